What follows belongs to an exercise in optimizing a design on an open flow for small area, a short achievable clock period and few clock cycles per item; a production flow would make more cautious choices.
RTL that was checked went through simulation tests only; none was proved equivalent to the original.
Runs are listed by start time; runs that overlapped did not see each other's results, and the first one shown may already differ from the original design.
Some runs may be left out. An edit can pass the tests and still lose a function that they never use.
Only the layout flow was run in runs 3 and 4; the RTL was not checked for function there.
No activity file was given, so power comes from the tool's default toggle rates.

File: flow/config.mk
export PLATFORM = sky130hd
export DESIGN_NAME = meshcode_enc
export DESIGN_NICKNAME = meshcode_enc
export VERILOG_FILES = /design/flow/design.v
export SDC_FILE = /design/flow/constraint.sdc
export NUM_CORES = 4
export LEC_CHECK = 0
export CAP_MARGIN = 20
export CORE_MARGIN = 2
export CORE_UTILIZATION = 30
export PLACE_DENSITY = 0.5
export SLEW_MARGIN = 20
File: flow/constraint.sdc
create_clock -name core_clock -period 20.0 [get_ports {clk}]
set_input_delay 4.0000 -clock core_clock [delete_from_list [all_inputs] [get_ports {clk}]]
set_output_delay 4.0000 -clock core_clock [all_outputs]
set_load 0.01 [all_outputs]
File: flow/design.v
module mc_quant (
    input  wire [63:0] v,
    output wire [22:0] mag
);
    wire [10:0] e = v[62:52];
    wire [52:0] m = {1'b1, v[51:0]};
    wire [64:0] p1 = m * 12'd3600;
    wire [52:0] m1_t = p1[64] ? p1[64:12] : p1[63:11];
    wire        g1   = p1[64] ? p1[11]    : p1[10];
    wire        s1b  = p1[64] ? |p1[10:0] : |p1[9:0];
    wire [4:0]  sh1  = p1[64] ? 5'd12     : 5'd11;
    wire        r1   = g1 & (s1b | m1_t[0]);
    wire [53:0] m1_r = {1'b0, m1_t} + r1;
    wire [52:0] m1   = m1_r[53] ? m1_r[53:1] : m1_r[52:0];
    wire [4:0]  x1   = sh1 + m1_r[53];
    wire [56:0] p2 = m1 * 4'd10;
    wire [52:0] m2_t = p2[56] ? p2[56:4] : p2[55:3];
    wire        g2   = p2[56] ? p2[3]    : p2[2];
    wire        s2b  = p2[56] ? |p2[2:0] : |p2[1:0];
    wire [4:0]  sh2  = p2[56] ? 5'd4     : 5'd3;
    wire        r2   = g2 & (s2b | m2_t[0]);
    wire [53:0] m2_r = {1'b0, m2_t} + r2;
    wire [52:0] m2   = m2_r[53] ? m2_r[53:1] : m2_r[52:0];
    wire [4:0]  x2   = sh2 + m2_r[53];
    wire [11:0] sh = 12'd1075 - {1'b0, e} - x1 - x2;
    wire [52:0] q  = m2 >> sh[6:0];
    assign mag = (e < 11'd1000 || sh > 12'd127) ? 23'd0 : q[22:0];
endmodule
module mc_scale #(
    parameter [9:0] K = 10'd960
) (
    input  wire [63:0] v,
    output wire [17:0] n
);
    wire [10:0] e = v[62:52];
    wire [52:0] m = {1'b1, v[51:0]};
    wire [62:0] p = m * K;
    wire [11:0] sh = 12'd1075 - {1'b0, e};
    wire [62:0] q = p >> sh[6:0];
    assign n = (e < 11'd1000 || sh > 12'd127) ? 18'd0 : q[17:0];
endmodule
module meshcode_enc (
    input  wire         clk,
    input  wire         rst,
    input  wire         in_valid,
    output wire         in_ready,
    input  wire [63:0]  in_lat,
    input  wire [63:0]  in_long,
    input  wire [2:0]   in_level,
    output wire         out_valid,
    input  wire         out_ready,
    output reg  [2:0]   out_err,
    output reg  [63:0]  out_place,
    output reg  [3:0]   out_len,
    output reg  [103:0] out_mesh
);
    localparam [2:0] ERR_OK = 3'd0, ERR_RANGE = 3'd1, ERR_LEVEL = 3'd6;
    localparam [1:0] S_IDLE = 2'd0, S_CALC = 2'd1, S_OUT = 2'd2;
    reg [1:0]  state;
    reg [63:0] lat, lon;
    reg [2:0]  level;
    assign in_ready  = (state == S_IDLE);
    assign out_valid = (state == S_OUT);
    always @(posedge clk) begin
        if (rst) begin
            state <= S_IDLE;
        end else begin
            case (state)
                S_IDLE: if (in_valid) state <= S_CALC;
                S_CALC: state <= S_OUT;
                S_OUT:  if (out_ready) state <= S_IDLE;
                default: state <= S_IDLE;
            endcase
        end
    end
    always @(posedge clk) begin
        if (state == S_IDLE && in_valid) begin
            lat   <= in_lat;
            lon   <= in_long;
            level <= in_level;
        end
    end
    wire lat_ok  = lat[62:0] <= 63'h4056800000000000;    
    wire lon_ok  = lon[62:0] <= 63'h4066800000000000;    
    wire valid   = lat_ok & lon_ok;
    wire xs      = lat[63] & (lat[62:0] != 63'd0);
    wire ys      = lon[63] & (lon[62:0] != 63'd0);
    wire [22:0] lat_mag, lon_mag;
    mc_quant u_qlat (.v(lat), .mag(lat_mag));
    mc_quant u_qlon (.v(lon), .mag(lon_mag));
    wire [63:0] place = {2'b00, xs, lat_mag[21:0], ys, lon_mag, 15'd0};
    wire [17:0] n_lat, m_lon0;
    mc_scale #(.K(10'd960)) u_slat (.v(lat), .n(n_lat));
    mc_scale #(.K(10'd640)) u_slon (.v(lon), .n(m_lon0));
    wire        zs    = (m_lon0 >= 18'd64000);
    wire [17:0] m_lon = zs ? (m_lon0 - 18'd64000) : m_lon0;
    wire [17:0] p  = n_lat / 640;
    wire [3:0]  q  = (n_lat / 80) % 8;
    wire [3:0]  r  = (n_lat / 8) % 10;
    wire [17:0] u  = m_lon / 640;
    wire [3:0]  vv = (m_lon / 80) % 8;
    wire [3:0]  w  = (m_lon / 8) % 10;
    wire [3:0]  s2 = 2 * n_lat[2] + m_lon[2] + 1;
    wire [3:0]  s4 = 2 * n_lat[1] + m_lon[1] + 1;
    wire [3:0]  s8 = 2 * n_lat[0] + m_lon[0] + 1;
    wire [3:0]  oct = 4 * xs + 2 * ys + zs + 1;
    function [7:0] asc(input [3:0] d);
        asc = 8'h30 + {4'd0, d};
    endfunction
    wire [103:0] mesh13 = {
        asc(s8), asc(s4), asc(s2),
        asc(w), asc(r), asc(vv), asc(q),
        asc(u % 10), asc(u / 10),
        asc(p % 10), asc((p / 10) % 10), asc(p / 100),
        asc(oct)
    };
    reg [3:0] len;
    always @(*) begin
        case (level)
            3'd1: len = 4'd6;
            3'd2: len = 4'd8;
            3'd3: len = 4'd10;
            3'd4: len = 4'd11;
            3'd5: len = 4'd12;
            3'd6: len = 4'd13;
            default: len = 4'd0;
        endcase
    end
    reg [103:0] mask;
    integer k;
    always @(*) begin
        for (k = 0; k < 13; k = k + 1)
            mask[8*k +: 8] = (k < len) ? 8'hff : 8'h00;
    end
    always @(posedge clk) begin
        if (state == S_CALC) begin
            if (len == 4'd0) begin
                out_err   <= ERR_LEVEL;
                out_place <= 64'd0;
                out_len   <= 4'd0;
                out_mesh  <= 104'd0;
            end else if (!valid) begin
                out_err   <= ERR_RANGE;
                out_place <= 64'd0;
                out_len   <= len;
                out_mesh  <= {13{8'h39}} & mask;
            end else begin
                out_err   <= ERR_OK;
                out_place <= place;
                out_len   <= len;
                out_mesh  <= mesh13 & mask;
            end
        end
    end
endmodule
File: flow/run.sh
#!/bin/bash
# synth_recipe.tcl (not shown) runs the flow's synth.tcl, then flattens the netlist and writes it again
# the make line also repeats each setting of config.mk as NAME=value (left out here)
make -C /OpenROAD-flow-scripts/flow DESIGN_CONFIG=/design/flow/config.mk WORK_HOME=/design/flow/orfs CLKGATE_MAP_FILE= SYNTH_SCRIPT=/design/flow/synth_recipe.tcl finish
==> results of run 1 <==
[logic make-up after synthesis]
group | count (synthesis) | synth area share
fa+ha+maj | 1073 | 0.195
mux | 274 | 0.0408
compound gates | 3355 | 0.298
flops | 250 | 0.0955
other cells | 1 | 0.0000478
simple gates | 3829 | 0.237
buf+inv | 1381 | 0.0709
xor+xnor | 559 | 0.0627
[state kept, by name, indices dropped and copies added, names as in the netlist]
register   flops
lat           64
level          3
lon           64
out_err        2
out_len        3
out_mesh      65
out_place     47
state          2
[through the flow]
| step | worst slack [ns] | hold slack [ns] | instances | TNS, ns |
|---|---|---|---|---|
| 2_1_floorplan | 0.0427 | 0.619 | 10800 | 0 |
| 3_3_place_gp | 0.276 | 0.606 | 14200 | 0 |
| 3_5_place_dp | -0.0771 | 0.610 | 14200 | -0.0771 |
| 4_1_cts | 0.0394 | 0.626 | 14300 | 0 |
| 5_1_grt | -0.0779 | 0.643 | 14300 | -0.491 |
| 6_report | 1.30 | 0.626 | 14300 | 0 |
[how the worst max path moves through the flow]
| stage | to | slack, ns | cells after the start |
|---|---|---|---|
| after CTS | out_place[41]$_SDFFCE_PP0N_ | 0.04 | 85 |
| final | out_place[41]$_SDFFCE_PP0N_ | 1.30 | 87 |
| after detailed placement | out_place[41]$_SDFFCE_PP0N_ | -0.08 | 85 |
| after global placement | out_place[41]$_SDFFCE_PP0N_ | 0.28 | 85 |
| after global routing | out_place[50]$_SDFFCE_PP0N_ | -0.08 | 88 |
| after floorplan | out_place[19]$_SDFFCE_PP0N_ | 0.04 | 98 |
[critical path: cells and delay by family, from the launching register on]
family                     cells  cell delay [ns]
DFF                            1             0.34
and+or+nand+nor               23             4.93
muxes                          4             0.88
xor gates and xnor gates       1             0.28
buffers and inverters          7             0.92
AOI/OAI and AO/OA             44             8.18
adders and majority gates      8             2.89
[final cells by class]
| type | instances | area share |
|---|---|---|
| antenna | 9 | 0.000255 |
| clock buffer | 40 | 0.0106 |
| clock inverter | 27 | 0.00407 |
| inverter | 800 | 0.0341 |
| multi-input combinational | 9133 | 0.752 |
| sequential | 250 | 0.0848 |
| tap | 3402 | 0.0482 |
| timing repair buffer | 671 | 0.0662 |
[cell usage in the layout, fill, tap and decap left out, types with 312 or more instances in the layout]
master / n
sky130_fd_sc_hd__a21oi_1: 688
sky130_fd_sc_hd__buf_4: 392
sky130_fd_sc_hd__ha_1: 809
sky130_fd_sc_hd__inv_1: 785
sky130_fd_sc_hd__nand2_1: 1040
sky130_fd_sc_hd__nand3_1: 375
sky130_fd_sc_hd__nor2_1: 982
sky130_fd_sc_hd__nor3_1: 312
sky130_fd_sc_hd__o21ai_0: 577
sky130_fd_sc_hd__xnor2_1: 359
[repair_timing]
action / CTS / global route
gates cloned: 0 / 1
endpoints found under the setup margin: 6 / 45
setup buffers: 0 / 16
resized for setup: 2 / 144
pin swaps: 0 / 20
[metal layers]
layer,vias to the layer above,GRT usage,wire (µm)
met5,-,0,127
li1,40100,-,-
met2,3415,0.395,153000
met4,12,0.0639,9350
met3,440,0.0290,22700
met1,41600,0.364,163000
==> run_summary.xml, run 1 <==
<?xml version="1.0" encoding="UTF-8"?>
<metrics>
  <group name="worst_setup_path">
    <metric name="worstSetupPathType" unit="">flop to flop</metric>
    <metric name="r2r_end" unit="">out_place[41]$_SDFFCE_PP0N_</metric>
    <metric name="cp-startpoint" unit="">lat[2]$_DFFE_PP_</metric>
    <metric name="cp_data_arrival_time" unit="ns">19.12</metric>
    <metric name="rr_worst_depth" unit="">87</metric>
    <metric name="critPathSlowestCell" unit="">sky130_fd_sc_hd__or4_4</metric>
    <metric name="reg2reg_from" unit="">lat[2]$_DFFE_PP_</metric>
    <metric name="worst-r2r-setup-slack" unit="ns">1.30</metric>
    <metric name="timing.critical_path.required" unit="ns">20.42</metric>
    <metric name="cp_common_cell" unit="">sky130_fd_sc_hd__o21ai_1</metric>
    <metric name="timing.critical_path.to_type" unit="">flop</metric>
    <metric name="worst_setup_sp_type" unit="">flop</metric>
    <metric name="worstPathMaxFanout" unit="">16</metric>
    <metric name="critical-path-max-stage-delay" unit="ns">0.62</metric>
  </group>
  <group name="min_path">
    <metric name="hp-class" unit="">flop to flop</metric>
    <metric name="min_delay_worst_endpoint" unit="">out_mesh[34]$_SDFFCE_PP0N_</metric>
    <metric name="timing.hold.worst_path_depth" unit="">1</metric>
    <metric name="worst_hold_startpoint" unit="">state[1]$_SDFFE_PP0P_</metric>
  </group>
  <group name="logic_synthesis">
    <metric name="dominantRegCellSynth" unit="">sky130_fd_sc_hd__edfxtp_1</metric>
    <metric name="synthesis.area_per_instance" unit="µm²">7.31</metric>
    <metric name="postSynthCellCount" unit="">10700</metric>
    <metric name="ys_seq_elements" unit="">250</metric>
    <metric name="synth_top_area_frac" unit="">0.129</metric>
    <metric name="synth-async-reset-ratio" unit="">0</metric>
    <metric name="yosys_warnings" unit="">1</metric>
    <metric name="synth_area" unit="µm²">78400</metric>
    <metric name="synth.most_common_cell" unit="">sky130_fd_sc_hd__nand2_1</metric>
    <metric name="synth_top_cells_by_area" unit="">sky130_fd_sc_hd__ha_1 13%, sky130_fd_sc_hd__edfxtp_1 9.5%, sky130_fd_sc_hd__fa_1 6.4%, sky130_fd_sc_hd__nand2_1 5.0%, sky130_fd_sc_hd__nor2_1 4.8%</metric>
    <metric name="synthDistinctLibCells" unit="">145</metric>
    <metric name="synth.cells.most_frequent" unit="">1,041 x sky130_fd_sc_hd__nand2_1, 992 x sky130_fd_sc_hd__nor2_1, 809 x sky130_fd_sc_hd__ha_1</metric>
    <metric name="synth_sequential_area_ratio" unit="">0.0955</metric>
    <metric name="yosys.area.top_type" unit="">sky130_fd_sc_hd__ha_1</metric>
    <metric name="synth-edff-count" unit="">248</metric>
  </group>
  <group name="final_layout">
    <metric name="final_core_utilization" unit="">0.340</metric>
    <metric name="post_route_cells_drive_above_1_share" unit="">0.0891</metric>
    <metric name="area_growth_syn_to_layout" unit="%">12.6</metric>
    <metric name="nets" unit="">12100</metric>
    <metric name="multiInputGateArea" unit="µm²">66300</metric>
    <metric name="regArea" unit="µm²">7490</metric>
    <metric name="post-route-cell-area" unit="µm²">88300</metric>
    <metric name="fillerInstances" unit="">27700</metric>
  </group>
  <group name="cts">
    <metric name="clock_sink_count" unit="">250</metric>
    <metric name="clk_pin_slew" unit="ns">0.07</metric>
    <metric name="cts.htree.levels" unit="">2</metric>
    <metric name="cts_made_buffers" unit="">37</metric>
    <metric name="post_cts_hold_buffer_count" unit="">0</metric>
    <metric name="clock_root_buffer" unit="">sky130_fd_sc_hd__clkbuf_16</metric>
    <metric name="worst_skew_pair.late_latency" unit="ns">0.70</metric>
    <metric name="cts.path.max_buffers" unit="">3</metric>
    <metric name="tritoncts" unit="">built</metric>
  </group>
  <group name="floorplanning">
    <metric name="fp.dieArea" unit="µm²">265000</metric>
    <metric name="fp-row-count" unit="">187</metric>
    <metric name="i_o_pins" unit="">312</metric>
    <metric name="die_w" unit="µm">515</metric>
    <metric name="initial_utilization" unit="">0.302</metric>
    <metric name="die_height" unit="µm">515</metric>
    <metric name="core_region_area" unit="µm²">260000</metric>
  </group>
  <group name="sta">
    <metric name="tightestPinTransition" unit="ns">1.16</metric>
    <metric name="period_minus_slack" unit="ns">18.70</metric>
    <metric name="maxSlewViolCount" unit="">0</metric>
    <metric name="final_min_period_over_clock_period" unit="">0.935</metric>
    <metric name="final-setup-viol-count" unit="">0</metric>
    <metric name="worst_slew_margin_rel" unit="">0.218</metric>
    <metric name="timing.clock.skew" unit="ns">0.0847</metric>
    <metric name="fmax" unit="MHz">53.5</metric>
    <metric name="finalHoldViolations" unit="">0</metric>
  </group>
  <group name="detailed_routing">
    <metric name="vias" unit="">85600</metric>
    <metric name="routedWlPerCell" unit="µm">24.3</metric>
    <metric name="detailedRoute.firstIterationViolations" unit="">8958</metric>
    <metric name="drt_pass1_iterations" unit="">10</metric>
    <metric name="via_per_inst" unit="">5.97</metric>
    <metric name="totalWireLength" unit="mm">349</metric>
    <metric name="ant_nets" unit="">0</metric>
    <metric name="drcViolationCount" unit="">0</metric>
  </group>
  <group name="placement">
    <metric name="numPortBuffers" unit="">268</metric>
    <metric name="place_hpwl" unit="mm">286</metric>
    <metric name="dpl_cell_area" unit="µm²">86300</metric>
    <metric name="routabilityCongestion" unit="">0.974</metric>
  </group>
  <group name="global_route">
    <metric name="antenna_found_initial" unit="">17</metric>
    <metric name="grt-ovfl-total" unit="">0</metric>
    <metric name="grt_max_degree" unit="">70</metric>
    <metric name="grt_util_all_layers" unit="">0.252</metric>
    <metric name="grt_pass1_vias" unit="">80300</metric>
    <metric name="grt_pass1_wl" unit="mm">522</metric>
  </group>
  <group name="outcome">
    <metric name="run_status" unit="">finished clean</metric>
  </group>
  <group name="flow_run">
    <metric name="maxCapViolCount" unit="">0</metric>
  </group>
</metrics>
Testbench counts, summed over its fixed seeds: cycles 72,000, items 24,000.
Power of run 1 is not shown: default switching activity piles up to over one toggle a cycle in this logic, so the estimate is an artifact.
==> run 2, diff against run 1 <==
==> flow/design.v (replaced) <==
module mc_quant (
    input  wire [10:0] e,
    input  wire [52:0] m,
    input  wire [60:0] p1,       
    output wire [22:0] mag
);
    wire        h1   = p1[60];
    wire [52:0] m1_t = h1 ? p1[60:8] : p1[59:7];
    wire        g1   = h1 ? p1[7]    : p1[6];
    wire        s1   = h1 ? |m[6:0]  : |m[5:0];
    wire        r1   = g1 & (s1 | m1_t[0]);
    wire [55:0] p2   = {1'b0, m1_t, 2'b00} + {3'b000, m1_t} + {53'd0, r1, 1'b0, r1};
    wire        h2   = p2[55];
    wire [52:0] m2_t = h2 ? p2[55:3] : p2[54:2];
    wire        g2   = h2 ? p2[2]    : p2[1];
    wire        s2   = h2 ? |p2[1:0] : p2[0];
    wire        r2   = g2 & (s2 | m2_t[0]);
    wire [53:0] m2   = {1'b0, m2_t} + r2;
    wire [11:0] sh   = 12'd1031 - {1'b0, e} - h1 - h2;      
    wire [23:0] top  = m2[53:30];
    wire [23:0] q    = top >> sh[4:0];
    assign mag = (sh[11] || sh[10:5] != 6'd0) ? 23'd0 : q[22:0];
endmodule
module meshcode_enc (
    input  wire         clk,
    input  wire         rst,
    input  wire         in_valid,
    output wire         in_ready,
    input  wire [63:0]  in_lat,
    input  wire [63:0]  in_long,
    input  wire [2:0]   in_level,
    output wire         out_valid,
    input  wire         out_ready,
    output reg  [2:0]   out_err,
    output reg  [63:0]  out_place,
    output reg  [3:0]   out_len,
    output reg  [103:0] out_mesh
);
    localparam [2:0] ERR_OK = 3'd0, ERR_RANGE = 3'd1, ERR_LEVEL = 3'd6;
    reg        v1, v2;
    reg [63:0] lat, lon;
    reg [2:0]  level;
    wire en = ~(v2 & ~out_ready);
    assign in_ready  = en;
    assign out_valid = v2;
    always @(posedge clk) begin
        if (rst) begin
            v1 <= 1'b0;
            v2 <= 1'b0;
        end else if (en) begin
            v1 <= in_valid;
            v2 <= v1;
        end
    end
    always @(posedge clk) begin
        if (en) begin
            lat   <= in_lat;
            lon   <= in_long;
            level <= in_level;
        end
    end
    wire lat_ok = lat[62:0] <= 63'h4056800000000000;    
    wire lon_ok = lon[62:0] <= 63'h4066800000000000;    
    wire valid  = lat_ok & lon_ok;
    wire xs     = lat[63] & (lat[62:0] != 63'd0);
    wire ys     = lon[63] & (lon[62:0] != 63'd0);
    wire [10:0] ea = lat[62:52];
    wire [10:0] eo = lon[62:52];
    wire [52:0] ma = {1'b1, lat[51:0]};
    wire [52:0] mo = {1'b1, lon[51:0]};
    wire [56:0] a15  = {ma, 4'd0} - {4'd0, ma};                  
    wire [60:0] a225 = {a15, 4'd0} - {4'd0, a15};                
    wire [55:0] o5   = {1'b0, mo, 2'd0} + {3'd0, mo};            
    wire [60:0] o225 = {mo, 8'd0} - {3'd0, mo, 5'd0} + {8'd0, mo};   
    wire [22:0] lat_mag, lon_mag;
    mc_quant u_qlat (.e(ea), .m(ma), .p1(a225), .mag(lat_mag));
    mc_quant u_qlon (.e(eo), .m(mo), .p1(o225), .mag(lon_mag));
    wire [63:0] place = {2'b00, xs, lat_mag[21:0], ys, lon_mag, 15'd0};
    wire [11:0] tn  = 12'd1029 - {1'b0, ea};
    wire [16:0] nq  = a15[56:40] >> tn[4:0];
    wire [16:0] n   = (tn[11] || tn[10:5] != 6'd0) ? 17'd0 : nq;
    wire [11:0] tm  = 12'd1030 - {1'b0, eo};
    wire [17:0] mq  = o5[55:38] >> tm[4:0];
    wire [16:0] m0  = (tm[11] || tm[10:5] != 6'd0) ? 17'd0 : mq[16:0];
    wire        zs  = (m0 >= 17'd64000);
    wire [16:0] mm  = zs ? (m0 - 17'd64000) : m0;
    wire [9:0]  nh   = n[16:7];                      
    wire [17:0] nh5  = nh * 8'd205;
    wire [7:0]  p    = nh5[17:10];                   
    wire [2:0]  rho  = nh - p * 5;
    wire [6:0]  nl   = {rho, n[6:3]};                
    wire [3:0]  q    = nl / 10;
    wire [3:0]  r    = nl % 10;
    wire [8:0]  mh   = mm[15:7];                     
    wire [16:0] mh5  = mh * 8'd205;
    wire [6:0]  u    = mh5[16:10];                   
    wire [2:0]  rhm  = mh - u * 5;
    wire [6:0]  ml   = {rhm, mm[6:3]};
    wire [3:0]  vv   = ml / 10;
    wire [3:0]  w    = ml % 10;
    wire [3:0]  s2  = {1'b0, n[2], mm[2]} + 4'd1;
    wire [3:0]  s4  = {1'b0, n[1], mm[1]} + 4'd1;
    wire [3:0]  s8  = {1'b0, n[0], mm[0]} + 4'd1;
    wire [3:0]  oct = {xs, ys, zs} + 4'd1;
    wire [3:0]  p2d = (p >= 8'd100) ? 4'd1 : 4'd0;
    wire [6:0]  p01 = (p >= 8'd100) ? p - 8'd100 : p;
    wire [3:0]  p1d = p01 / 10;
    wire [3:0]  p0d = p01 % 10;
    wire [3:0]  u1d = u / 10;
    wire [3:0]  u0d = u % 10;
    wire [51:0] dig = {s8, s4, s2, w, r, vv, q, u0d, u1d, p0d, p1d, p2d, oct};
    reg [3:0] len;
    always @(*) begin
        case (level)
            3'd1: len = 4'd6;
            3'd2: len = 4'd8;
            3'd3: len = 4'd10;
            3'd4: len = 4'd11;
            3'd5: len = 4'd12;
            3'd6: len = 4'd13;
            default: len = 4'd0;
        endcase
    end
    reg [103:0] mesh;
    integer k;
    always @(*) begin
        for (k = 0; k < 13; k = k + 1)
            mesh[8*k +: 8] = (k < len) ? {4'h3, valid ? dig[4*k +: 4] : 4'h9} : 8'h00;
    end
    always @(posedge clk) begin
        if (en) begin
            out_err   <= (len == 4'd0) ? ERR_LEVEL : (valid ? ERR_OK : ERR_RANGE);
            out_place <= (len != 4'd0 && valid) ? place : 64'd0;
            out_len   <= len;
            out_mesh  <= mesh;
        end
    end
endmodule
==> run 2 against run 1 <==
Critical endpoint is now out_place[39]$_SDFFCE_PP0N_. Still clean on timing, DRC and antenna. Setup slack improved by 3.3 ns. Sequential share of layout area increased by 5.4 points. Global-route usage shrank 5.7 points. Final area decreased by 40%.
==> run_summary.xml, run 2 <==
<?xml version="1.0" encoding="UTF-8"?>
<metrics>
  <group name="logic_synthesis">
    <metric name="synth-edff-count" unit="">246</metric>
    <metric name="synthDistinctLibCells" unit="">134</metric>
    <metric name="synth_top_cells_by_area" unit="">sky130_fd_sc_hd__edfxtp_1 15%, sky130_fd_sc_hd__ha_1 15%, sky130_fd_sc_hd__a21oi_1 5.2%, sky130_fd_sc_hd__inv_1 3.9%, sky130_fd_sc_hd__xnor2_1 3.8%</metric>
    <metric name="synth.cells.most_frequent" unit="">588 x sky130_fd_sc_hd__ha_1, 502 x sky130_fd_sc_hd__inv_1, 500 x sky130_fd_sc_hd__a21oi_1</metric>
    <metric name="dominantRegCellSynth" unit="">sky130_fd_sc_hd__edfxtp_1</metric>
    <metric name="synth-async-reset-ratio" unit="">0</metric>
    <metric name="yosys_warnings" unit="">1</metric>
    <metric name="synth.most_common_cell" unit="">sky130_fd_sc_hd__ha_1</metric>
    <metric name="synth_top_area_frac" unit="">0.155</metric>
    <metric name="synthesis.area_per_instance" unit="µm²">7.87</metric>
    <metric name="synth_area" unit="µm²">47800</metric>
    <metric name="synth_sequential_area_ratio" unit="">0.156</metric>
    <metric name="yosys.area.top_type" unit="">sky130_fd_sc_hd__edfxtp_1</metric>
    <metric name="ys_seq_elements" unit="">248</metric>
    <metric name="postSynthCellCount" unit="">6067</metric>
  </group>
  <group name="cts">
    <metric name="number_of_instances_resized_during_post_cts_repair" unit="">0</metric>
    <metric name="cts_made_buffers" unit="">34</metric>
    <metric name="tritoncts" unit="">built</metric>
    <metric name="cts.path.max_buffers" unit="">3</metric>
    <metric name="cts.htree.levels" unit="">2</metric>
    <metric name="clock_sink_count" unit="">248</metric>
    <metric name="post_cts_hold_buffer_count" unit="">0</metric>
    <metric name="cts_post_setup_buffers_inserted" unit="">0</metric>
    <metric name="worst_skew_pair.late_latency" unit="ns">0.61</metric>
    <metric name="clk_pin_slew" unit="ns">0.07</metric>
    <metric name="clock_root_buffer" unit="">sky130_fd_sc_hd__clkbuf_16</metric>
  </group>
  <group name="sta">
    <metric name="setup_total_negative_slack" unit="ns">0</metric>
    <metric name="maxSlewViolCount" unit="">0</metric>
    <metric name="period_minus_slack" unit="ns">15.45</metric>
    <metric name="final_min_period_over_clock_period" unit="">0.772</metric>
    <metric name="grt_setup_unrepaired" unit="">no</metric>
    <metric name="fmax" unit="MHz">64.7</metric>
    <metric name="worst_slew_margin_rel" unit="">0.263</metric>
    <metric name="finalHoldViolations" unit="">0</metric>
    <metric name="tightestPinTransition" unit="ns">1.11</metric>
    <metric name="timing.clock.skew" unit="ns">0.0360</metric>
    <metric name="final-setup-viol-count" unit="">0</metric>
  </group>
  <group name="detailed_routing">
    <metric name="ant_nets" unit="">0</metric>
    <metric name="vias" unit="">46600</metric>
    <metric name="drt_pass1_iterations" unit="">6</metric>
    <metric name="routedWlPerCell" unit="µm">20.0</metric>
    <metric name="totalWireLength" unit="mm">166</metric>
    <metric name="via_per_inst" unit="">5.63</metric>
    <metric name="drcViolationCount" unit="">0</metric>
    <metric name="detailedRoute.firstIterationViolations" unit="">3568</metric>
  </group>
  <group name="floorplanning">
    <metric name="core_region_area" unit="µm²">158000</metric>
    <metric name="fp.dieArea" unit="µm²">162000</metric>
    <metric name="die_height" unit="µm">403</metric>
    <metric name="die_w" unit="µm">403</metric>
    <metric name="i_o_pins" unit="">312</metric>
    <metric name="fp-row-count" unit="">146</metric>
    <metric name="initial_utilization" unit="">0.302</metric>
  </group>
  <group name="final_layout">
    <metric name="post-route-cell-area" unit="µm²">53400</metric>
    <metric name="layout_common_cells" unit="">588 x sky130_fd_sc_hd__ha_1, 502 x sky130_fd_sc_hd__inv_1, 499 x sky130_fd_sc_hd__a21oi_1</metric>
    <metric name="instances_no_fill" unit="">8288</metric>
    <metric name="fillerInstances" unit="">16800</metric>
    <metric name="nets" unit="">6990</metric>
    <metric name="area_growth_syn_to_layout" unit="%">11.7</metric>
    <metric name="top_regs" unit="">lat: 64 flops, lon: 64 flops, out_mesh: 63 flops</metric>
    <metric name="regArea" unit="µm²">7430</metric>
    <metric name="post_route_cells_drive_above_1_share" unit="">0.0605</metric>
    <metric name="layout.cells.most_common" unit="">sky130_fd_sc_hd__ha_1</metric>
    <metric name="multiInputGateArea" unit="µm²">37300</metric>
  </group>
  <group name="global_route">
    <metric name="grt_pass1_wl" unit="mm">256</metric>
    <metric name="grt_pass1_vias" unit="">44700</metric>
    <metric name="busiest_layer_in_global_routing" unit="">met2</metric>
    <metric name="grt_util_met1" unit="">0.255</metric>
    <metric name="grt-ovfl-total" unit="">0</metric>
    <metric name="grt_max_degree" unit="">82</metric>
    <metric name="grt_util_all_layers" unit="">0.195</metric>
    <metric name="antenna_found_initial" unit="">5</metric>
    <metric name="met2_demand_to_capacity_share_in_global_routing" unit="">0.345</metric>
    <metric name="grt_use_met3" unit="">0.0211</metric>
  </group>
  <group name="placement">
    <metric name="numPlacedInstances" unit="">8222</metric>
    <metric name="dpl_cell_area" unit="µm²">52200</metric>
    <metric name="numPortBuffers" unit="">266</metric>
    <metric name="routabilityCongestion" unit="">0.935</metric>
    <metric name="place_hpwl" unit="mm">137</metric>
  </group>
  <group name="worst_setup_path">
    <metric name="worstSetupPathType" unit="">flop to flop</metric>
    <metric name="timing.critical_path.required" unit="ns">20.45</metric>
    <metric name="timing.critical_path.to_type" unit="">flop</metric>
    <metric name="cp_common_cell" unit="">sky130_fd_sc_hd__nor2_1</metric>
    <metric name="worstPathMaxFanout" unit="">72</metric>
    <metric name="critPathSlowestCell" unit="">sky130_fd_sc_hd__a2111oi_0</metric>
    <metric name="cp_data_arrival_time" unit="ns">15.90</metric>
    <metric name="critical-path-max-stage-delay" unit="ns">0.72</metric>
    <metric name="worst_setup_sp_type" unit="">flop</metric>
  </group>
  <group name="flow_run">
    <metric name="maxCapViolCount" unit="">0</metric>
  </group>
  <group name="min_path">
    <metric name="hp-class" unit="">flop to flop</metric>
  </group>
  <group name="outcome">
    <metric name="run_status" unit="">finished clean</metric>
  </group>
</metrics>
-- run 2: cell count changes after synthesis, sizes merged, moves of 122 or more --
cell	before	now
a21oi	714	509
o21ai	655	326
a211oi	220	78
ha	809	588
nor3	331	184
o211ai	183	61
nand2	1047	478
inv	793	511
xnor2	381	208
nand3	386	183
clkbuf	389	150
fa	251	81
nor2	1003	439
-- run 2: metal layers --
metal	part of all wire	vias to the layer above
met5	0	-
met2	0.49	1240
li1	-	22800
met3	0.050	145
met4	0.016	0
met1	0.45	22400
-- run 2: critical path: cells and delay by family, from the launching register on --
| kind | cells | cell delay, ns |
|---|---|---|
| buf+inv | 5 | 1.63 |
| fa+ha+maj | 8 | 2.28 |
| compound gates | 33 | 7.33 |
| xor+xnor | 1 | 0.21 |
| flops | 1 | 0.49 |
| simple gates | 19 | 3.23 |
-- run 2: area by class of cell --
type                    instances  area share
diodes                          4    0.000188
flip-flops and latches        248       0.139
clock buffers                  38      0.0162
multi-input cells            5076       0.699
clock inverters                24     0.00485
repair buffers                311      0.0562
well taps                    2072      0.0486
inverters                     515      0.0362
-- run 2: kinds of logic (layout without fill, tap and decap cells) --
kind of cell,count (synthesis),in the layout,share of synthesized area
buf+inv,787,888,0.0682
other cells,1,49,0.0000785
flops,248,248,0.156
compound gates,1890,1890,0.274
simple gates,1921,1921,0.201
fa+ha+maj,674,674,0.189
mux,213,213,0.0498
xor+xnor,333,333,0.0621
-- run 2: stage by stage --
stage,hold slack [ns],util,setup WS [ns]
floorplan,0.419,-,5.99
global placement,0.429,0.330,4.80
detailed placement,0.437,0.330,4.69
CTS,0.449,0.337,4.59
global route,0.490,0.337,3.20
finish,0.452,0.337,4.55
-- run 2: worst paths after layout --
check / startpoint / end / slack, ns / depth (start not counted)
worst min register to register: v1$_SDFFE_PP0N_ / v2$_SDFFE_PP0N_ / 0.45 / 2
worst min-delay path: v1$_SDFFE_PP0N_ / v2$_SDFFE_PP0N_ / 0.45 / 2
worst max-delay path: lat[2]$_DFFE_PN_ / out_place[39]$_SDFFCE_PP0N_ / 4.55 / 66
worst max register to register: lat[2]$_DFFE_PN_ / out_place[39]$_SDFFCE_PP0N_ / 4.55 / 66
Testbench counts for the RTL of run 2, summed over its fixed seeds: cycles 24,016, items 24,000.
Power of run 2 is left out for the same reason.
==> run 3, diff against run 2 <==
==> flow/design.v (replaced) <==
module mc_ge #(
    parameter [63:0] K = 64'd0
) (
    input  wire [63:0] x,
    output wire        ge
);
    reg [63:0] g, q;
    integer l, i;
    always @(*) begin
        g = x & ~K;
        q = ~(x ^ K);
        for (l = 0; l < 6; l = l + 1)
            for (i = 0; i < (32 >> l); i = i + 1) begin
                g[i] = g[2*i+1] | (q[2*i+1] & g[2*i]);
                q[i] = q[2*i+1] & q[2*i];
            end
    end
    assign ge = g[0] | q[0];
endmodule
module mc_add64 (
    input  wire [63:0] a,
    input  wire [63:0] b,
    input  wire        cin,
    output wire [63:0] s
);
    reg [63:0] g, p, G, P;
    integer d, i;
    always @(*) begin
        g = a & b;
        p = a ^ b;
        G = g;
        P = p;
        G[0] = g[0] | (p[0] & cin);
        for (d = 1; d < 64; d = d * 2)
            for (i = 2*d - 1; i < 64; i = i + 2*d) begin
                G[i] = G[i] | (P[i] & G[i-d]);
                P[i] = P[i] & P[i-d];
            end
        for (d = 16; d >= 1; d = d / 2)
            for (i = 3*d - 1; i < 64; i = i + 2*d) begin
                G[i] = G[i] | (P[i] & G[i-d]);
                P[i] = P[i] & P[i-d];
            end
    end
    assign s = p ^ {G[62:0], cin};
endmodule
module mc_quant_a (
    input  wire [52:0] m,
    output wire [23:0] vh,       
    output wire        inc       
);
    wire h1, h2b;
    mc_ge #(.K(64'h00123456789abce0)) u_h1 (.x({11'd0, m}), .ge(h1));
    mc_ge #(.K(64'h001d208a5a912e32)) u_h2 (.x({11'd0, m}), .ge(h2b));
    wire h2 = ~h1 | h2b;
    wire [11:0] ml  = m[11:0];
    wire [11:0] p12 = {ml[3:0], 8'd0} - {ml[6:0], 5'd0} + ml;
    wire        r1_0 = p12[6] & ((|p12[5:0]) | p12[7]);
    wire [4:0]  a_0  = {p12[9:7], 2'b00} + p12[11:7];             
    wire [9:0]  l5_0 = {1'b0, p12[6:0], 2'b00} + {3'd0, p12[6:0]};    
    wire        ov_0 = ({1'b0, a_0, 7'd0} + {3'b000, l5_0}) >= 13'd4096 ? 1'b1 : 1'b0;
    wire [5:0]  e_0  = {1'b0, a_0} + (r1_0 ? 6'd5 : 6'd0) + 6'd4;     
    wire        dp_0 = ~ov_0 & (e_0 >= 6'd32);
    wire        r1_1 = p12[7] & ((|p12[6:0]) | p12[8]);
    wire [3:0]  a_1  = {p12[9:8], 2'b00} + p12[11:8];             
    wire [10:0] l5_1 = {1'b0, p12[7:0], 2'b00} + {3'd0, p12[7:0]};
    wire        ov_1 = ({1'b0, a_1, 8'd0} + {2'b00, l5_1}) >= 13'd4096 ? 1'b1 : 1'b0;
    wire [5:0]  e_1a = {2'b00, a_1} + (r1_1 ? 6'd5 : 6'd0) + 6'd2;    
    wire [5:0]  e_1b = {2'b00, a_1} + (r1_1 ? 6'd5 : 6'd0) + 6'd4;    
    wire        dp_1 = ~ov_1 & (h2 ? (e_1b >= 6'd16) : (e_1a >= 6'd16));
    wire        dplus = h1 ? dp_1 : dp_0;
    wire [63:0] o0 = {1'd0, m, 10'd0};
    wire [63:0] o1 = {5'd0, m, 6'd0};
    wire [63:0] o2 = {6'd0, m, 5'd0};
    wire [63:0] o3 = {9'd0, m, 2'd0};
    wire [63:0] o4 = {11'd0, m};
    wire [63:0] s1 = o0 ^ o1 ^ o2;
    wire [63:0] c1 = ((o0 & o1) | (o0 & o2) | (o1 & o2)) << 1;
    wire [63:0] s2 = o3 ^ o4 ^ s1;
    wire [63:0] c2 = ((o3 & o4) | (o3 & s1) | (o4 & s1)) << 1;
    wire [63:0] s3 = s2 ^ c2 ^ c1;
    wire [63:0] c3 = ((s2 & c2) | (s2 & c1) | (c2 & c1)) << 1;
    wire [63:0] x;
    mc_add64 u_add (.a(s3), .b(c3), .cin(1'b0), .s(x));
    assign vh  = x[63:40];
    assign inc = (&x[39:12]) & dplus;
endmodule
module mc_dec3 (
    input  wire [7:0] x,
    output reg        h,
    output reg  [3:0] t,
    output reg  [3:0] o
);
    integer i;
    always @(*) begin
        h = 1'b0; t = 4'd0; o = 4'd0;
        for (i = 0; i < 200; i = i + 1)
            if (x == i) begin
                h = (i >= 100);
                t = (i % 100) / 10;
                o = i % 10;
            end
    end
endmodule
module mc_scale #(
    parameter        SUB = 0,        
    parameter        SH  = 4,
    parameter        LO  = 40,
    parameter        W   = 17,
    parameter [11:0] HI  = 12'd1029
) (
    input  wire [52:0] m,
    input  wire [10:0] e,
    output wire [W-1:0] y
);
    wire [63:0] a = {11'd0, m} << SH;
    wire [63:0] b = SUB ? ~{11'd0, m} : {11'd0, m};
    wire [63:0] s;
    mc_add64 u_add (.a(a), .b(b), .cin(SUB ? 1'b1 : 1'b0), .s(s));
    wire [W-1:0] top = s[LO+W-1:LO];
    wire [11:0]  t   = HI - {1'b0, e};
    wire [W-1:0] q   = top >> t[4:0];
    assign y = (t[11] || t[10:5] != 6'd0) ? {W{1'b0}} : q;
endmodule
module meshcode_enc (
    input  wire         clk,
    input  wire         rst,
    input  wire         in_valid,
    output wire         in_ready,
    input  wire [63:0]  in_lat,
    input  wire [63:0]  in_long,
    input  wire [2:0]   in_level,
    output wire         out_valid,
    input  wire         out_ready,
    output wire [2:0]   out_err,
    output wire [63:0]  out_place,
    output wire [3:0]   out_len,
    output wire [103:0] out_mesh
);
    reg v1, v2, vo, vs;
    wire go  = ~vs;                      
    wire oen = ~vo | out_ready;          
    assign in_ready  = go;
    assign out_valid = vo;
    always @(posedge clk) begin
        if (rst) begin
            v1 <= 1'b0;
            v2 <= 1'b0;
            vo <= 1'b0;
            vs <= 1'b0;
        end else begin
            if (go) begin
                v1 <= in_valid;
                v2 <= v1;
            end
            if (vs) begin
                if (oen) begin
                    vo <= 1'b1;
                    vs <= 1'b0;
                end
            end else begin
                if (oen) vo <= v2;
                else     vs <= v2;
            end
        end
    end
    reg [63:0] lat, lon;
    reg [2:0]  level;
    always @(posedge clk) begin
        if (go) begin
            lat   <= in_lat;
            lon   <= in_long;
            level <= in_level;
        end
    end
    wire lat_big, lon_big;
    mc_ge #(.K(64'h4056800000000001)) u_rlat (.x({1'b0, lat[62:0]}), .ge(lat_big));
    mc_ge #(.K(64'h4066800000000001)) u_rlon (.x({1'b0, lon[62:0]}), .ge(lon_big));
    wire valid_a = ~lat_big & ~lon_big;
    wire xs_a    = lat[63] & (lat[62:0] != 63'd0);
    wire ys_a    = lon[63] & (lon[62:0] != 63'd0);
    wire [10:0] ea = lat[62:52];
    wire [10:0] eo = lon[62:52];
    wire [52:0] ma = {1'b1, lat[51:0]};
    wire [52:0] mo = {1'b1, lon[51:0]};
    wire [23:0] vha, vho;
    wire        ia, io;
    mc_quant_a u_qa (.m(ma), .vh(vha), .inc(ia));
    mc_quant_a u_qo (.m(mo), .vh(vho), .inc(io));
    wire [11:0] sha = 12'd1030 - {1'b0, ea};
    wire [11:0] sho = 12'd1030 - {1'b0, eo};
    wire        za  = sha[11] | (sha[10:5] != 6'd0) | (sha[4:3] == 2'b11);
    wire        zo  = sho[11] | (sho[10:5] != 6'd0) | (sho[4:3] == 2'b11);
    wire [16:0] n_a;     
    wire [10:0] j_a;     
    wire [17:0] m0_a;    
    mc_scale #(.SUB(1), .SH(4), .LO(40), .W(17), .HI(12'd1029)) u_n  (.m(ma), .e(ea), .y(n_a));
    mc_scale #(.SUB(0), .SH(1), .LO(44), .W(11), .HI(12'd1029)) u_j  (.m(ma), .e(ea), .y(j_a));
    mc_scale #(.SUB(0), .SH(2), .LO(38), .W(18), .HI(12'd1030)) u_m0 (.m(mo), .e(eo), .y(m0_a));
    wire [11:0] tf   = 12'd1030 - {1'b0, eo};
    wire [10:0] f8q  = mo[52:42] >> tf[4:0];
    wire [10:0] f8_a = (tf[11] || tf[10:5] != 6'd0) ? 11'd0 : f8q;    
    reg [23:0] vha2, vho2;
    reg        ia2, io2;
    reg [4:0]  sha2, sho2;
    reg        za2, zo2;
    reg [7:0]  p2, c2;
    reg [2:0]  q2, v2d;
    reg [6:0]  nb2, mb2;
    reg        xs2, ys2, valid2;
    reg [2:0]  level2;
    always @(posedge clk) begin
        if (go) begin
            vha2 <= vha;   ia2 <= ia;
            vho2 <= vho;   io2 <= io;
            sha2 <= sha[4:0];  za2 <= za;
            sho2 <= sho[4:0];  zo2 <= zo;
            p2   <= j_a[10:3];
            q2   <= j_a[2:0];
            nb2  <= n_a[6:0];
            c2   <= f8_a[10:3];
            v2d  <= f8_a[2:0];
            mb2  <= m0_a[6:0];
            xs2  <= xs_a;
            ys2  <= ys_a;
            valid2 <= valid_a;
            level2 <= level;
        end
    end
    wire [23:0] qa = vha2 + {23'd0, ia2};
    wire [23:0] qo = vho2 + {23'd0, io2};
    wire [3:0] r2 = nb2[6:3] - {q2, 1'b0} - {q2[0], 3'd0};
    wire [3:0] w2 = mb2[6:3] - {v2d, 1'b0} - {v2d[0], 3'd0};
    wire [23:0] maga = za2 ? 24'd0 : (qa >> sha2);
    wire [23:0] mago = zo2 ? 24'd0 : (qo >> sho2);
    wire       ph, zs;
    wire [3:0] pt, po, ut, uo;
    mc_dec3 u_pd (.x(p2), .h(ph), .t(pt), .o(po));
    mc_dec3 u_ud (.x(c2), .h(zs), .t(ut), .o(uo));
    reg [3:0] len;
    always @(*) begin
        case (level2)
            3'd1: len = 4'd6;
            3'd2: len = 4'd8;
            3'd3: len = 4'd10;
            3'd4: len = 4'd11;
            3'd5: len = 4'd12;
            3'd6: len = 4'd13;
            default: len = 4'd0;
        endcase
    end
    wire bad = (level2 == 3'd0) | (level2 == 3'd7);
    wire ok  = ~bad & valid2;            
    wire inv = ~bad & ~valid2;           
    wire [5:0] mk = {len == 4'd13, len >= 4'd12, len >= 4'd11, len >= 4'd10, len >= 4'd8, ~bad};
    wire [3:0] oct = {1'b0, xs2, ys2, zs} + 4'd1;
    wire [3:0] s2d = {1'b0, nb2[2], mb2[2]} + 4'd1;
    wire [3:0] s4d = {1'b0, nb2[1], mb2[1]} + 4'd1;
    wire [3:0] s8d = {1'b0, nb2[0], mb2[0]} + 4'd1;
    function [3:0] dsel(input m, input [3:0] d);
        dsel = m ? (ok ? d : 4'd9) : 4'd0;
    endfunction
    wire [107:0] res = {
        bad, inv,                                    
        len,                                         
        ok & xs2, ok ? maga[21:0] : 22'd0,           
        ok & ys2, ok ? mago[22:0] : 23'd0,           
        mk,                                          
        dsel(mk[0], oct),                            
        inv, ok ? ph : inv,                          
        dsel(mk[0], pt), dsel(mk[0], po),            
        dsel(mk[0], ut), dsel(mk[0], uo),            
        mk[1] & inv,                                 
        ok & mk[1] ? q2  : (inv & mk[1] ? 3'd1 : 3'd0),    
        ok & mk[1] ? v2d : (inv & mk[1] ? 3'd1 : 3'd0),    
        dsel(mk[2], r2), dsel(mk[2], w2),            
        dsel(mk[3], s2d), dsel(mk[4], s4d), dsel(mk[5], s8d)   
    };
    reg [107:0] sk, ro;
    always @(posedge clk) begin
        if (go) sk <= res;
        if (oen) ro <= vs ? sk : res;
    end
    function [7:0] chr(input m, input [3:0] d);
        chr = {2'b00, m, m, d};
    endfunction
    assign out_err   = {ro[107], ro[107], ro[106]};
    assign out_len   = ro[105:102];
    assign out_place = {2'b00, ro[101:55], 15'd0};
    assign out_mesh  = {
        chr(ro[54], ro[3:0]),   chr(ro[53], ro[7:4]),   chr(ro[52], ro[11:8]),
        chr(ro[51], ro[15:12]), chr(ro[51], ro[19:16]),
        chr(ro[50], {ro[26], ro[22:20]}), chr(ro[50], {ro[26], ro[25:23]}),
        chr(ro[49], ro[30:27]), chr(ro[49], ro[34:31]),
        chr(ro[49], ro[38:35]), chr(ro[49], ro[42:39]),
        chr(ro[49], {ro[44], 2'b00, ro[43]}),
        chr(ro[49], ro[48:45])
    };
endmodule
==> run 3 against run 2 <==
Hold slack worse by 0.028 ns. Final area down 5.6%. Setup slack better by 8.7 ns. Count of clock-buffer cells in the layout up 39. Clock skew down 0.012 ns. Register-to-register slack better by 8.7 ns. Wire length down 21%. Core utilization up 0.83 points. Sequential share of layout area up 11 points. Area after synthesis down 7.7%. Largest cell class unchanged.
==> run_summary.xml, run 3 <==
<?xml version="1.0" encoding="UTF-8"?>
<metrics>
  <group name="outcome">
    <metric name="run_status" unit="">finished clean</metric>
  </group>
  <group name="placement">
    <metric name="numPortBuffers" unit="">266</metric>
    <metric name="numPlacedInstances" unit="">6619</metric>
    <metric name="dpl_cell_area" unit="µm²">48500</metric>
    <metric name="place_hpwl" unit="mm">102</metric>
    <metric name="routabilityCongestion" unit="">0.891</metric>
  </group>
  <group name="cts">
    <metric name="post_cts_hold_buffer_count" unit="">0</metric>
    <metric name="cts.path.max_buffers" unit="">3</metric>
    <metric name="clock_root_buffer" unit="">sky130_fd_sc_hd__clkbuf_16</metric>
    <metric name="cts_post_setup_buffers_inserted" unit="">0</metric>
    <metric name="cts.htree.levels" unit="">2</metric>
    <metric name="tritoncts" unit="">built</metric>
    <metric name="number_of_instances_resized_during_post_cts_repair" unit="">0</metric>
    <metric name="clock_sink_count" unit="">455</metric>
    <metric name="cts_made_buffers" unit="">57</metric>
    <metric name="worst_skew_pair.late_latency" unit="ns">0.67</metric>
    <metric name="clk_pin_slew" unit="ns">0.06</metric>
  </group>
  <group name="flow_run">
    <metric name="maxCapViolCount" unit="">0</metric>
  </group>
  <group name="detailed_routing">
    <metric name="vias" unit="">33800</metric>
    <metric name="routedWlPerCell" unit="µm">19.4</metric>
    <metric name="ant_nets" unit="">0</metric>
    <metric name="detailedRoute.firstIterationViolations" unit="">2389</metric>
    <metric name="drcViolationCount" unit="">0</metric>
    <metric name="drt_pass1_iterations" unit="">6</metric>
    <metric name="via_per_inst" unit="">5.02</metric>
    <metric name="totalWireLength" unit="mm">131</metric>
  </group>
  <group name="sta">
    <metric name="final_min_period_over_clock_period" unit="">0.340</metric>
    <metric name="holdWs" unit="ns">0.425</metric>
    <metric name="grt_setup_unrepaired" unit="">no</metric>
    <metric name="tightestPinTransition" unit="ns">1.07</metric>
    <metric name="setup_total_negative_slack" unit="ns">0</metric>
    <metric name="fmax" unit="MHz">147</metric>
    <metric name="worst_slew_margin_rel" unit="">0.280</metric>
    <metric name="final-setup-viol-count" unit="">0</metric>
    <metric name="period_minus_slack" unit="ns">6.79</metric>
    <metric name="finalHoldViolations" unit="">0</metric>
    <metric name="maxSlewViolCount" unit="">0</metric>
    <metric name="timing.clock.skew" unit="ns">0.0240</metric>
  </group>
  <group name="worst_setup_path">
    <metric name="endpoint" unit="">io2$_DFFE_PN_</metric>
    <metric name="r2r_end" unit="">io2$_DFFE_PN_</metric>
    <metric name="timing.critical_path.required" unit="ns">20.52</metric>
    <metric name="worst-r2r-setup-slack" unit="ns">13.21</metric>
    <metric name="worstSetupPathType" unit="">flop to flop</metric>
    <metric name="rr_worst_depth" unit="">22</metric>
    <metric name="cp_data_arrival_time" unit="ns">7.31</metric>
    <metric name="worstPathMaxFanout" unit="">10</metric>
    <metric name="reg2reg_from" unit="">lon[5]$_DFFE_PN_</metric>
    <metric name="worst_setup_sp_type" unit="">flop</metric>
    <metric name="timing.critical_path.to_type" unit="">flop</metric>
    <metric name="cp-startpoint" unit="">lon[5]$_DFFE_PN_</metric>
  </group>
  <group name="global_route">
    <metric name="grt-ovfl-total" unit="">0</metric>
    <metric name="antenna_found_initial" unit="">6</metric>
    <metric name="grt_pass1_wl" unit="mm">206</metric>
    <metric name="grt_pass1_vias" unit="">34100</metric>
    <metric name="grt_util_all_layers" unit="">0.172</metric>
    <metric name="grt_max_degree" unit="">67</metric>
  </group>
  <group name="logic_synthesis">
    <metric name="synth_top_cells_by_area" unit="">sky130_fd_sc_hd__edfxtp_1 23%, sky130_fd_sc_hd__fa_1 16%, sky130_fd_sc_hd__ha_1 13%, sky130_fd_sc_hd__inv_1 5.1%, sky130_fd_sc_hd__dfxtp_1 5.1%</metric>
    <metric name="synth_top_area_frac" unit="">0.234</metric>
    <metric name="postSynthCellCount" unit="">4597</metric>
    <metric name="synth-edff-count" unit="">343</metric>
    <metric name="synth.cells.most_frequent" unit="">604 x sky130_fd_sc_hd__inv_1, 443 x sky130_fd_sc_hd__ha_1, 363 x sky130_fd_sc_hd__fa_1</metric>
    <metric name="synthDistinctLibCells" unit="">95</metric>
    <metric name="synth.most_common_cell" unit="">sky130_fd_sc_hd__inv_1</metric>
    <metric name="synth_area" unit="µm²">44100</metric>
    <metric name="synth-async-reset-ratio" unit="">0</metric>
    <metric name="synthesis.area_per_instance" unit="µm²">9.59</metric>
    <metric name="dominantRegCellSynth" unit="">sky130_fd_sc_hd__edfxtp_1</metric>
    <metric name="synth_sequential_area_ratio" unit="">0.284</metric>
    <metric name="ys_seq_elements" unit="">455</metric>
    <metric name="yosys_warnings" unit="">7</metric>
    <metric name="yosys.area.top_type" unit="">sky130_fd_sc_hd__edfxtp_1</metric>
  </group>
  <group name="floorplanning">
    <metric name="core_region_area" unit="µm²">146000</metric>
    <metric name="fp.dieArea" unit="µm²">150000</metric>
    <metric name="i_o_pins" unit="">312</metric>
    <metric name="fp-row-count" unit="">140</metric>
    <metric name="initial_utilization" unit="">0.303</metric>
    <metric name="die_w" unit="µm">387</metric>
    <metric name="die_height" unit="µm">387</metric>
  </group>
  <group name="final_layout">
    <metric name="post-route-cell-area" unit="µm²">50400</metric>
    <metric name="nets" unit="">5702</metric>
    <metric name="top_regs" unit="">ro: 108 flops, sk: 108 flops</metric>
    <metric name="area_growth_syn_to_layout" unit="%">14.2</metric>
    <metric name="layout_common_cells" unit="">603 x sky130_fd_sc_hd__inv_1, 443 x sky130_fd_sc_hd__ha_1, 363 x sky130_fd_sc_hd__fa_1</metric>
    <metric name="antennaDiodeCount" unit="">0</metric>
    <metric name="fillerInstances" unit="">14900</metric>
    <metric name="post_route_cells_drive_above_1_share" unit="">0.0422</metric>
    <metric name="layout.cells.most_common" unit="">sky130_fd_sc_hd__inv_1</metric>
    <metric name="instances_no_fill" unit="">6726</metric>
  </group>
  <group name="min_path">
    <metric name="worst_hold_startpoint" unit="">level[1]$_DFFE_PN_</metric>
    <metric name="hp-class" unit="">flop to flop</metric>
  </group>
  <group name="power">
    <metric name="power-per-cell-area" unit="nW/µm²">87.0</metric>
    <metric name="total_power" unit="W">0.00438</metric>
    <metric name="worst_ir_drop_vdd" unit="µV">68.0</metric>
    <metric name="total_leakage_power" unit="nW">21.6</metric>
  </group>
</metrics>
-- run 3: cell count changes after synthesis, moves of 133 or more --
| cell | previous run | this run |
|---|---|---|
| sky130_fd_sc_hd__fa_1 | 81 | 363 |
| sky130_fd_sc_hd__a21oi_1 | 500 | 268 |
| sky130_fd_sc_hd__nand2_1 | 476 | 328 |
| sky130_fd_sc_hd__xnor2_1 | 207 | 60 |
| sky130_fd_sc_hd__ha_1 | 588 | 443 |
| sky130_fd_sc_hd__nor2_1 | 437 | 295 |
| sky130_fd_sc_hd__a21o_1 | 217 | 84 |
-- run 3: cell families (layout without fill, tap and decap cells) --
group,count (synthesis),in the layout,share of synthesized area
buffers and inverters,853,1021,0.0786
adders and majority gates,806,806,0.290
other,1,45,0.0000850
DFF,455,455,0.284
xor gates and xnor gates,148,148,0.0297
AOI/OAI and AO/OA,1100,1100,0.164
and+or+nand+nor,1109,1109,0.120
muxes,125,125,0.0325
-- run 3: final cells by class --
type | count | area, µm² | area share
Multi-Input combinational cell | 3333 | 28300 | 0.561
Sequential cell | 455 | 12500 | 0.249
Timing Repair Buffer | 304 | 2950 | 0.0585
Tap cell | 1917 | 2400 | 0.0476
Inverter | 610 | 2300 | 0.0456
Clock buffer | 77 | 1590 | 0.0316
Clock inverter | 30 | 328 | 0.00651
-- run 3: metrics by stage --
step / utilization / setup slack (ns)
3_5_place_dp: 0.332 / 13.29
6_report: 0.346 / 13.21
2_1_floorplan: - / 10.90
4_1_cts: 0.346 / 13.22
3_3_place_gp: 0.332 / 13.24
5_1_grt: 0.346 / 12.65
-- run 3: power breakdown --
part	total (W)	internal [W]	leakage (nW)	switching, W
Combinational	0.00203	0.000879	15.9	0.00115
Clock	0.00106	0.000614	0.931	0.000442
Sequential	0.00129	0.00114	4.72	0.000152
-- run 3: how the worst min path moves through the flow --
| stage | endpoint | slack (ns) | cells after the start |
|---|---|---|---|
| floorplan | level2[0]$_DFFE_PN_ | 0.40 | 0 |
| global placement | level2[2]$_DFFE_PN_ | 0.41 | 0 |
| detailed placement | level2[1]$_DFFE_PN_ | 0.41 | 0 |
| CTS | level2[1]$_DFFE_PN_ | 0.42 | 0 |
| global route | level2[2]$_DFFE_PN_ | 0.44 | 0 |
| finish | level2[1]$_DFFE_PN_ | 0.42 | 0 |
-- run 3: layer usage --
layer	routed length (µm)	GRT usage
met5	19	0
met2	57200	0.265
met3	5610	0.0220
met1	65300	0.255
met4	2360	0.0389
-- run 3: worst max-delay path: stages (launching register included) --
cell and delay [ns]:
sky130_fd_sc_hd__edfxtp_1 0.67, sky130_fd_sc_hd__inv_1 0.21, sky130_fd_sc_hd__fa_1 0.57, sky130_fd_sc_hd__fa_1 0.54, sky130_fd_sc_hd__inv_1 0.06, sky130_fd_sc_hd__fa_1 0.49, sky130_fd_sc_hd__ha_1 0.23, sky130_fd_sc_hd__nor4_1 0.29
sky130_fd_sc_hd__o221ai_1 0.16, sky130_fd_sc_hd__a31oi_1 0.44, sky130_fd_sc_hd__nor2b_1 0.20, sky130_fd_sc_hd__a21o_1 0.24, sky130_fd_sc_hd__o21a_1 0.20, sky130_fd_sc_hd__a21o_1 0.20, sky130_fd_sc_hd__a21o_1 0.18, sky130_fd_sc_hd__a21o_1 0.20
sky130_fd_sc_hd__a31oi_1 0.23, sky130_fd_sc_hd__fa_1 0.43, sky130_fd_sc_hd__nand4b_1 0.23, sky130_fd_sc_hd__nor4_1 0.25, sky130_fd_sc_hd__nand3_1 0.10, sky130_fd_sc_hd__nor4_1 0.32, sky130_fd_sc_hd__o311a_1 0.21
==> run 4, diff against run 3 <==
--- a/flow/config.mk
+++ b/flow/config.mk
@@ -8,5 +8,6 @@
 export CAP_MARGIN = 20
 export CORE_MARGIN = 2
-export CORE_UTILIZATION = 30
-export PLACE_DENSITY = 0.5
+export CORE_UTILIZATION = 65
+export GPL_TIMING_DRIVEN = 1
+export PLACE_DENSITY = 0.75
 export SLEW_MARGIN = 20
==> run 4 against run 3 <==
Die area fell by 53%. Final cell count decreased by 16%. Final area decreased by 3.2%. Maximum frequency increased by 1.2%. Via count increased by 2.4%. Critical path depth is the same. Non-clock buffer count decreased by 5. Sequential share of layout area rose by 0.82 points. Highest routed layer unchanged.
==> run_summary.xml, run 4 <==
<?xml version="1.0" encoding="UTF-8"?>
<metrics>
  <group name="global_route">
    <metric name="grt_util_all_layers" unit="">0.317</metric>
    <metric name="grt-ovfl-total" unit="">0</metric>
    <metric name="antenna_found_initial" unit="">4</metric>
    <metric name="grt_pass1_vias" unit="">33800</metric>
    <metric name="grt_pass1_wl" unit="mm">179</metric>
    <metric name="grt_max_degree" unit="">76</metric>
  </group>
  <group name="worst_setup_path">
    <metric name="reg2reg_from" unit="">lon[5]$_DFFE_PN_</metric>
    <metric name="cp_num_cells" unit="">22</metric>
    <metric name="worst-path-buf-inv" unit="">2</metric>
    <metric name="worstPathMaxFanout" unit="">10</metric>
    <metric name="timing.critical_path.max_delay_family" unit="">adder cells</metric>
    <metric name="worst_setup_sp_type" unit="">flop</metric>
    <metric name="r2r_end" unit="">io2$_DFFE_PN_</metric>
    <metric name="crit_path_cell_trace" unit="">inv_1 &gt; fa_1 &gt; fa_1 &gt; inv_1 &gt; fa_1 &gt; ha_1 &gt; nor4_1 &gt; o221ai_1 &gt; a31oi_1 &gt; nor2b_1 &gt; a21o_1 &gt; o21a_1 &gt; a21o_1 &gt; a21o_1 &gt; a21o_1 &gt; a31oi_1 &gt; fa_1 &gt; nand4b_1 &gt; nor4_1 &gt; nand3_1 &gt; nor4_1 &gt; o311a_1</metric>
    <metric name="worstSetupPathType" unit="">flop to flop</metric>
    <metric name="critical-path-max-stage-delay" unit="ns">0.63</metric>
    <metric name="timing.critical_path.required" unit="ns">20.49</metric>
    <metric name="rr_worst_depth" unit="">22</metric>
    <metric name="timing.critical_path.to_type" unit="">flop</metric>
    <metric name="cp_data_arrival_time" unit="ns">7.20</metric>
    <metric name="endpoint" unit="">io2$_DFFE_PN_</metric>
    <metric name="cp-startpoint" unit="">lon[5]$_DFFE_PN_</metric>
    <metric name="worst-r2r-setup-slack" unit="ns">13.29</metric>
    <metric name="critPathSlowestCell" unit="">sky130_fd_sc_hd__edfxtp_1</metric>
  </group>
  <group name="power">
    <metric name="total_power" unit="W">0.00426</metric>
    <metric name="worst_ir_drop_vdd" unit="µV">72.7</metric>
    <metric name="power-per-cell-area" unit="nW/µm²">87.3</metric>
    <metric name="total_leakage_power" unit="nW">21.4</metric>
  </group>
  <group name="logic_synthesis">
    <metric name="synth-edff-count" unit="">343</metric>
    <metric name="synth.most_common_cell" unit="">sky130_fd_sc_hd__inv_1</metric>
    <metric name="yosys_warnings" unit="">7</metric>
    <metric name="synth_top_cells_by_area" unit="">sky130_fd_sc_hd__edfxtp_1 23%, sky130_fd_sc_hd__fa_1 16%, sky130_fd_sc_hd__ha_1 13%, sky130_fd_sc_hd__inv_1 5.1%, sky130_fd_sc_hd__dfxtp_1 5.1%</metric>
    <metric name="dominantRegCellSynth" unit="">sky130_fd_sc_hd__edfxtp_1</metric>
    <metric name="postSynthCellCount" unit="">4597</metric>
    <metric name="synthesis.area_per_instance" unit="µm²">9.59</metric>
    <metric name="synthDistinctLibCells" unit="">95</metric>
    <metric name="synth_area" unit="µm²">44100</metric>
    <metric name="synth.cells.most_frequent" unit="">604 x sky130_fd_sc_hd__inv_1, 443 x sky130_fd_sc_hd__ha_1, 363 x sky130_fd_sc_hd__fa_1</metric>
    <metric name="ys_seq_elements" unit="">455</metric>
    <metric name="synth_sequential_area_ratio" unit="">0.284</metric>
    <metric name="synth-async-reset-ratio" unit="">0</metric>
    <metric name="yosys.area.top_type" unit="">sky130_fd_sc_hd__edfxtp_1</metric>
    <metric name="synth_top_area_frac" unit="">0.234</metric>
  </group>
  <group name="sta">
    <metric name="tightestPinTransition" unit="ns">1.11</metric>
    <metric name="period_minus_slack" unit="ns">6.71</metric>
    <metric name="final-setup-viol-count" unit="">0</metric>
    <metric name="grt_setup_unrepaired" unit="">no</metric>
    <metric name="fmax" unit="MHz">149</metric>
    <metric name="finalHoldViolations" unit="">0</metric>
    <metric name="worst_slew_margin_rel" unit="">0.253</metric>
    <metric name="setup_total_negative_slack" unit="ns">0</metric>
    <metric name="final_min_period_over_clock_period" unit="">0.336</metric>
    <metric name="maxSlewViolCount" unit="">0</metric>
    <metric name="holdWs" unit="ns">0.425</metric>
    <metric name="timing.clock.skew" unit="ns">0.0273</metric>
  </group>
  <group name="detailed_routing">
    <metric name="drcViolationCount" unit="">0</metric>
    <metric name="routedWlPerCell" unit="µm">19.6</metric>
    <metric name="met2_length" unit="mm">49.5</metric>
    <metric name="ant_nets" unit="">0</metric>
    <metric name="met1Wirelength" unit="mm">49.3</metric>
    <metric name="vias" unit="">34600</metric>
    <metric name="totalWireLength" unit="mm">111</metric>
    <metric name="via_per_inst" unit="">6.11</metric>
    <metric name="top_layer_used" unit="">met5</metric>
    <metric name="drt_pass1_iterations" unit="">6</metric>
    <metric name="met3_wl_post_dr" unit="mm">9.05</metric>
    <metric name="detailedRoute.firstIterationViolations" unit="">3103</metric>
  </group>
  <group name="cts">
    <metric name="post_cts_hold_buffer_count" unit="">0</metric>
    <metric name="cts.htree.levels" unit="">2</metric>
    <metric name="clock_root_buffer" unit="">sky130_fd_sc_hd__clkbuf_16</metric>
    <metric name="cts.path.max_buffers" unit="">3</metric>
    <metric name="worst_skew_pair.late_latency" unit="ns">0.63</metric>
    <metric name="clock_sink_count" unit="">455</metric>
    <metric name="number_of_instances_resized_during_post_cts_repair" unit="">0</metric>
    <metric name="cts_made_buffers" unit="">48</metric>
    <metric name="clk_pin_slew" unit="ns">0.07</metric>
    <metric name="tritoncts" unit="">built</metric>
    <metric name="cts_post_setup_buffers_inserted" unit="">0</metric>
  </group>
  <group name="final_layout">
    <metric name="instances_no_fill" unit="">5660</metric>
    <metric name="area_growth_syn_to_layout" unit="%">10.6</metric>
    <metric name="layout.cells.most_common" unit="">sky130_fd_sc_hd__inv_1</metric>
    <metric name="top_regs" unit="">ro: 108 flops, sk: 108 flops</metric>
    <metric name="layout_common_cells" unit="">603 x sky130_fd_sc_hd__inv_1, 443 x sky130_fd_sc_hd__ha_1, 363 x sky130_fd_sc_hd__fa_1</metric>
    <metric name="post_route_cells_drive_above_1_share" unit="">0.0389</metric>
    <metric name="nets" unit="">5688</metric>
    <metric name="final_core_utilization" unit="">0.726</metric>
    <metric name="fillerInstances" unit="">5151</metric>
  </group>
  <group name="floorplanning">
    <metric name="i_o_pins" unit="">312</metric>
    <metric name="fp.dieArea" unit="µm²">69900</metric>
    <metric name="die_w" unit="µm">264</metric>
    <metric name="initial_utilization" unit="">0.657</metric>
    <metric name="core_region_area" unit="µm²">67200</metric>
    <metric name="fp-row-count" unit="">95</metric>
    <metric name="die_height" unit="µm">264</metric>
  </group>
  <group name="min_path">
    <metric name="hp-class" unit="">flop to flop</metric>
  </group>
  <group name="outcome">
    <metric name="run_status" unit="">finished clean</metric>
  </group>
  <group name="placement">
    <metric name="numPortBuffers" unit="">266</metric>
    <metric name="routabilityCongestion" unit="">0.957</metric>
    <metric name="numPlacedInstances" unit="">5570</metric>
    <metric name="place_hpwl" unit="mm">86.0</metric>
  </group>
  <group name="flow_run">
    <metric name="maxCapViolCount" unit="">0</metric>
  </group>
</metrics>
[run 4: final cells by class]
type,count,area [µm²],area share
clock inverters,25,313,0.00641
clock buffers,64,1350,0.0278
diodes,1,2.50,0.0000513
repair buffers,299,2910,0.0597
inverters,610,2300,0.0471
flip-flops and latches,455,12500,0.257
well taps,873,1090,0.0224
multi-input cells,3333,28300,0.579
[run 4: per-layer routing]
| metal | GRT usage | vias to the layer above |
|---|---|---|
| met4 | 0.0918 | 4 |
| met1 | 0.458 | 16500 |
| met2 | 0.492 | 1397 |
| met5 | 0 | - |
| li1 | - | 16400 |
| met3 | 0.0569 | 209 |
[run 4: metrics by stage]
| step | worst slack (ns) | area [µm²] |
|---|---|---|
| floorplan | 10.90 | 44300 |
| global placement | 13.41 | 47100 |
| detailed placement | 13.25 | 47100 |
| CTS | 13.23 | 48800 |
| global route | 12.82 | 48800 |
| finish | 13.29 | 48800 |
[run 4: worst reg2reg max path: cells and delay by family (launching register included)]
family                   cells  cell delay (ns)
adder cells (fa/ha/maj)      5             2.21
buffers and inverters        2             0.26
AO/OA/AOI/OAI                9             2.11
AND/OR/NAND/NOR              6             1.38
flip-flops                   1             0.63
[run 4: kinds of logic (layout without fill, tap and decap cells)]
kind of cell	Yosys count	in the layout	share of synthesized area
muxes	125	125	0.0325
buffers and inverters	853	998	0.0786
AOI/OAI and AO/OA	1100	1100	0.164
DFF	455	455	0.284
and+or+nand+nor	1109	1109	0.120
other	1	46	0.0000850
xor gates and xnor gates	148	148	0.0297
adders and majority gates	806	806	0.290
[run 4: how the worst min path moves through the flow]
| stage | start | endpoint | slack [ns] | cells past startpoint |
|---|---|---|---|---|
| 2_1_floorplan | level[0]$_DFFE_PN_ | level2[0]$_DFFE_PN_ | 0.40 | 0 |
| 4_1_cts | level[1]$_DFFE_PN_ | level2[1]$_DFFE_PN_ | 0.42 | 0 |
| 3_3_place_gp | level[1]$_DFFE_PN_ | level2[1]$_DFFE_PN_ | 0.42 | 0 |
| 5_1_grt | level[1]$_DFFE_PN_ | level2[1]$_DFFE_PN_ | 0.43 | 0 |
| 6_report | level[1]$_DFFE_PN_ | level2[1]$_DFFE_PN_ | 0.42 | 0 |
| 3_5_place_dp | level[1]$_DFFE_PN_ | level2[1]$_DFFE_PN_ | 0.41 | 0 |
[run 4: power by group]
group | internal, W | switching [W]
clock | 0.000548 | 0.000398
sequential | 0.00114 | 0.000148
combinational | 0.000880 | 0.00114
total | 0.00257 | 0.00169
==> run 5, diff against run 4 <==
--- a/flow/design.v
+++ b/flow/design.v
@@ -45,4 +45,37 @@
     assign s = p ^ {G[62:0], cin};
 endmodule
+module mc_addtop (
+    input  wire [63:0] a,
+    input  wire [63:0] b,
+    output wire [23:0] s,
+    output wire        c12
+);
+    reg [39:0] g, p;
+    reg [23:0] gh, ph, G, P;
+    integer d, i;
+    always @(*) begin
+        g = a[39:0] & b[39:0];
+        p = a[39:0] ^ b[39:0];
+        for (d = 1; d < 64; d = d * 2)
+            for (i = 2*d - 1; i < 40; i = i + 2*d) begin
+                g[i] = g[i] | (p[i] & g[i-d]);
+                p[i] = p[i] & p[i-d];
+            end
+        gh = a[63:40] & b[63:40];
+        ph = a[63:40] ^ b[63:40];
+        G = gh;
+        P = ph;
+        for (d = 1; d < 32; d = d * 2)
+            for (i = 0; i < 24; i = i + 1)
+                if ((i & d) != 0) begin
+                    G[i] = G[i] | (P[i] & G[(i & ~(d - 1)) - 1]);
+                    P[i] = P[i] & P[(i & ~(d - 1)) - 1];
+                end
+    end
+    wire c40 = g[39] | (p[39] & g[31]);
+    assign c12 = g[11] | (p[11] & g[7]);
+    wire [23:0] cin = {G[22:0] | (P[22:0] & {23{c40}}), c40};
+    assign s = ph ^ cin;
+endmodule
 module mc_quant_a (
     input  wire [52:0] m,
@@ -81,25 +114,30 @@
     wire [63:0] s3 = s2 ^ c2 ^ c1;
     wire [63:0] c3 = ((s2 & c2) | (s2 & c1) | (c2 & c1)) << 1;
-    wire [63:0] x;
-    mc_add64 u_add (.a(s3), .b(c3), .cin(1'b0), .s(x));
-    assign vh  = x[63:40];
-    assign inc = (&x[39:12]) & dplus;
+    wire c12;
+    mc_addtop u_add (.a(s3), .b(c3), .s(vh), .c12(c12));
+    wire [27:0] hx = s3[39:12] ^ c3[39:12];
+    wire [26:0] ax = s3[38:12] & c3[38:12];
+    wire ones = (c12 == ~hx[0]) & (&(ax ^ hx[27:1]));
+    assign inc = ones & dplus;
 endmodule
 module mc_dec3 (
     input  wire [7:0] x,
-    output reg        h,
-    output reg  [3:0] t,
-    output reg  [3:0] o
+    output wire       h,
+    output wire [3:0] t,
+    output wire [3:0] o
 );
+    reg [16:0] s;
     integer i;
     always @(*) begin
-        h = 1'b0; t = 4'd0; o = 4'd0;
-        for (i = 0; i < 200; i = i + 1)
-            if (x == i) begin
-                h = (i >= 100);
-                t = (i % 100) / 10;
-                o = i % 10;
-            end
+        s = {9'd0, x};
+        for (i = 0; i < 8; i = i + 1) begin
+            if (s[11:8] >= 4'd5)  s[11:8]  = s[11:8] + 4'd3;
+            if (s[15:12] >= 4'd5) s[15:12] = s[15:12] + 4'd3;
+            s = s << 1;
+        end
     end
+    assign o = s[11:8];
+    assign t = s[15:12];
+    assign h = s[16];
 endmodule
 module mc_scale #(
@@ -139,14 +177,31 @@
 );
     reg v1, v2, vo, vs;
+    reg rdy, ovq;                        
     wire go  = ~vs;                      
     wire oen = ~vo | out_ready;          
-    assign in_ready  = go;
-    assign out_valid = vo;
+    assign in_ready  = rdy;
+    assign out_valid = ovq;
+    reg vo_n, vs_n;
+    always @(*) begin
+        vo_n = vo;
+        vs_n = vs;
+        if (vs) begin
+            if (oen) begin
+                vo_n = 1'b1;
+                vs_n = 1'b0;
+            end
+        end else begin
+            if (oen) vo_n = v2;
+            else     vs_n = v2;
+        end
+    end
     always @(posedge clk) begin
         if (rst) begin
-            v1 <= 1'b0;
-            v2 <= 1'b0;
-            vo <= 1'b0;
-            vs <= 1'b0;
+            v1  <= 1'b0;
+            v2  <= 1'b0;
+            vo  <= 1'b0;
+            vs  <= 1'b0;
+            ovq <= 1'b0;
+            rdy <= 1'b1;
         end else begin
             if (go) begin
@@ -154,13 +209,8 @@
                 v2 <= v1;
             end
-            if (vs) begin
-                if (oen) begin
-                    vo <= 1'b1;
-                    vs <= 1'b0;
-                end
-            end else begin
-                if (oen) vo <= v2;
-                else     vs <= v2;
-            end
+            vo  <= vo_n;
+            vs  <= vs_n;
+            ovq <= vo_n;
+            rdy <= ~vs_n;
         end
     end
--- a/flow/config.mk
+++ b/flow/config.mk
@@ -8,6 +8,5 @@
 export CAP_MARGIN = 20
 export CORE_MARGIN = 2
-export CORE_UTILIZATION = 65
-export GPL_TIMING_DRIVEN = 1
-export PLACE_DENSITY = 0.75
+export CORE_UTILIZATION = 30
+export PLACE_DENSITY = 0.5
 export SLEW_MARGIN = 20
==> run 5 against run 4 <==
Clock skew up 0.042 ns. Final area is 0.22% higher. Count of clock-buffer cells in the layout increased by 3. Largest cell class unchanged. Highest routed layer unchanged.
==> run_summary.xml, run 5 <==
<?xml version="1.0" encoding="UTF-8"?>
<metrics>
  <group name="global_route">
    <metric name="grt_max_degree" unit="">78</metric>
    <metric name="grt_pass1_vias" unit="">31500</metric>
    <metric name="grt_pass1_wl" unit="mm">186</metric>
    <metric name="antenna_found_initial" unit="">15</metric>
    <metric name="grt_util_all_layers" unit="">0.162</metric>
    <metric name="grt-ovfl-total" unit="">0</metric>
  </group>
  <group name="power">
    <metric name="clock_power_frac" unit="">0.247</metric>
    <metric name="total_power" unit="W">0.00417</metric>
    <metric name="pwr-share-comb" unit="">0.444</metric>
    <metric name="worst_ir_drop_vdd" unit="µV">60.7</metric>
    <metric name="internal_power" unit="W">0.00254</metric>
    <metric name="seq_power_share" unit="">0.309</metric>
    <metric name="total_leakage_power" unit="nW">21.4</metric>
    <metric name="power-per-cell-area" unit="nW/µm²">85.3</metric>
    <metric name="switching_share" unit="">0.390</metric>
    <metric name="net-switching-power" unit="W">0.00163</metric>
  </group>
  <group name="sta">
    <metric name="tightestPinTransition" unit="ns">1.07</metric>
    <metric name="layout_setup_ws" unit="ns">14.03</metric>
    <metric name="setup_total_negative_slack" unit="ns">0</metric>
    <metric name="fmax" unit="MHz">167</metric>
    <metric name="final-setup-viol-count" unit="">0</metric>
    <metric name="timing.clock.skew" unit="ns">0.0688</metric>
    <metric name="period_minus_slack" unit="ns">5.97</metric>
    <metric name="finalHoldViolations" unit="">0</metric>
    <metric name="maxSlewViolCount" unit="">0</metric>
    <metric name="final_min_period_over_clock_period" unit="">0.299</metric>
    <metric name="worst_slew_margin_rel" unit="">0.288</metric>
    <metric name="grt_setup_unrepaired" unit="">no</metric>
  </group>
  <group name="worst_setup_path">
    <metric name="cp_data_arrival_time" unit="ns">6.36</metric>
    <metric name="endpoint" unit="">ro[41]$_DFFE_PN_</metric>
    <metric name="r2r_end" unit="">ro[41]$_DFFE_PN_</metric>
    <metric name="reg2reg_from" unit="">p2[6]$_SDFFCE_PP0N_</metric>
    <metric name="rr_worst_depth" unit="">28</metric>
    <metric name="cp-startpoint" unit="">p2[6]$_SDFFCE_PP0N_</metric>
    <metric name="cp_common_cell" unit="">sky130_fd_sc_hd__ha_1</metric>
    <metric name="worstPathMaxFanout" unit="">6</metric>
    <metric name="timing.critical_path.to_type" unit="">flop</metric>
    <metric name="worstSetupPathType" unit="">flop to flop</metric>
    <metric name="critPathSlowestCell" unit="">sky130_fd_sc_hd__or4_1</metric>
    <metric name="critical-path-max-stage-delay" unit="ns">0.53</metric>
    <metric name="timing.critical_path.required" unit="ns">20.39</metric>
    <metric name="worst_setup_sp_type" unit="">flop</metric>
    <metric name="worst-r2r-setup-slack" unit="ns">14.03</metric>
  </group>
  <group name="floorplanning">
    <metric name="fp-row-count" unit="">138</metric>
    <metric name="initial_utilization" unit="">0.302</metric>
    <metric name="fp.dieArea" unit="µm²">145000</metric>
    <metric name="die_w" unit="µm">381</metric>
    <metric name="i_o_pins" unit="">312</metric>
    <metric name="die_height" unit="µm">381</metric>
    <metric name="core_region_area" unit="µm²">141000</metric>
  </group>
  <group name="detailed_routing">
    <metric name="drcViolationCount" unit="">0</metric>
    <metric name="vias" unit="">31300</metric>
    <metric name="routedWlPerCell" unit="µm">18.6</metric>
    <metric name="met1Wirelength" unit="mm">60.9</metric>
    <metric name="detailedRoute.firstIterationViolations" unit="">1996</metric>
    <metric name="ant_nets" unit="">0</metric>
    <metric name="met3_wl_post_dr" unit="mm">5.42</metric>
    <metric name="met2_length" unit="mm">50.2</metric>
    <metric name="via_per_inst" unit="">4.92</metric>
    <metric name="totalWireLength" unit="mm">118</metric>
    <metric name="top_layer_used" unit="">met5</metric>
    <metric name="drt_pass1_iterations" unit="">6</metric>
  </group>
  <group name="logic_synthesis">
    <metric name="postSynthCellCount" unit="">4213</metric>
    <metric name="synthDistinctLibCells" unit="">102</metric>
    <metric name="synth-async-reset-ratio" unit="">0</metric>
    <metric name="dominantRegCellSynth" unit="">sky130_fd_sc_hd__edfxtp_1</metric>
    <metric name="synth_area" unit="µm²">42500</metric>
    <metric name="ys_seq_elements" unit="">456</metric>
    <metric name="yosys.area.top_type" unit="">sky130_fd_sc_hd__edfxtp_1</metric>
    <metric name="synth_sequential_area_ratio" unit="">0.295</metric>
    <metric name="synth.most_common_cell" unit="">sky130_fd_sc_hd__inv_1</metric>
    <metric name="synth_top_cells_by_area" unit="">sky130_fd_sc_hd__edfxtp_1 24%, sky130_fd_sc_hd__fa_1 16%, sky130_fd_sc_hd__ha_1 14%, sky130_fd_sc_hd__inv_1 5.4%, sky130_fd_sc_hd__dfxtp_1 5.3%</metric>
    <metric name="synthesis.area_per_instance" unit="µm²">10.1</metric>
    <metric name="synth-edff-count" unit="">343</metric>
    <metric name="yosys_warnings" unit="">8</metric>
    <metric name="synth_top_area_frac" unit="">0.242</metric>
    <metric name="synth.cells.most_frequent" unit="">609 x sky130_fd_sc_hd__inv_1, 475 x sky130_fd_sc_hd__ha_1, 343 x sky130_fd_sc_hd__edfxtp_1, 343 x sky130_fd_sc_hd__fa_1, 270 x sky130_fd_sc_hd__nand2_1</metric>
  </group>
  <group name="cts">
    <metric name="worst_skew_pair.late_latency" unit="ns">0.70</metric>
    <metric name="tritoncts" unit="">built</metric>
    <metric name="post_cts_hold_buffer_count" unit="">0</metric>
    <metric name="clk_pin_slew" unit="ns">0.07</metric>
    <metric name="clock_sink_count" unit="">456</metric>
    <metric name="cts_post_setup_buffers_inserted" unit="">0</metric>
    <metric name="number_of_instances_resized_during_post_cts_repair" unit="">0</metric>
    <metric name="clock_root_buffer" unit="">sky130_fd_sc_hd__clkbuf_16</metric>
    <metric name="cts.htree.levels" unit="">2</metric>
    <metric name="cts.path.max_buffers" unit="">3</metric>
    <metric name="cts_made_buffers" unit="">55</metric>
  </group>
  <group name="min_path">
    <metric name="worst_hold_startpoint" unit="">level[1]$_DFFE_PN_</metric>
    <metric name="hp-class" unit="">flop to flop</metric>
  </group>
  <group name="placement">
    <metric name="place_hpwl" unit="mm">94.6</metric>
    <metric name="numPortBuffers" unit="">266</metric>
    <metric name="routabilityCongestion" unit="">0.880</metric>
    <metric name="dpl_cell_area" unit="µm²">47000</metric>
    <metric name="numPlacedInstances" unit="">6265</metric>
    <metric name="detailedPlace.worstSlack" unit="ns">13.75</metric>
  </group>
  <group name="final_layout">
    <metric name="area_growth_syn_to_layout" unit="%">14.9</metric>
    <metric name="layout.cells.most_common" unit="">sky130_fd_sc_hd__inv_1</metric>
    <metric name="post-route-cell-area" unit="µm²">48900</metric>
    <metric name="layout_common_cells" unit="">608 x sky130_fd_sc_hd__inv_1, 475 x sky130_fd_sc_hd__ha_1, 343 x sky130_fd_sc_hd__fa_1, 343 x sky130_fd_sc_hd__edfxtp_1, 270 x sky130_fd_sc_hd__nand2_1</metric>
    <metric name="top_regs" unit="">ro: 108 flops, sk: 108 flops</metric>
    <metric name="post_route_cells_drive_above_1_share" unit="">0.0440</metric>
    <metric name="instances_no_fill" unit="">6369</metric>
    <metric name="nets" unit="">5385</metric>
  </group>
  <group name="outcome">
    <metric name="run_status" unit="">finished clean</metric>
  </group>
  <group name="flow_run">
    <metric name="maxCapViolCount" unit="">0</metric>
  </group>
</metrics>
[run 5: cell types whose count changed after synthesis, moves of 18 or more]
| cell | previous run | this run |
|---|---|---|
| sky130_fd_sc_hd__o21a_1 | 35 | 15 |
| sky130_fd_sc_hd__nor3_1 | 90 | 72 |
| sky130_fd_sc_hd__xnor2_1 | 60 | 80 |
| sky130_fd_sc_hd__nand2_1 | 328 | 270 |
| sky130_fd_sc_hd__nor2_1 | 295 | 201 |
| sky130_fd_sc_hd__a31oi_1 | 66 | 43 |
| sky130_fd_sc_hd__a21oi_1 | 268 | 220 |
| sky130_fd_sc_hd__clkbuf_1 | 142 | 77 |
| sky130_fd_sc_hd__fa_1 | 363 | 343 |
| sky130_fd_sc_hd__ha_1 | 443 | 475 |
| sky130_fd_sc_hd__nand4_1 | 51 | 74 |
| sky130_fd_sc_hd__o21ai_0 | 228 | 174 |
| sky130_fd_sc_hd__o22ai_1 | 31 | 13 |
[run 5: power groups by stage]
stage	clock network, W	logic (W)	registers [W]
finish	0.00103	0.00185	0.00129
global route	0.00110	0.00212	0.00131
CTS	0.00107	0.00187	0.00129
detailed placement	0	0.00185	0.00131
global placement	0	0.00184	0.00131
floorplan	0	0.00141	0.00124
[run 5: logic make-up after synthesis]
| logic type | synth area share |
|---|---|
| simple gates | 0.109 |
| mux | 0.0380 |
| fa+ha+maj | 0.301 |
| xor+xnor | 0.0366 |
| compound gates | 0.144 |
| flops | 0.295 |
| buf+inv | 0.0757 |
| other cells | 0.0000882 |
[run 5: per-stage QoR]
stage / util / hold WS (ns)
after detailed placement: 0.333 / 0.413
after CTS: 0.347 / 0.423
after global placement: 0.333 / 0.406
after floorplan: - / 0.400
final: 0.347 / 0.420
after global routing: 0.347 / 0.436
[run 5: routing by layer]
layer / GRT usage / vias up
met4: 0.0309 / 14
met5: 0 / -
met1: 0.245 / 15300
met3: 0.0227 / 100
li1: - / 15200
met2: 0.244 / 686
[run 5: worst min path at each step]
stage                     slack, ns                  end  cells after the start
after floorplan                0.40  level2[0]$_DFFE_PN_                      0
after global placement         0.41  level2[0]$_DFFE_PN_                      0
after detailed placement       0.41  level2[1]$_DFFE_PN_                      0
after CTS                      0.42  level2[1]$_DFFE_PN_                      0
after global routing           0.44  level2[2]$_DFFE_PN_                      0
final                          0.42  level2[1]$_DFFE_PN_                      0
[run 5: worst max-delay path: cells and delay by family, from the launching register on]
kind,cells,cell delay [ns]
buffers and inverters,5,0.42
AO/OA/AOI/OAI,5,1.18
AND/OR/NAND/NOR,10,1.85
adder cells (fa/ha/maj),6,1.42
multiplexers,1,0.22
flip-flops,1,0.45
XOR/XNOR,1,0.20
[run 5: final cells by class]
type	count	area, µm²
fillers	14300	92200
inverters	615	2320
flip-flops and latches	456	12600
diodes	1	2.50
clock buffers	67	1470
well taps	1890	2360
repair buffers	289	2840
multi-input cells	3015	26900
clock inverters	36	397
Testbench counts for the RTL of run 5, summed over its fixed seeds: cycles 24,024, items 24,000.
==> run 6, diff against run 5 <==
--- a/flow/design.v
+++ b/flow/design.v
@@ -127,17 +127,29 @@
     output wire [3:0] o
 );
-    reg [16:0] s;
-    integer i;
-    always @(*) begin
-        s = {9'd0, x};
-        for (i = 0; i < 8; i = i + 1) begin
-            if (s[11:8] >= 4'd5)  s[11:8]  = s[11:8] + 4'd3;
-            if (s[15:12] >= 4'd5) s[15:12] = s[15:12] + 4'd3;
-            s = s << 1;
+    wire [20:0] th;
+    genvar k;
+    generate
+        for (k = 0; k < 21; k = k + 1) begin : g_th
+            assign th[k] = (x >= 10 * k);
         end
+    endgenerate
+    wire [19:0] oh = th[19:0] & ~th[20:1];      
+    assign h    = th[10];
+    assign t[0] = oh[1] | oh[3] | oh[5] | oh[7] | oh[9] | oh[11] | oh[13] | oh[15] | oh[17] | oh[19];
+    assign t[1] = oh[2] | oh[3] | oh[6] | oh[7] | oh[12] | oh[13] | oh[16] | oh[17];
+    assign t[2] = oh[4] | oh[5] | oh[6] | oh[7] | oh[14] | oh[15] | oh[16] | oh[17];
+    assign t[3] = oh[8] | oh[9] | oh[18] | oh[19];
+    wire [4:0] s5 = x[7:4] + x[3:0];
+    reg  [2:0] r5;
+    always @(*) begin
+        case (s5)
+            5'd0, 5'd5, 5'd10, 5'd15, 5'd20, 5'd25, 5'd30: r5 = 3'd0;
+            5'd1, 5'd6, 5'd11, 5'd16, 5'd21, 5'd26, 5'd31: r5 = 3'd1;
+            5'd2, 5'd7, 5'd12, 5'd17, 5'd22, 5'd27:        r5 = 3'd2;
+            5'd3, 5'd8, 5'd13, 5'd18, 5'd23, 5'd28:        r5 = 3'd3;
+            default:                                       r5 = 3'd4;
+        endcase
     end
-    assign o = s[11:8];
-    assign t = s[15:12];
-    assign h = s[16];
+    assign o = {1'b0, r5} + ((r5[0] ^ x[0]) ? 4'd5 : 4'd0);
 endmodule
 module mc_scale #(
==> run 6 against run 5 <==
Total power fell by 1.1%. Highest routed layer unchanged. Non-clock buffer count fell by 4. Global-route usage barely moved. Still clean on timing, DRC and antenna. Register-to-register slack improved by 0.12 ns. Critical path depth fell by 12. Maximum frequency rose by 2.0%. Combinational power fell by 4%.
==> run_summary.xml, run 6 <==
<?xml version="1.0" encoding="UTF-8"?>
<metrics>
  <group name="floorplanning">
    <metric name="fp-row-count" unit="">137</metric>
    <metric name="die_height" unit="µm">377</metric>
    <metric name="core_region_area" unit="µm²">139000</metric>
    <metric name="fp.dieArea" unit="µm²">142000</metric>
    <metric name="die_w" unit="µm">377</metric>
    <metric name="initial_utilization" unit="">0.301</metric>
    <metric name="i_o_pins" unit="">312</metric>
  </group>
  <group name="power">
    <metric name="power-per-cell-area" unit="nW/µm²">85.5</metric>
    <metric name="worst_ir_drop_vdd" unit="µV">70.5</metric>
    <metric name="total_leakage_power" unit="nW">21.0</metric>
  </group>
  <group name="logic_synthesis">
    <metric name="synth_sequential_area_ratio" unit="">0.300</metric>
    <metric name="synth.cells.most_frequent" unit="">601 x sky130_fd_sc_hd__inv_1, 472 x sky130_fd_sc_hd__ha_1, 345 x sky130_fd_sc_hd__fa_1</metric>
    <metric name="dominantRegCellSynth" unit="">sky130_fd_sc_hd__edfxtp_1</metric>
    <metric name="synth_top_area_frac" unit="">0.246</metric>
    <metric name="synth-async-reset-ratio" unit="">0</metric>
    <metric name="synthDistinctLibCells" unit="">92</metric>
    <metric name="synth_top_cells_by_area" unit="">sky130_fd_sc_hd__edfxtp_1 25%, sky130_fd_sc_hd__fa_1 17%, sky130_fd_sc_hd__ha_1 14%, sky130_fd_sc_hd__dfxtp_1 5.4%, sky130_fd_sc_hd__inv_1 5.4%</metric>
    <metric name="synth_area" unit="µm²">41800</metric>
    <metric name="postSynthCellCount" unit="">4199</metric>
    <metric name="synth-edff-count" unit="">343</metric>
    <metric name="yosys.area.top_type" unit="">sky130_fd_sc_hd__edfxtp_1</metric>
    <metric name="ys_seq_elements" unit="">456</metric>
    <metric name="synth.most_common_cell" unit="">sky130_fd_sc_hd__inv_1</metric>
    <metric name="synthesis.area_per_instance" unit="µm²">9.96</metric>
    <metric name="yosys_warnings" unit="">8</metric>
  </group>
  <group name="worst_setup_path">
    <metric name="crit_path_cell_trace" unit="">inv_1 &gt; fa_1 &gt; fa_1 &gt; inv_1 &gt; fa_1 &gt; ha_1 &gt; a21o_1 &gt; a21oi_1 &gt; a21oi_1 &gt; nor3_1 &gt; o311ai_2 &gt; a221oi_4 &gt; o21ai_2 &gt; a2111oi_2 &gt; nor3_2 &gt; xor2_1</metric>
    <metric name="endpoint" unit="">vha2[11]$_DFFE_PN_</metric>
    <metric name="worst_setup_sp_type" unit="">flop</metric>
    <metric name="cp_data_arrival_time" unit="ns">6.27</metric>
    <metric name="timing.critical_path.required" unit="ns">20.42</metric>
    <metric name="cp-startpoint" unit="">lat[5]$_DFFE_PN_</metric>
    <metric name="reg2reg_from" unit="">lat[5]$_DFFE_PN_</metric>
    <metric name="worst-r2r-setup-slack" unit="ns">14.14</metric>
    <metric name="critical-path-max-stage-delay" unit="ns">0.71</metric>
    <metric name="cp_common_cell" unit="">sky130_fd_sc_hd__fa_1</metric>
    <metric name="worstSetupPathType" unit="">flop to flop</metric>
    <metric name="critPathSlowestCell" unit="">sky130_fd_sc_hd__edfxtp_1</metric>
    <metric name="worstPathMaxFanout" unit="">10</metric>
    <metric name="timing.critical_path.to_type" unit="">flop</metric>
    <metric name="r2r_end" unit="">vha2[11]$_DFFE_PN_</metric>
    <metric name="rr_worst_depth" unit="">16</metric>
  </group>
  <group name="cts">
    <metric name="clk_pin_slew" unit="ns">0.06</metric>
    <metric name="post_cts_hold_buffer_count" unit="">0</metric>
    <metric name="worst_skew_pair.late_latency" unit="ns">0.69</metric>
    <metric name="clock_root_buffer" unit="">sky130_fd_sc_hd__clkbuf_16</metric>
    <metric name="tritoncts" unit="">built</metric>
    <metric name="cts.path.max_buffers" unit="">3</metric>
    <metric name="number_of_instances_resized_during_post_cts_repair" unit="">0</metric>
    <metric name="clock_sink_count" unit="">456</metric>
    <metric name="cts_post_setup_buffers_inserted" unit="">0</metric>
    <metric name="cts_made_buffers" unit="">57</metric>
    <metric name="cts.htree.levels" unit="">2</metric>
  </group>
  <group name="sta">
    <metric name="timing.clock.skew" unit="ns">0.0509</metric>
    <metric name="finalHoldViolations" unit="">0</metric>
    <metric name="final-setup-viol-count" unit="">0</metric>
    <metric name="period_minus_slack" unit="ns">5.86</metric>
    <metric name="maxSlewViolCount" unit="">0</metric>
    <metric name="worst_slew_margin_rel" unit="">0.340</metric>
    <metric name="fmax" unit="MHz">171</metric>
    <metric name="final_min_period_over_clock_period" unit="">0.293</metric>
    <metric name="grt_setup_unrepaired" unit="">no</metric>
    <metric name="tightestPinTransition" unit="ns">0.983</metric>
    <metric name="setup_total_negative_slack" unit="ns">0</metric>
  </group>
  <group name="global_route">
    <metric name="antenna_found_initial" unit="">9</metric>
    <metric name="grt_util_all_layers" unit="">0.162</metric>
    <metric name="grt_pass1_wl" unit="mm">181</metric>
    <metric name="grt_pass1_vias" unit="">30800</metric>
    <metric name="grt_max_degree" unit="">80</metric>
    <metric name="grt-ovfl-total" unit="">0</metric>
  </group>
  <group name="final_layout">
    <metric name="top_regs" unit="">ro: 108 flops, sk: 108 flops</metric>
    <metric name="regArea" unit="µm²">12600</metric>
    <metric name="fillerInstances" unit="">14100</metric>
    <metric name="multiInputGateArea" unit="µm²">26200</metric>
    <metric name="area_growth_syn_to_layout" unit="%">15.2</metric>
    <metric name="layout.cells.most_common" unit="">sky130_fd_sc_hd__inv_1</metric>
    <metric name="layout_common_cells" unit="">600 x sky130_fd_sc_hd__inv_1, 472 x sky130_fd_sc_hd__ha_1, 345 x sky130_fd_sc_hd__fa_1</metric>
    <metric name="nets" unit="">5352</metric>
    <metric name="post_route_cells_drive_above_1_share" unit="">0.0441</metric>
    <metric name="final_core_utilization" unit="">0.347</metric>
  </group>
  <group name="placement">
    <metric name="routabilityCongestion" unit="">0.854</metric>
    <metric name="place_hpwl" unit="mm">90.7</metric>
    <metric name="numPortBuffers" unit="">266</metric>
  </group>
  <group name="detailed_routing">
    <metric name="ant_nets" unit="">0</metric>
    <metric name="via_per_inst" unit="">4.80</metric>
    <metric name="drt_pass1_iterations" unit="">8</metric>
    <metric name="routedWlPerCell" unit="µm">18.1</metric>
    <metric name="drcViolationCount" unit="">0</metric>
    <metric name="vias" unit="">30400</metric>
    <metric name="totalWireLength" unit="mm">114</metric>
    <metric name="detailedRoute.firstIterationViolations" unit="">2018</metric>
  </group>
  <group name="outcome">
    <metric name="run_status" unit="">finished clean</metric>
  </group>
  <group name="flow_run">
    <metric name="maxCapViolCount" unit="">0</metric>
  </group>
  <group name="min_path">
    <metric name="hp-class" unit="">flop to flop</metric>
  </group>
</metrics>
run 6: changes by cell type in the layout (fill, tap and decap cells not counted), sizes merged, moves of 13 or more:
cell,before,now
nor2,201,245
xor2,88,68
xnor2,81,94
mux2i,99,81
a21oi,220,258
nand3,96,71
a31o,16,3
o21ai,179,209
run 6: logic make-up (layout without fill, tap and decap cells):
family                     after synthesis  after routing  synth area share
AOI/OAI and AO/OA                      929            929             0.144
DFF                                    456            456             0.300
and+or+nand+nor                        929            929             0.107
other                                    1             49         0.0000896
xor gates and xnor gates               164            164            0.0350
buffers and inverters                  793            998            0.0774
muxes                                  110            110            0.0296
adders and majority gates              817            817             0.306
run 6: layout make-up:
| class | instances | area share |
|---|---|---|
| antenna | 4 | 0.000208 |
| clock buffer | 65 | 0.0313 |
| clock inverter | 42 | 0.00945 |
| inverter | 606 | 0.0474 |
| multi-input combinational | 2994 | 0.544 |
| sequential | 456 | 0.261 |
| tap | 1876 | 0.0487 |
| timing repair buffer | 285 | 0.0582 |
run 6: how the worst min path moves through the flow:
stage / cells after the start / slack [ns] / startpoint / to
final: 0 / 0.42 / level[0]$_DFFE_PN_ / level2[0]$_DFFE_PN_
after CTS: 0 / 0.43 / level[2]$_DFFE_PN_ / level2[2]$_DFFE_PN_
after floorplan: 0 / 0.40 / level[0]$_DFFE_PN_ / level2[0]$_DFFE_PN_
after global placement: 0 / 0.41 / level[0]$_DFFE_PN_ / level2[0]$_DFFE_PN_
after global routing: 0 / 0.43 / level[1]$_DFFE_PN_ / level2[1]$_DFFE_PN_
after detailed placement: 0 / 0.41 / level[0]$_DFFE_PN_ / level2[0]$_DFFE_PN_
run 6: worst max-delay path: cells and delay by family (launching register included):
kind | cells | cell delay [ns]
adders and majority gates | 4 | 1.90
buffers and inverters | 2 | 0.31
and+or+nand+nor | 2 | 0.59
xor gates and xnor gates | 1 | 0.15
DFF | 1 | 0.71
AOI/OAI and AO/OA | 7 | 1.96
run 6: stage by stage:
stage / power, W / setup WS (ns) / cells / area [µm²] / hold slack [ns]
finish: 0.00412 / 14.14 / 6328 / 48200 / 0.423
detailed placement: 0.00308 / 13.73 / 6217 / 46200 / 0.409
global route: 0.00449 / 13.73 / 6327 / 48200 / 0.428
CTS: 0.00418 / 14.04 / 6324 / 48200 / 0.426
global placement: 0.00306 / 13.74 / 6217 / 46200 / 0.409
floorplan: 0.00258 / 12.87 / 4243 / 42000 / 0.400
run 6: metal layers:
metal | vias up | share of wire | GRT usage
met5 | - | 0.00023 | 0
met4 | 4 | 0.027 | 0.0475
met3 | 147 | 0.052 | 0.0278
met2 | 700 | 0.43 | 0.245
met1 | 14500 | 0.49 | 0.234
li1 | 15000 | - | -
run 6: where the power goes:
group | internal [W] | switching (W) | total [W]
clock | 0.000606 | 0.000470 | 0.00108
sequential | 0.00114 | 0.000137 | 0.00127
combinational | 0.000774 | 0.000999 | 0.00177
Testbench counts for the RTL of run 6, summed over its fixed seeds: cycles 24,024, items 24,000.
==> run 7, diff against run 6 <==
==> flow/flow/run.sh (new file) <==
#!/bin/bash
set -euo pipefail
bash standard.sh \
  "BUFFER_PORTS_ARGS=-buffer_cell sky130_fd_sc_hd__buf_1" \
  "SETUP_SLACK_MARGIN=15" \
  finish > flow_make.log 2>&1
==> flow/standard.sh (new file) <==
#!/bin/bash
# synth_recipe.tcl (not shown) runs the flow's synth.tcl, then flattens the netlist and writes it again
# the make line also repeats each setting of config.mk as NAME=value (left out here)
make -C /OpenROAD-flow-scripts/flow DESIGN_CONFIG=/design/flow/config.mk WORK_HOME=/design/flow/orfs CLKGATE_MAP_FILE= SYNTH_SCRIPT=/design/flow/synth_recipe.tcl "${@:-finish}"
--- a/flow/config.mk
+++ b/flow/config.mk
@@ -9,4 +9,6 @@
 export CORE_MARGIN = 2
 export CORE_UTILIZATION = 30
+export CTS_CLUSTER_DIAMETER = 80
+export CTS_CLUSTER_SIZE = 30
 export PLACE_DENSITY = 0.5
 export SLEW_MARGIN = 20
removed: flow/run.sh
==> run 7 against run 6 <==
Largest cell class unchanged. Critical path type is now flop to output port. Core utilization is 0.58 points higher. Count of clock-buffer cells in the layout is 25 lower. Final area up 1.7%. Critical endpoint is now out_mesh[36]. Sequential share of layout area down 0.42 points. Area after synthesis is the same.
==> run_summary.xml, run 7 <==
<?xml version="1.0" encoding="UTF-8"?>
<metrics>
  <group name="global_route">
    <metric name="grt_pass1_wl" unit="mm">183</metric>
    <metric name="grt_pass1_vias" unit="">31000</metric>
    <metric name="grt-ovfl-total" unit="">0</metric>
    <metric name="antenna_found_initial" unit="">4</metric>
    <metric name="grt_util_all_layers" unit="">0.163</metric>
    <metric name="grt_max_degree" unit="">161</metric>
  </group>
  <group name="flow_run">
    <metric name="maxCapViolCount" unit="">0</metric>
  </group>
  <group name="cts">
    <metric name="cts.path.max_buffers" unit="">3</metric>
    <metric name="tritoncts" unit="">built</metric>
    <metric name="cts_made_buffers" unit="">38</metric>
    <metric name="clock_sink_count" unit="">456</metric>
    <metric name="worst_skew_pair.late_latency" unit="ns">0.63</metric>
    <metric name="clock_root_buffer" unit="">sky130_fd_sc_hd__clkbuf_16</metric>
    <metric name="clk_pin_slew" unit="ns">0.10</metric>
    <metric name="cts.htree.levels" unit="">2</metric>
  </group>
  <group name="sta">
    <metric name="grt_setup_unrepaired" unit="">yes</metric>
    <metric name="maxSlewViolCount" unit="">0</metric>
    <metric name="final-setup-viol-count" unit="">0</metric>
    <metric name="setup_total_negative_slack" unit="ns">0</metric>
    <metric name="finalHoldViolations" unit="">0</metric>
    <metric name="final_min_period_over_clock_period" unit="">0.264</metric>
    <metric name="timing.clock.skew" unit="ns">0.0440</metric>
    <metric name="fmax" unit="MHz">189</metric>
    <metric name="tightestPinTransition" unit="ns">1.17</metric>
    <metric name="worst_slew_margin_rel" unit="">0.223</metric>
    <metric name="period_minus_slack" unit="ns">5.28</metric>
  </group>
  <group name="final_layout">
    <metric name="area_growth_syn_to_layout" unit="%">17.1</metric>
    <metric name="top_regs" unit="">ro: 108 flops, sk: 108 flops</metric>
    <metric name="layout_common_cells" unit="">580 x sky130_fd_sc_hd__inv_1, 452 x sky130_fd_sc_hd__ha_1, 343 x sky130_fd_sc_hd__edfxtp_1</metric>
    <metric name="final_core_utilization" unit="">0.352</metric>
    <metric name="post_route_cells_drive_above_1_share" unit="">0.140</metric>
    <metric name="nets" unit="">5585</metric>
    <metric name="fillerInstances" unit="">14000</metric>
    <metric name="layout.cells.most_common" unit="">sky130_fd_sc_hd__inv_1</metric>
    <metric name="antennaDiodeCount" unit="">0</metric>
  </group>
  <group name="detailed_routing">
    <metric name="vias" unit="">31500</metric>
    <metric name="routedWlPerCell" unit="µm">18.0</metric>
    <metric name="totalWireLength" unit="mm">118</metric>
    <metric name="ant_nets" unit="">0</metric>
    <metric name="via_per_inst" unit="">4.82</metric>
    <metric name="detailedRoute.firstIterationViolations" unit="">2140</metric>
    <metric name="drcViolationCount" unit="">0</metric>
    <metric name="drt_pass1_iterations" unit="">5</metric>
  </group>
  <group name="logic_synthesis">
    <metric name="synth_sequential_area_ratio" unit="">0.300</metric>
    <metric name="ys_seq_elements" unit="">456</metric>
    <metric name="yosys_warnings" unit="">8</metric>
    <metric name="synth.cells.most_frequent" unit="">601 x sky130_fd_sc_hd__inv_1, 472 x sky130_fd_sc_hd__ha_1, 345 x sky130_fd_sc_hd__fa_1</metric>
    <metric name="dominantRegCellSynth" unit="">sky130_fd_sc_hd__edfxtp_1</metric>
    <metric name="yosys.area.top_type" unit="">sky130_fd_sc_hd__edfxtp_1</metric>
    <metric name="postSynthCellCount" unit="">4199</metric>
    <metric name="synth-edff-count" unit="">343</metric>
    <metric name="synthDistinctLibCells" unit="">92</metric>
    <metric name="synth_top_area_frac" unit="">0.246</metric>
    <metric name="synth_area" unit="µm²">41800</metric>
    <metric name="synth.most_common_cell" unit="">sky130_fd_sc_hd__inv_1</metric>
    <metric name="synth-async-reset-ratio" unit="">0</metric>
    <metric name="synthesis.area_per_instance" unit="µm²">9.96</metric>
    <metric name="synth_top_cells_by_area" unit="">sky130_fd_sc_hd__edfxtp_1 25%, sky130_fd_sc_hd__fa_1 17%, sky130_fd_sc_hd__ha_1 14%, sky130_fd_sc_hd__dfxtp_1 5.4%, sky130_fd_sc_hd__inv_1 5.4%</metric>
  </group>
  <group name="floorplanning">
    <metric name="die_w" unit="µm">377</metric>
    <metric name="i_o_pins" unit="">312</metric>
    <metric name="initial_utilization" unit="">0.301</metric>
    <metric name="core_region_area" unit="µm²">139000</metric>
    <metric name="fp.dieArea" unit="µm²">142000</metric>
    <metric name="die_height" unit="µm">377</metric>
    <metric name="fp-row-count" unit="">137</metric>
  </group>
  <group name="power">
    <metric name="worst_ir_drop_vdd" unit="µV">53.9</metric>
    <metric name="power-per-cell-area" unit="nW/µm²">83.4</metric>
    <metric name="total_leakage_power" unit="nW">21.7</metric>
  </group>
  <group name="min_path">
    <metric name="hp-class" unit="">flop to flop</metric>
  </group>
  <group name="placement">
    <metric name="numPortBuffers" unit="">266</metric>
    <metric name="routabilityCongestion" unit="">0.865</metric>
    <metric name="place_hpwl" unit="mm">90.4</metric>
  </group>
  <group name="worst_setup_path">
    <metric name="worstSetupPathType" unit="">flop to output port</metric>
    <metric name="worst_setup_sp_type" unit="">flop</metric>
    <metric name="timing.critical_path.required" unit="ns">16.00</metric>
    <metric name="critical-path-max-stage-delay" unit="ns">0.39</metric>
    <metric name="timing.critical_path.to_type" unit="">output port</metric>
    <metric name="crit_path_cell_trace" unit="">buf_6 &gt; buf_2</metric>
    <metric name="critPathSlowestCell" unit="">sky130_fd_sc_hd__edfxtp_1</metric>
    <metric name="worstPathMaxFanout" unit="">12</metric>
    <metric name="cp_data_arrival_time" unit="ns">1.28</metric>
  </group>
  <group name="outcome">
    <metric name="run_status" unit="">finished clean</metric>
  </group>
</metrics>
## run 7: cell types whose count changed in the layout (fill, tap and decap cells not counted), sizes merged, moves of 4 or more
cell | before | now
buf | 19 | 445
clkdlybuf4s50 | 266 | 0
clkbuf | 65 | 132
inv | 610 | 601
clkinv | 28 | 22
clkinvlp | 6 | 12
diode | 4 | 0
## run 7: where the power goes
part           internal [W]  switching (W)  total [W]  leakage (nW)
clock network      0.000411       0.000450   0.000861         0.693
registers           0.00114       0.000111    0.00125          4.72
logic              0.000870        0.00111    0.00198          16.3
## run 7: final timing paths
check / end / cells past startpoint / slack [ns] / startpoint
max: out_mesh[36] / 2 / 14.72 / ro[49]$_DFFE_PN_
min: level2[1]$_DFFE_PN_ / 0 / 0.43 / level[1]$_DFFE_PN_
max reg2reg: vha2[20]$_DFFE_PN_ / 20 / 14.75 / lat[22]$_DFFE_PN_
min reg2reg: level2[1]$_DFFE_PN_ / 0 / 0.43 / level[1]$_DFFE_PN_
## run 7: final cells by class
cell class                 count  area (µm²)  share of cell area
sequential                   456       12600               0.257
tap                         1876        2350              0.0479
multi-input combinational   2994       26900               0.549
timing repair buffer         537        3400              0.0694
clock buffer                  40         980              0.0200
inverter                     606        2320              0.0473
clock inverter                30         490              0.0100
## run 7: critical path, delay by kind of cell, from the launching register on
family,cells,cell delay (ns)
flops,1,0.39
buf+inv,2,0.28
## run 7: logic make-up (layout without fill, tap and decap cells)
kind of cell | after synthesis | in the layout | share of synthesized area
compound gates | 929 | 929 | 0.144
xor+xnor | 164 | 164 | 0.0350
fa+ha+maj | 817 | 817 | 0.306
buf+inv | 793 | 1213 | 0.0774
flops | 456 | 456 | 0.300
mux | 110 | 110 | 0.0296
other cells | 1 | 45 | 0.0000896
simple gates | 929 | 929 | 0.107
## run 7: per-layer routing
metal / up-vias / track usage / share of wire
met5: - / 0 / 0.00024
met4: 4 / 0.0347 / 0.019
met3: 109 / 0.0239 / 0.049
met2: 703 / 0.251 / 0.44
met1: 15200 / 0.241 / 0.49
li1: 15500 / - / -
## run 7: repair_timing
| item | CTS | global route |
|---|---|---|
| setup buffers | 134 | 115 |
| hold buffers | 0 | 0 |
| gates cloned | 0 | 0 |
| gates resized for setup | 78 | 226 |
| setup endpoints to repair | 259 | 220 |
| pin swaps | 29 | 89 |
| endpoints found under the hold margin | 0 | 0 |
## run 7: per-stage QoR
stage	hold slack [ns]	cells	power [W]	setup WS [ns]	instance area [µm²]
floorplan	0.400	4243	0.00258	14.66	42000
global placement	0.410	6220	0.00303	14.19	44600
detailed placement	0.410	6220	0.00304	14.11	44600
CTS	0.434	6424	0.00401	14.66	47400
global route	0.466	6539	0.00444	14.60	49000
finish	0.431	6539	0.00409	14.72	49000
==> run 8, diff against run 7 <==
==> flow/flow/run.sh (replaced) <==
#!/bin/bash
set -euo pipefail
bash standard.sh \
  "BUFFER_PORTS_ARGS=-buffer_cell sky130_fd_sc_hd__buf_1" \
  "SETUP_SLACK_MARGIN=14.5" \
  finish > flow_make.log 2>&1
==> run 8 against run 7 <==
Maximum frequency fell by 1.9%. Total power fell by 3.8%. Via count fell by 2.3%. Combinational power fell by 9.6%. Wire length fell by 2.1%. Register-to-register slack got worse by 0.04 ns. Critical path type unchanged. Largest power group unchanged.
==> run_summary.xml, run 8 <==
<?xml version="1.0" encoding="UTF-8"?>
<metrics>
  <group name="power">
    <metric name="power-per-cell-area" unit="nW/µm²">83.6</metric>
    <metric name="total_power" unit="W">0.00393</metric>
    <metric name="total_leakage_power" unit="nW">20.6</metric>
    <metric name="worst_ir_drop_vdd" unit="µV">57.7</metric>
  </group>
  <group name="final_layout">
    <metric name="post_route_cells_drive_above_1_share" unit="">0.0632</metric>
    <metric name="nets" unit="">5445</metric>
    <metric name="multiInputGateArea" unit="µm²">26300</metric>
    <metric name="layout.cells.most_common" unit="">sky130_fd_sc_hd__inv_1</metric>
    <metric name="top_regs" unit="">ro: 108 flops, sk: 108 flops</metric>
    <metric name="fillerInstances" unit="">14200</metric>
    <metric name="layout_common_cells" unit="">600 x sky130_fd_sc_hd__inv_1, 472 x sky130_fd_sc_hd__ha_1, 345 x sky130_fd_sc_hd__fa_1</metric>
    <metric name="area_growth_syn_to_layout" unit="%">12.4</metric>
    <metric name="regArea" unit="µm²">12600</metric>
  </group>
  <group name="cts">
    <metric name="clock_sink_count" unit="">456</metric>
    <metric name="cts_made_buffers" unit="">40</metric>
    <metric name="clk_pin_slew" unit="ns">0.11</metric>
    <metric name="cts.htree.levels" unit="">2</metric>
    <metric name="cts.path.max_buffers" unit="">3</metric>
    <metric name="clock_root_buffer" unit="">sky130_fd_sc_hd__clkbuf_16</metric>
    <metric name="tritoncts" unit="">built</metric>
    <metric name="worst_skew_pair.late_latency" unit="ns">0.65</metric>
  </group>
  <group name="logic_synthesis">
    <metric name="synth.cells.most_frequent" unit="">601 x sky130_fd_sc_hd__inv_1, 472 x sky130_fd_sc_hd__ha_1, 345 x sky130_fd_sc_hd__fa_1</metric>
    <metric name="postSynthCellCount" unit="">4199</metric>
    <metric name="synth.most_common_cell" unit="">sky130_fd_sc_hd__inv_1</metric>
    <metric name="synth_top_cells_by_area" unit="">sky130_fd_sc_hd__edfxtp_1 25%, sky130_fd_sc_hd__fa_1 17%, sky130_fd_sc_hd__ha_1 14%, sky130_fd_sc_hd__dfxtp_1 5.4%, sky130_fd_sc_hd__inv_1 5.4%</metric>
    <metric name="synth_area" unit="µm²">41800</metric>
    <metric name="synth-edff-count" unit="">343</metric>
    <metric name="synth-async-reset-ratio" unit="">0</metric>
    <metric name="ys_seq_elements" unit="">456</metric>
    <metric name="synthDistinctLibCells" unit="">92</metric>
    <metric name="synthesis.area_per_instance" unit="µm²">9.96</metric>
    <metric name="dominantRegCellSynth" unit="">sky130_fd_sc_hd__edfxtp_1</metric>
    <metric name="yosys_warnings" unit="">8</metric>
    <metric name="yosys.area.top_type" unit="">sky130_fd_sc_hd__edfxtp_1</metric>
    <metric name="synth_top_area_frac" unit="">0.246</metric>
    <metric name="synth_sequential_area_ratio" unit="">0.300</metric>
  </group>
  <group name="outcome">
    <metric name="run_status" unit="">finished clean</metric>
  </group>
  <group name="worst_setup_path">
    <metric name="crit_path_cell_trace" unit="">clkbuf_2 &gt; buf_1</metric>
    <metric name="critical-path-max-stage-delay" unit="ns">0.44</metric>
    <metric name="worst_setup_sp_type" unit="">flop</metric>
    <metric name="worstSetupPathType" unit="">flop to output port</metric>
    <metric name="critPathSlowestCell" unit="">sky130_fd_sc_hd__edfxtp_1</metric>
    <metric name="timing.critical_path.required" unit="ns">16.00</metric>
    <metric name="cp_data_arrival_time" unit="ns">1.39</metric>
    <metric name="timing.critical_path.to_type" unit="">output port</metric>
    <metric name="worstPathMaxFanout" unit="">6</metric>
  </group>
  <group name="sta">
    <metric name="timing.clock.skew" unit="ns">0.0384</metric>
    <metric name="final_min_period_over_clock_period" unit="">0.269</metric>
    <metric name="worst_slew_margin_rel" unit="">0.301</metric>
    <metric name="final-setup-viol-count" unit="">0</metric>
    <metric name="tightestPinTransition" unit="ns">1.05</metric>
    <metric name="finalHoldViolations" unit="">0</metric>
    <metric name="maxSlewViolCount" unit="">0</metric>
    <metric name="period_minus_slack" unit="ns">5.39</metric>
    <metric name="fmax" unit="MHz">186</metric>
    <metric name="grt_setup_unrepaired" unit="">yes</metric>
    <metric name="setup_total_negative_slack" unit="ns">0</metric>
  </group>
  <group name="detailed_routing">
    <metric name="vias" unit="">30800</metric>
    <metric name="detailedRoute.firstIterationViolations" unit="">1964</metric>
    <metric name="ant_nets" unit="">0</metric>
    <metric name="via_per_inst" unit="">4.81</metric>
    <metric name="drt_pass1_iterations" unit="">6</metric>
    <metric name="totalWireLength" unit="mm">115</metric>
    <metric name="routedWlPerCell" unit="µm">18.0</metric>
    <metric name="drcViolationCount" unit="">0</metric>
  </group>
  <group name="floorplanning">
    <metric name="die_height" unit="µm">377</metric>
    <metric name="core_region_area" unit="µm²">139000</metric>
    <metric name="fp-row-count" unit="">137</metric>
    <metric name="die_w" unit="µm">377</metric>
    <metric name="fp.dieArea" unit="µm²">142000</metric>
    <metric name="initial_utilization" unit="">0.301</metric>
    <metric name="i_o_pins" unit="">312</metric>
  </group>
  <group name="global_route">
    <metric name="grt_pass1_wl" unit="mm">180</metric>
    <metric name="grt_max_degree" unit="">83</metric>
    <metric name="antenna_found_initial" unit="">9</metric>
    <metric name="grt-ovfl-total" unit="">0</metric>
    <metric name="grt_pass1_vias" unit="">30200</metric>
    <metric name="grt_util_all_layers" unit="">0.160</metric>
  </group>
  <group name="placement">
    <metric name="place_hpwl" unit="mm">91.1</metric>
    <metric name="routabilityCongestion" unit="">0.858</metric>
    <metric name="numPortBuffers" unit="">266</metric>
  </group>
  <group name="flow_run">
    <metric name="maxCapViolCount" unit="">0</metric>
  </group>
  <group name="min_path">
    <metric name="hp-class" unit="">flop to flop</metric>
  </group>
</metrics>
[run 8: changes by cell type in the layout (fill, tap and decap cells not counted), sizes merged]
cell,before,now
clkbuf,132,42
buf,445,394
clkinvlp,12,3
diode,0,1
inv,601,613
bufinv,1,0
[run 8: cell families after synthesis]
logic type,synth area share
buf+inv,0.0774
flops,0.300
xor+xnor,0.0350
other cells,0.0000896
compound gates,0.144
fa+ha+maj,0.306
mux,0.0296
simple gates,0.107
[run 8: final cells by class]
type | instances | area share
Antenna cell | 1 | 0.0000532
Clock buffer | 41 | 0.0214
Clock inverter | 32 | 0.0112
Inverter | 606 | 0.0485
Multi-Input combinational cell | 2994 | 0.559
Sequential cell | 456 | 0.267
Tap cell | 1876 | 0.0499
Timing Repair Buffer | 395 | 0.0426
[run 8: metrics by stage]
stage | area, µm² | hold slack, ns | instances | utilization | worst slack [ns]
after detailed placement | 44600 | 0.405 | 6223 | 0.321 | 14.15
after floorplan | 42000 | 0.400 | 4243 | - | 14.65
after global routing | 47000 | 0.433 | 6400 | 0.338 | 14.46
final | 47000 | 0.426 | 6401 | 0.338 | 14.61
after global placement | 44600 | 0.409 | 6223 | 0.321 | 14.17
after CTS | 46300 | 0.429 | 6311 | 0.333 | 14.44
[run 8: worst max-delay path: cells and delay by family, from the launching register on]
| family | cells | cell delay [ns] |
|---|---|---|
| flip-flops | 1 | 0.44 |
| buffers and inverters | 2 | 0.30 |
[run 8: metal layers]
metal / GRT usage / share of wire / up-vias
met5: 0 / 0.00029 / -
met4: 0.0398 / 0.023 / 6
met3: 0.0218 / 0.049 / 113
met2: 0.241 / 0.43 / 663
met1: 0.241 / 0.50 / 14800
li1: - / - / 15200
[run 8: worst paths after layout]
check	slack (ns)	to	depth (start not counted)	startpoint
max	14.61	out_mesh[5]	2	ro[49]$_DFFE_PN_
min	0.43	level2[2]$_DFFE_PN_	0	level[2]$_DFFE_PN_
max reg2reg	14.71	vha2[11]$_DFFE_PN_	17	lat[20]$_DFFE_PN_
min reg2reg	0.43	level2[2]$_DFFE_PN_	0	level[2]$_DFFE_PN_
[run 8: what timing repair did]
action                                  in CTS  in global routing
pin swaps                                    0                  7
gates resized for setup                      3                  9
setup buffers                               15                 89
endpoints found under the setup margin      10                 41
hold buffers                                 0                  0
[run 8: report_power, final]
| group | leakage (nW) | switching [W] | internal [W] |
|---|---|---|---|
| combinational | 15.2 | 0.00103 | 0.000762 |
| clock | 0.714 | 0.000469 | 0.000414 |
| sequential | 4.72 | 0.000125 | 0.00114 |
==> run 9, diff against run 8 <==
==> flow/flow/run.sh (replaced) <==
#!/bin/bash
set -euo pipefail
bash standard.sh \
  "BUFFER_PORTS_ARGS=-buffer_cell sky130_fd_sc_hd__buf_1" \
  "SETUP_SLACK_MARGIN=14.8" \
  finish > flow_make.log 2>&1
==> run 9 against run 8 <==
Still clean. Total power is 1.3% higher. First-iteration DRC count is 4.6% higher. Register-to-register slack better by 0.23 ns. Sequential power hardly changed. Area after synthesis stayed put. Hold slack better by 0.0073 ns. Global-route usage is 0.15 points higher. Combinational power is 6% higher. Largest cell class unchanged.
==> run_summary.xml, run 9 <==
<?xml version="1.0" encoding="UTF-8"?>
<metrics>
  <group name="sta">
    <metric name="period_minus_slack" unit="ns">5.28</metric>
    <metric name="maxSlewViolCount" unit="">0</metric>
    <metric name="grt_setup_unrepaired" unit="">yes</metric>
    <metric name="finalHoldViolations" unit="">0</metric>
    <metric name="layout_setup_ws" unit="ns">14.72</metric>
    <metric name="final_min_period_over_clock_period" unit="">0.264</metric>
    <metric name="fmax" unit="MHz">189</metric>
    <metric name="tightestPinTransition" unit="ns">1.03</metric>
    <metric name="holdWs" unit="ns">0.433</metric>
    <metric name="setup_total_negative_slack" unit="ns">0</metric>
    <metric name="timing.clock.skew" unit="ns">0.0499</metric>
    <metric name="final-setup-viol-count" unit="">0</metric>
    <metric name="worst_slew_margin_rel" unit="">0.309</metric>
  </group>
  <group name="worst_setup_path">
    <metric name="critPathSlowestCell" unit="">sky130_fd_sc_hd__edfxtp_1</metric>
    <metric name="worst-r2r-setup-slack" unit="ns">14.94</metric>
    <metric name="cp_data_arrival_time" unit="ns">1.28</metric>
    <metric name="worstSetupPathType" unit="">flop to output port</metric>
    <metric name="worstPathMaxFanout" unit="">12</metric>
    <metric name="reg2reg_from" unit="">lat[13]$_DFFE_PN_</metric>
    <metric name="timing.critical_path.required" unit="ns">16.00</metric>
    <metric name="critical-path-max-stage-delay" unit="ns">0.39</metric>
    <metric name="worst_setup_sp_type" unit="">flop</metric>
    <metric name="timing.critical_path.max_delay_family" unit="">flip-flops</metric>
    <metric name="r2r_end" unit="">nb2[2]$_SDFFCE_PP0N_</metric>
    <metric name="rr_worst_depth" unit="">18</metric>
    <metric name="worst-path-buf-inv" unit="">2</metric>
    <metric name="timing.critical_path.to_type" unit="">output port</metric>
    <metric name="crit_path_cell_trace" unit="">buf_6 &gt; clkbuf_2</metric>
  </group>
  <group name="power">
    <metric name="total_leakage_power" unit="nW">21.2</metric>
    <metric name="worst_ir_drop_vdd" unit="µV">51.0</metric>
    <metric name="power-per-cell-area" unit="nW/µm²">83.3</metric>
  </group>
  <group name="detailed_routing">
    <metric name="vias" unit="">31100</metric>
    <metric name="via_per_inst" unit="">4.82</metric>
    <metric name="totalWireLength" unit="mm">117</metric>
    <metric name="routedWlPerCell" unit="µm">18.1</metric>
    <metric name="detailedRoute.firstIterationViolations" unit="">2055</metric>
    <metric name="drt_pass1_iterations" unit="">5</metric>
    <metric name="ant_nets" unit="">0</metric>
    <metric name="drcViolationCount" unit="">0</metric>
  </group>
  <group name="final_layout">
    <metric name="top_regs" unit="">ro: 108 flops, sk: 108 flops</metric>
    <metric name="fillerInstances" unit="">14200</metric>
    <metric name="nets" unit="">5502</metric>
    <metric name="layout_common_cells" unit="">593 x sky130_fd_sc_hd__inv_1, 463 x sky130_fd_sc_hd__ha_1, 343 x sky130_fd_sc_hd__fa_1, 343 x sky130_fd_sc_hd__edfxtp_1, 274 x sky130_fd_sc_hd__nand2_1</metric>
    <metric name="layout.cells.most_common" unit="">sky130_fd_sc_hd__inv_1</metric>
    <metric name="antennaDiodeCount" unit="">0</metric>
    <metric name="regArea" unit="µm²">12600</metric>
    <metric name="post_route_cells_drive_above_1_share" unit="">0.105</metric>
    <metric name="multiInputGateArea" unit="µm²">26600</metric>
    <metric name="area_growth_syn_to_layout" unit="%">14.3</metric>
    <metric name="final_core_utilization" unit="">0.344</metric>
  </group>
  <group name="floorplanning">
    <metric name="die_w" unit="µm">377</metric>
    <metric name="fp-row-count" unit="">137</metric>
    <metric name="fp.dieArea" unit="µm²">142000</metric>
    <metric name="die_height" unit="µm">377</metric>
    <metric name="core_region_area" unit="µm²">139000</metric>
    <metric name="initial_utilization" unit="">0.301</metric>
    <metric name="i_o_pins" unit="">312</metric>
  </group>
  <group name="logic_synthesis">
    <metric name="synth_sequential_area_ratio" unit="">0.300</metric>
    <metric name="dominantRegCellSynth" unit="">sky130_fd_sc_hd__edfxtp_1</metric>
    <metric name="synth_top_cells_by_area" unit="">sky130_fd_sc_hd__edfxtp_1 25%, sky130_fd_sc_hd__fa_1 17%, sky130_fd_sc_hd__ha_1 14%, sky130_fd_sc_hd__dfxtp_1 5.4%, sky130_fd_sc_hd__inv_1 5.4%</metric>
    <metric name="synth.cells.most_frequent" unit="">601 x sky130_fd_sc_hd__inv_1, 472 x sky130_fd_sc_hd__ha_1, 345 x sky130_fd_sc_hd__fa_1</metric>
    <metric name="postSynthCellCount" unit="">4199</metric>
    <metric name="synthDistinctLibCells" unit="">92</metric>
    <metric name="yosys_warnings" unit="">8</metric>
    <metric name="synth_simple_gate_area_frac" unit="">0.107</metric>
    <metric name="synth-async-reset-ratio" unit="">0</metric>
    <metric name="synthMuxAreaShare" unit="">0.0296</metric>
    <metric name="synth-compound-area-share" unit="">0.144</metric>
    <metric name="fraction_of_synthesized_cell_area_in_xor_and_xnor_cells" unit="">0.0350</metric>
    <metric name="synthesis.area_per_instance" unit="µm²">9.96</metric>
    <metric name="yosys.area.top_type" unit="">sky130_fd_sc_hd__edfxtp_1</metric>
    <metric name="synth_top_area_frac" unit="">0.246</metric>
    <metric name="synth_area" unit="µm²">41800</metric>
    <metric name="synthAdderAreaFrac" unit="">0.306</metric>
    <metric name="synth-edff-count" unit="">343</metric>
    <metric name="synth.most_common_cell" unit="">sky130_fd_sc_hd__inv_1</metric>
    <metric name="ys_seq_elements" unit="">456</metric>
    <metric name="synth_comb_area_leader" unit="">adder cells</metric>
  </group>
  <group name="global_route">
    <metric name="grt_util_all_layers" unit="">0.162</metric>
    <metric name="antenna_found_initial" unit="">6</metric>
    <metric name="grt_pass1_vias" unit="">30800</metric>
    <metric name="grt_pass1_wl" unit="mm">182</metric>
    <metric name="grt_max_degree" unit="">80</metric>
    <metric name="grt-ovfl-total" unit="">0</metric>
    <metric name="grt_util_met1" unit="">0.240</metric>
    <metric name="met2_demand_to_capacity_share_in_global_routing" unit="">0.249</metric>
    <metric name="grt_use_met3" unit="">0.0210</metric>
    <metric name="busiest_layer_in_global_routing" unit="">met2</metric>
  </group>
  <group name="placement">
    <metric name="detailedPlace.worstSlack" unit="ns">14.16</metric>
    <metric name="routabilityCongestion" unit="">0.871</metric>
    <metric name="numPortBuffers" unit="">266</metric>
    <metric name="place_hpwl" unit="mm">91.0</metric>
  </group>
  <group name="cts">
    <metric name="tritoncts" unit="">built</metric>
    <metric name="cts_made_buffers" unit="">38</metric>
    <metric name="cts.htree.levels" unit="">2</metric>
    <metric name="cts.path.max_buffers" unit="">3</metric>
    <metric name="clock_sink_count" unit="">456</metric>
    <metric name="clk_pin_slew" unit="ns">0.11</metric>
    <metric name="post_cts_hold_buffer_count" unit="">0</metric>
    <metric name="worst_skew_pair.late_latency" unit="ns">0.64</metric>
    <metric name="clock_root_buffer" unit="">sky130_fd_sc_hd__clkbuf_16</metric>
  </group>
  <group name="min_path">
    <metric name="timing.hold.worst_path_depth" unit="">0</metric>
    <metric name="hp-class" unit="">flop to flop</metric>
    <metric name="min_delay_worst_endpoint" unit="">level2[2]$_DFFE_PN_</metric>
    <metric name="worst_hold_startpoint" unit="">level[2]$_DFFE_PN_</metric>
  </group>
  <group name="outcome">
    <metric name="run_status" unit="">finished clean</metric>
  </group>
  <group name="flow_run">
    <metric name="maxCapViolCount" unit="">0</metric>
  </group>
</metrics>
==> run 9: cell count changes in the layout (fill, tap and decap cells not counted), moves of 7 or more <==
cell                       previous run  this run
sky130_fd_sc_hd__inv_6                2         9
sky130_fd_sc_hd__clkbuf_2             1        85
sky130_fd_sc_hd__buf_4              125       173
sky130_fd_sc_hd__buf_2                0        15
sky130_fd_sc_hd__inv_1              600       593
sky130_fd_sc_hd__ha_1               472       463
sky130_fd_sc_hd__ha_4                 0         9
sky130_fd_sc_hd__buf_6                0         9
sky130_fd_sc_hd__buf_1              266       165
==> run 9: per-stage QoR <==
step	total power, W	std cells	cell area (µm²)
after floorplan	0.00258	4243	42000
after global placement	0.00302	6222	44600
after detailed placement	0.00304	6222	44600
after CTS	0.00394	6372	46700
after global routing	0.00433	6456	47800
final	0.00398	6456	47800
==> run 9: final cells by class <==
class | count | area share
flip-flops and latches | 456 | 0.263
well taps | 1876 | 0.0491
clock inverters | 29 | 0.00895
repair buffers | 454 | 0.0556
multi-input cells | 2994 | 0.555
clock buffers | 41 | 0.0203
inverters | 606 | 0.0478
==> run 9: logic make-up (layout without fill, tap and decap cells) <==
family / after synthesis / count (layout)
other: 1 / 45
AOI/OAI and AO/OA: 929 / 929
DFF: 456 / 456
muxes: 110 / 110
and+or+nand+nor: 929 / 929
adders and majority gates: 817 / 817
xor gates and xnor gates: 164 / 164
buffers and inverters: 793 / 1130
==> run 9: per-layer routing <==
metal  vias up  share of wire
met5         -        0.00021
met4         4          0.022
met3       102          0.041
met2       634           0.43
met1     15100           0.50
li1      15300              -
==> run 9: worst register-to-register path: stages (launching register included) <==
cell and delay (ns):
sky130_fd_sc_hd__edfxtp_1 0.48, sky130_fd_sc_hd__inv_1 0.32, sky130_fd_sc_hd__ha_1 0.32, sky130_fd_sc_hd__a21o_1 0.18, sky130_fd_sc_hd__a21o_1 0.17, sky130_fd_sc_hd__a21oi_1 0.17, sky130_fd_sc_hd__o211ai_1 0.24, sky130_fd_sc_hd__a41o_1 0.36
sky130_fd_sc_hd__and2_4 0.19, sky130_fd_sc_hd__a21o_4 0.22, sky130_fd_sc_hd__a21o_1 0.20, sky130_fd_sc_hd__a21o_1 0.19, sky130_fd_sc_hd__a21oi_1 0.19, sky130_fd_sc_hd__fa_1 0.46, sky130_fd_sc_hd__a21oi_1 0.26, sky130_fd_sc_hd__nor2_1 0.06
sky130_fd_sc_hd__a21oi_1 0.17, sky130_fd_sc_hd__o21ai_0 0.11, sky130_fd_sc_hd__a2111oi_1 0.54
==> run 9: how the worst max path moves through the flow <==
stage                startpoint                to  slack [ns]  cells past startpoint
2_1_floorplan         out_ready    rdy$_SDFF_PP1_       14.66                      2
3_3_place_gp          out_ready  ro[61]$_DFFE_PN_       14.17                      3
3_5_place_dp          out_ready  ro[61]$_DFFE_PN_       14.16                      3
4_1_cts        ro[10]$_DFFE_PN_      out_mesh[82]       14.64                      1
5_1_grt        ro[49]$_DFFE_PN_      out_mesh[21]       14.63                      2
6_report       ro[49]$_DFFE_PN_       out_mesh[5]       14.72                      2
==> run 9: what timing repair did <==
| action | 4_1_cts | 5_1_grt |
|---|---|---|
| cloned | 0 | 0 |
| gates resized for setup | 28 | 151 |
| pin swaps | 0 | 49 |
| setup buffers | 80 | 84 |
| setup endpoints to repair | 150 | 215 |
==> run 9: where the power goes <==
part | switching (W) | internal [W]
Clock | 0.000451 | 0.000396
Combinational | 0.00107 | 0.000815
Sequential | 0.000116 | 0.00114
Total | 0.00164 | 0.00235
==> run 10, diff against run 9 <==
==> flow/flow/run.sh (replaced) <==
#!/bin/bash
set -euo pipefail
bash standard.sh \
  "BUFFER_PORTS_ARGS=-buffer_cell sky130_fd_sc_hd__buf_1" \
  "SETUP_SLACK_MARGIN=14.7" \
  finish > flow_make.log 2>&1
--- a/flow/config.mk
+++ b/flow/config.mk
@@ -9,6 +9,4 @@
 export CORE_MARGIN = 2
 export CORE_UTILIZATION = 30
-export CTS_CLUSTER_DIAMETER = 80
-export CTS_CLUSTER_SIZE = 30
 export PLACE_DENSITY = 0.5
 export SLEW_MARGIN = 20
==> run 10 against run 9 <==
Non-clock buffer count fell by 5. Final area rose by 0.71%. Die area did not move. Sequential share of layout area fell by 0.19 points. Critical path depth fell by 1. Combinational power fell by 3%. Maximum frequency fell by 0.56%. Flip-flop and latch count did not move. First-iteration DRC count fell by 2.5%. Register-to-register slack got worse by 0.06 ns. Hold slack got worse by 0.0088 ns. Clock skew fell by 0.0064 ns. Largest power group unchanged.
==> run_summary.xml, run 10 <==
<?xml version="1.0" encoding="UTF-8"?>
<metrics>
  <group name="global_route">
    <metric name="antenna_found_initial" unit="">9</metric>
    <metric name="grt_max_degree" unit="">80</metric>
    <metric name="grt_util_all_layers" unit="">0.162</metric>
    <metric name="grt_pass1_vias" unit="">30800</metric>
    <metric name="grt-ovfl-total" unit="">0</metric>
    <metric name="grt_pass1_wl" unit="mm">182</metric>
  </group>
  <group name="worst_setup_path">
    <metric name="timing.critical_path.to_type" unit="">output port</metric>
    <metric name="critical-path-max-stage-delay" unit="ns">0.46</metric>
    <metric name="timing.critical_path.max_delay_family" unit="">flip-flops</metric>
    <metric name="worstSetupPathType" unit="">flop to output port</metric>
    <metric name="crit_path_cell_trace" unit="">clkbuf_2</metric>
    <metric name="critPathSlowestCell" unit="">sky130_fd_sc_hd__edfxtp_1</metric>
    <metric name="cp_data_arrival_time" unit="ns">1.31</metric>
    <metric name="worst-path-buf-inv" unit="">1</metric>
    <metric name="worstPathMaxFanout" unit="">1</metric>
    <metric name="timing.critical_path.required" unit="ns">16.00</metric>
    <metric name="worst_setup_sp_type" unit="">flop</metric>
  </group>
  <group name="logic_synthesis">
    <metric name="yosys.area.top_type" unit="">sky130_fd_sc_hd__edfxtp_1</metric>
    <metric name="synth_top_cells_by_area" unit="">sky130_fd_sc_hd__edfxtp_1 25%, sky130_fd_sc_hd__fa_1 17%, sky130_fd_sc_hd__ha_1 14%, sky130_fd_sc_hd__dfxtp_1 5.4%, sky130_fd_sc_hd__inv_1 5.4%</metric>
    <metric name="synth.cells.most_frequent" unit="">601 x sky130_fd_sc_hd__inv_1, 472 x sky130_fd_sc_hd__ha_1, 345 x sky130_fd_sc_hd__fa_1</metric>
    <metric name="synth_sequential_area_ratio" unit="">0.300</metric>
    <metric name="synth_area" unit="µm²">41800</metric>
    <metric name="yosys_warnings" unit="">8</metric>
    <metric name="synthesis.area_per_instance" unit="µm²">9.96</metric>
    <metric name="synth.most_common_cell" unit="">sky130_fd_sc_hd__inv_1</metric>
    <metric name="ys_seq_elements" unit="">456</metric>
    <metric name="synth-async-reset-ratio" unit="">0</metric>
    <metric name="synth-edff-count" unit="">343</metric>
    <metric name="synthDistinctLibCells" unit="">92</metric>
    <metric name="dominantRegCellSynth" unit="">sky130_fd_sc_hd__edfxtp_1</metric>
    <metric name="postSynthCellCount" unit="">4199</metric>
    <metric name="synth_top_area_frac" unit="">0.246</metric>
  </group>
  <group name="min_path">
    <metric name="hp-class" unit="">flop to flop</metric>
  </group>
  <group name="final_layout">
    <metric name="fillerInstances" unit="">14200</metric>
    <metric name="top_regs" unit="">ro: 108 flops, sk: 108 flops</metric>
    <metric name="post_route_cells_drive_above_1_share" unit="">0.0926</metric>
    <metric name="area_growth_syn_to_layout" unit="%">15.1</metric>
    <metric name="layout.cells.most_common" unit="">sky130_fd_sc_hd__inv_1</metric>
    <metric name="post-route-cell-area" unit="µm²">48200</metric>
    <metric name="nets" unit="">5516</metric>
    <metric name="layout_common_cells" unit="">597 x sky130_fd_sc_hd__inv_1, 472 x sky130_fd_sc_hd__ha_1, 345 x sky130_fd_sc_hd__fa_1</metric>
  </group>
  <group name="cts">
    <metric name="worst_skew_pair.late_latency" unit="ns">0.69</metric>
    <metric name="cts.htree.levels" unit="">2</metric>
    <metric name="cts.path.max_buffers" unit="">3</metric>
    <metric name="clock_sink_count" unit="">456</metric>
    <metric name="post_cts_hold_buffer_count" unit="">0</metric>
    <metric name="clock_root_buffer" unit="">sky130_fd_sc_hd__clkbuf_16</metric>
    <metric name="cts_made_buffers" unit="">57</metric>
    <metric name="tritoncts" unit="">built</metric>
    <metric name="clk_pin_slew" unit="ns">0.07</metric>
  </group>
  <group name="placement">
    <metric name="place_hpwl" unit="mm">91.0</metric>
    <metric name="routabilityCongestion" unit="">0.871</metric>
    <metric name="numPortBuffers" unit="">266</metric>
    <metric name="dpl_cell_area" unit="µm²">44600</metric>
  </group>
  <group name="floorplanning">
    <metric name="initial_utilization" unit="">0.301</metric>
    <metric name="fp-row-count" unit="">137</metric>
    <metric name="core_region_area" unit="µm²">139000</metric>
    <metric name="die_w" unit="µm">377</metric>
    <metric name="die_height" unit="µm">377</metric>
    <metric name="fp.dieArea" unit="µm²">142000</metric>
    <metric name="i_o_pins" unit="">312</metric>
  </group>
  <group name="flow_run">
    <metric name="maxCapViolCount" unit="">0</metric>
  </group>
  <group name="sta">
    <metric name="timing.clock.skew" unit="ns">0.0435</metric>
    <metric name="fmax" unit="MHz">188</metric>
    <metric name="finalHoldViolations" unit="">0</metric>
    <metric name="setup_total_negative_slack" unit="ns">0</metric>
    <metric name="tightestPinTransition" unit="ns">1.04</metric>
    <metric name="maxSlewViolCount" unit="">0</metric>
    <metric name="worst_slew_margin_rel" unit="">0.302</metric>
    <metric name="grt_setup_unrepaired" unit="">yes</metric>
    <metric name="final-setup-viol-count" unit="">0</metric>
    <metric name="final_min_period_over_clock_period" unit="">0.266</metric>
    <metric name="period_minus_slack" unit="ns">5.31</metric>
  </group>
  <group name="power">
    <metric name="power-per-cell-area" unit="nW/µm²">87.6</metric>
    <metric name="worst_ir_drop_vdd" unit="µV">58.7</metric>
    <metric name="total_leakage_power" unit="nW">21.3</metric>
  </group>
  <group name="detailed_routing">
    <metric name="detailedRoute.firstIterationViolations" unit="">2003</metric>
    <metric name="drt_pass1_iterations" unit="">7</metric>
    <metric name="totalWireLength" unit="mm">116</metric>
    <metric name="via_per_inst" unit="">4.81</metric>
    <metric name="ant_nets" unit="">0</metric>
    <metric name="routedWlPerCell" unit="µm">17.9</metric>
    <metric name="drcViolationCount" unit="">0</metric>
    <metric name="vias" unit="">31200</metric>
  </group>
  <group name="outcome">
    <metric name="run_status" unit="">finished clean</metric>
  </group>
</metrics>
-- run 10: cell counts after synthesis --
Identical to the previous run, type by type.
-- run 10: power by group --
part	total [W]	internal [W]	leakage, nW	switching [W]
Sequential	0.00125	0.00114	4.72	0.000117
Combinational	0.00183	0.000783	15.6	0.00105
Clock	0.00113	0.000670	1.01	0.000461
-- run 10: worst paths after layout --
kind | from | slack [ns] | end | cells past startpoint
hold / removal | level[2]$_DFFE_PN_ | 0.42 | level2[2]$_DFFE_PN_ | 0
setup / recovery | ro[10]$_DFFE_PN_ | 14.69 | out_mesh[82] | 1
hold reg to reg | level[2]$_DFFE_PN_ | 0.42 | level2[2]$_DFFE_PN_ | 0
setup reg to reg | lat[16]$_DFFE_PN_ | 14.88 | vha2[11]$_DFFE_PN_ | 20
-- run 10: per-layer routing --
layer / track usage / vias up / wire, µm
li1: - / 15300 / -
met1: 0.240 / 15200 / 58300
met5: 0 / - / 23
met3: 0.0207 / 88 / 5340
met2: 0.252 / 626 / 50900
met4: 0.0284 / 4 / 1880
-- run 10: layout make-up --
type,instances,area [µm²],area share
clock buffer,68,1560,0.0324
clock inverter,40,533,0.0111
antenna,1,2.50,0.0000520
multi-input combinational,2994,26400,0.548
sequential,456,12600,0.261
timing repair buffer,449,2470,0.0513
inverter,606,2290,0.0476
tap,1876,2350,0.0487
-- run 10: logic make-up (layout without fill, tap and decap cells) --
family | count (synthesis) | after routing | synth area share
buffers and inverters | 793 | 1163 | 0.0774
AND/OR/NAND/NOR | 929 | 929 | 0.107
other | 1 | 46 | 0.0000896
AO/OA/AOI/OAI | 929 | 929 | 0.144
XOR/XNOR | 164 | 164 | 0.0350
adder cells (fa/ha/maj) | 817 | 817 | 0.306
flip-flops | 456 | 456 | 0.300
multiplexers | 110 | 110 | 0.0296
-- run 10: metrics by stage --
| stage | instances | hold WS (ns) | setup slack (ns) | utilization | power (W) |
|---|---|---|---|---|---|
| after floorplan | 4243 | 0.400 | 14.66 | - | 0.00258 |
| after global placement | 6222 | 0.413 | 14.17 | 0.321 | 0.00302 |
| after detailed placement | 6222 | 0.410 | 14.16 | 0.321 | 0.00304 |
| after CTS | 6372 | 0.426 | 14.61 | 0.339 | 0.00422 |
| after global routing | 6489 | 0.430 | 14.62 | 0.346 | 0.00457 |
| final | 6490 | 0.424 | 14.69 | 0.346 | 0.00422 |
-- run 10: timing repair --
item	in CTS	in global routing
pin swaps	0	16
endpoints found under the hold margin	0	0
resized for setup	9	74
setup buffers	42	117
setup endpoints to repair	74	90
==> run 11, diff against run 10 <==
--- a/flow/config.mk
+++ b/flow/config.mk
@@ -8,5 +8,5 @@
 export CAP_MARGIN = 20
 export CORE_MARGIN = 2
-export CORE_UTILIZATION = 30
-export PLACE_DENSITY = 0.5
+export CORE_UTILIZATION = 55
+export PLACE_DENSITY = 0.65
 export SLEW_MARGIN = 20
==> run 11 against run 10 <==
Via count up 0.22%. Non-clock buffer count shrank 30. Synthesized cell count stayed put. Clock skew fell by 0.023 ns. Hold slack lost 0.022 ns. First-iteration DRC count rose by 14%. Sequential power is essentially flat. Critical path depth rose by 1. Critical endpoint is now out_mesh[12]. Largest cell class unchanged. Final area fell by 3.8%. Wire length down 13%. Flip-flop and latch count unchanged.
==> run_summary.xml, run 11 <==
<?xml version="1.0" encoding="UTF-8"?>
<metrics>
  <group name="cts">
    <metric name="worst_skew_pair.late_latency" unit="ns">0.63</metric>
    <metric name="clock_sink_count" unit="">456</metric>
    <metric name="cts.path.max_buffers" unit="">3</metric>
    <metric name="cts_made_buffers" unit="">50</metric>
    <metric name="clock_root_buffer" unit="">sky130_fd_sc_hd__clkbuf_16</metric>
    <metric name="cts.htree.levels" unit="">2</metric>
    <metric name="post_cts_hold_buffer_count" unit="">0</metric>
    <metric name="tritoncts" unit="">built</metric>
    <metric name="clk_pin_slew" unit="ns">0.06</metric>
  </group>
  <group name="detailed_routing">
    <metric name="totalWireLength" unit="mm">101</metric>
    <metric name="vias" unit="">31300</metric>
    <metric name="detailedRoute.firstIterationViolations" unit="">2274</metric>
    <metric name="ant_nets" unit="">0</metric>
    <metric name="drt_pass1_iterations" unit="">5</metric>
    <metric name="drcViolationCount" unit="">0</metric>
    <metric name="via_per_inst" unit="">5.64</metric>
    <metric name="routedWlPerCell" unit="µm">18.2</metric>
  </group>
  <group name="worst_setup_path">
    <metric name="worstSetupPathType" unit="">flop to output port</metric>
    <metric name="worstPathMaxFanout" unit="">12</metric>
    <metric name="worst-r2r-setup-slack" unit="ns">14.91</metric>
    <metric name="worst_setup_sp_type" unit="">flop</metric>
    <metric name="timing.critical_path.required" unit="ns">16.00</metric>
    <metric name="cp_data_arrival_time" unit="ns">1.31</metric>
    <metric name="timing.critical_path.to_type" unit="">output port</metric>
  </group>
  <group name="floorplanning">
    <metric name="initial_utilization" unit="">0.554</metric>
    <metric name="die_w" unit="µm">280</metric>
    <metric name="core_region_area" unit="µm²">75600</metric>
    <metric name="fp.dieArea" unit="µm²">78300</metric>
    <metric name="i_o_pins" unit="">312</metric>
    <metric name="die_height" unit="µm">280</metric>
    <metric name="fp-row-count" unit="">101</metric>
  </group>
  <group name="final_layout">
    <metric name="antennaDiodeCount" unit="">0</metric>
    <metric name="nets" unit="">5479</metric>
    <metric name="top_regs" unit="">ro: 108 flops, sk: 108 flops</metric>
    <metric name="layout_common_cells" unit="">595 x sky130_fd_sc_hd__inv_1, 472 x sky130_fd_sc_hd__ha_1, 345 x sky130_fd_sc_hd__fa_1</metric>
    <metric name="instances_no_fill" unit="">5546</metric>
    <metric name="post-route-cell-area" unit="µm²">46300</metric>
    <metric name="area_growth_syn_to_layout" unit="%">10.8</metric>
    <metric name="post_route_cells_drive_above_1_share" unit="">0.0742</metric>
    <metric name="layout.cells.most_common" unit="">sky130_fd_sc_hd__inv_1</metric>
  </group>
  <group name="logic_synthesis">
    <metric name="synthDistinctLibCells" unit="">92</metric>
    <metric name="yosys.area.top_type" unit="">sky130_fd_sc_hd__edfxtp_1</metric>
    <metric name="synth-edff-count" unit="">343</metric>
    <metric name="synth_sequential_area_ratio" unit="">0.300</metric>
    <metric name="synth_area" unit="µm²">41800</metric>
    <metric name="synthesis.area_per_instance" unit="µm²">9.96</metric>
    <metric name="ys_seq_elements" unit="">456</metric>
    <metric name="synth.cells.most_frequent" unit="">601 x sky130_fd_sc_hd__inv_1, 472 x sky130_fd_sc_hd__ha_1, 345 x sky130_fd_sc_hd__fa_1</metric>
    <metric name="synth-async-reset-ratio" unit="">0</metric>
    <metric name="dominantRegCellSynth" unit="">sky130_fd_sc_hd__edfxtp_1</metric>
    <metric name="postSynthCellCount" unit="">4199</metric>
    <metric name="synth.most_common_cell" unit="">sky130_fd_sc_hd__inv_1</metric>
    <metric name="synth_top_cells_by_area" unit="">sky130_fd_sc_hd__edfxtp_1 25%, sky130_fd_sc_hd__fa_1 17%, sky130_fd_sc_hd__ha_1 14%, sky130_fd_sc_hd__dfxtp_1 5.4%, sky130_fd_sc_hd__inv_1 5.4%</metric>
    <metric name="synth_top_area_frac" unit="">0.246</metric>
    <metric name="yosys_warnings" unit="">8</metric>
  </group>
  <group name="placement">
    <metric name="routabilityCongestion" unit="">0.926</metric>
    <metric name="place_hpwl" unit="mm">77.9</metric>
    <metric name="numPlacedInstances" unit="">5320</metric>
    <metric name="numPortBuffers" unit="">266</metric>
    <metric name="detailedPlace.worstSlack" unit="ns">14.19</metric>
    <metric name="dpl_cell_area" unit="µm²">43400</metric>
  </group>
  <group name="sta">
    <metric name="grt_setup_unrepaired" unit="">yes</metric>
    <metric name="final-setup-viol-count" unit="">0</metric>
    <metric name="worst_slew_margin_rel" unit="">0.333</metric>
    <metric name="fmax" unit="MHz">188</metric>
    <metric name="finalHoldViolations" unit="">0</metric>
    <metric name="tightestPinTransition" unit="ns">0.993</metric>
    <metric name="timing.clock.skew" unit="ns">0.0201</metric>
    <metric name="period_minus_slack" unit="ns">5.31</metric>
    <metric name="final_min_period_over_clock_period" unit="">0.266</metric>
    <metric name="setup_total_negative_slack" unit="ns">0</metric>
    <metric name="maxSlewViolCount" unit="">0</metric>
    <metric name="layout_setup_ws" unit="ns">14.69</metric>
  </group>
  <group name="power">
    <metric name="total_power" unit="W">0.00400</metric>
    <metric name="power-per-cell-area" unit="nW/µm²">86.3</metric>
    <metric name="total_leakage_power" unit="nW">20.9</metric>
    <metric name="worst_ir_drop_vdd" unit="µV">86.9</metric>
  </group>
  <group name="global_route">
    <metric name="grt_pass1_wl" unit="mm">162</metric>
    <metric name="grt_util_all_layers" unit="">0.257</metric>
    <metric name="grt_use_met3" unit="">0.0471</metric>
    <metric name="grt-ovfl-total" unit="">0</metric>
    <metric name="busiest_layer_in_global_routing" unit="">met2</metric>
    <metric name="antenna_found_initial" unit="">9</metric>
    <metric name="grt_util_met1" unit="">0.379</metric>
    <metric name="met2_demand_to_capacity_share_in_global_routing" unit="">0.391</metric>
    <metric name="grt_max_degree" unit="">74</metric>
    <metric name="grt_pass1_vias" unit="">30000</metric>
  </group>
  <group name="outcome">
    <metric name="run_status" unit="">finished clean</metric>
  </group>
  <group name="flow_run">
    <metric name="maxCapViolCount" unit="">0</metric>
  </group>
  <group name="min_path">
    <metric name="hp-class" unit="">flop to flop</metric>
  </group>
</metrics>
run 11: cell counts after synthesis:
Identical to the previous run, type by type.
run 11: final cells by class:
type | count | area, µm²
Timing Repair Buffer | 419 | 2200
Clock buffer | 61 | 1330
Inverter | 606 | 2290
Multi-Input combinational cell | 2994 | 26300
Fill cell | 6435 | 29200
Tap cell | 978 | 1220
Sequential cell | 456 | 12600
Clock inverter | 32 | 407
run 11: power breakdown:
group | total, W | switching [W] | internal [W]
sequential | 0.00125 | 0.000117 | 0.00114
combinational | 0.00177 | 0.00100 | 0.000770
clock | 0.000972 | 0.000411 | 0.000561
run 11: worst paths after layout:
kind                 startpoint              endpoint  cells past startpoint
max            ro[49]$_DFFE_PN_          out_mesh[12]                      2
min          level[0]$_DFFE_PN_   level2[0]$_DFFE_PN_                      0
max reg2reg    lat[9]$_DFFE_PN_  nb2[3]$_SDFFCE_PP0N_                     19
min reg2reg  level[0]$_DFFE_PN_   level2[0]$_DFFE_PN_                      0
run 11: critical path, cell delays in order (launching register included):
cell and delay, ns:
sky130_fd_sc_hd__edfxtp_1 0.41, sky130_fd_sc_hd__buf_12 0.16, sky130_fd_sc_hd__clkbuf_2 0.12
run 11: per-layer routing:
layer,vias up,wire [µm]
met5,-,49
met4,8,2400
met3,161,6810
met2,954,44200
met1,14900,47600
li1,15200,-
run 11: cells by family after synthesis:
logic type                 synth area share
muxes                                0.0296
AOI/OAI and AO/OA                     0.144
xor gates and xnor gates             0.0350
buffers and inverters                0.0774
and+or+nand+nor                       0.107
DFF                                   0.300
other                             0.0000896
adders and majority gates             0.306
run 11: timing repair:
action                     CTS  global route
resized for setup            1            35
pin swaps                    1             6
setup buffers               18           115
setup endpoints to repair   28            55
hold endpoints to repair     0             0
run 11: per-stage QoR:
step	util	hold WS [ns]
6_report	0.613	0.402
4_1_cts	0.600	0.401
2_1_floorplan	-	0.400
5_1_grt	0.613	0.421
3_5_place_dp	0.575	0.407
3_3_place_gp	0.575	0.402
==> run 12, diff against run 11 <==
--- a/flow/config.mk
+++ b/flow/config.mk
@@ -9,4 +9,6 @@
 export CORE_MARGIN = 2
 export CORE_UTILIZATION = 55
+export CTS_CLUSTER_DIAMETER = 80
+export CTS_CLUSTER_SIZE = 30
 export PLACE_DENSITY = 0.65
 export SLEW_MARGIN = 20
==> run 12 against run 11 <==
First-iteration DRC count rose by 0.66%. Critical path depth is the same. Total power fell by 6.1%. Core utilization down 0.70 points. Sequential power about the same. Register-to-register slack hardly changed. Maximum frequency down 0.70%. Critical path type unchanged. Largest cell class unchanged.
==> run_summary.xml, run 12 <==
<?xml version="1.0" encoding="UTF-8"?>
<metrics>
  <group name="floorplanning">
    <metric name="die_height" unit="µm">280</metric>
    <metric name="initial_utilization" unit="">0.554</metric>
    <metric name="fp.dieArea" unit="µm²">78300</metric>
    <metric name="i_o_pins" unit="">312</metric>
    <metric name="core_region_area" unit="µm²">75600</metric>
    <metric name="fp-row-count" unit="">101</metric>
    <metric name="die_w" unit="µm">280</metric>
  </group>
  <group name="detailed_routing">
    <metric name="drcViolationCount" unit="">0</metric>
    <metric name="routedWlPerCell" unit="µm">18.2</metric>
    <metric name="vias" unit="">31000</metric>
    <metric name="ant_nets" unit="">0</metric>
    <metric name="detailedRoute.firstIterationViolations" unit="">2289</metric>
    <metric name="totalWireLength" unit="mm">100</metric>
    <metric name="drt_pass1_iterations" unit="">6</metric>
    <metric name="via_per_inst" unit="">5.63</metric>
  </group>
  <group name="sta">
    <metric name="setup_total_negative_slack" unit="ns">0</metric>
    <metric name="tightestPinTransition" unit="ns">0.988</metric>
    <metric name="final_min_period_over_clock_period" unit="">0.267</metric>
    <metric name="timing.clock.skew" unit="ns">0.0449</metric>
    <metric name="period_minus_slack" unit="ns">5.35</metric>
    <metric name="worst_slew_margin_rel" unit="">0.336</metric>
    <metric name="fmax" unit="MHz">187</metric>
    <metric name="finalHoldViolations" unit="">0</metric>
    <metric name="final-setup-viol-count" unit="">0</metric>
    <metric name="maxSlewViolCount" unit="">0</metric>
    <metric name="grt_setup_unrepaired" unit="">yes</metric>
  </group>
  <group name="final_layout">
    <metric name="top_regs" unit="">ro: 108 flops, sk: 108 flops</metric>
    <metric name="area_growth_syn_to_layout" unit="%">9.50</metric>
    <metric name="post_route_cells_drive_above_1_share" unit="">0.0702</metric>
    <metric name="nets" unit="">5458</metric>
    <metric name="layout.cells.most_common" unit="">sky130_fd_sc_hd__inv_1</metric>
    <metric name="antennaDiodeCount" unit="">0</metric>
    <metric name="layout_common_cells" unit="">596 x sky130_fd_sc_hd__inv_1, 472 x sky130_fd_sc_hd__ha_1, 345 x sky130_fd_sc_hd__fa_1</metric>
  </group>
  <group name="cts">
    <metric name="cts_made_buffers" unit="">30</metric>
    <metric name="worst_skew_pair.late_latency" unit="ns">0.65</metric>
    <metric name="post_cts_hold_buffer_count" unit="">0</metric>
    <metric name="clock_sink_count" unit="">456</metric>
    <metric name="cts.htree.levels" unit="">1</metric>
    <metric name="tritoncts" unit="">built</metric>
    <metric name="cts.path.max_buffers" unit="">3</metric>
    <metric name="clk_pin_slew" unit="ns">0.11</metric>
    <metric name="clock_root_buffer" unit="">sky130_fd_sc_hd__clkbuf_16</metric>
  </group>
  <group name="global_route">
    <metric name="grt_pass1_vias" unit="">29700</metric>
    <metric name="antenna_found_initial" unit="">8</metric>
    <metric name="grt_max_degree" unit="">74</metric>
    <metric name="grt-ovfl-total" unit="">0</metric>
    <metric name="grt_util_all_layers" unit="">0.253</metric>
    <metric name="grt_pass1_wl" unit="mm">160</metric>
  </group>
  <group name="power">
    <metric name="internal_power" unit="W">0.00223</metric>
    <metric name="seq_power_share" unit="">0.333</metric>
    <metric name="clock_power_frac" unit="">0.195</metric>
    <metric name="pwr-share-comb" unit="">0.472</metric>
    <metric name="worst_ir_drop_vdd" unit="µV">89.4</metric>
    <metric name="total_power" unit="W">0.00375</metric>
    <metric name="power-per-cell-area" unit="nW/µm²">82.0</metric>
    <metric name="net-switching-power" unit="W">0.00152</metric>
    <metric name="total_leakage_power" unit="nW">20.6</metric>
    <metric name="switching_share" unit="">0.405</metric>
  </group>
  <group name="worst_setup_path">
    <metric name="worstSetupPathType" unit="">flop to output port</metric>
    <metric name="reg2reg_from" unit="">lat[9]$_DFFE_PN_</metric>
    <metric name="timing.critical_path.to_type" unit="">output port</metric>
    <metric name="r2r_end" unit="">nb2[3]$_SDFFCE_PP0N_</metric>
    <metric name="worst-r2r-setup-slack" unit="ns">14.91</metric>
    <metric name="rr_worst_depth" unit="">19</metric>
    <metric name="timing.critical_path.required" unit="ns">16.00</metric>
    <metric name="cp_data_arrival_time" unit="ns">1.35</metric>
    <metric name="worst_setup_sp_type" unit="">flop</metric>
    <metric name="worstPathMaxFanout" unit="">12</metric>
  </group>
  <group name="logic_synthesis">
    <metric name="yosys_warnings" unit="">8</metric>
    <metric name="synth-edff-count" unit="">343</metric>
    <metric name="synth_top_area_frac" unit="">0.246</metric>
    <metric name="synth_simple_gate_area_frac" unit="">0.107</metric>
    <metric name="synth_sequential_area_ratio" unit="">0.300</metric>
    <metric name="yosys.area.top_type" unit="">sky130_fd_sc_hd__edfxtp_1</metric>
    <metric name="synthMuxAreaShare" unit="">0.0296</metric>
    <metric name="synth_area" unit="µm²">41800</metric>
    <metric name="ys_seq_elements" unit="">456</metric>
    <metric name="synthAdderAreaFrac" unit="">0.306</metric>
    <metric name="synth.cells.most_frequent" unit="">601 x sky130_fd_sc_hd__inv_1, 472 x sky130_fd_sc_hd__ha_1, 345 x sky130_fd_sc_hd__fa_1</metric>
    <metric name="synth-compound-area-share" unit="">0.144</metric>
    <metric name="synthesis.area_per_instance" unit="µm²">9.96</metric>
    <metric name="synth-async-reset-ratio" unit="">0</metric>
    <metric name="fraction_of_synthesized_cell_area_in_xor_and_xnor_cells" unit="">0.0350</metric>
    <metric name="synth.most_common_cell" unit="">sky130_fd_sc_hd__inv_1</metric>
    <metric name="synthDistinctLibCells" unit="">92</metric>
    <metric name="postSynthCellCount" unit="">4199</metric>
    <metric name="synth_top_cells_by_area" unit="">sky130_fd_sc_hd__edfxtp_1 25%, sky130_fd_sc_hd__fa_1 17%, sky130_fd_sc_hd__ha_1 14%, sky130_fd_sc_hd__dfxtp_1 5.4%, sky130_fd_sc_hd__inv_1 5.4%</metric>
    <metric name="dominantRegCellSynth" unit="">sky130_fd_sc_hd__edfxtp_1</metric>
    <metric name="synth_comb_area_leader" unit="">adder cells</metric>
  </group>
  <group name="min_path">
    <metric name="hp-class" unit="">flop to flop</metric>
    <metric name="worst_hold_startpoint" unit="">level[0]$_DFFE_PN_</metric>
    <metric name="timing.hold.worst_path_depth" unit="">0</metric>
    <metric name="min_delay_worst_endpoint" unit="">level2[0]$_DFFE_PN_</metric>
  </group>
  <group name="placement">
    <metric name="routabilityCongestion" unit="">0.926</metric>
    <metric name="place_hpwl" unit="mm">77.9</metric>
    <metric name="numPortBuffers" unit="">266</metric>
  </group>
  <group name="flow_run">
    <metric name="maxCapViolCount" unit="">0</metric>
  </group>
  <group name="outcome">
    <metric name="run_status" unit="">finished clean</metric>
  </group>
</metrics>
[run 12: kinds of logic (layout without fill, tap and decap cells)]
kind of cell / count (synthesis) / in the layout
AOI/OAI and AO/OA: 929 / 929
and+or+nand+nor: 929 / 929
buffers and inverters: 793 / 1080
muxes: 110 / 110
other: 1 / 45
DFF: 456 / 456
adders and majority gates: 817 / 817
xor gates and xnor gates: 164 / 164
[run 12: layer usage]
metal	vias up	routed length, µm	global-route usage
met3	134	6630	0.0432
li1	15200	-	-
met1	14800	47400	0.376
met5	-	46	0
met2	889	43900	0.388
met4	8	2130	0.0553
[run 12: power by group through the flow]
stage / clock (W) / combinational, W / sequential [W]
2_1_floorplan: 0 / 0.00133 / 0.00124
4_1_cts: 0.000755 / 0.00172 / 0.00126
5_1_grt: 0.000785 / 0.00203 / 0.00127
6_report: 0.000732 / 0.00177 / 0.00125
3_5_place_dp: 0 / 0.00170 / 0.00129
3_3_place_gp: 0 / 0.00167 / 0.00129
[run 12: how the worst max path moves through the flow]
stage	slack (ns)	cells after the start	endpoint	start
floorplan	14.66	2	rdy$_SDFF_PP1_	out_ready
global placement	14.20	3	ro[85]$_DFFE_PN_	out_ready
detailed placement	14.19	3	ro[85]$_DFFE_PN_	out_ready
CTS	14.61	2	out_mesh[13]	ro[49]$_DFFE_PN_
global route	14.55	24	io2$_DFFE_PN_	lon[2]$_DFFE_PN_
finish	14.65	2	out_mesh[12]	ro[49]$_DFFE_PN_
[run 12: cell type report]
class / count / area, µm²
clock buffers: 33 / 793
clock inverters: 23 / 415
fillers: 6491 / 29800
inverters: 606 / 2280
multi-input cells: 2994 / 26300
flip-flops and latches: 456 / 12600
well taps: 978 / 1220
repair buffers: 418 / 2210
[run 12: worst max-delay path, cell delays in order (launching register included)]
cell	delay (ns)
sky130_fd_sc_hd__edfxtp_1	0.42
sky130_fd_sc_hd__buf_12	0.16
sky130_fd_sc_hd__clkbuf_2	0.12
[run 12: repair_timing]
action	CTS	global route
setup endpoints to repair	30	62
pin swaps	0	5
gates resized for setup	3	40
setup buffers	16	116
[run 12: metrics by stage]
step                worst slack [ns]  instances  hold WS [ns]  area [µm²]  utilization
detailed placement             14.19       5320         0.407       43400        0.575
floorplan                      14.66       4243         0.400       42000            -
global route                   14.55       5508         0.430       45800        0.606
finish                         14.65       5508         0.420       45800        0.606
global placement               14.20       5320         0.402       43400        0.575
CTS                            14.61       5392         0.419       44800        0.593
==> run 13, diff against run 12 <==
==> flow/flow/run.sh (replaced) <==
#!/bin/bash
set -euo pipefail
bash standard.sh \
  "BUFFER_PORTS_ARGS=-buffer_cell sky130_fd_sc_hd__buf_1" \
  "SETUP_SLACK_MARGIN=14.7" \
  "CTS_ARGS=-sink_clustering_enable -repair_clock_nets -dont_use_dummy_load -sink_clustering_size 30 -sink_clustering_max_diameter 80" \
  finish > flow_make.log 2>&1
--- a/flow/config.mk
+++ b/flow/config.mk
@@ -9,6 +9,4 @@
 export CORE_MARGIN = 2
 export CORE_UTILIZATION = 55
-export CTS_CLUSTER_DIAMETER = 80
-export CTS_CLUSTER_SIZE = 30
 export PLACE_DENSITY = 0.65
 export SLEW_MARGIN = 20
==> run 13 against run 12 <==
Still clean on timing, DRC and antenna. Total power shrank 4.7%. Clock power shrank 23%. Die area is the same. Critical path depth is the same. Clock skew grew 0.034 ns. Register-to-register slack lost 0.02 ns. Global-route usage shrank 0.053 points. Final cell count shrank 0.45%. Hold slack lost 0.0087 ns. Core utilization shrank 0.64 points. Via count shrank 0.34%. First-iteration DRC count shrank 9.3%. Largest cell class unchanged. Largest power group unchanged. Highest routed layer unchanged.
==> run_summary.xml, run 13 <==
<?xml version="1.0" encoding="UTF-8"?>
<metrics>
  <group name="logic_synthesis">
    <metric name="yosys.area.top_type" unit="">sky130_fd_sc_hd__edfxtp_1</metric>
    <metric name="synth_simple_gate_area_frac" unit="">0.107</metric>
    <metric name="synth-compound-area-share" unit="">0.144</metric>
    <metric name="synth_top_cells_by_area" unit="">sky130_fd_sc_hd__edfxtp_1 25%, sky130_fd_sc_hd__fa_1 17%, sky130_fd_sc_hd__ha_1 14%, sky130_fd_sc_hd__dfxtp_1 5.4%, sky130_fd_sc_hd__inv_1 5.4%</metric>
    <metric name="yosys_warnings" unit="">8</metric>
    <metric name="synth-async-reset-ratio" unit="">0</metric>
    <metric name="synth_sequential_area_ratio" unit="">0.300</metric>
    <metric name="synth_area" unit="µm²">41800</metric>
    <metric name="synth_comb_area_leader" unit="">adder cells</metric>
    <metric name="synth.most_common_cell" unit="">sky130_fd_sc_hd__inv_1</metric>
    <metric name="synthMuxAreaShare" unit="">0.0296</metric>
    <metric name="synthesis.area_per_instance" unit="µm²">9.96</metric>
    <metric name="synth.cells.most_frequent" unit="">601 x sky130_fd_sc_hd__inv_1, 472 x sky130_fd_sc_hd__ha_1, 345 x sky130_fd_sc_hd__fa_1</metric>
    <metric name="dominantRegCellSynth" unit="">sky130_fd_sc_hd__edfxtp_1</metric>
    <metric name="synth-edff-count" unit="">343</metric>
    <metric name="postSynthCellCount" unit="">4199</metric>
    <metric name="synthDistinctLibCells" unit="">92</metric>
    <metric name="ys_seq_elements" unit="">456</metric>
    <metric name="fraction_of_synthesized_cell_area_in_xor_and_xnor_cells" unit="">0.0350</metric>
    <metric name="synth_top_area_frac" unit="">0.246</metric>
    <metric name="synthAdderAreaFrac" unit="">0.306</metric>
  </group>
  <group name="power">
    <metric name="total_leakage_power" unit="nW">20.4</metric>
    <metric name="power-per-cell-area" unit="nW/µm²">78.9</metric>
    <metric name="worst_ir_drop_vdd" unit="µV">75.8</metric>
  </group>
  <group name="worst_setup_path">
    <metric name="crit_path_cell_trace" unit="">buf_12 &gt; clkbuf_2</metric>
    <metric name="worstPathMaxFanout" unit="">12</metric>
    <metric name="timing.critical_path.required" unit="ns">16.00</metric>
    <metric name="worstSetupPathType" unit="">flop to output port</metric>
    <metric name="cp_num_cells" unit="">2</metric>
    <metric name="r2r_end" unit="">vha2[11]$_DFFE_PN_</metric>
    <metric name="cp_data_arrival_time" unit="ns">1.33</metric>
    <metric name="worst-r2r-setup-slack" unit="ns">14.89</metric>
    <metric name="timing.critical_path.to_type" unit="">output port</metric>
    <metric name="critical-path-max-stage-delay" unit="ns">0.42</metric>
    <metric name="worst-path-buf-inv" unit="">2</metric>
    <metric name="critPathSlowestCell" unit="">sky130_fd_sc_hd__edfxtp_1</metric>
    <metric name="reg2reg_from" unit="">lat[9]$_DFFE_PN_</metric>
    <metric name="timing.critical_path.max_delay_family" unit="">flip-flops</metric>
    <metric name="rr_worst_depth" unit="">17</metric>
    <metric name="endpoint" unit="">out_mesh[12]</metric>
    <metric name="worst_setup_sp_type" unit="">flop</metric>
    <metric name="cp-startpoint" unit="">ro[49]$_DFFE_PN_</metric>
  </group>
  <group name="cts">
    <metric name="tritoncts" unit="">built</metric>
    <metric name="clock_root_buffer" unit="">sky130_fd_sc_hd__clkbuf_16</metric>
    <metric name="post_cts_hold_buffer_count" unit="">0</metric>
    <metric name="worst_skew_pair.late_latency" unit="ns">0.65</metric>
    <metric name="cts.path.max_buffers" unit="">3</metric>
    <metric name="clk_pin_slew" unit="ns">0.11</metric>
    <metric name="cts_made_buffers" unit="">30</metric>
    <metric name="clock_sink_count" unit="">456</metric>
    <metric name="cts.htree.levels" unit="">1</metric>
  </group>
  <group name="outcome">
    <metric name="run_status" unit="">finished clean</metric>
  </group>
  <group name="sta">
    <metric name="period_minus_slack" unit="ns">5.33</metric>
    <metric name="final-setup-viol-count" unit="">0</metric>
    <metric name="finalHoldViolations" unit="">0</metric>
    <metric name="holdWs" unit="ns">0.411</metric>
    <metric name="worst_slew_margin_rel" unit="">0.329</metric>
    <metric name="maxSlewViolCount" unit="">0</metric>
    <metric name="final_min_period_over_clock_period" unit="">0.267</metric>
    <metric name="grt_setup_unrepaired" unit="">yes</metric>
    <metric name="tightestPinTransition" unit="ns">0.999</metric>
    <metric name="timing.clock.skew" unit="ns">0.0788</metric>
    <metric name="setup_total_negative_slack" unit="ns">0</metric>
    <metric name="fmax" unit="MHz">187</metric>
  </group>
  <group name="floorplanning">
    <metric name="die_w" unit="µm">280</metric>
    <metric name="i_o_pins" unit="">312</metric>
    <metric name="fp-row-count" unit="">101</metric>
    <metric name="initial_utilization" unit="">0.554</metric>
    <metric name="core_region_area" unit="µm²">75600</metric>
    <metric name="fp.dieArea" unit="µm²">78300</metric>
    <metric name="die_height" unit="µm">280</metric>
  </group>
  <group name="placement">
    <metric name="routabilityCongestion" unit="">0.926</metric>
    <metric name="place_hpwl" unit="mm">77.9</metric>
    <metric name="numPortBuffers" unit="">266</metric>
  </group>
  <group name="final_layout">
    <metric name="fillerInstances" unit="">6531</metric>
    <metric name="top_regs" unit="">ro: 108 flops, sk: 108 flops</metric>
    <metric name="layout.cells.most_common" unit="">sky130_fd_sc_hd__inv_1</metric>
    <metric name="nets" unit="">5458</metric>
    <metric name="post_route_cells_drive_above_1_share" unit="">0.0633</metric>
    <metric name="regArea" unit="µm²">12600</metric>
    <metric name="area_growth_syn_to_layout" unit="%">8.35</metric>
    <metric name="multiInputGateArea" unit="µm²">26300</metric>
    <metric name="layout_common_cells" unit="">597 x sky130_fd_sc_hd__inv_1, 472 x sky130_fd_sc_hd__ha_1, 345 x sky130_fd_sc_hd__fa_1</metric>
  </group>
  <group name="detailed_routing">
    <metric name="detailedRoute.firstIterationViolations" unit="">2075</metric>
    <metric name="routedWlPerCell" unit="µm">18.2</metric>
    <metric name="via_per_inst" unit="">5.64</metric>
    <metric name="ant_nets" unit="">0</metric>
    <metric name="drcViolationCount" unit="">0</metric>
    <metric name="drt_pass1_iterations" unit="">5</metric>
    <metric name="totalWireLength" unit="mm">99.6</metric>
    <metric name="vias" unit="">30900</metric>
  </group>
  <group name="min_path">
    <metric name="worst_hold_startpoint" unit="">level[0]$_DFFE_PN_</metric>
    <metric name="hp-class" unit="">flop to flop</metric>
  </group>
  <group name="flow_run">
    <metric name="maxCapViolCount" unit="">0</metric>
  </group>
  <group name="global_route">
    <metric name="grt_pass1_vias" unit="">29600</metric>
    <metric name="grt_pass1_wl" unit="mm">160</metric>
    <metric name="grt-ovfl-total" unit="">0</metric>
    <metric name="grt_util_all_layers" unit="">0.252</metric>
    <metric name="grt_max_degree" unit="">74</metric>
    <metric name="antenna_found_initial" unit="">8</metric>
  </group>
</metrics>
-- run 13: report_power, final --
part           switching [W]  internal [W]
registers           0.000117       0.00114
clock network       0.000299      0.000262
logic               0.000997      0.000766
-- run 13: cell type report --
type                    count  share of cell area
clock buffers              30              0.0166
diodes                      1           0.0000552
well taps                 978              0.0270
multi-input cells        2994               0.580
flip-flops and latches    456               0.277
inverters                 606              0.0503
repair buffers            418              0.0485
-- run 13: layer usage --
layer  vias up  global-route usage  part of all wire
met1     14700               0.376              0.47
met2       888               0.386              0.44
met3       126              0.0420             0.066
met4         6              0.0580             0.022
li1      15100                   -                 -
met5         -                   0           0.00032
-- run 13: worst min path at each step --
stage	end	slack, ns	cells past startpoint
global placement	level2[1]$_DFFE_PN_	0.40	0
CTS	level2[0]$_DFFE_PN_	0.41	0
floorplan	level2[0]$_DFFE_PN_	0.40	0
finish	level2[0]$_DFFE_PN_	0.41	0
detailed placement	level2[0]$_DFFE_PN_	0.41	0
global route	level2[0]$_DFFE_PN_	0.42	0
-- run 13: logic make-up (layout without fill, tap and decap cells) --
family	Yosys count	count (layout)
multiplexers	110	110
adder cells (fa/ha/maj)	817	817
AND/OR/NAND/NOR	929	929
flip-flops	456	456
AO/OA/AOI/OAI	929	929
buffers and inverters	793	1054
XOR/XNOR	164	164
other	1	46
-- run 13: repair_timing --
item | in CTS | in global routing
setup buffers | 13 | 119
setup endpoints to repair | 31 | 54
pin swaps | 0 | 6
gates resized for setup | 3 | 30
-- run 13: through the flow --
| step | util | area, µm² | std cells | setup slack, ns | total power (W) |
|---|---|---|---|---|---|
| floorplan | - | 42000 | 4243 | 14.66 | 0.00258 |
| global placement | 0.575 | 43400 | 5320 | 14.20 | 0.00296 |
| detailed placement | 0.575 | 43400 | 5320 | 14.19 | 0.00299 |
| CTS | 0.586 | 44300 | 5363 | 14.62 | 0.00356 |
| global route | 0.600 | 45300 | 5482 | 14.58 | 0.00390 |
| finish | 0.600 | 45300 | 5483 | 14.67 | 0.00358 |
==> run 14, diff against run 13 <==
--- a/flow/config.mk
+++ b/flow/config.mk
@@ -8,5 +8,5 @@
 export CAP_MARGIN = 20
 export CORE_MARGIN = 2
-export CORE_UTILIZATION = 55
-export PLACE_DENSITY = 0.65
+export CORE_UTILIZATION = 30
+export PLACE_DENSITY = 0.5
 export SLEW_MARGIN = 20
==> run 14 against run 13 <==
Core utilization shrank 26 points. Clock power grew about 20%. Area after synthesis is the same. Global-route usage shrank 9.2 points. Non-clock buffer count grew 15. Maximum frequency grew 1.4%. Via count grew 0.50%. Combinational power grew 5%. Flip-flop and latch count is the same. First-iteration DRC count shrank 1.7%. Die area grew 82%.
==> run_summary.xml, run 14 <==
<?xml version="1.0" encoding="UTF-8"?>
<metrics>
  <group name="logic_synthesis">
    <metric name="synth_sequential_area_ratio" unit="">0.300</metric>
    <metric name="synth_area" unit="µm²">41800</metric>
    <metric name="ys_seq_elements" unit="">456</metric>
    <metric name="synthDistinctLibCells" unit="">92</metric>
    <metric name="synth.most_common_cell" unit="">sky130_fd_sc_hd__inv_1</metric>
    <metric name="postSynthCellCount" unit="">4199</metric>
    <metric name="synth_top_cells_by_area" unit="">sky130_fd_sc_hd__edfxtp_1 25%, sky130_fd_sc_hd__fa_1 17%, sky130_fd_sc_hd__ha_1 14%, sky130_fd_sc_hd__dfxtp_1 5.4%, sky130_fd_sc_hd__inv_1 5.4%</metric>
    <metric name="synth_top_area_frac" unit="">0.246</metric>
    <metric name="yosys.area.top_type" unit="">sky130_fd_sc_hd__edfxtp_1</metric>
    <metric name="dominantRegCellSynth" unit="">sky130_fd_sc_hd__edfxtp_1</metric>
    <metric name="synthesis.area_per_instance" unit="µm²">9.96</metric>
    <metric name="synth-edff-count" unit="">343</metric>
    <metric name="yosys_warnings" unit="">8</metric>
    <metric name="synth-async-reset-ratio" unit="">0</metric>
    <metric name="synth.cells.most_frequent" unit="">601 x sky130_fd_sc_hd__inv_1, 472 x sky130_fd_sc_hd__ha_1, 345 x sky130_fd_sc_hd__fa_1</metric>
  </group>
  <group name="cts">
    <metric name="cts.htree.levels" unit="">2</metric>
    <metric name="clk_pin_slew" unit="ns">0.11</metric>
    <metric name="post_cts_hold_buffer_count" unit="">0</metric>
    <metric name="cts.path.max_buffers" unit="">3</metric>
    <metric name="cts_made_buffers" unit="">38</metric>
    <metric name="tritoncts" unit="">built</metric>
    <metric name="clock_sink_count" unit="">456</metric>
    <metric name="clock_root_buffer" unit="">sky130_fd_sc_hd__clkbuf_16</metric>
    <metric name="worst_skew_pair.late_latency" unit="ns">0.63</metric>
  </group>
  <group name="sta">
    <metric name="finalHoldViolations" unit="">0</metric>
    <metric name="worst_slew_margin_rel" unit="">0.305</metric>
    <metric name="layout_setup_ws" unit="ns">14.74</metric>
    <metric name="final_min_period_over_clock_period" unit="">0.263</metric>
    <metric name="timing.clock.skew" unit="ns">0.0979</metric>
    <metric name="maxSlewViolCount" unit="">0</metric>
    <metric name="fmax" unit="MHz">190</metric>
    <metric name="period_minus_slack" unit="ns">5.26</metric>
    <metric name="final-setup-viol-count" unit="">0</metric>
    <metric name="setup_total_negative_slack" unit="ns">0</metric>
    <metric name="grt_setup_unrepaired" unit="">yes</metric>
    <metric name="tightestPinTransition" unit="ns">1.04</metric>
  </group>
  <group name="global_route">
    <metric name="grt_pass1_vias" unit="">30500</metric>
    <metric name="antenna_found_initial" unit="">6</metric>
    <metric name="grt_use_met3" unit="">0.0209</metric>
    <metric name="grt-ovfl-total" unit="">0</metric>
    <metric name="met2_demand_to_capacity_share_in_global_routing" unit="">0.247</metric>
    <metric name="grt_pass1_wl" unit="mm">180</metric>
    <metric name="grt_util_all_layers" unit="">0.161</metric>
    <metric name="busiest_layer_in_global_routing" unit="">met2</metric>
    <metric name="grt_max_degree" unit="">80</metric>
    <metric name="grt_util_met1" unit="">0.238</metric>
  </group>
  <group name="power">
    <metric name="worst_ir_drop_vdd" unit="µV">48.9</metric>
    <metric name="seq_power_share" unit="">0.333</metric>
    <metric name="pwr-share-comb" unit="">0.487</metric>
    <metric name="switching_share" unit="">0.401</metric>
    <metric name="total_leakage_power" unit="nW">20.6</metric>
    <metric name="internal_power" unit="W">0.00225</metric>
    <metric name="net-switching-power" unit="W">0.00151</metric>
    <metric name="power-per-cell-area" unit="nW/µm²">80.3</metric>
    <metric name="clock_power_frac" unit="">0.179</metric>
  </group>
  <group name="worst_setup_path">
    <metric name="timing.critical_path.max_delay_family" unit="">flip-flops</metric>
    <metric name="critical-path-max-stage-delay" unit="ns">0.39</metric>
    <metric name="timing.critical_path.to_type" unit="">output port</metric>
    <metric name="worst_setup_sp_type" unit="">flop</metric>
    <metric name="timing.critical_path.required" unit="ns">16.00</metric>
    <metric name="cp_data_arrival_time" unit="ns">1.26</metric>
    <metric name="worstPathMaxFanout" unit="">12</metric>
    <metric name="worstSetupPathType" unit="">flop to output port</metric>
    <metric name="crit_path_cell_trace" unit="">buf_6 &gt; clkbuf_2</metric>
    <metric name="worst-path-buf-inv" unit="">2</metric>
    <metric name="critPathSlowestCell" unit="">sky130_fd_sc_hd__edfxtp_1</metric>
  </group>
  <group name="detailed_routing">
    <metric name="drt_pass1_iterations" unit="">5</metric>
    <metric name="detailedRoute.firstIterationViolations" unit="">2039</metric>
    <metric name="ant_nets" unit="">0</metric>
    <metric name="totalWireLength" unit="mm">116</metric>
    <metric name="via_per_inst" unit="">4.85</metric>
    <metric name="drcViolationCount" unit="">0</metric>
    <metric name="routedWlPerCell" unit="µm">18.1</metric>
    <metric name="vias" unit="">31100</metric>
  </group>
  <group name="floorplanning">
    <metric name="fp-row-count" unit="">137</metric>
    <metric name="fp.dieArea" unit="µm²">142000</metric>
    <metric name="die_w" unit="µm">377</metric>
    <metric name="die_height" unit="µm">377</metric>
    <metric name="initial_utilization" unit="">0.301</metric>
    <metric name="i_o_pins" unit="">312</metric>
    <metric name="core_region_area" unit="µm²">139000</metric>
  </group>
  <group name="final_layout">
    <metric name="area_growth_syn_to_layout" unit="%">12.1</metric>
    <metric name="nets" unit="">5481</metric>
    <metric name="layout_common_cells" unit="">596 x sky130_fd_sc_hd__inv_1, 469 x sky130_fd_sc_hd__ha_1, 345 x sky130_fd_sc_hd__fa_1</metric>
    <metric name="layout.cells.most_common" unit="">sky130_fd_sc_hd__inv_1</metric>
    <metric name="instances_no_fill" unit="">6404</metric>
    <metric name="top_regs" unit="">ro: 108 flops, sk: 108 flops</metric>
    <metric name="post_route_cells_drive_above_1_share" unit="">0.0722</metric>
  </group>
  <group name="placement">
    <metric name="place_hpwl" unit="mm">91.0</metric>
    <metric name="numPortBuffers" unit="">266</metric>
    <metric name="detailedPlace.worstSlack" unit="ns">14.16</metric>
    <metric name="routabilityCongestion" unit="">0.871</metric>
    <metric name="numPlacedInstances" unit="">6222</metric>
  </group>
  <group name="min_path">
    <metric name="hp-class" unit="">flop to flop</metric>
  </group>
  <group name="flow_run">
    <metric name="maxCapViolCount" unit="">0</metric>
  </group>
  <group name="outcome">
    <metric name="run_status" unit="">finished clean</metric>
  </group>
</metrics>
-- run 14: cell types whose count changed in the layout (fill, tap and decap cells not counted), sizes merged --
cell / change
clkinvlp: +3
clkbuf: +16
inv: -3
buf: +7
-- run 14: worst reg2reg max path: stages (launching register included) --
cell and delay [ns]:
sky130_fd_sc_hd__edfxtp_1 0.53, sky130_fd_sc_hd__buf_4 0.21, sky130_fd_sc_hd__fa_1 0.50, sky130_fd_sc_hd__inv_1 0.05, sky130_fd_sc_hd__fa_1 0.47, sky130_fd_sc_hd__fa_1 0.57
sky130_fd_sc_hd__inv_1 0.08, sky130_fd_sc_hd__ha_1 0.28, sky130_fd_sc_hd__and2_1 0.17, sky130_fd_sc_hd__nor2b_1 0.13, sky130_fd_sc_hd__o21a_1 0.19, sky130_fd_sc_hd__nor3_4 0.32
sky130_fd_sc_hd__o311ai_4 0.17, sky130_fd_sc_hd__a221oi_4 0.27, sky130_fd_sc_hd__buf_6 0.18, sky130_fd_sc_hd__o21ai_4 0.08, sky130_fd_sc_hd__a2111oi_2 0.40, sky130_fd_sc_hd__nor3_2 0.09
sky130_fd_sc_hd__xor2_1 0.14
-- run 14: power groups by stage --
stage / clock, W / sequential, W / combinational (W)
after CTS: 0.000708 / 0.00126 / 0.00179
after global placement: 0 / 0.00129 / 0.00173
final: 0.000676 / 0.00125 / 0.00184
after detailed placement: 0 / 0.00129 / 0.00175
after global routing: 0.000738 / 0.00127 / 0.00210
after floorplan: 0 / 0.00124 / 0.00133
-- run 14: repair_timing --
action,in CTS,in global routing
pin swaps,0,16
endpoints found under the setup margin,55,65
gates resized for setup,9,52
gates cloned,0,0
setup buffers,41,102
-- run 14: worst paths after layout --
kind         slack [ns]                  end               start  cells past startpoint
max               14.74          out_mesh[5]    ro[49]$_DFFE_PN_                      2
max reg2reg       14.89   vha2[11]$_DFFE_PN_    lat[9]$_DFFE_PN_                     18
min reg2reg        0.42  level2[2]$_DFFE_PN_  level[2]$_DFFE_PN_                      0
min                0.42  level2[2]$_DFFE_PN_  level[2]$_DFFE_PN_                      0
-- run 14: kinds of logic after synthesis --
family	after synthesis	synth area share
buffers and inverters	793	0.0774
adder cells (fa/ha/maj)	817	0.306
other	1	0.0000896
flip-flops	456	0.300
AO/OA/AOI/OAI	929	0.144
XOR/XNOR	164	0.0350
AND/OR/NAND/NOR	929	0.107
multiplexers	110	0.0296
-- run 14: layer usage --
metal	share of wire	wire length, µm
met4	0.022	2570
met3	0.047	5430
met5	0.00022	25
met2	0.43	49800
met1	0.50	58100
-- run 14: metrics by stage --
stage	power [W]	area (µm²)	hold slack, ns	utilization
CTS	0.00376	45900	0.428	0.330
global route	0.00411	46900	0.430	0.337
finish	0.00377	46900	0.424	0.337
floorplan	0.00258	42000	0.400	-
detailed placement	0.00304	44600	0.410	0.321
global placement	0.00302	44600	0.413	0.321
-- run 14: area by class of cell --
type	count	area (µm²)
Fill cell	14300	92100
Multi-Input combinational cell	2994	26400
Sequential cell	456	12600
Tap cell	1876	2350
Timing Repair Buffer	433	2320
Inverter	606	2290
Clock buffer	38	951
Antenna cell	1	2.50
==> run 15, diff against run 14 <==
--- a/flow/design.v
+++ b/flow/design.v
@@ -127,29 +127,30 @@
     output wire [3:0] o
 );
-    wire [20:0] th;
-    genvar k;
-    generate
-        for (k = 0; k < 21; k = k + 1) begin : g_th
-            assign th[k] = (x >= 10 * k);
-        end
-    endgenerate
-    wire [19:0] oh = th[19:0] & ~th[20:1];      
-    assign h    = th[10];
-    assign t[0] = oh[1] | oh[3] | oh[5] | oh[7] | oh[9] | oh[11] | oh[13] | oh[15] | oh[17] | oh[19];
-    assign t[1] = oh[2] | oh[3] | oh[6] | oh[7] | oh[12] | oh[13] | oh[16] | oh[17];
-    assign t[2] = oh[4] | oh[5] | oh[6] | oh[7] | oh[14] | oh[15] | oh[16] | oh[17];
-    assign t[3] = oh[8] | oh[9] | oh[18] | oh[19];
-    wire [4:0] s5 = x[7:4] + x[3:0];
-    reg  [2:0] r5;
-    always @(*) begin
-        case (s5)
-            5'd0, 5'd5, 5'd10, 5'd15, 5'd20, 5'd25, 5'd30: r5 = 3'd0;
-            5'd1, 5'd6, 5'd11, 5'd16, 5'd21, 5'd26, 5'd31: r5 = 3'd1;
-            5'd2, 5'd7, 5'd12, 5'd17, 5'd22, 5'd27:        r5 = 3'd2;
-            5'd3, 5'd8, 5'd13, 5'd18, 5'd23, 5'd28:        r5 = 3'd3;
-            default:                                       r5 = 3'd4;
-        endcase
-    end
-    assign o = {1'b0, r5} + ((r5[0] ^ x[0]) ? 4'd5 : 4'd0);
+    wire [3:0] a = x[7:4];
+    wire [3:0] b = x[3:0];
+    wire [8:0] d16 =
+        (a == 4'd0)  ? {1'b0, 4'd0, 4'd0} :
+        (a == 4'd1)  ? {1'b0, 4'd1, 4'd6} :
+        (a == 4'd2)  ? {1'b0, 4'd3, 4'd2} :
+        (a == 4'd3)  ? {1'b0, 4'd4, 4'd8} :
+        (a == 4'd4)  ? {1'b0, 4'd6, 4'd4} :
+        (a == 4'd5)  ? {1'b0, 4'd8, 4'd0} :
+        (a == 4'd6)  ? {1'b0, 4'd9, 4'd6} :
+        (a == 4'd7)  ? {1'b1, 4'd1, 4'd2} :
+        (a == 4'd8)  ? {1'b1, 4'd2, 4'd8} :
+        (a == 4'd9)  ? {1'b1, 4'd4, 4'd4} :
+        (a == 4'd10) ? {1'b1, 4'd6, 4'd0} :
+        (a == 4'd11) ? {1'b1, 4'd7, 4'd6} :
+                       {1'b1, 4'd9, 4'd2};
+    wire       ah = d16[8];
+    wire [3:0] at = d16[7:4];
+    wire [3:0] ao = d16[3:0];
+    wire [4:0] os = {1'b0, ao} + {1'b0, b};              
+    wire [1:0] oc = (os >= 5'd20) ? 2'd2 : (os >= 5'd10) ? 2'd1 : 2'd0;
+    assign o = os[3:0] - (oc[1] ? 4'd4 : oc[0] ? 4'd10 : 4'd0);
+    wire [4:0] ts = {1'b0, at} + {3'd0, oc};              
+    wire       tc = (ts >= 5'd10);
+    assign t = tc ? ts[3:0] - 4'd10 : ts[3:0];
+    assign h = ah | tc;
 endmodule
 module mc_scale #(
==> run 15 against run 14 <==
Still clean. Synthesized cell count fell by 2.5%. Final area fell by 0.15%. Sequential share of layout area barely moved. Critical endpoint is now out_mesh[56]. Largest power group unchanged.
==> run_summary.xml, run 15 <==
<?xml version="1.0" encoding="UTF-8"?>
<metrics>
  <group name="cts">
    <metric name="worst_skew_pair.late_latency" unit="ns">0.66</metric>
    <metric name="clk_pin_slew" unit="ns">0.09</metric>
    <metric name="tritoncts" unit="">built</metric>
    <metric name="cts.path.max_buffers" unit="">3</metric>
    <metric name="clock_root_buffer" unit="">sky130_fd_sc_hd__clkbuf_16</metric>
    <metric name="cts_made_buffers" unit="">43</metric>
    <metric name="cts.htree.levels" unit="">2</metric>
    <metric name="clock_sink_count" unit="">456</metric>
  </group>
  <group name="sta">
    <metric name="period_minus_slack" unit="ns">5.33</metric>
    <metric name="worst_slew_margin_rel" unit="">0.301</metric>
    <metric name="layout_setup_ws" unit="ns">14.67</metric>
    <metric name="maxSlewViolCount" unit="">0</metric>
    <metric name="tightestPinTransition" unit="ns">1.05</metric>
    <metric name="final-setup-viol-count" unit="">0</metric>
    <metric name="final_min_period_over_clock_period" unit="">0.266</metric>
    <metric name="setup_total_negative_slack" unit="ns">0</metric>
    <metric name="timing.clock.skew" unit="ns">0.102</metric>
    <metric name="fmax" unit="MHz">188</metric>
    <metric name="grt_setup_unrepaired" unit="">yes</metric>
    <metric name="holdWs" unit="ns">0.444</metric>
    <metric name="finalHoldViolations" unit="">0</metric>
  </group>
  <group name="worst_setup_path">
    <metric name="worst-path-buf-inv" unit="">1</metric>
    <metric name="timing.critical_path.to_type" unit="">output port</metric>
    <metric name="worstPathMaxFanout" unit="">1</metric>
    <metric name="timing.critical_path.max_delay_family" unit="">flip-flops</metric>
    <metric name="cp_data_arrival_time" unit="ns">1.33</metric>
    <metric name="critPathSlowestCell" unit="">sky130_fd_sc_hd__edfxtp_1</metric>
    <metric name="worstSetupPathType" unit="">flop to output port</metric>
    <metric name="crit_path_cell_trace" unit="">buf_1</metric>
    <metric name="timing.critical_path.required" unit="ns">16.00</metric>
    <metric name="critical-path-max-stage-delay" unit="ns">0.51</metric>
    <metric name="worst_setup_sp_type" unit="">flop</metric>
  </group>
  <group name="min_path">
    <metric name="hp-class" unit="">flop to flop</metric>
  </group>
  <group name="placement">
    <metric name="detailedPlace.worstSlack" unit="ns">14.10</metric>
    <metric name="numPortBuffers" unit="">266</metric>
    <metric name="place_hpwl" unit="mm">89.4</metric>
    <metric name="routabilityCongestion" unit="">0.863</metric>
  </group>
  <group name="floorplanning">
    <metric name="core_region_area" unit="µm²">137000</metric>
    <metric name="fp-row-count" unit="">136</metric>
    <metric name="initial_utilization" unit="">0.301</metric>
    <metric name="die_w" unit="µm">375</metric>
    <metric name="fp.dieArea" unit="µm²">140000</metric>
    <metric name="i_o_pins" unit="">312</metric>
    <metric name="die_height" unit="µm">375</metric>
  </group>
  <group name="final_layout">
    <metric name="nets" unit="">5439</metric>
    <metric name="post_route_cells_drive_above_1_share" unit="">0.0892</metric>
    <metric name="layout.cells.most_common" unit="">sky130_fd_sc_hd__inv_1</metric>
    <metric name="top_regs" unit="">ro: 108 flops, sk: 108 flops</metric>
    <metric name="final_core_utilization" unit="">0.342</metric>
    <metric name="layout_common_cells" unit="">604 x sky130_fd_sc_hd__inv_1, 456 x sky130_fd_sc_hd__ha_1, 343 x sky130_fd_sc_hd__edfxtp_1</metric>
    <metric name="area_growth_syn_to_layout" unit="%">13.6</metric>
  </group>
  <group name="logic_synthesis">
    <metric name="synthesis.area_per_instance" unit="µm²">10.1</metric>
    <metric name="yosys_warnings" unit="">7</metric>
    <metric name="synth_top_cells_by_area" unit="">sky130_fd_sc_hd__edfxtp_1 25%, sky130_fd_sc_hd__fa_1 17%, sky130_fd_sc_hd__ha_1 14%, sky130_fd_sc_hd__inv_1 5.6%, sky130_fd_sc_hd__dfxtp_1 5.5%</metric>
    <metric name="yosys.area.top_type" unit="">sky130_fd_sc_hd__edfxtp_1</metric>
    <metric name="synth_sequential_area_ratio" unit="">0.305</metric>
    <metric name="dominantRegCellSynth" unit="">sky130_fd_sc_hd__edfxtp_1</metric>
    <metric name="synth.most_common_cell" unit="">sky130_fd_sc_hd__inv_1</metric>
    <metric name="postSynthCellCount" unit="">4096</metric>
    <metric name="synthDistinctLibCells" unit="">94</metric>
    <metric name="synth_top_area_frac" unit="">0.250</metric>
    <metric name="ys_seq_elements" unit="">456</metric>
    <metric name="synth-edff-count" unit="">343</metric>
    <metric name="synth_area" unit="µm²">41200</metric>
    <metric name="synth.cells.most_frequent" unit="">611 x sky130_fd_sc_hd__inv_1, 460 x sky130_fd_sc_hd__ha_1, 349 x sky130_fd_sc_hd__fa_1</metric>
    <metric name="synth-async-reset-ratio" unit="">0</metric>
  </group>
  <group name="global_route">
    <metric name="grt-ovfl-total" unit="">0</metric>
    <metric name="grt_util_all_layers" unit="">0.159</metric>
    <metric name="grt_pass1_vias" unit="">29900</metric>
    <metric name="grt_max_degree" unit="">67</metric>
    <metric name="antenna_found_initial" unit="">8</metric>
    <metric name="grt_pass1_wl" unit="mm">176</metric>
  </group>
  <group name="detailed_routing">
    <metric name="drt_pass1_iterations" unit="">8</metric>
    <metric name="totalWireLength" unit="mm">113</metric>
    <metric name="routedWlPerCell" unit="µm">18.0</metric>
    <metric name="ant_nets" unit="">0</metric>
    <metric name="detailedRoute.firstIterationViolations" unit="">2010</metric>
    <metric name="drcViolationCount" unit="">0</metric>
    <metric name="via_per_inst" unit="">4.82</metric>
    <metric name="vias" unit="">30300</metric>
  </group>
  <group name="power">
    <metric name="total_leakage_power" unit="nW">20.7</metric>
    <metric name="power-per-cell-area" unit="nW/µm²">82.1</metric>
    <metric name="worst_ir_drop_vdd" unit="µV">53.2</metric>
  </group>
  <group name="flow_run">
    <metric name="maxCapViolCount" unit="">0</metric>
  </group>
  <group name="outcome">
    <metric name="run_status" unit="">finished clean</metric>
  </group>
</metrics>
## run 15: cell count changes in the layout (fill, tap and decap cells not counted), sizes merged, moves of 8 or more
cell   change
o21a      +18
xor2      +27
nand3     +15
xnor2     -15
nor2b     +10
mux2i      +8
inv       +12
ha        -12
o21ai     -20
a21oi     -38
nor2      -30
a21o      -22
buf       +52
## run 15: cell families (layout without fill, tap and decap cells)
logic type,after synthesis,after routing,share of synthesized area
compound gates,849,849,0.134
xor+xnor,175,175,0.0375
fa+ha+maj,809,809,0.309
buf+inv,787,1140,0.0780
flops,456,456,0.305
mux,113,113,0.0293
other cells,1,46,0.0000909
simple gates,906,906,0.107
## run 15: power breakdown
group          switching (W)  internal (W)
clock               0.000348      0.000375
sequential          0.000123       0.00114
combinational        0.00107      0.000794
total                0.00154       0.00231
## run 15: repair_timing
item                                    4_1_cts  5_1_grt
hold buffers                                  0        0
resized for setup                            14       80
pin swaps                                     2       55
endpoints found under the setup margin       67       88
setup buffers                                72      108
## run 15: routing by layer
layer | track usage | routed length [µm] | vias to the layer above
li1 | - | - | 14900
met1 | 0.240 | 57800 | 14600
met2 | 0.233 | 46800 | 686
met3 | 0.0234 | 5560 | 109
met4 | 0.0473 | 3080 | 4
met5 | 0 | 24 | -
## run 15: worst reg2reg max path, cell delays in order (launching register included)
cell                       delay, ns
sky130_fd_sc_hd__edfxtp_1       0.55
sky130_fd_sc_hd__fa_1           0.59
sky130_fd_sc_hd__inv_1          0.05
sky130_fd_sc_hd__fa_1           0.47
sky130_fd_sc_hd__fa_1           0.49
sky130_fd_sc_hd__inv_1          0.04
sky130_fd_sc_hd__ha_2           0.17
sky130_fd_sc_hd__fa_2           0.35
sky130_fd_sc_hd__a311oi_2       0.24
sky130_fd_sc_hd__o31ai_1        0.11
sky130_fd_sc_hd__a211o_1        0.38
sky130_fd_sc_hd__a32o_2         0.28
sky130_fd_sc_hd__a21oi_4        0.19
sky130_fd_sc_hd__o32ai_4        0.12
sky130_fd_sc_hd__or4_4          0.55
sky130_fd_sc_hd__a31o_4         0.24
sky130_fd_sc_hd__a21oi_2        0.13
sky130_fd_sc_hd__xnor2_1        0.08
## run 15: path summary, 6_finish.rpt
path	from	end	slack, ns	depth (start not counted)
setup / recovery	ro[20]$_DFFE_PN_	out_mesh[56]	14.67	1
hold / removal	level[1]$_DFFE_PN_	level2[1]$_DFFE_PN_	0.44	0
setup reg to reg	lon[13]$_DFFE_PN_	vho2[20]$_DFFE_PN_	14.77	17
hold reg to reg	level[1]$_DFFE_PN_	level2[1]$_DFFE_PN_	0.44	0
## run 15: metrics by stage
step	instance area, µm²	std cells	power, W
after floorplan	41400	4140	0.00258
after global placement	44000	6063	0.00303
after detailed placement	44000	6063	0.00305
after CTS	45700	6178	0.00383
after global routing	46800	6287	0.00419
final	46800	6288	0.00385
## run 15: final cells by class
cell class / count / area [µm²]
inverters: 618 / 2330
flip-flops and latches: 456 / 12600
multi-input cells: 2897 / 25900
repair buffers: 479 / 2670
fillers: 14100 / 90200
clock buffers: 43 / 1080
well taps: 1794 / 2240
diodes: 1 / 2.50
Testbench counts for the RTL of run 15, summed over its fixed seeds: cycles 24,024, items 24,000.
==> run 16, diff against run 15 <==
--- a/flow/config.mk
+++ b/flow/config.mk
@@ -8,5 +8,5 @@
 export CAP_MARGIN = 20
 export CORE_MARGIN = 2
-export CORE_UTILIZATION = 30
-export PLACE_DENSITY = 0.5
+export CORE_UTILIZATION = 55
+export PLACE_DENSITY = 0.65
 export SLEW_MARGIN = 20
==> run 16 against run 15 <==
Highest routed layer unchanged. Largest power group unchanged. Flip-flop and latch count is the same. Largest cell class unchanged. Wire length shrank 13%. Die area shrank 45%. Setup slack gained 0.014 ns. Synthesized cell count is the same. Critical endpoint is now out_mesh[21]. Critical path type unchanged. Sequential share of layout area grew 1.1 points. Final cell count shrank 14%. Hold slack gained 0.0082 ns. Clock power shrank 26%. Area after synthesis is the same. Total power shrank 6.2%.
==> run_summary.xml, run 16 <==
<?xml version="1.0" encoding="UTF-8"?>
<metrics>
  <group name="worst_setup_path">
    <metric name="critical-path-max-stage-delay" unit="ns">0.43</metric>
    <metric name="cp_data_arrival_time" unit="ns">1.31</metric>
    <metric name="crit_path_cell_trace" unit="">buf_12 &gt; buf_1</metric>
    <metric name="reg2reg_from" unit="">lat[9]$_DFFE_PN_</metric>
    <metric name="worstPathMaxFanout" unit="">12</metric>
    <metric name="worstSetupPathType" unit="">flop to output port</metric>
    <metric name="cp_num_cells" unit="">2</metric>
    <metric name="timing.critical_path.to_type" unit="">output port</metric>
    <metric name="cp-startpoint" unit="">ro[49]$_DFFE_PN_</metric>
    <metric name="timing.critical_path.max_delay_family" unit="">flip-flops</metric>
    <metric name="worst_setup_sp_type" unit="">flop</metric>
    <metric name="timing.critical_path.required" unit="ns">16.00</metric>
    <metric name="worst-path-buf-inv" unit="">2</metric>
    <metric name="rr_worst_depth" unit="">19</metric>
    <metric name="critPathSlowestCell" unit="">sky130_fd_sc_hd__edfxtp_1</metric>
    <metric name="worst-r2r-setup-slack" unit="ns">14.82</metric>
  </group>
  <group name="sta">
    <metric name="grt_setup_unrepaired" unit="">yes</metric>
    <metric name="timing.clock.skew" unit="ns">0.0650</metric>
    <metric name="finalHoldViolations" unit="">0</metric>
    <metric name="fmax" unit="MHz">188</metric>
    <metric name="final_min_period_over_clock_period" unit="">0.266</metric>
    <metric name="worst_slew_margin_rel" unit="">0.224</metric>
    <metric name="holdWs" unit="ns">0.453</metric>
    <metric name="period_minus_slack" unit="ns">5.31</metric>
    <metric name="maxSlewViolCount" unit="">0</metric>
    <metric name="final-setup-viol-count" unit="">0</metric>
    <metric name="tightestPinTransition" unit="ns">1.13</metric>
    <metric name="layout_setup_ws" unit="ns">14.69</metric>
    <metric name="setup_total_negative_slack" unit="ns">0</metric>
  </group>
  <group name="cts">
    <metric name="tritoncts" unit="">built</metric>
    <metric name="cts_made_buffers" unit="">27</metric>
    <metric name="worst_skew_pair.late_latency" unit="ns">0.62</metric>
    <metric name="clk_pin_slew" unit="ns">0.09</metric>
    <metric name="cts.htree.levels" unit="">1</metric>
    <metric name="clock_sink_count" unit="">456</metric>
    <metric name="clock_root_buffer" unit="">sky130_fd_sc_hd__clkbuf_16</metric>
    <metric name="cts.path.max_buffers" unit="">3</metric>
  </group>
  <group name="floorplanning">
    <metric name="fp-row-count" unit="">100</metric>
    <metric name="core_region_area" unit="µm²">74300</metric>
    <metric name="fp.dieArea" unit="µm²">77200</metric>
    <metric name="die_w" unit="µm">278</metric>
    <metric name="i_o_pins" unit="">312</metric>
    <metric name="initial_utilization" unit="">0.555</metric>
    <metric name="die_height" unit="µm">278</metric>
  </group>
  <group name="global_route">
    <metric name="grt_util_all_layers" unit="">0.252</metric>
    <metric name="grt-ovfl-total" unit="">0</metric>
    <metric name="antenna_found_initial" unit="">4</metric>
    <metric name="grt_pass1_wl" unit="mm">157</metric>
    <metric name="grt_pass1_vias" unit="">28900</metric>
    <metric name="grt_max_degree" unit="">88</metric>
  </group>
  <group name="detailed_routing">
    <metric name="via_per_inst" unit="">5.63</metric>
    <metric name="routedWlPerCell" unit="µm">18.3</metric>
    <metric name="drcViolationCount" unit="">0</metric>
    <metric name="totalWireLength" unit="mm">99.0</metric>
    <metric name="detailedRoute.firstIterationViolations" unit="">2035</metric>
    <metric name="drt_pass1_iterations" unit="">7</metric>
    <metric name="vias" unit="">30400</metric>
    <metric name="ant_nets" unit="">0</metric>
  </group>
  <group name="logic_synthesis">
    <metric name="synth_top_area_frac" unit="">0.250</metric>
    <metric name="ys_seq_elements" unit="">456</metric>
    <metric name="synthesis.area_per_instance" unit="µm²">10.1</metric>
    <metric name="synth.cells.most_frequent" unit="">611 x sky130_fd_sc_hd__inv_1, 460 x sky130_fd_sc_hd__ha_1, 349 x sky130_fd_sc_hd__fa_1</metric>
    <metric name="synth_sequential_area_ratio" unit="">0.305</metric>
    <metric name="synthDistinctLibCells" unit="">94</metric>
    <metric name="synth.most_common_cell" unit="">sky130_fd_sc_hd__inv_1</metric>
    <metric name="synth-async-reset-ratio" unit="">0</metric>
    <metric name="yosys.area.top_type" unit="">sky130_fd_sc_hd__edfxtp_1</metric>
    <metric name="postSynthCellCount" unit="">4096</metric>
    <metric name="yosys_warnings" unit="">7</metric>
    <metric name="synth_area" unit="µm²">41200</metric>
    <metric name="synth_top_cells_by_area" unit="">sky130_fd_sc_hd__edfxtp_1 25%, sky130_fd_sc_hd__fa_1 17%, sky130_fd_sc_hd__ha_1 14%, sky130_fd_sc_hd__inv_1 5.6%, sky130_fd_sc_hd__dfxtp_1 5.5%</metric>
    <metric name="synth-edff-count" unit="">343</metric>
    <metric name="dominantRegCellSynth" unit="">sky130_fd_sc_hd__edfxtp_1</metric>
  </group>
  <group name="placement">
    <metric name="detailedPlace.worstSlack" unit="ns">14.16</metric>
    <metric name="place_hpwl" unit="mm">77.0</metric>
    <metric name="routabilityCongestion" unit="">0.919</metric>
    <metric name="numPortBuffers" unit="">266</metric>
  </group>
  <group name="outcome">
    <metric name="run_status" unit="">finished clean</metric>
  </group>
  <group name="flow_run">
    <metric name="maxCapViolCount" unit="">0</metric>
  </group>
  <group name="final_layout">
    <metric name="area_growth_syn_to_layout" unit="%">8.99</metric>
    <metric name="fillerInstances" unit="">6443</metric>
    <metric name="layout_common_cells" unit="">607 x sky130_fd_sc_hd__inv_1, 458 x sky130_fd_sc_hd__ha_1, 343 x sky130_fd_sc_hd__edfxtp_1</metric>
    <metric name="layout.cells.most_common" unit="">sky130_fd_sc_hd__inv_1</metric>
    <metric name="nets" unit="">5379</metric>
    <metric name="multiInputGateArea" unit="µm²">25800</metric>
    <metric name="regArea" unit="µm²">12600</metric>
    <metric name="post_route_cells_drive_above_1_share" unit="">0.0699</metric>
    <metric name="top_regs" unit="">ro: 108 flops, sk: 108 flops</metric>
  </group>
  <group name="power">
    <metric name="power-per-cell-area" unit="nW/µm²">80.3</metric>
    <metric name="total_leakage_power" unit="nW">20.2</metric>
    <metric name="worst_ir_drop_vdd" unit="µV">74.6</metric>
  </group>
  <group name="min_path">
    <metric name="timing.hold.worst_path_depth" unit="">2</metric>
    <metric name="worst_hold_startpoint" unit="">sk[12]$_DFF_P_</metric>
    <metric name="hp-class" unit="">flop to flop</metric>
  </group>
</metrics>
## run 16: cell counts after synthesis
No cell type changed its count.
## run 16: final timing paths
path	to
worst min register to register	sk[12]$_DFF_P_
worst max-delay path	out_mesh[21]
worst max register to register	nb2[0]$_SDFFCE_PP0N_
worst min-delay path	sk[12]$_DFF_P_
## run 16: cell families after synthesis
logic type                 count (synthesis)  synth area share
other                                      1         0.0000909
muxes                                    113            0.0293
and+or+nand+nor                          906             0.107
xor gates and xnor gates                 175            0.0375
adders and majority gates                809             0.309
AOI/OAI and AO/OA                        849             0.134
DFF                                      456             0.305
buffers and inverters                    787            0.0780
## run 16: repair_timing
| action | in CTS | in global routing |
|---|---|---|
| endpoints found under the setup margin | 43 | 68 |
| gates resized for setup | 7 | 46 |
| pin swaps | 0 | 23 |
| hold buffers | 0 | 0 |
| setup buffers | 37 | 107 |
| gates cloned | 0 | 0 |
## run 16: power breakdown
part | internal [W] | total, W | switching, W
logic | 0.000779 | 0.00180 | 0.00103
clock network | 0.000238 | 0.000537 | 0.000299
registers | 0.00114 | 0.00127 | 0.000126
total | 0.00216 | 0.00361 | 0.00145
## run 16: worst register-to-register path, stage by stage (launching register included)
cell and delay (ns):
sky130_fd_sc_hd__edfxtp_1 0.51, sky130_fd_sc_hd__inv_1 0.32, sky130_fd_sc_hd__ha_1 0.31, sky130_fd_sc_hd__a211oi_1 0.25, sky130_fd_sc_hd__nor2_1 0.08, sky130_fd_sc_hd__nor4_1 0.56, sky130_fd_sc_hd__o211ai_1 0.29, sky130_fd_sc_hd__a221oi_2 0.45
sky130_fd_sc_hd__o31a_1 0.33, sky130_fd_sc_hd__o21ai_0 0.19, sky130_fd_sc_hd__a21o_1 0.21, sky130_fd_sc_hd__a21oi_1 0.17, sky130_fd_sc_hd__fa_1 0.45, sky130_fd_sc_hd__a21oi_1 0.22, sky130_fd_sc_hd__mux2i_1 0.11, sky130_fd_sc_hd__a21oi_1 0.16
sky130_fd_sc_hd__nor2_1 0.05, sky130_fd_sc_hd__a211oi_1 0.23, sky130_fd_sc_hd__a31oi_1 0.07, sky130_fd_sc_hd__nor2b_1 0.13
## run 16: routing by layer
layer	vias up	track usage	part of all wire
li1	14800	-	-
met1	14600	0.379	0.48
met2	869	0.389	0.44
met5	-	0	0.00026
met3	126	0.0316	0.058
met4	4	0.0529	0.019
## run 16: metrics by stage
| step | cell area, µm² | power [W] | util | instances |
|---|---|---|---|---|
| final | 44900 | 0.00361 | 0.605 | 5404 |
| after global routing | 44900 | 0.00391 | 0.605 | 5402 |
| after CTS | 43900 | 0.00356 | 0.591 | 5294 |
| after detailed placement | 42900 | 0.00300 | 0.577 | 5230 |
| after global placement | 42900 | 0.00297 | 0.577 | 5230 |
| after floorplan | 41400 | 0.00258 | - | 4140 |
## run 16: final cells by class
type | instances | area share
Multi-Input combinational cell | 2897 | 0.575
Sequential cell | 456 | 0.280
Inverter | 618 | 0.0517
Timing Repair Buffer | 435 | 0.0514
Tap cell | 969 | 0.0270
Clock buffer | 27 | 0.0150
Antenna cell | 2 | 0.000111
==> run 17, diff against run 16 <==
--- a/flow/design.v
+++ b/flow/design.v
@@ -78,4 +78,20 @@
     assign s = ph ^ cin;
 endmodule
+module mc_inc24 (
+    input  wire [23:0] x,
+    input  wire        c,
+    output wire [23:0] y
+);
+    reg [23:0] a;
+    integer d, i;
+    always @(*) begin
+        a = x;
+        for (d = 1; d < 32; d = d * 2)
+            for (i = 0; i < 24; i = i + 1)
+                if ((i & d) != 0)
+                    a[i] = a[i] & a[(i & ~(d - 1)) - 1];
+    end
+    assign y = x ^ ({a[22:0], 1'b1} & {24{c}});
+endmodule
 module mc_quant_a (
     input  wire [52:0] m,
@@ -158,9 +174,9 @@
     parameter        SH  = 4,
     parameter        LO  = 40,
-    parameter        W   = 17,
-    parameter [11:0] HI  = 12'd1029
+    parameter        W   = 17
 ) (
-    input  wire [52:0] m,
-    input  wire [10:0] e,
+    input  wire [52:0]  m,
+    input  wire [4:0]   sh,
+    input  wire         z,
     output wire [W-1:0] y
 );
@@ -170,7 +186,5 @@
     mc_add64 u_add (.a(a), .b(b), .cin(SUB ? 1'b1 : 1'b0), .s(s));
     wire [W-1:0] top = s[LO+W-1:LO];
-    wire [11:0]  t   = HI - {1'b0, e};
-    wire [W-1:0] q   = top >> t[4:0];
-    assign y = (t[11] || t[10:5] != 6'd0) ? {W{1'b0}} : q;
+    assign y = z ? {W{1'b0}} : (top >> sh);
 endmodule
 module meshcode_enc (
@@ -251,17 +265,16 @@
     mc_quant_a u_qa (.m(ma), .vh(vha), .inc(ia));
     mc_quant_a u_qo (.m(mo), .vh(vho), .inc(io));
-    wire [11:0] sha = 12'd1030 - {1'b0, ea};
-    wire [11:0] sho = 12'd1030 - {1'b0, eo};
-    wire        za  = sha[11] | (sha[10:5] != 6'd0) | (sha[4:3] == 2'b11);
-    wire        zo  = sho[11] | (sho[10:5] != 6'd0) | (sho[4:3] == 2'b11);
+    wire [4:0]  sha = 5'd6 - ea[4:0];
+    wire [4:0]  sho = 5'd6 - eo[4:0];
+    wire        za  = ~((ea >= 11'd1007) & (ea <= 11'd1030));
+    wire        zo  = ~((eo >= 11'd1007) & (eo <= 11'd1030));
+    wire [4:0]  tn  = 5'd5 - ea[4:0];
     wire [16:0] n_a;     
     wire [10:0] j_a;     
     wire [17:0] m0_a;    
-    mc_scale #(.SUB(1), .SH(4), .LO(40), .W(17), .HI(12'd1029)) u_n  (.m(ma), .e(ea), .y(n_a));
-    mc_scale #(.SUB(0), .SH(1), .LO(44), .W(11), .HI(12'd1029)) u_j  (.m(ma), .e(ea), .y(j_a));
-    mc_scale #(.SUB(0), .SH(2), .LO(38), .W(18), .HI(12'd1030)) u_m0 (.m(mo), .e(eo), .y(m0_a));
-    wire [11:0] tf   = 12'd1030 - {1'b0, eo};
-    wire [10:0] f8q  = mo[52:42] >> tf[4:0];
-    wire [10:0] f8_a = (tf[11] || tf[10:5] != 6'd0) ? 11'd0 : f8q;    
+    mc_scale #(.SUB(1), .SH(4), .LO(40), .W(17)) u_n  (.m(ma), .sh(tn),  .z(za), .y(n_a));
+    mc_scale #(.SUB(0), .SH(1), .LO(44), .W(11)) u_j  (.m(ma), .sh(tn),  .z(za), .y(j_a));
+    mc_scale #(.SUB(0), .SH(2), .LO(38), .W(18)) u_m0 (.m(mo), .sh(sho), .z(zo), .y(m0_a));
+    wire [10:0] f8_a = zo ? 11'd0 : (mo[52:42] >> sho);    
     reg [23:0] vha2, vho2;
     reg        ia2, io2;
@@ -277,6 +290,6 @@
             vha2 <= vha;   ia2 <= ia;
             vho2 <= vho;   io2 <= io;
-            sha2 <= sha[4:0];  za2 <= za;
-            sho2 <= sho[4:0];  zo2 <= zo;
+            sha2 <= sha;  za2 <= za;
+            sho2 <= sho;  zo2 <= zo;
             p2   <= j_a[10:3];
             q2   <= j_a[2:0];
@@ -291,6 +304,7 @@
         end
     end
-    wire [23:0] qa = vha2 + {23'd0, ia2};
-    wire [23:0] qo = vho2 + {23'd0, io2};
+    wire [23:0] qa, qo;
+    mc_inc24 u_ia (.x(vha2), .c(ia2), .y(qa));
+    mc_inc24 u_io (.x(vho2), .c(io2), .y(qo));
     wire [3:0] r2 = nb2[6:3] - {q2, 1'b0} - {q2[0], 3'd0};
     wire [3:0] w2 = mb2[6:3] - {v2d, 1'b0} - {v2d[0], 3'd0};
==> run 17 against run 16 <==
Maximum frequency shrank 0.24%. Clock power grew 6.7%. Synthesized cell count shrank 2.2%. Clock skew grew 0.013 ns. Wire length shrank 3.4%. Critical endpoint is now out_mesh[68].
==> run_summary.xml, run 17 <==
<?xml version="1.0" encoding="UTF-8"?>
<metrics>
  <group name="logic_synthesis">
    <metric name="synth-async-reset-ratio" unit="">0</metric>
    <metric name="synth_area" unit="µm²">40600</metric>
    <metric name="synth-compound-area-share" unit="">0.129</metric>
    <metric name="synth_simple_gate_area_frac" unit="">0.105</metric>
    <metric name="synth.most_common_cell" unit="">sky130_fd_sc_hd__inv_1</metric>
    <metric name="synthesis.area_per_instance" unit="µm²">10.1</metric>
    <metric name="postSynthCellCount" unit="">4005</metric>
    <metric name="synth-edff-count" unit="">343</metric>
    <metric name="synth_sequential_area_ratio" unit="">0.310</metric>
    <metric name="fraction_of_synthesized_cell_area_in_xor_and_xnor_cells" unit="">0.0387</metric>
    <metric name="dominantRegCellSynth" unit="">sky130_fd_sc_hd__edfxtp_1</metric>
    <metric name="synthAdderAreaFrac" unit="">0.314</metric>
    <metric name="yosys.area.top_type" unit="">sky130_fd_sc_hd__edfxtp_1</metric>
    <metric name="synthDistinctLibCells" unit="">89</metric>
    <metric name="yosys_warnings" unit="">8</metric>
    <metric name="synth_top_area_frac" unit="">0.254</metric>
    <metric name="synth_top_cells_by_area" unit="">sky130_fd_sc_hd__edfxtp_1 25%, sky130_fd_sc_hd__fa_1 17%, sky130_fd_sc_hd__ha_1 14%, sky130_fd_sc_hd__inv_1 5.7%, sky130_fd_sc_hd__dfxtp_1 5.6%</metric>
    <metric name="synth.cells.most_frequent" unit="">621 x sky130_fd_sc_hd__inv_1, 461 x sky130_fd_sc_hd__ha_1, 349 x sky130_fd_sc_hd__fa_1</metric>
    <metric name="synth_comb_area_leader" unit="">adder cells</metric>
    <metric name="ys_seq_elements" unit="">456</metric>
    <metric name="synthMuxAreaShare" unit="">0.0239</metric>
  </group>
  <group name="power">
    <metric name="total_leakage_power" unit="nW">20.4</metric>
    <metric name="worst_ir_drop_vdd" unit="µV">88.1</metric>
    <metric name="power-per-cell-area" unit="nW/µm²">80.6</metric>
  </group>
  <group name="worst_setup_path">
    <metric name="cp_data_arrival_time" unit="ns">1.33</metric>
    <metric name="timing.critical_path.max_delay_family" unit="">flip-flops</metric>
    <metric name="worstPathMaxFanout" unit="">4</metric>
    <metric name="timing.critical_path.to_type" unit="">output port</metric>
    <metric name="worst-path-buf-inv" unit="">1</metric>
    <metric name="crit_path_cell_trace" unit="">clkbuf_2</metric>
    <metric name="worstSetupPathType" unit="">flop to output port</metric>
    <metric name="worst_setup_sp_type" unit="">flop</metric>
    <metric name="critPathSlowestCell" unit="">sky130_fd_sc_hd__edfxtp_1</metric>
    <metric name="timing.critical_path.required" unit="ns">16.00</metric>
    <metric name="critical-path-max-stage-delay" unit="ns">0.49</metric>
  </group>
  <group name="sta">
    <metric name="final_min_period_over_clock_period" unit="">0.266</metric>
    <metric name="grt_setup_unrepaired" unit="">yes</metric>
    <metric name="final-setup-viol-count" unit="">0</metric>
    <metric name="timing.clock.skew" unit="ns">0.0776</metric>
    <metric name="finalHoldViolations" unit="">0</metric>
    <metric name="worst_slew_margin_rel" unit="">0.307</metric>
    <metric name="maxSlewViolCount" unit="">0</metric>
    <metric name="holdWs" unit="ns">0.451</metric>
    <metric name="period_minus_slack" unit="ns">5.33</metric>
    <metric name="tightestPinTransition" unit="ns">1.04</metric>
    <metric name="setup_total_negative_slack" unit="ns">0</metric>
    <metric name="fmax" unit="MHz">188</metric>
    <metric name="layout_setup_ws" unit="ns">14.67</metric>
  </group>
  <group name="final_layout">
    <metric name="nets" unit="">5330</metric>
    <metric name="layout_common_cells" unit="">608 x sky130_fd_sc_hd__inv_1, 454 x sky130_fd_sc_hd__ha_1, 345 x sky130_fd_sc_hd__fa_1</metric>
    <metric name="top_regs" unit="">ro: 108 flops, sk: 108 flops</metric>
    <metric name="post_route_cells_drive_above_1_share" unit="">0.0826</metric>
    <metric name="layout.cells.most_common" unit="">sky130_fd_sc_hd__inv_1</metric>
    <metric name="area_growth_syn_to_layout" unit="%">10.3</metric>
    <metric name="post-route-cell-area" unit="µm²">44800</metric>
    <metric name="fillerInstances" unit="">6296</metric>
  </group>
  <group name="global_route">
    <metric name="grt_util_all_layers" unit="">0.249</metric>
    <metric name="grt_pass1_wl" unit="mm">151</metric>
    <metric name="grt_max_degree" unit="">84</metric>
    <metric name="antenna_found_initial" unit="">3</metric>
    <metric name="grt_pass1_vias" unit="">28000</metric>
    <metric name="grt-ovfl-total" unit="">0</metric>
  </group>
  <group name="min_path">
    <metric name="hp-class" unit="">flop to flop</metric>
  </group>
  <group name="cts">
    <metric name="cts_made_buffers" unit="">31</metric>
    <metric name="worst_skew_pair.late_latency" unit="ns">0.64</metric>
    <metric name="clock_root_buffer" unit="">sky130_fd_sc_hd__clkbuf_16</metric>
    <metric name="tritoncts" unit="">built</metric>
    <metric name="cts.path.max_buffers" unit="">3</metric>
    <metric name="post_cts_hold_buffer_count" unit="">0</metric>
    <metric name="clk_pin_slew" unit="ns">0.11</metric>
    <metric name="clock_sink_count" unit="">456</metric>
    <metric name="cts.htree.levels" unit="">1</metric>
  </group>
  <group name="detailed_routing">
    <metric name="totalWireLength" unit="mm">95.6</metric>
    <metric name="detailedRoute.firstIterationViolations" unit="">1947</metric>
    <metric name="via_per_inst" unit="">5.51</metric>
    <metric name="ant_nets" unit="">0</metric>
    <metric name="drt_pass1_iterations" unit="">8</metric>
    <metric name="drcViolationCount" unit="">0</metric>
    <metric name="vias" unit="">29500</metric>
    <metric name="routedWlPerCell" unit="µm">17.9</metric>
  </group>
  <group name="floorplanning">
    <metric name="core_region_area" unit="µm²">73000</metric>
    <metric name="fp-row-count" unit="">99</metric>
    <metric name="die_w" unit="µm">276</metric>
    <metric name="initial_utilization" unit="">0.556</metric>
    <metric name="die_height" unit="µm">276</metric>
    <metric name="i_o_pins" unit="">312</metric>
    <metric name="fp.dieArea" unit="µm²">75900</metric>
  </group>
  <group name="placement">
    <metric name="dpl_cell_area" unit="µm²">42200</metric>
    <metric name="routabilityCongestion" unit="">0.891</metric>
    <metric name="numPortBuffers" unit="">266</metric>
    <metric name="place_hpwl" unit="mm">74.7</metric>
    <metric name="detailedPlace.worstSlack" unit="ns">14.16</metric>
  </group>
  <group name="flow_run">
    <metric name="maxCapViolCount" unit="">0</metric>
  </group>
  <group name="outcome">
    <metric name="run_status" unit="">finished clean</metric>
  </group>
</metrics>
==> run 17: metal layers <==
metal | wire (µm) | share of wire | global-route usage | up-vias
li1 | - | - | - | 14500
met1 | 46100 | 0.48 | 0.374 | 14200
met2 | 43600 | 0.46 | 0.397 | 714
met3 | 4510 | 0.047 | 0.0253 | 72
met4 | 1360 | 0.014 | 0.0384 | 2
met5 | 13 | 0.00014 | 0 | -
==> run 17: timing repair <==
action                                  in CTS  in global routing
gates resized for setup                     11                 90
setup buffers                               59                127
pin swaps                                    4                 47
endpoints found under the setup margin      46                 65
==> run 17: layout make-up <==
class	instances	area, µm²	area share
flip-flops and latches	456	12600	0.281
diodes	1	2.50	0.0000559
inverters	625	2360	0.0527
well taps	959	1200	0.0268
multi-input cells	2799	25300	0.564
repair buffers	472	2600	0.0582
clock buffers	31	776	0.0173
==> run 17: final timing paths <==
check	from	to	slack [ns]	cells after the start
worst max-delay path	ro[51]$_DFFE_PN_	out_mesh[68]	14.67	1
worst min-delay path	sk[12]$_DFF_P_	sk[12]$_DFF_P_	0.45	2
worst max register to register	lon[18]$_DFFE_PN_	vho2[21]$_DFFE_PN_	14.78	18
worst min register to register	sk[12]$_DFF_P_	sk[12]$_DFF_P_	0.45	2
==> run 17: metrics by stage <==
stage               instances  power (W)  utilization
global route             5342    0.00392        0.614
CTS                      5215    0.00356        0.596
floorplan                4049    0.00253            -
finish                   5343    0.00361        0.614
detailed placement       5125    0.00295        0.578
global placement         5125    0.00291        0.578
==> run 17: cell families (layout without fill, tap and decap cells) <==
kind of cell	Yosys count	after routing
simple gates	873	873
xor+xnor	176	176
compound gates	807	807
fa+ha+maj	810	810
flops	456	456
other cells	1	46
mux	88	88
buf+inv	794	1128
==> run 17: power by group <==
group          leakage (nW)  internal (W)  total (W)  switching (W)
clock network         0.382      0.000271   0.000573       0.000302
logic                  15.3      0.000786    0.00179        0.00101
registers              4.72       0.00114    0.00124       0.000109
total                  20.4       0.00219    0.00361        0.00142
==> run 17: worst reg2reg max path, stage by stage (launching register included) <==
cell,delay (ns)
sky130_fd_sc_hd__edfxtp_1,0.50
sky130_fd_sc_hd__fa_1,0.59
sky130_fd_sc_hd__inv_1,0.06
sky130_fd_sc_hd__fa_1,0.51
sky130_fd_sc_hd__fa_1,0.51
sky130_fd_sc_hd__inv_1,0.07
sky130_fd_sc_hd__ha_4,0.28
sky130_fd_sc_hd__nand4_1,0.10
sky130_fd_sc_hd__or3_4,0.43
sky130_fd_sc_hd__nor4_4,0.14
sky130_fd_sc_hd__and2_4,0.18
sky130_fd_sc_hd__nor4_4,0.05
sky130_fd_sc_hd__o21ai_4,0.24
sky130_fd_sc_hd__a41oi_4,0.16
sky130_fd_sc_hd__o31a_1,0.33
sky130_fd_sc_hd__a2111o_1,0.46
sky130_fd_sc_hd__o22ai_2,0.17
sky130_fd_sc_hd__nor2_1,0.08
sky130_fd_sc_hd__xnor2_1,0.12
Testbench counts for the RTL of run 17, summed over its fixed seeds: cycles 24,024, items 24,000.
==> run 18, diff against run 17 <==
==> flow/flow/run.sh (replaced) <==
#!/bin/bash
set -euo pipefail
bash standard.sh \
  "BUFFER_PORTS_ARGS=-buffer_cell sky130_fd_sc_hd__buf_1" \
  "SETUP_SLACK_MARGIN=14.7" \
  "TNS_END_PERCENT=30" \
  "CTS_ARGS=-sink_clustering_enable -repair_clock_nets -dont_use_dummy_load -sink_clustering_size 30 -sink_clustering_max_diameter 80" \
  finish > flow_make.log 2>&1
==> run 18 against run 17 <==
Hold slack improved by 0.0041 ns. Clock power barely moved. Final area fell by 0.22%. Count of clock-buffer cells in the layout did not move. Largest cell class unchanged.
==> run_summary.xml, run 18 <==
<?xml version="1.0" encoding="UTF-8"?>
<metrics>
  <group name="cts">
    <metric name="worst_skew_pair.late_latency" unit="ns">0.65</metric>
    <metric name="cts.htree.levels" unit="">1</metric>
    <metric name="post_cts_hold_buffer_count" unit="">0</metric>
    <metric name="cts_made_buffers" unit="">31</metric>
    <metric name="clk_pin_slew" unit="ns">0.11</metric>
    <metric name="clock_root_buffer" unit="">sky130_fd_sc_hd__clkbuf_16</metric>
    <metric name="cts.path.max_buffers" unit="">3</metric>
    <metric name="clock_sink_count" unit="">456</metric>
    <metric name="tritoncts" unit="">built</metric>
  </group>
  <group name="sta">
    <metric name="finalHoldViolations" unit="">0</metric>
    <metric name="timing.clock.skew" unit="ns">0.0791</metric>
    <metric name="setup_total_negative_slack" unit="ns">0</metric>
    <metric name="final-setup-viol-count" unit="">0</metric>
    <metric name="tightestPinTransition" unit="ns">1.04</metric>
    <metric name="period_minus_slack" unit="ns">5.33</metric>
    <metric name="grt_setup_unrepaired" unit="">yes</metric>
    <metric name="fmax" unit="MHz">188</metric>
    <metric name="maxSlewViolCount" unit="">0</metric>
    <metric name="worst_slew_margin_rel" unit="">0.305</metric>
    <metric name="final_min_period_over_clock_period" unit="">0.266</metric>
  </group>
  <group name="floorplanning">
    <metric name="fp.dieArea" unit="µm²">75900</metric>
    <metric name="initial_utilization" unit="">0.556</metric>
    <metric name="die_height" unit="µm">276</metric>
    <metric name="die_w" unit="µm">276</metric>
    <metric name="fp-row-count" unit="">99</metric>
    <metric name="core_region_area" unit="µm²">73000</metric>
    <metric name="i_o_pins" unit="">312</metric>
  </group>
  <group name="logic_synthesis">
    <metric name="synth_comb_area_leader" unit="">adder cells</metric>
    <metric name="yosys_warnings" unit="">8</metric>
    <metric name="synthesis.area_per_instance" unit="µm²">10.1</metric>
    <metric name="synth-compound-area-share" unit="">0.129</metric>
    <metric name="ys_seq_elements" unit="">456</metric>
    <metric name="synthMuxAreaShare" unit="">0.0239</metric>
    <metric name="synth_top_cells_by_area" unit="">sky130_fd_sc_hd__edfxtp_1 25%, sky130_fd_sc_hd__fa_1 17%, sky130_fd_sc_hd__ha_1 14%, sky130_fd_sc_hd__inv_1 5.7%, sky130_fd_sc_hd__dfxtp_1 5.6%</metric>
    <metric name="synth_top_area_frac" unit="">0.254</metric>
    <metric name="synth.most_common_cell" unit="">sky130_fd_sc_hd__inv_1</metric>
    <metric name="synth.cells.most_frequent" unit="">621 x sky130_fd_sc_hd__inv_1, 461 x sky130_fd_sc_hd__ha_1, 349 x sky130_fd_sc_hd__fa_1</metric>
    <metric name="synth-async-reset-ratio" unit="">0</metric>
    <metric name="synth_sequential_area_ratio" unit="">0.310</metric>
    <metric name="synth_simple_gate_area_frac" unit="">0.105</metric>
    <metric name="dominantRegCellSynth" unit="">sky130_fd_sc_hd__edfxtp_1</metric>
    <metric name="synth-edff-count" unit="">343</metric>
    <metric name="postSynthCellCount" unit="">4005</metric>
    <metric name="fraction_of_synthesized_cell_area_in_xor_and_xnor_cells" unit="">0.0387</metric>
    <metric name="synthAdderAreaFrac" unit="">0.314</metric>
    <metric name="synth_area" unit="µm²">40600</metric>
    <metric name="synthDistinctLibCells" unit="">89</metric>
    <metric name="yosys.area.top_type" unit="">sky130_fd_sc_hd__edfxtp_1</metric>
  </group>
  <group name="worst_setup_path">
    <metric name="critical-path-max-stage-delay" unit="ns">0.49</metric>
    <metric name="cp_data_arrival_time" unit="ns">1.33</metric>
    <metric name="timing.critical_path.to_type" unit="">output port</metric>
    <metric name="critPathSlowestCell" unit="">sky130_fd_sc_hd__edfxtp_1</metric>
    <metric name="timing.critical_path.required" unit="ns">16.00</metric>
    <metric name="crit_path_cell_trace" unit="">clkbuf_2</metric>
    <metric name="worstPathMaxFanout" unit="">4</metric>
    <metric name="timing.critical_path.max_delay_family" unit="">flip-flops</metric>
    <metric name="worst-path-buf-inv" unit="">1</metric>
    <metric name="worstSetupPathType" unit="">flop to output port</metric>
    <metric name="worst_setup_sp_type" unit="">flop</metric>
  </group>
  <group name="outcome">
    <metric name="run_status" unit="">finished clean</metric>
  </group>
  <group name="final_layout">
    <metric name="area_growth_syn_to_layout" unit="%">10.1</metric>
    <metric name="instances_no_fill" unit="">5339</metric>
    <metric name="nets" unit="">5326</metric>
    <metric name="top_regs" unit="">ro: 108 flops, sk: 108 flops</metric>
    <metric name="layout.cells.most_common" unit="">sky130_fd_sc_hd__inv_1</metric>
    <metric name="post-route-cell-area" unit="µm²">44700</metric>
    <metric name="post_route_cells_drive_above_1_share" unit="">0.0751</metric>
    <metric name="layout_common_cells" unit="">610 x sky130_fd_sc_hd__inv_1, 454 x sky130_fd_sc_hd__ha_1, 346 x sky130_fd_sc_hd__fa_1</metric>
  </group>
  <group name="placement">
    <metric name="place_hpwl" unit="mm">74.7</metric>
    <metric name="numPortBuffers" unit="">266</metric>
    <metric name="numPlacedInstances" unit="">5125</metric>
    <metric name="dpl_cell_area" unit="µm²">42200</metric>
    <metric name="routabilityCongestion" unit="">0.891</metric>
  </group>
  <group name="detailed_routing">
    <metric name="routedWlPerCell" unit="µm">17.8</metric>
    <metric name="drcViolationCount" unit="">0</metric>
    <metric name="via_per_inst" unit="">5.50</metric>
    <metric name="detailedRoute.firstIterationViolations" unit="">1961</metric>
    <metric name="vias" unit="">29400</metric>
    <metric name="drt_pass1_iterations" unit="">5</metric>
    <metric name="totalWireLength" unit="mm">95.3</metric>
    <metric name="ant_nets" unit="">0</metric>
  </group>
  <group name="global_route">
    <metric name="grt_pass1_wl" unit="mm">151</metric>
    <metric name="antenna_found_initial" unit="">3</metric>
    <metric name="grt_util_all_layers" unit="">0.248</metric>
    <metric name="grt_max_degree" unit="">84</metric>
    <metric name="grt-ovfl-total" unit="">0</metric>
    <metric name="grt_pass1_vias" unit="">28000</metric>
  </group>
  <group name="flow_run">
    <metric name="maxCapViolCount" unit="">0</metric>
  </group>
  <group name="power">
    <metric name="worst_ir_drop_vdd" unit="µV">88.1</metric>
    <metric name="total_power" unit="W">0.00360</metric>
    <metric name="total_leakage_power" unit="nW">20.3</metric>
    <metric name="power-per-cell-area" unit="nW/µm²">80.7</metric>
  </group>
  <group name="min_path">
    <metric name="hp-class" unit="">flop to flop</metric>
  </group>
</metrics>
[run 18: changes by cell type in the layout (fill, tap and decap cells not counted), sizes merged]
| cell | delta |
|---|---|
| clkbuf | -21 |
| buf | +17 |
[run 18: cell families (layout without fill, tap and decap cells)]
group / Yosys count / after routing
flip-flops: 456 / 456
AND/OR/NAND/NOR: 873 / 873
buffers and inverters: 794 / 1124
other: 1 / 46
multiplexers: 88 / 88
adder cells (fa/ha/maj): 810 / 810
XOR/XNOR: 176 / 176
AO/OA/AOI/OAI: 807 / 807
[run 18: path summary, 6_finish.rpt]
| path | end | slack, ns | start | cells after the start |
|---|---|---|---|---|
| max | out_mesh[76] | 14.67 | ro[51]$_DFFE_PN_ | 1 |
| min | sk[12]$_DFF_P_ | 0.45 | sk[12]$_DFF_P_ | 2 |
| max reg2reg | vho2[21]$_DFFE_PN_ | 14.79 | lon[18]$_DFFE_PN_ | 18 |
| min reg2reg | sk[12]$_DFF_P_ | 0.45 | sk[12]$_DFF_P_ | 2 |
[run 18: metrics by stage]
step	hold slack, ns	util	setup WS, ns
after global placement	0.425	0.578	14.17
final	0.455	0.612	14.67
after floorplan	0.400	-	14.66
after CTS	0.458	0.595	14.62
after global routing	0.483	0.612	14.57
after detailed placement	0.414	0.578	14.16
[run 18: power by group]
group,internal [W],total (W),switching [W]
sequential,0.00114,0.00124,0.000109
combinational,0.000783,0.00179,0.00100
clock,0.000270,0.000573,0.000302
[run 18: layout make-up]
cell class,instances,area [µm²]
clock buffers,31,776
well taps,959,1200
multi-input cells,2799,25200
fillers,6292,28300
flip-flops and latches,456,12600
repair buffers,468,2530
inverters,625,2360
diodes,1,2.50
[run 18: per-layer routing]
metal	track usage	vias up	part of all wire
met3	0.0253	75	0.047
met5	0	-	0.00014
met4	0.0384	2	0.014
met2	0.396	715	0.46
met1	0.373	14100	0.48
li1	-	14500	-
[run 18: repair_timing]
item,CTS,global route
hold endpoints to repair,0,0
setup buffers,50,132
pin swaps,3,45
resized for setup,9,57
cloned,0,0
endpoints found under the setup margin,46,69
==> run 19, diff against run 18 <==
--- a/flow/design.v
+++ b/flow/design.v
@@ -18,31 +18,4 @@
     assign ge = g[0] | q[0];
 endmodule
-module mc_add64 (
-    input  wire [63:0] a,
-    input  wire [63:0] b,
-    input  wire        cin,
-    output wire [63:0] s
-);
-    reg [63:0] g, p, G, P;
-    integer d, i;
-    always @(*) begin
-        g = a & b;
-        p = a ^ b;
-        G = g;
-        P = p;
-        G[0] = g[0] | (p[0] & cin);
-        for (d = 1; d < 64; d = d * 2)
-            for (i = 2*d - 1; i < 64; i = i + 2*d) begin
-                G[i] = G[i] | (P[i] & G[i-d]);
-                P[i] = P[i] & P[i-d];
-            end
-        for (d = 16; d >= 1; d = d / 2)
-            for (i = 3*d - 1; i < 64; i = i + 2*d) begin
-                G[i] = G[i] | (P[i] & G[i-d]);
-                P[i] = P[i] & P[i-d];
-            end
-    end
-    assign s = p ^ {G[62:0], cin};
-endmodule
 module mc_addtop (
     input  wire [63:0] a,
@@ -94,4 +67,21 @@
     assign y = x ^ ({a[22:0], 1'b1} & {24{c}});
 endmodule
+module mc_csa1125 (
+    input  wire [52:0] m,
+    output wire [63:0] s,
+    output wire [63:0] c
+);
+    wire [63:0] o0 = {1'd0, m, 10'd0};
+    wire [63:0] o1 = {5'd0, m, 6'd0};
+    wire [63:0] o2 = {6'd0, m, 5'd0};
+    wire [63:0] o3 = {9'd0, m, 2'd0};
+    wire [63:0] o4 = {11'd0, m};
+    wire [63:0] s1 = o0 ^ o1 ^ o2;
+    wire [63:0] c1 = ((o0 & o1) | (o0 & o2) | (o1 & o2)) << 1;
+    wire [63:0] s2 = o3 ^ o4 ^ s1;
+    wire [63:0] c2 = ((o3 & o4) | (o3 & s1) | (o4 & s1)) << 1;
+    assign s = s2 ^ c2 ^ c1;
+    assign c = ((s2 & c2) | (s2 & c1) | (c2 & c1)) << 1;
+endmodule
 module mc_quant_a (
     input  wire [52:0] m,
@@ -119,15 +109,6 @@
     wire        dp_1 = ~ov_1 & (h2 ? (e_1b >= 6'd16) : (e_1a >= 6'd16));
     wire        dplus = h1 ? dp_1 : dp_0;
-    wire [63:0] o0 = {1'd0, m, 10'd0};
-    wire [63:0] o1 = {5'd0, m, 6'd0};
-    wire [63:0] o2 = {6'd0, m, 5'd0};
-    wire [63:0] o3 = {9'd0, m, 2'd0};
-    wire [63:0] o4 = {11'd0, m};
-    wire [63:0] s1 = o0 ^ o1 ^ o2;
-    wire [63:0] c1 = ((o0 & o1) | (o0 & o2) | (o1 & o2)) << 1;
-    wire [63:0] s2 = o3 ^ o4 ^ s1;
-    wire [63:0] c2 = ((o3 & o4) | (o3 & s1) | (o4 & s1)) << 1;
-    wire [63:0] s3 = s2 ^ c2 ^ c1;
-    wire [63:0] c3 = ((s2 & c2) | (s2 & c1) | (c2 & c1)) << 1;
+    wire [63:0] s3, c3;
+    mc_csa1125 u_csa (.m(m), .s(s3), .c(c3));
     wire c12;
     mc_addtop u_add (.a(s3), .b(c3), .s(vh), .c12(c12));
@@ -174,17 +155,38 @@
     parameter        SH  = 4,
     parameter        LO  = 40,
-    parameter        W   = 17
+    parameter        W   = 17,
+    parameter        OW  = 17       
 ) (
-    input  wire [52:0]  m,
-    input  wire [4:0]   sh,
-    input  wire         z,
-    output wire [W-1:0] y
+    input  wire [52:0]   m,
+    input  wire [4:0]    sh,
+    input  wire          z,
+    output wire [OW-1:0] y
 );
     wire [63:0] a = {11'd0, m} << SH;
     wire [63:0] b = SUB ? ~{11'd0, m} : {11'd0, m};
-    wire [63:0] s;
-    mc_add64 u_add (.a(a), .b(b), .cin(SUB ? 1'b1 : 1'b0), .s(s));
+    wire        ci = SUB ? 1'b1 : 1'b0;
+    reg [63:0] g, p, G, P;
+    integer d, i;
+    always @(*) begin
+        g = a & b;
+        p = a ^ b;
+        G = g;
+        P = p;
+        G[0] = g[0] | (p[0] & ci);
+        for (d = 1; d < 64; d = d * 2)
+            for (i = 2*d - 1; i < 64; i = i + 2*d) begin
+                G[i] = G[i] | (P[i] & G[i-d]);
+                P[i] = P[i] & P[i-d];
+            end
+        for (d = 16; d >= 1; d = d / 2)
+            for (i = 3*d - 1; i < 64; i = i + 2*d) begin
+                G[i] = G[i] | (P[i] & G[i-d]);
+                P[i] = P[i] & P[i-d];
+            end
+    end
+    wire [63:0] s = p ^ {G[62:0], ci};
     wire [W-1:0] top = s[LO+W-1:LO];
-    assign y = z ? {W{1'b0}} : (top >> sh);
+    wire [W-1:0] q = top >> sh;
+    assign y = z ? {OW{1'b0}} : q[OW-1:0];
 endmodule
 module meshcode_enc (
@@ -270,10 +272,10 @@
     wire        zo  = ~((eo >= 11'd1007) & (eo <= 11'd1030));
     wire [4:0]  tn  = 5'd5 - ea[4:0];
-    wire [16:0] n_a;     
+    wire [6:0]  n_a;     
     wire [10:0] j_a;     
-    wire [17:0] m0_a;    
-    mc_scale #(.SUB(1), .SH(4), .LO(40), .W(17)) u_n  (.m(ma), .sh(tn),  .z(za), .y(n_a));
-    mc_scale #(.SUB(0), .SH(1), .LO(44), .W(11)) u_j  (.m(ma), .sh(tn),  .z(za), .y(j_a));
-    mc_scale #(.SUB(0), .SH(2), .LO(38), .W(18)) u_m0 (.m(mo), .sh(sho), .z(zo), .y(m0_a));
+    wire [6:0]  m0_a;    
+    mc_scale #(.SUB(1), .SH(4), .LO(40), .W(17), .OW(7))  u_n  (.m(ma), .sh(tn),  .z(za), .y(n_a));
+    mc_scale #(.SUB(0), .SH(1), .LO(44), .W(11), .OW(11)) u_j  (.m(ma), .sh(tn),  .z(za), .y(j_a));
+    mc_scale #(.SUB(0), .SH(2), .LO(38), .W(18), .OW(7))  u_m0 (.m(mo), .sh(sho), .z(zo), .y(m0_a));
     wire [10:0] f8_a = zo ? 11'd0 : (mo[52:42] >> sho);    
     reg [23:0] vha2, vho2;
==> flow/flow/run.sh (replaced) <==
#!/bin/bash
set -euo pipefail
bash standard.sh \
  "BUFFER_PORTS_ARGS=-buffer_cell sky130_fd_sc_hd__buf_1" \
  "SETUP_SLACK_MARGIN=14.7" \
  "CTS_ARGS=-sink_clustering_enable -repair_clock_nets -dont_use_dummy_load -sink_clustering_size 30 -sink_clustering_max_diameter 80" \
  finish > flow_make.log 2>&1
--- a/flow/config.mk
+++ b/flow/config.mk
@@ -11,2 +11,4 @@
 export PLACE_DENSITY = 0.65
 export SLEW_MARGIN = 20
+export SYNTH_HIERARCHICAL = 1
+export SYNTH_MINIMUM_KEEP_SIZE = 700
==> run 19 against run 18 <==
Die area shrank 0.53%. Synthesized cell count down 6.1%. Wire length is 2.4% lower. Final cell count shrank 6.3%. Count of clock-buffer cells in the layout down 2. Register-to-register slack better by 0.13 ns. Core utilization shrank 1.8 points. Hold slack lost 0.014 ns. First-iteration DRC count fell by 6.3%. Clock power fell by 2%.
==> run_summary.xml, run 19 <==
<?xml version="1.0" encoding="UTF-8"?>
<metrics>
  <group name="logic_synthesis">
    <metric name="synthesis.area_per_instance" unit="µm²">10.7</metric>
    <metric name="synth-async-reset-ratio" unit="">0</metric>
    <metric name="postSynthCellCount" unit="">3762</metric>
    <metric name="synth_top_cells_by_area" unit="">sky130_fd_sc_hd__edfxtp_1 26%, sky130_fd_sc_hd__fa_1 18%, sky130_fd_sc_hd__ha_1 14%, sky130_fd_sc_hd__dfxtp_1 5.6%, sky130_fd_sc_hd__a21oi_1 2.6%</metric>
    <metric name="synth_area" unit="µm²">40400</metric>
    <metric name="synth.cells.most_frequent" unit="">439 x sky130_fd_sc_hd__ha_1, 353 x sky130_fd_sc_hd__fa_1, 343 x sky130_fd_sc_hd__edfxtp_1</metric>
    <metric name="yosys_warnings" unit="">16</metric>
    <metric name="dominantRegCellSynth" unit="">sky130_fd_sc_hd__edfxtp_1</metric>
    <metric name="synth_sequential_area_ratio" unit="">0.311</metric>
    <metric name="yosys.area.top_type" unit="">sky130_fd_sc_hd__edfxtp_1</metric>
    <metric name="synth.most_common_cell" unit="">sky130_fd_sc_hd__ha_1</metric>
    <metric name="synth_top_area_frac" unit="">0.255</metric>
    <metric name="ys_seq_elements" unit="">456</metric>
    <metric name="synth-edff-count" unit="">343</metric>
    <metric name="synthDistinctLibCells" unit="">109</metric>
  </group>
  <group name="min_path">
    <metric name="timing.hold.worst_path_depth" unit="">0</metric>
    <metric name="hp-class" unit="">flop to flop</metric>
    <metric name="min_delay_worst_endpoint" unit="">level2[0]$_DFFE_PN_</metric>
    <metric name="worst_hold_startpoint" unit="">level[0]$_DFFE_PN_</metric>
  </group>
  <group name="sta">
    <metric name="finalHoldViolations" unit="">0</metric>
    <metric name="period_minus_slack" unit="ns">5.29</metric>
    <metric name="timing.clock.skew" unit="ns">0.0603</metric>
    <metric name="final_min_period_over_clock_period" unit="">0.264</metric>
    <metric name="fmax" unit="MHz">189</metric>
    <metric name="maxSlewViolCount" unit="">0</metric>
    <metric name="tightestPinTransition" unit="ns">1.03</metric>
    <metric name="holdWs" unit="ns">0.441</metric>
    <metric name="setup_total_negative_slack" unit="ns">0</metric>
    <metric name="worst_slew_margin_rel" unit="">0.313</metric>
    <metric name="grt_setup_unrepaired" unit="">yes</metric>
    <metric name="final-setup-viol-count" unit="">0</metric>
  </group>
  <group name="global_route">
    <metric name="grt_util_all_layers" unit="">0.246</metric>
    <metric name="grt-ovfl-total" unit="">0</metric>
    <metric name="antenna_found_initial" unit="">2</metric>
    <metric name="grt_pass1_vias" unit="">27800</metric>
    <metric name="grt_max_degree" unit="">91</metric>
    <metric name="grt_pass1_wl" unit="mm">150</metric>
  </group>
  <group name="cts">
    <metric name="post_cts_hold_buffer_count" unit="">0</metric>
    <metric name="tritoncts" unit="">built</metric>
    <metric name="cts.htree.levels" unit="">1</metric>
    <metric name="cts_made_buffers" unit="">29</metric>
    <metric name="clock_root_buffer" unit="">sky130_fd_sc_hd__clkbuf_16</metric>
    <metric name="clock_sink_count" unit="">456</metric>
    <metric name="clk_pin_slew" unit="ns">0.11</metric>
    <metric name="worst_skew_pair.late_latency" unit="ns">0.64</metric>
    <metric name="cts.path.max_buffers" unit="">3</metric>
  </group>
  <group name="flow_run">
    <metric name="maxCapViolCount" unit="">0</metric>
  </group>
  <group name="detailed_routing">
    <metric name="detailedRoute.firstIterationViolations" unit="">1837</metric>
    <metric name="totalWireLength" unit="mm">93.0</metric>
    <metric name="drcViolationCount" unit="">0</metric>
    <metric name="vias" unit="">28900</metric>
    <metric name="routedWlPerCell" unit="µm">18.6</metric>
    <metric name="drt_pass1_iterations" unit="">6</metric>
    <metric name="ant_nets" unit="">0</metric>
    <metric name="via_per_inst" unit="">5.78</metric>
  </group>
  <group name="worst_setup_path">
    <metric name="timing.critical_path.to_type" unit="">output port</metric>
    <metric name="reg2reg_from" unit="">lat[17]$_DFFE_PN_</metric>
    <metric name="worst-r2r-setup-slack" unit="ns">14.92</metric>
    <metric name="r2r_end" unit="">vha2[15]$_DFFE_PN_</metric>
    <metric name="worst_setup_sp_type" unit="">flop</metric>
    <metric name="cp_data_arrival_time" unit="ns">1.29</metric>
    <metric name="timing.critical_path.required" unit="ns">16.00</metric>
    <metric name="cp-startpoint" unit="">ro[49]$_DFFE_PN_</metric>
    <metric name="worstPathMaxFanout" unit="">12</metric>
    <metric name="rr_worst_depth" unit="">14</metric>
    <metric name="worstSetupPathType" unit="">flop to output port</metric>
  </group>
  <group name="floorplanning">
    <metric name="initial_utilization" unit="">0.554</metric>
    <metric name="fp-row-count" unit="">99</metric>
    <metric name="i_o_pins" unit="">312</metric>
    <metric name="die_height" unit="µm">275</metric>
    <metric name="die_w" unit="µm">275</metric>
    <metric name="fp.dieArea" unit="µm²">75500</metric>
    <metric name="core_region_area" unit="µm²">72800</metric>
  </group>
  <group name="placement">
    <metric name="routabilityCongestion" unit="">0.876</metric>
    <metric name="numPortBuffers" unit="">266</metric>
    <metric name="place_hpwl" unit="mm">70.7</metric>
    <metric name="numPlacedInstances" unit="">4900</metric>
  </group>
  <group name="power">
    <metric name="total_power" unit="W">0.00356</metric>
    <metric name="power-per-cell-area" unit="nW/µm²">82.3</metric>
    <metric name="total_leakage_power" unit="nW">18.1</metric>
    <metric name="worst_ir_drop_vdd" unit="µV">71.7</metric>
  </group>
  <group name="final_layout">
    <metric name="instances_no_fill" unit="">5004</metric>
    <metric name="multiInputGateArea" unit="µm²">26200</metric>
    <metric name="post_route_cells_drive_above_1_share" unit="">0.0616</metric>
    <metric name="fillerInstances" unit="">6310</metric>
    <metric name="layout_common_cells" unit="">439 x sky130_fd_sc_hd__ha_1, 353 x sky130_fd_sc_hd__fa_1, 343 x sky130_fd_sc_hd__edfxtp_1</metric>
    <metric name="final_core_utilization" unit="">0.594</metric>
    <metric name="regArea" unit="µm²">12600</metric>
    <metric name="top_regs" unit="">ro: 108 flops, sk: 108 flops</metric>
    <metric name="nets" unit="">4972</metric>
    <metric name="layout.cells.most_common" unit="">sky130_fd_sc_hd__ha_1</metric>
    <metric name="area_growth_syn_to_layout" unit="%">7.28</metric>
  </group>
  <group name="outcome">
    <metric name="run_status" unit="">finished clean</metric>
  </group>
</metrics>
[run 19: changes by cell type in the layout (fill, tap and decap cells not counted), moves of 16 or more]
cell,delta
sky130_fd_sc_hd__conb_1,+30
sky130_fd_sc_hd__xnor2_1,-19
sky130_fd_sc_hd__inv_1,-398
sky130_fd_sc_hd__nor3_1,+16
sky130_fd_sc_hd__a21o_1,+17
sky130_fd_sc_hd__o21ai_0,-29
sky130_fd_sc_hd__nor2_1,+28
sky130_fd_sc_hd__buf_4,-92
[run 19: timing repair]
action,in CTS,in global routing
pin swaps,0,1
gates resized for setup,2,9
setup buffers,5,68
endpoints found under the hold margin,0,0
setup endpoints to repair,22,44
[run 19: power breakdown]
group | leakage [nW] | switching [W] | internal, W
sequential | 4.73 | 0.000135 | 0.00114
combinational | 13.1 | 0.000960 | 0.000770
clock | 0.357 | 0.000304 | 0.000254
[run 19: area by class of cell]
| class | instances | area share |
|---|---|---|
| Multi-Input combinational cell | 2968 | 0.604 |
| Inverter | 217 | 0.0189 |
| Clock buffer | 29 | 0.0168 |
| Timing Repair Buffer | 373 | 0.0419 |
| Sequential cell | 456 | 0.290 |
| Antenna cell | 2 | 0.000116 |
| Tap cell | 959 | 0.0277 |
[run 19: worst max-delay path by stage]
stage                             to  slack, ns  depth (start not counted)
floorplan             rdy$_SDFF_PP1_      14.66                          2
global placement    ro[13]$_DFFE_PN_      14.22                          3
detailed placement  ro[28]$_DFFE_PN_      14.21                          3
CTS                     out_mesh[20]      14.66                          2
global route            out_mesh[37]      14.64                          2
finish                   out_mesh[5]      14.71                          2
[run 19: per-stage QoR]
step	area, µm²	worst slack (ns)
after detailed placement	42000	14.21
after global routing	43300	14.64
final	43300	14.71
after floorplan	40600	14.66
after CTS	42800	14.66
after global placement	42000	14.22
[run 19: routing by layer]
metal  part of all wire  GRT usage  vias up
met5            0.00027          0        -
met2               0.46      0.390      627
met1               0.49      0.375    14100
li1                   -          -    14100
met3              0.042     0.0213       92
met4              0.014     0.0404        4
[run 19: modules after synthesis, one instance, submodules excluded]
module,flip-flops and latches,copies in the design
meshcode_enc,456,1
mc_quant_a,0,2
mc_csa1125,0,2
[run 19: worst max-delay path: stages, from the launching register on]
cell                       delay (ns)
sky130_fd_sc_hd__edfxtp_1        0.39
sky130_fd_sc_hd__buf_6           0.15
sky130_fd_sc_hd__buf_1           0.12
[run 19: kinds of logic after synthesis]
kind of cell / synth area share
DFF: 0.311
AOI/OAI and AO/OA: 0.142
and+or+nand+nor: 0.122
other: 0.000372
xor gates and xnor gates: 0.0370
muxes: 0.0285
buffers and inverters: 0.0476
adders and majority gates: 0.311
Testbench counts for the RTL of run 19, summed over its fixed seeds: cycles 24,024, items 24,000.
==> run 20, diff against run 19 <==
--- a/flow/design.v
+++ b/flow/design.v
@@ -340,10 +340,10 @@
         dsel = m ? (ok ? d : 4'd9) : 4'd0;
     endfunction
-    wire [107:0] res = {
+    wire [109:0] res = {
         bad, inv,                                    
         len,                                         
         ok & xs2, ok ? maga[21:0] : 22'd0,           
         ok & ys2, ok ? mago[22:0] : 23'd0,           
-        mk,                                          
+        mk[5:1], mk[0], mk[0], mk[0],                
         dsel(mk[0], oct),                            
         inv, ok ? ph : inv,                          
@@ -356,5 +356,5 @@
         dsel(mk[3], s2d), dsel(mk[4], s4d), dsel(mk[5], s8d)   
     };
-    reg [107:0] sk, ro;
+    reg [109:0] sk, ro;
     always @(posedge clk) begin
         if (go) sk <= res;
@@ -364,15 +364,15 @@
         chr = {2'b00, m, m, d};
     endfunction
-    assign out_err   = {ro[107], ro[107], ro[106]};
-    assign out_len   = ro[105:102];
-    assign out_place = {2'b00, ro[101:55], 15'd0};
+    assign out_err   = {ro[109], ro[109], ro[108]};
+    assign out_len   = ro[107:104];
+    assign out_place = {2'b00, ro[103:57], 15'd0};
     assign out_mesh  = {
-        chr(ro[54], ro[3:0]),   chr(ro[53], ro[7:4]),   chr(ro[52], ro[11:8]),
-        chr(ro[51], ro[15:12]), chr(ro[51], ro[19:16]),
-        chr(ro[50], {ro[26], ro[22:20]}), chr(ro[50], {ro[26], ro[25:23]}),
+        chr(ro[56], ro[3:0]),   chr(ro[55], ro[7:4]),   chr(ro[54], ro[11:8]),
+        chr(ro[53], ro[15:12]), chr(ro[53], ro[19:16]),
+        chr(ro[52], {ro[26], ro[22:20]}), chr(ro[52], {ro[26], ro[25:23]}),
         chr(ro[49], ro[30:27]), chr(ro[49], ro[34:31]),
-        chr(ro[49], ro[38:35]), chr(ro[49], ro[42:39]),
-        chr(ro[49], {ro[44], 2'b00, ro[43]}),
-        chr(ro[49], ro[48:45])
+        chr(ro[50], ro[38:35]), chr(ro[50], ro[42:39]),
+        chr(ro[51], {ro[44], 2'b00, ro[43]}),
+        chr(ro[51], ro[48:45])
     };
 endmodule
==> run 20 against run 19 <==
Flip-flop and latch count increased by 4. Area after synthesis increased by 0.66%. Critical endpoint is now out_place[24]. Clock skew increased by 0.011 ns. Clock power increased by 2%. Final area increased by 2.9%. Highest routed layer is now met4. Final cell count increased by 2.8%. Via count increased by 2.5%. Sequential share of layout area decreased by 0.59 points. Core utilization increased by 1.5 points. Critical path type unchanged. Global-route usage about the same.
==> run_summary.xml, run 20 <==
<?xml version="1.0" encoding="UTF-8"?>
<metrics>
  <group name="logic_synthesis">
    <metric name="synth-edff-count" unit="">345</metric>
    <metric name="synth_area" unit="µm²">40600</metric>
    <metric name="synthDistinctLibCells" unit="">108</metric>
    <metric name="synth-async-reset-ratio" unit="">0</metric>
    <metric name="synth_comb_area_leader" unit="">adder cells</metric>
    <metric name="synth_top_cells_by_area" unit="">sky130_fd_sc_hd__edfxtp_1 26%, sky130_fd_sc_hd__fa_1 17%, sky130_fd_sc_hd__ha_1 14%, sky130_fd_sc_hd__dfxtp_1 5.7%, sky130_fd_sc_hd__a21oi_1 2.8%</metric>
    <metric name="synth.cells.most_frequent" unit="">439 x sky130_fd_sc_hd__ha_1, 353 x sky130_fd_sc_hd__fa_1, 345 x sky130_fd_sc_hd__edfxtp_1</metric>
    <metric name="synthAdderAreaFrac" unit="">0.309</metric>
    <metric name="synth_top_area_frac" unit="">0.255</metric>
    <metric name="yosys.area.top_type" unit="">sky130_fd_sc_hd__edfxtp_1</metric>
    <metric name="dominantRegCellSynth" unit="">sky130_fd_sc_hd__edfxtp_1</metric>
    <metric name="synth_sequential_area_ratio" unit="">0.312</metric>
    <metric name="fraction_of_synthesized_cell_area_in_xor_and_xnor_cells" unit="">0.0357</metric>
    <metric name="ys_seq_elements" unit="">460</metric>
    <metric name="yosys_warnings" unit="">16</metric>
    <metric name="synth-compound-area-share" unit="">0.145</metric>
    <metric name="synth_simple_gate_area_frac" unit="">0.121</metric>
    <metric name="synth.most_common_cell" unit="">sky130_fd_sc_hd__ha_1</metric>
    <metric name="postSynthCellCount" unit="">3792</metric>
    <metric name="synthMuxAreaShare" unit="">0.0289</metric>
    <metric name="synthesis.area_per_instance" unit="µm²">10.7</metric>
  </group>
  <group name="worst_setup_path">
    <metric name="worstSetupPathType" unit="">flop to output port</metric>
    <metric name="worstPathMaxFanout" unit="">1</metric>
    <metric name="worst-path-buf-inv" unit="">1</metric>
    <metric name="worst-r2r-setup-slack" unit="ns">14.94</metric>
    <metric name="rr_worst_depth" unit="">13</metric>
    <metric name="reg2reg_from" unit="">lon[25]$_DFFE_PN_</metric>
    <metric name="critical-path-max-stage-delay" unit="ns">0.46</metric>
    <metric name="timing.critical_path.to_type" unit="">output port</metric>
    <metric name="timing.critical_path.max_delay_family" unit="">flip-flops</metric>
    <metric name="crit_path_cell_trace" unit="">clkbuf_2</metric>
    <metric name="timing.critical_path.required" unit="ns">16.00</metric>
    <metric name="cp_data_arrival_time" unit="ns">1.27</metric>
    <metric name="worst_setup_sp_type" unit="">flop</metric>
    <metric name="critPathSlowestCell" unit="">sky130_fd_sc_hd__edfxtp_1</metric>
    <metric name="r2r_end" unit="">vho2[15]$_DFFE_PN_</metric>
  </group>
  <group name="min_path">
    <metric name="worst_hold_startpoint" unit="">level[1]$_DFFE_PN_</metric>
    <metric name="timing.hold.worst_path_depth" unit="">0</metric>
    <metric name="min_delay_worst_endpoint" unit="">level2[1]$_DFFE_PN_</metric>
    <metric name="hp-class" unit="">flop to flop</metric>
  </group>
  <group name="final_layout">
    <metric name="instances_no_fill" unit="">5142</metric>
    <metric name="nets" unit="">5112</metric>
    <metric name="top_regs" unit="">ro: 110 flops, sk: 110 flops</metric>
    <metric name="antennaDiodeCount" unit="">0</metric>
    <metric name="area_growth_syn_to_layout" unit="%">9.67</metric>
    <metric name="post_route_cells_drive_above_1_share" unit="">0.0920</metric>
    <metric name="layout.cells.most_common" unit="">sky130_fd_sc_hd__ha_1</metric>
    <metric name="layout_common_cells" unit="">439 x sky130_fd_sc_hd__ha_1, 353 x sky130_fd_sc_hd__fa_1, 345 x sky130_fd_sc_hd__edfxtp_1</metric>
  </group>
  <group name="floorplanning">
    <metric name="fp-row-count" unit="">99</metric>
    <metric name="fp.dieArea" unit="µm²">76000</metric>
    <metric name="die_w" unit="µm">276</metric>
    <metric name="core_region_area" unit="µm²">73100</metric>
    <metric name="i_o_pins" unit="">312</metric>
    <metric name="die_height" unit="µm">276</metric>
    <metric name="initial_utilization" unit="">0.556</metric>
  </group>
  <group name="sta">
    <metric name="period_minus_slack" unit="ns">5.27</metric>
    <metric name="maxSlewViolCount" unit="">0</metric>
    <metric name="final-setup-viol-count" unit="">0</metric>
    <metric name="fmax" unit="MHz">190</metric>
    <metric name="tightestPinTransition" unit="ns">0.994</metric>
    <metric name="timing.clock.skew" unit="ns">0.0715</metric>
    <metric name="final_min_period_over_clock_period" unit="">0.264</metric>
    <metric name="worst_slew_margin_rel" unit="">0.337</metric>
    <metric name="finalHoldViolations" unit="">0</metric>
    <metric name="setup_total_negative_slack" unit="ns">0</metric>
    <metric name="grt_setup_unrepaired" unit="">yes</metric>
  </group>
  <group name="cts">
    <metric name="clock_root_buffer" unit="">sky130_fd_sc_hd__clkbuf_16</metric>
    <metric name="clk_pin_slew" unit="ns">0.11</metric>
    <metric name="tritoncts" unit="">built</metric>
    <metric name="cts_made_buffers" unit="">30</metric>
    <metric name="post_cts_hold_buffer_count" unit="">0</metric>
    <metric name="cts.path.max_buffers" unit="">3</metric>
    <metric name="clock_sink_count" unit="">460</metric>
    <metric name="cts.htree.levels" unit="">1</metric>
    <metric name="worst_skew_pair.late_latency" unit="ns">0.66</metric>
  </group>
  <group name="placement">
    <metric name="routabilityCongestion" unit="">0.874</metric>
    <metric name="place_hpwl" unit="mm">71.4</metric>
    <metric name="numPlacedInstances" unit="">4923</metric>
    <metric name="numPortBuffers" unit="">266</metric>
  </group>
  <group name="global_route">
    <metric name="grt_max_degree" unit="">98</metric>
    <metric name="grt_util_all_layers" unit="">0.247</metric>
    <metric name="grt_pass1_vias" unit="">27800</metric>
    <metric name="grt_pass1_wl" unit="mm">151</metric>
    <metric name="antenna_found_initial" unit="">1</metric>
    <metric name="grt-ovfl-total" unit="">0</metric>
  </group>
  <group name="power">
    <metric name="worst_ir_drop_vdd" unit="µV">82.4</metric>
    <metric name="power-per-cell-area" unit="nW/µm²">81.6</metric>
    <metric name="total_leakage_power" unit="nW">18.8</metric>
  </group>
  <group name="detailed_routing">
    <metric name="detailedRoute.firstIterationViolations" unit="">2162</metric>
    <metric name="vias" unit="">29700</metric>
    <metric name="drt_pass1_iterations" unit="">24</metric>
    <metric name="drcViolationCount" unit="">0</metric>
    <metric name="routedWlPerCell" unit="µm">18.6</metric>
    <metric name="via_per_inst" unit="">5.77</metric>
    <metric name="ant_nets" unit="">0</metric>
    <metric name="totalWireLength" unit="mm">95.7</metric>
  </group>
  <group name="outcome">
    <metric name="run_status" unit="">finished clean</metric>
  </group>
  <group name="flow_run">
    <metric name="maxCapViolCount" unit="">0</metric>
  </group>
</metrics>
-- run 20: per-module statistics from Yosys, one instance, submodules excluded --
module | area [µm²] | copies in the design | flops+latches | cells
meshcode_enc | 26400 | 1 | 460 | 2486
mc_csa1125 | 3290 | 2 | 0 | 192
mc_quant_a | 3830 | 2 | 0 | 461
-- run 20: how the worst max path moves through the flow --
stage	startpoint	end	slack, ns	cells after the start
6_report	ro[66]$_DFFE_PN_	out_place[24]	14.73	1
5_1_grt	lon[9]$_DFFE_PN_	mb2[0]$_SDFFCE_PN0N_	14.59	17
4_1_cts	ro[66]$_DFFE_PN_	out_place[24]	14.68	1
3_5_place_dp	out_ready	ro[21]$_DFFE_PN_	14.17	3
3_3_place_gp	out_ready	ro[21]$_DFFE_PN_	14.18	3
2_1_floorplan	out_ready	rdy$_SDFF_PP1_	14.64	2
-- run 20: layer usage --
metal	vias to the layer above	wire (µm)	GRT usage
li1	14500	-	-
met1	14400	45400	0.371
met2	707	44200	0.392
met3	80	4560	0.0231
met4	0	1590	0.0463
met5	-	0	0
-- run 20: cell families after synthesis --
| family | count (synthesis) |
|---|---|
| flip-flops | 460 |
| AND/OR/NAND/NOR | 984 |
| XOR/XNOR | 162 |
| buffers and inverters | 421 |
| other | 4 |
| adder cells (fa/ha/maj) | 792 |
| AO/OA/AOI/OAI | 870 |
| multiplexers | 99 |
-- run 20: final cells by class --
class | instances | area [µm²]
fill | 6295 | 28500
multi-input combinational | 2982 | 26300
sequential | 460 | 12700
timing repair buffer | 484 | 2760
tap | 959 | 1200
inverter | 227 | 865
clock buffer | 30 | 751
-- run 20: per-stage QoR --
step | area [µm²] | power [W] | hold slack (ns) | util | setup WS, ns
6_report | 44500 | 0.00364 | 0.430 | 0.609 | 14.73
5_1_grt | 44500 | 0.00394 | 0.441 | 0.609 | 14.59
4_1_cts | 43000 | 0.00361 | 0.432 | 0.588 | 14.68
3_5_place_dp | 42200 | 0.00303 | 0.411 | 0.578 | 14.17
3_3_place_gp | 42200 | 0.00301 | 0.416 | 0.578 | 14.18
2_1_floorplan | 40900 | 0.00262 | 0.400 | - | 14.64
-- run 20: where the power goes --
group          switching, W  total, W  leakage (nW)  internal [W]
logic              0.000989   0.00178          13.7      0.000793
registers          0.000133   0.00128          4.76       0.00115
clock network      0.000309  0.000572         0.370      0.000263
total               0.00143   0.00364          18.8       0.00221
-- run 20: what timing repair did --
item	CTS	global route
cloned	0	0
gates resized for setup	0	30
setup buffers	2	187
endpoints found under the setup margin	3	63
endpoints found under the hold margin	0	0
Testbench counts for the RTL of run 20, summed over its fixed seeds: cycles 24,024, items 24,000.

afterwards: timing with drivers on the ports:
No port has a modelled driver above. Below, the same layouts with a new extraction and two added sets of constraints.
Step 1 assumes that a clkbuf_16 drives the clock port and a buf_2 every other input.
Step 2, shift: input delay + t, output delay - t, t = (earliest + latest rising clock arrival at the registers) / 2. This alone moves slack from input paths to output paths.
a / b / c = ideal ports / drivers / drivers and shift; a / b = the first two.
| run | t, ns | slack for setup (ns) | slew at the worst register clock pin (ns) |
|---|---|---|---|
| run 1 | 0.751 | 1.300 / 1.300 / 1.300 | 0.08 / 0.08 |
| run 2 | 0.672 | 4.551 / 4.551 / 4.551 | 0.07 / 0.07 |
| run 3 | 0.725 | 13.208 / 13.208 / 13.208 | 0.07 / 0.07 |
| run 4 | 0.686 | 13.287 / 13.287 / 13.287 | 0.07 / 0.07 |
| run 5 | 0.731 | 14.027 / 14.027 / 13.807 | 0.08 / 0.08 |
| run 6 | 0.742 | 14.143 / 14.143 / 13.731 | 0.07 / 0.07 |
| run 7 | 0.689 | 14.718 / 14.643 / 14.515 | 0.11 / 0.11 |
| run 8 | 0.709 | 14.614 / 14.539 / 14.182 | 0.11 / 0.11 |
| run 9 | 0.684 | 14.715 / 14.646 / 14.376 | 0.11 / 0.11 |
| run 10 | 0.736 | 14.686 / 14.615 / 14.164 | 0.07 / 0.07 |
| run 11 | 0.681 | 14.688 / 14.621 / 14.226 | 0.07 / 0.07 |
| run 12 | 0.699 | 14.651 / 14.581 / 14.248 | 0.11 / 0.11 |
| run 13 | 0.682 | 14.665 / 14.597 / 14.240 | 0.11 / 0.11 |
| run 14 | 0.653 | 14.740 / 14.670 / 14.341 | 0.11 / 0.11 |
| run 15 | 0.678 | 14.673 / 14.603 / 14.335 | 0.10 / 0.10 |
| run 16 | 0.657 | 14.687 / 14.619 / 14.373 | 0.11 / 0.11 |
| run 17 | 0.676 | 14.674 / 14.609 / 14.188 | 0.11 / 0.11 |
| run 18 | 0.678 | 14.675 / 14.609 / 14.197 | 0.11 / 0.11 |
| run 19 | 0.673 | 14.714 / 14.649 / 14.211 | 0.11 / 0.11 |
| run 20 | 0.685 | 14.726 / 14.659 / 14.368 | 0.11 / 0.11 |
After both steps every run listed still meets setup and hold. The setup slack of run 10, which loses most, moves by -0.071 ns with the drivers and by -0.522 ns with both steps.
